What follows belongs to an exercise in optimizing a design on an open flow for small area, a short achievable clock period and few clock cycles per item; a production flow would make more cautious choices. Where RTL was checked, it was by simulation tests only, not by an equivalence proof against the original. Order is by start time. A run may have started before the one above it ended, and the first run may already hold edits. Not every run is shown, and edits may drop behaviour that the tests do not exercise. Only the layout flow was run in run 1; the RTL was not checked for function there.

## flow/config.mk

```make
export PLATFORM = sky130hd
export DESIGN_NAME = gs_writer
export DESIGN_NICKNAME = gs_writer
export VERILOG_FILES = /design/flow/design.v
export SDC_FILE = /design/flow/constraint.sdc
export NUM_CORES = 4
export LEC_CHECK = 0
export CAP_MARGIN = 20
export CORE_MARGIN = 2
export CORE_UTILIZATION = 40
export PLACE_DENSITY = 0.6
export SLEW_MARGIN = 20
```

## flow/constraint.sdc

```tcl
create_clock -name core_clock -period 6.0 [get_ports {clk}]
set_input_delay 1.2000 -clock core_clock [delete_from_list [all_inputs] [get_ports {clk}]]
set_output_delay 1.2000 -clock core_clock [all_outputs]
set_load 0.01 [all_outputs]
```

## flow/design.v

```verilog
module gs_writer (
    input             clk,
    input             rst,
    input             cmd_valid,
    output            cmd_ready,
    input      [3:0]  cmd_op,
    input      [7:0]  cmd_nbits,
    input      [63:0] cmd_value,
    output            out_valid,
    input             out_ready,
    output     [31:0] out_data,
    output     [2:0]  out_bytes,
    output reg        rsp_valid,
    output reg [2:0]  rsp_code,
    output reg [15:0] rsp_bits,
    output reg [31:0] rsp_crc
);
    localparam [3:0] OP_WOPEN   = 4'h1;
    localparam [3:0] OP_WRITE   = 4'h2;
    localparam [3:0] OP_WRITES  = 4'h3;
    localparam [3:0] OP_PADEMIT = 4'h4;
    localparam [2:0] F_OK       = 3'd0;
    localparam [2:0] F_WIDTH    = 3'd2;
    localparam [2:0] F_ILLEGAL  = 3'd3;
    localparam [2:0] F_STATE    = 3'd4;
    localparam [2:0] F_OVERFLOW = 3'd5;
    localparam [1:0] W_CLOSED  = 2'd0;
    localparam [1:0] W_OPEN    = 2'd1;
    localparam [1:0] W_DONE    = 2'd2;
    localparam [1:0] W_FAULTED = 2'd3;
    localparam [1:0] C_IDLE = 2'd0;
    localparam [1:0] C_CRC  = 2'd1;
    localparam [1:0] C_OUT  = 2'd2;
    localparam [16:0] MAX_BITS = 17'd32768;
    reg  [1:0]  wstate;
    reg  [1:0]  cstate;
    reg  [95:0] acc;       
    reg  [6:0]  cnt;       
    reg  [15:0] total;     
    reg  [31:0] crc;       
    reg  [1:0]  bidx;      
    reg  [2:0]  nbytes;    
    reg         flush;     
    assign cmd_ready = (cstate == C_IDLE);
    assign out_valid = (cstate == C_OUT);
    assign out_data  = acc[95:64];
    assign out_bytes = nbytes;
    wire accept = cmd_valid && cmd_ready;
    wire is_open  = (cmd_op == OP_WOPEN);
    wire is_write = (cmd_op == OP_WRITE) || (cmd_op == OP_WRITES);
    wire is_emit  = (cmd_op == OP_PADEMIT);
    wire no_args  = (cmd_nbits == 8'd0) && (cmd_value == 64'd0);
    wire [16:0] new_total = {1'b0, total} + {9'd0, cmd_nbits};
    reg [2:0] code;
    always @(*) begin
        if (!(is_write || ((is_open || is_emit) && no_args)))
            code = F_ILLEGAL;
        else if (is_open)
            code = F_OK;
        else if (wstate != W_OPEN)
            code = F_STATE;
        else if (is_emit)
            code = F_OK;
        else if (cmd_nbits == 8'd0 || cmd_nbits > 8'd64)
            code = F_WIDTH;
        else if (new_total > MAX_BITS)
            code = F_OVERFLOW;
        else
            code = F_OK;
    end
    wire [63:0] wmask    = {64{1'b1}} >> (7'd64 - cmd_nbits[6:0]);
    wire [95:0] wbits    = {32'd0, cmd_value & wmask};
    wire [6:0]  wshift   = 7'd96 - cnt - cmd_nbits[6:0];
    wire [95:0] acc_wr   = acc | (wbits << wshift);
    wire [6:0]  cnt_wr   = cnt + cmd_nbits[6:0];
    reg [7:0]  crc_byte;
    reg [31:0] crc_next;
    integer i;
    always @(*) begin
        case (bidx)
            2'd0: crc_byte = acc[95:88];
            2'd1: crc_byte = acc[87:80];
            2'd2: crc_byte = acc[79:72];
            default: crc_byte = acc[71:64];
        endcase
        crc_next = crc ^ {24'd0, crc_byte};
        for (i = 0; i < 8; i = i + 1)
            crc_next = crc_next[0] ? ((crc_next >> 1) ^ 32'hEDB88320)
                                   : (crc_next >> 1);
    end
    always @(posedge clk) begin
        if (rst) begin
            wstate    <= W_CLOSED;
            cstate    <= C_IDLE;
            acc       <= 96'd0;
            cnt       <= 7'd0;
            total     <= 16'd0;
            crc       <= 32'hFFFFFFFF;
            bidx      <= 2'd0;
            nbytes    <= 3'd4;
            flush     <= 1'b0;
            rsp_valid <= 1'b0;
            rsp_code  <= 3'd0;
            rsp_bits  <= 16'd0;
            rsp_crc   <= 32'd0;
        end else begin
            rsp_valid <= 1'b0;
            case (cstate)
                C_IDLE: begin
                    if (accept) begin
                        if (code != F_OK) begin
                            rsp_valid <= 1'b1;
                            rsp_code  <= code;
                            rsp_bits  <= 16'd0;
                            rsp_crc   <= 32'd0;
                            if (code != F_ILLEGAL)
                                wstate <= W_FAULTED;
                        end else if (is_open) begin
                            wstate    <= W_OPEN;
                            acc       <= 96'd0;
                            cnt       <= 7'd0;
                            total     <= 16'd0;
                            crc       <= 32'hFFFFFFFF;
                            rsp_valid <= 1'b1;
                            rsp_code  <= F_OK;
                            rsp_bits  <= 16'd0;
                            rsp_crc   <= 32'd0;
                        end else if (is_write) begin
                            acc       <= acc_wr;
                            cnt       <= cnt_wr;
                            total     <= new_total[15:0];
                            rsp_valid <= 1'b1;
                            rsp_code  <= F_OK;
                            rsp_bits  <= 16'd0;
                            rsp_crc   <= 32'd0;
                            if (cnt_wr >= 7'd32) begin
                                cstate <= C_CRC;
                                bidx   <= 2'd0;
                                nbytes <= 3'd4;
                                flush  <= 1'b0;
                            end
                        end else begin
                            if (cnt != 7'd0) begin
                                cstate <= C_CRC;
                                bidx   <= 2'd0;
                                nbytes <= {1'b0, cnt[4:3]} + {2'b0, |cnt[2:0]};
                                flush  <= 1'b1;
                            end else begin
                                wstate    <= W_DONE;
                                rsp_valid <= 1'b1;
                                rsp_code  <= F_OK;
                                rsp_bits  <= total;
                                rsp_crc   <= ~crc;
                            end
                        end
                    end
                end
                C_CRC: begin
                    crc <= crc_next;
                    if ({1'b0, bidx} == nbytes - 3'd1)
                        cstate <= C_OUT;
                    else
                        bidx <= bidx + 2'd1;
                end
                C_OUT: begin
                    if (out_ready) begin
                        if (flush) begin
                            acc       <= 96'd0;
                            cnt       <= 7'd0;
                            wstate    <= W_DONE;
                            cstate    <= C_IDLE;
                            rsp_valid <= 1'b1;
                            rsp_code  <= F_OK;
                            rsp_bits  <= total;
                            rsp_crc   <= ~crc;
                        end else begin
                            acc <= {acc[63:0], 32'd0};
                            cnt <= cnt - 7'd32;
                            if (cnt - 7'd32 >= 7'd32) begin
                                cstate <= C_CRC;
                                bidx   <= 2'd0;
                            end else begin
                                cstate <= C_IDLE;
                            end
                        end
                    end
                end
                default: cstate <= C_IDLE;
            endcase
        end
    end
endmodule
```

## flow/run.sh

```bash
#!/bin/bash
# synth_recipe.tcl (not shown) runs the flow's synth.tcl, then flattens the netlist and writes it again
# the make line also repeats each setting of config.mk as NAME=value (left out here)
make -C /OpenROAD-flow-scripts/flow DESIGN_CONFIG=/design/flow/config.mk WORK_HOME=/design/flow/orfs CLKGATE_MAP_FILE= SYNTH_SCRIPT=/design/flow/synth_recipe.tcl finish
```

==> results of run 1 <==
-- worst min-delay path: stages, from the launching register on --
cell and delay (ps):
dfxtp_1 310, nand2_1 50, a21oi_1 50
-- routing by layer --
metal	part of all wire	vias up	track usage
met3	0.089	275	0.0563
met5	0	-	0
met1	0.42	10400	0.516
li1	-	9533	-
met4	0.061	0	0.200
met2	0.43	1402	0.585
-- cells by family after synthesis --
kind of cell    Yosys count  share of synthesized area
compound gates          895                      0.355
xor+xnor                 99                     0.0482
fa+ha+maj                40                     0.0292
buf+inv                 281                     0.0677
flops                   213                      0.235
mux                      95                     0.0612
simple gates            763                      0.204
-- how the worst max path moves through the flow --
stage	endpoint	slack, ps	depth (start not counted)
global route	acc[9]	400	16
CTS	acc[14]	750	16
floorplan	acc[62]	1050	15
detailed placement	acc[14]	190	16
global placement	acc[64]	-80	15
finish	acc[90]	450	13
-- cell usage after synthesis (26+ instances only) --
master	number	area [um^2]
mux2i_1	52	521
and3_1	26	163
nor4_1	29	181
nand4_1	28	175
a22oi_1	44	330
o21ai_0	111	556
o221ai_1	27	236
mux2_2	33	372
a211oi_1	32	240
dfxtp_1	213	4260
nor3_1	44	220
a21oi_1	174	871
nand3_1	108	541
xnor2_1	67	587
o31ai_1	52	390
xor2_1	31	272
inv_1	52	195
a31oi_1	31	194
nand2_1	235	882
ha_1	36	450
buf_4	33	248
a221oi_1	26	228
nor2_1	165	619
o211ai_1	27	203
clkbuf_1	160	601
o22ai_1	70	438
a21o_1	26	195
-- flip-flops by register name, indices dropped and copies added (netlist names), 3 cells and up --
signal and cells:
acc 96, cnt 7, crc 32, nbytes 3, rsp_bits 16, rsp_code 3
rsp_crc 32, total 16
-- final cells by class --
class,count,area share
timing repair buffer,392,0.157
sequential,213,0.191
multi-input combinational,1892,0.573
inverter,54,0.00909
clock buffer,36,0.0308
clock inverter,10,0.00561
tap,600,0.0337
-- through the flow --
stage               TNS [ps]   util  std cells
floorplan                  0      -       2386
global placement       -80.9  0.476       3151
detailed placement         0  0.476       3151
CTS                        0  0.494       3197
global route               0  0.494       3197
finish                     0  0.494       3197
==> results_dict.tcl, run 1 <==
set metrics [dict create \
    grt_util_all_layers 0.381 \
    grt_pass1_wl_mm 136 \
    reg2reg_from "cnt[1]" \
    holdPathStages 2 \
    r2r-end "acc[87]" \
    critical_path.cell_chain "clkdlybuf4s50_1 -> buf_12 -> nor3_1 -> a21oi_1 -> or2_2 -> buf_4 -> nand3_1 -> o22ai_1 -> a221oi_1 -> o311ai_0 -> mux2_2 -> a2111oi_0 -> o21ai_0" \
    cp.required_ps 6410 \
    coreArea_um2 45100 \
    multi_input_comb_area_um2 12800 \
    grt_overflow_total 0 \
    rsz0062_at_grt "false" \
    reg2reg_depth 16 \
    critPathKind "input pin to flip-flop" \
    start_util 0.402 \
    fillers 4539 \
    worstMarginPinSlew_ps 980 \
    maxSlewHeadroom 0.345 \
    min_period_over_period 0.924 \
    ys_ff_latch 213 \
    cts_root_buf "clkbuf_16" \
    design_area_um2 22300 \
    max_stage_delay_ps 740 \
    hold_ws_ps 454 \
    holdCritStartpoint "rsp_code[1]" \
    cts_buffers 25 \
    worstPathMaxFanout 17 \
    crit_path_end_kind "flip-flop" \
    n_antenna_cell 0 \
    crit_buf_inv 3 \
    htree_levels 1 \
    critPathLaunchType "input pin" \
    cts_tree "done" \
    async_flop_share 0 \
    grt_max_degree 82 \
    clockBufferDepth 3 \
    drive_above_1_share 0.149 \
    yosysWarningCount 1 \
    status "complete, no violations" \
    die_h_um 217 \
    pin_count 169 \
    fmax_ghz 0.180 \
    place_ws_ps 189 \
    io_buffer_count 168 \
    detail_route.first_pass.iterations 8 \
    cap_violations 0 \
    clk_pin_slew_ps 60 \
    synthCells 2386 \
    layout.nets 2698 \
    hold_buffers 0 \
    rrSetupSlack_ps 1550 \
    fin_ws_ps 453 \
    ys_types 105 \
    via_per_inst 6.75 \
    cts_resized 0 \
    avgSynthCellArea_um2 7.60 \
    post-route-drc-count 0 \
    min_period_ps 5550 \
    gp_congestion 1.03 \
    regArea_um2 4260 \
    fp-row-count 78 \
    crit_family "compound AO/OA/AOI/OAI gates" \
    holdPathEnd "rsp_code[1]" \
    min_path_type "flip-flop to flip-flop" \
    placed_cell_area_um2 21500 \
    drt_wl_total_mm 92.9 \
    clkLatencyLatePin_ps 560 \
    wl_per_cell_um 29.0 \
    cp.arrival_ps 5960 \
    final_common_cell "nand2_1" \
    setup_viol_count_final 0 \
    synth_edf_count 0 \
    vias 21600 \
    slew_viol_final 0 \
    postRouteAntennaNets 0 \
    antenna_found_initial 0 \
    cp_slowest_cell "a2111oi_0" \
    drtIter0Drc 2851 \
    synthesis.area_um2 18100 \
    ys_seq_area_frac 0.235 \
    die_w_um 217 \
    ys.flop_type "dfxtp_1" \
    syn-num-nets 2506 \
    clock-sinks 213 \
    cts_setup_buffers 0 \
    report.final.hold_viol_count 0 \
    grt_pass1_vias 20100 \
    skew_ps 19.9 \
    dp.final_hpwl_mm 73.1 \
    critPathLaunch "cmd_nbits[3]" \
    die-area_um2 47100 \
    layout_common_cells "235 x nand2_1, 213 x dfxtp_1, 213 x buf_4, 174 x a21oi_1, 167 x clkdlybuf4s50_1" \
    syn2layout_area_growth_pct 22.9 \
]
Power of run 1 is not shown: the default activity estimate is doubtful for this run.
==> run 2, diff against run 1 <==
==> flow/design.v (replaced) <==
module gs_writer (
    input             clk,
    input             rst,
    input             cmd_valid,
    output            cmd_ready,
    input      [3:0]  cmd_op,
    input      [7:0]  cmd_nbits,
    input      [63:0] cmd_value,
    output            out_valid,
    input             out_ready,
    output     [31:0] out_data,
    output     [2:0]  out_bytes,
    output reg        rsp_valid,
    output reg [2:0]  rsp_code,
    output     [15:0] rsp_bits,
    output     [31:0] rsp_crc
);
    localparam [3:0] OP_WOPEN   = 4'h1;
    localparam [3:0] OP_WRITE   = 4'h2;
    localparam [3:0] OP_WRITES  = 4'h3;
    localparam [3:0] OP_PADEMIT = 4'h4;
    localparam [2:0] F_OK       = 3'd0;
    localparam [2:0] F_WIDTH    = 3'd2;
    localparam [2:0] F_ILLEGAL  = 3'd3;
    localparam [2:0] F_STATE    = 3'd4;
    localparam [2:0] F_OVERFLOW = 3'd5;
    localparam integer W = 96;                
    localparam [16:0] MAX_BITS = 17'd32768;
    reg          wopen;     
    reg          flush;     
    reg  [W-1:0] acc;       
    reg  [6:0]   cnt;       
    reg  [15:0]  total;     
    reg  [31:0]  crc;       
    wire full_word = (cnt >= 7'd32);
    wire last_word = flush && (cnt <= 7'd32);    
    assign out_valid = flush ? (cnt != 7'd0) : full_word;
    assign out_data  = acc[W-1:W-32];
    assign out_bytes = (flush && !full_word) ? ({1'b0, cnt[4:3]} + {2'b0, |cnt[2:0]}) : 3'd4;
    assign rsp_bits  = total;
    assign rsp_crc   = ~crc;
    wire take = out_valid && out_ready;
    assign cmd_ready = !flush &&
                       ((cnt <= 7'd32) || (out_ready && cnt <= 7'd64)) &&
                       !(cmd_op == OP_WOPEN && full_word);
    wire accept = cmd_valid && cmd_ready;
    wire is_open  = (cmd_op == OP_WOPEN);
    wire is_write = (cmd_op == OP_WRITE) || (cmd_op == OP_WRITES);
    wire is_emit  = (cmd_op == OP_PADEMIT);
    wire no_args  = (cmd_nbits == 8'd0) && (cmd_value == 64'd0);
    wire [16:0] new_total = {1'b0, total} + {9'd0, cmd_nbits};
    reg [2:0] code;
    always @(*) begin
        if (!(is_write || ((is_open || is_emit) && no_args)))
            code = F_ILLEGAL;
        else if (is_open)
            code = F_OK;
        else if (!wopen)
            code = F_STATE;
        else if (is_emit)
            code = F_OK;
        else if (cmd_nbits == 8'd0 || cmd_nbits > 8'd64)
            code = F_WIDTH;
        else if (new_total > MAX_BITS)
            code = F_OVERFLOW;
        else
            code = F_OK;
    end
    wire [W-1:0] acc_sh = take ? {acc[W-33:0], 32'd0} : acc;
    wire [6:0]   cnt_sh = take ? (last_word ? 7'd0 : cnt - 7'd32) : cnt;
    wire [63:0]  wmask  = {64{1'b1}} >> (7'd64 - cmd_nbits[6:0]);
    wire [W-1:0] wbits  = {{(W-64){1'b0}}, cmd_value & wmask};
    wire [6:0]   wshift = W - cnt_sh - cmd_nbits[6:0];
    wire [W-1:0] acc_wr = acc_sh | (wbits << wshift);
    wire [6:0]   cnt_wr = cnt_sh + cmd_nbits[6:0];
    function [31:0] crc8;
        input [31:0] c;
        integer k;
        begin
            crc8 = c;
            for (k = 0; k < 8; k = k + 1)
                crc8 = crc8[0] ? ((crc8 >> 1) ^ 32'hEDB88320) : (crc8 >> 1);
        end
    endfunction
    wire [31:0] crc_x = crc ^ {out_data[7:0], out_data[15:8], out_data[23:16], out_data[31:24]};
    wire [31:0] crc_1 = crc8(crc_x);
    wire [31:0] crc_2 = crc8(crc_1);
    wire [31:0] crc_3 = crc8(crc_2);
    wire [31:0] crc_4 = crc8(crc_3);
    reg  [31:0] crc_word;
    always @(*) begin
        case (out_bytes[1:0])
            2'd1: crc_word = crc_1;
            2'd2: crc_word = crc_2;
            2'd3: crc_word = crc_3;
            default: crc_word = crc_4;
        endcase
    end
    always @(posedge clk) begin
        if (rst) begin
            wopen     <= 1'b0;
            flush     <= 1'b0;
            acc       <= {W{1'b0}};
            cnt       <= 7'd0;
            total     <= 16'd0;
            crc       <= 32'hFFFFFFFF;
            rsp_valid <= 1'b0;
            rsp_code  <= 3'd0;
        end else begin
            rsp_valid <= 1'b0;
            acc       <= acc_sh;
            cnt       <= cnt_sh;
            if (take)
                crc <= crc_word;
            if (flush && (cnt == 7'd0 || (take && last_word))) begin
                flush     <= 1'b0;
                wopen     <= 1'b0;
                rsp_valid <= 1'b1;
                rsp_code  <= F_OK;
            end
            if (accept) begin
                rsp_valid <= 1'b1;
                rsp_code  <= code;
                if (code != F_OK) begin
                    if (code != F_ILLEGAL)
                        wopen <= 1'b0;
                end else if (is_open) begin
                    wopen <= 1'b1;
                    acc   <= {W{1'b0}};
                    cnt   <= 7'd0;
                    total <= 16'd0;
                    crc   <= 32'hFFFFFFFF;
                end else if (is_write) begin
                    acc   <= acc_wr;
                    cnt   <= cnt_wr;
                    total <= new_total[15:0];
                end else if (cnt_sh != 7'd0) begin
                    rsp_valid <= 1'b0;
                    flush     <= 1'b1;
                end else begin
                    wopen <= 1'b0;
                end
            end
        end
    end
endmodule
==> run 2 against run 1 <==
Compared with the run above: non-clock buffer count fell by 70; utilization fell by 0.68 points; final area fell by 3.3%; first-iteration DRC count fell by 15%; routed wire length fell by 11%; area after synthesis fell by 1.1%; sequential share of layout area fell by 4.6 points; count of clock-buffer cells in the layout fell by 18; critical path type unchanged.
==> results_dict.tcl, run 2 <==
set metrics [dict create \
    grt_overflow_total 0 \
    grt_pass1_wl_mm 124 \
    synthesis.area_um2 17900 \
    fin_util 0.488 \
    syn-num-nets 2546 \
    ys_types 77 \
    grt_util_all_layers 0.351 \
    status "complete, no violations" \
    avgSynthCellArea_um2 7.38 \
    cp.arrival_ps 5800 \
    reg2reg_from "cnt[2]" \
    critPathKind "input pin to flip-flop" \
    maxSlewHeadroom 0.305 \
    pin_count 169 \
    worstMarginPinSlew_ps 1040 \
    worst-path-stages 19 \
    cap_violations 0 \
    synth_top_area_frac 0.175 \
    placed_cell_area_um2 21000 \
    start_util 0.406 \
    vias 19600 \
    crit_family "compound AO/OA/AOI/OAI gates" \
    critPathLaunch "out_ready" \
    die-area_um2 46600 \
    min_period_ps 5410 \
    syn2layout_area_growth_pct 20.2 \
    wl_per_cell_um 26.2 \
    fmax_ghz 0.185 \
    cp.required_ps 6390 \
    worstSetupEndpoint "acc[68]" \
    cts_tree "done" \
    clkLatencyLatePin_ps 480 \
    gp_congestion 0.993 \
    synth_most_common_cell "nand2_1" \
    dp.final_hpwl_mm 66.3 \
    htree_levels 4 \
    cts_resized 0 \
    final_common_cell "nand2_1" \
    die_h_um 216 \
    detail_route.first_pass.iterations 6 \
    setup_viol_count_final 0 \
    hold_buffers 0 \
    coreArea_um2 44200 \
    synthCells 2430 \
    clk_pin_slew_ps 70 \
    grt_pass1_vias 18300 \
    crit_buf_inv 4 \
    drt_wl_total_mm 83.1 \
    report.final.hold_viol_count 0 \
    layout.nets 2684 \
    n_antenna_cell 0 \
    design_area_um2 21600 \
    clockBufferDepth 2 \
    grt_max_degree 79 \
    antenna_found_initial 0 \
    async_flop_share 0 \
    max_stage_delay_ps 550 \
    ys.flop_type "dfxtp_1" \
    fp-row-count 77 \
    fin_ws_ps 590 \
    io_buffer_count 168 \
    cts_root_buf "clkbuf_16" \
    crit_path_end_kind "flip-flop" \
    reg2reg_depth 21 \
    skew_ps 16.1 \
    rrSetupSlack_ps 590 \
    place_ws_ps 130 \
    cts_buffers 17 \
    post-route-drc-count 0 \
    synthTopCellsByArea "dfxtp_1 18%, xnor2_1 9.4%, mux2i_1 6.2%, nand2_1 6.2%, a21oi_1 5.2%" \
    rsz0062_at_grt "false" \
    layout_common_cells "295 x nand2_1, 217 x nor2_1, 189 x xnor2_1, 184 x a21oi_1, 174 x o21ai_0" \
    critPathLaunchType "input pin" \
    postRouteAntennaNets 0 \
    top_regs "acc: 96 flops, crc: 32 flops, total: 16 flops" \
    synth_edf_count 0 \
    worstPathMaxFanout 25 \
    die_w_um 216 \
    cp_slowest_cell "clkdlybuf4s50_1" \
    finalSetupTns_ps 0 \
    clock-sinks 157 \
    largest-register "acc" \
    drtIter0Drc 2434 \
    r2r-end "acc[68]" \
    via_per_inst 6.18 \
    ys_seq_area_frac 0.175 \
    yosysWarningCount 1 \
    yosysTopAreaCell "dfxtp_1" \
    largest_register_ffs 96 \
    drive_above_1_share 0.117 \
    critical_path.cell_chain "clkdlybuf4s50_1 -> and2_4 -> nand2_1 -> and2_1 -> ha_1 -> inv_1 -> ha_1 -> buf_12 -> a2111oi_0 -> buf_4 -> nand2_1 -> o22ai_1 -> mux2i_1 -> mux2i_1 -> mux4_2 -> nor2_1 -> a211oi_1 -> a21oi_1 -> o22ai_1" \
    cts_setup_buffers 0 \
    slew_viol_final 0 \
    synthTopCellsByCount "296 x nand2_1, 220 x nor2_1, 192 x xnor2_1" \
    ys_ff_latch 157 \
    min_period_over_period 0.902 \
    min_path_type "flip-flop to flip-flop" \
]
run 2: cell count changes after synthesis, sizes merged, moves of 56 or more:
cell   previous run  this run
mux2i            52       111
dfxtp           213       157
xnor2            68       220
xor2             31        93
o21ai           117       183
nand2           235       296
run 2: final cells by class:
| cell class | instances | area (um^2) |
|---|---|---|
| tap | 592 | 741 |
| inverter | 77 | 289 |
| multi-input combinational | 1993 | 13700 |
| timing repair buffer | 322 | 3040 |
| fill | 4408 | 22700 |
| clock buffer | 18 | 429 |
| clock inverter | 14 | 176 |
| sequential | 157 | 3140 |
run 2: cells by family (layout without fill, tap and decap cells):
group	Yosys count	after routing	synth area share
compound gates	748	748	0.264
simple gates	741	741	0.182
xor+xnor	324	324	0.196
buf+inv	280	431	0.0655
flops	157	157	0.175
mux	144	144	0.0914
fa+ha+maj	36	36	0.0268
run 2: worst min path at each step:
stage | start | endpoint | slack, ps | depth (start not counted)
2_1_floorplan | acc[17] | acc[17] | 430 | 2
3_3_place_gp | acc[14] | acc[14] | 440 | 2
3_5_place_dp | acc[8] | acc[8] | 450 | 2
4_1_cts | acc[8] | acc[8] | 460 | 2
5_1_grt | acc[14] | acc[14] | 470 | 2
6_report | acc[8] | acc[8] | 460 | 2
run 2: worst register-to-register path: stages (launching register included):
cell	delay [ps]
dfxtp_1	330
nor3_2	400
a311oi_1	160
a21oi_1	350
and2_4	220
nand2_1	90
and2_1	220
ha_1	290
inv_1	50
ha_1	420
buf_12	230
a2111oi_0	400
buf_4	210
nand2_1	50
o22ai_1	290
mux2i_1	200
mux2i_1	380
mux4_2	330
nor2_1	40
a211oi_1	430
a21oi_1	90
o22ai_1	150
run 2: layer usage:
| metal | share of wire | vias to the layer above | GRT usage |
|---|---|---|---|
| li1 | - | 8964 | - |
| met1 | 0.45 | 9445 | 0.503 |
| met3 | 0.083 | 148 | 0.0591 |
| met5 | 0 | - | 0 |
| met2 | 0.43 | 1062 | 0.539 |
| met4 | 0.030 | 0 | 0.103 |
run 2: per-stage QoR:
stage | hold slack, ps | std cells
after global placement | 441 | 3141
after global routing | 472 | 3173
after CTS | 457 | 3173
final | 461 | 3173
after detailed placement | 447 | 3141
after floorplan | 432 | 2430
Testbench counts for the RTL of run 2, summed over its fixed seeds: cycles 10,058, commands 9,484.
Power of run 2 is not shown: default switching activity piles up to over one toggle a cycle in this logic, so the estimate is an artifact.
==> run 3, diff against run 2 <==
==> flow/design.v (replaced) <==
module gs_writer (
    input             clk,
    input             rst,
    input             cmd_valid,
    output            cmd_ready,
    input      [3:0]  cmd_op,
    input      [7:0]  cmd_nbits,
    input      [63:0] cmd_value,
    output            out_valid,
    input             out_ready,
    output     [31:0] out_data,
    output     [2:0]  out_bytes,
    output reg        rsp_valid,
    output reg [2:0]  rsp_code,
    output     [15:0] rsp_bits,
    output     [31:0] rsp_crc
);
    localparam [3:0] OP_WOPEN   = 4'h1;
    localparam [3:0] OP_WRITE   = 4'h2;
    localparam [3:0] OP_WRITES  = 4'h3;
    localparam [3:0] OP_PADEMIT = 4'h4;
    localparam [2:0] F_OK       = 3'd0;
    localparam [2:0] F_WIDTH    = 3'd2;
    localparam [2:0] F_ILLEGAL  = 3'd3;
    localparam [2:0] F_STATE    = 3'd4;
    localparam [2:0] F_OVERFLOW = 3'd5;
    localparam [16:0] MAX_BITS = 17'd32768;
    reg         wopen;     
    reg         flush;     
    reg         half;      
    reg  [63:0] ring;      
    reg         rd;        
    reg  [6:0]  cnt;       
    reg  [15:0] total;     
    reg  [31:0] crc;       
    reg         busy;      
    reg  [15:0] hold;      
    reg         hold2;     
    wire full_word = cnt[6] | cnt[5];            
    wire last_word = flush && (cnt <= 7'd32);    
    assign out_valid = !busy && (flush ? (cnt != 7'd0) : full_word);
    assign out_data  = rd ? ring[31:0] : ring[63:32];
    assign out_bytes = (flush && !full_word) ? ({1'b0, cnt[4:3]} + {2'b0, |cnt[2:0]}) : 3'd4;
    assign rsp_bits  = total;
    assign rsp_crc   = ~crc;
    wire take = out_valid && out_ready;
    wire long_cmd = cmd_nbits[7] | cmd_nbits[6] | (cmd_nbits[5] & |cmd_nbits[4:0]);
    wire room     = !cnt[6] && !(cnt[5] && |cnt[4:0]) || (out_ready && !busy);
    wire pre_ready = !flush && room && !(cmd_op == OP_WOPEN && full_word);
    assign cmd_ready = pre_ready && !(long_cmd && !half);
    wire accept = cmd_valid && cmd_ready;
    wire is_open  = (cmd_op == OP_WOPEN);
    wire is_write = (cmd_op == OP_WRITE) || (cmd_op == OP_WRITES);
    wire is_emit  = (cmd_op == OP_PADEMIT);
    wire no_args  = (cmd_nbits == 8'd0) && (cmd_value == 64'd0);
    wire [16:0] new_total = {1'b0, total} + {9'd0, cmd_nbits};
    wire [16:0] space     = MAX_BITS - {1'b0, total};
    wire        overflow  = (space[16:7] == 10'd0) && (cmd_nbits[6:0] > space[6:0]);
    reg [2:0] code;
    always @(*) begin
        if (!(is_write || ((is_open || is_emit) && no_args)))
            code = F_ILLEGAL;
        else if (is_open)
            code = F_OK;
        else if (!wopen)
            code = F_STATE;
        else if (is_emit)
            code = F_OK;
        else if (cmd_nbits == 8'd0 || cmd_nbits > 8'd64)
            code = F_WIDTH;
        else if (overflow)
            code = F_OVERFLOW;
        else
            code = F_OK;
    end
    wire write_ok = is_write && (code == F_OK);
    wire first    = cmd_valid && long_cmd && !half && pre_ready;
    wire [31:0] piece = (long_cmd && !half) ? cmd_value[63:32] : cmd_value[31:0];
    reg  [31:0] pmask;
    integer j;
    always @(*)
        for (j = 0; j < 32; j = j + 1)
            pmask[j] = half || (cmd_nbits[4:0] == 5'd0) || (j < cmd_nbits[4:0]);
    wire [5:0] endpos = total[5:0] + cmd_nbits[5:0];
    wire [5:0] rot    = ~endpos ^ {(long_cmd && !half), 5'd0};   
    reg [63:0] ins;
    integer k;
    always @(*) begin
        ins = {32'd0, piece & pmask};
        ins = {ins[62:0], ins[63]};
        for (k = 0; k < 6; k = k + 1)
            if (rot[k])
                ins = (ins << (1 << k)) | (ins >> (64 - (1 << k)));
    end
    wire        put     = (first || accept) && write_ok;
    wire [5:0]  put_len = (long_cmd && !half) ? {1'b0, cmd_nbits[4:0] == 5'd0, cmd_nbits[4:0]}
                        : (half ? 6'd32 : cmd_nbits[5:0]);
    wire [63:0] clr     = take ? (rd ? 64'h00000000FFFFFFFF : 64'hFFFFFFFF00000000) : 64'd0;
    wire [6:0]  cnt_tk  = take ? (last_word ? 7'd0 : cnt - 7'd32) : cnt;
    wire [6:0]  cnt_put = cnt_tk + {1'b0, put_len};
    function [31:0] crc8;
        input [31:0] c;
        integer b;
        begin
            crc8 = c;
            for (b = 0; b < 8; b = b + 1)
                crc8 = crc8[0] ? ((crc8 >> 1) ^ 32'hEDB88320) : (crc8 >> 1);
        end
    endfunction
    wire        more    = out_bytes[2] || out_bytes[1:0] == 2'd3;   
    wire [15:0] crc_in  = busy ? hold : out_data[31:16];
    wire        crc_two = busy ? hold2 : (out_bytes != 3'd1);
    wire [31:0] crc_x   = crc ^ {16'd0, crc_in[7:0], crc_in[15:8]};
    wire [31:0] crc_1   = crc8(crc_x);
    wire [31:0] crc_2   = crc8(crc_1);
    wire [31:0] crc_word = crc_two ? crc_2 : crc_1;
    always @(posedge clk) begin
        if (rst) begin
            wopen     <= 1'b0;
            flush     <= 1'b0;
            half      <= 1'b0;
            ring      <= 64'd0;
            rd        <= 1'b0;
            cnt       <= 7'd0;
            total     <= 16'd0;
            crc       <= 32'hFFFFFFFF;
            busy      <= 1'b0;
            rsp_valid <= 1'b0;
            rsp_code  <= 3'd0;
        end else begin
            rsp_valid <= 1'b0;
            ring      <= (ring & ~clr) | (put ? ins : 64'd0);
            cnt       <= put ? cnt_put : cnt_tk;
            busy <= 1'b0;
            if (take || busy)
                crc <= crc_word;
            if (take) begin
                rd    <= ~rd;
                busy  <= more;
                hold  <= out_data[15:0];
                hold2 <= out_bytes[2];
            end
            if (first)
                half <= 1'b1;
            if (flush && (cnt == 7'd0 || (take && last_word && !more))) begin
                flush     <= 1'b0;
                wopen     <= 1'b0;
                ring      <= 64'd0;
                rd        <= 1'b0;
                rsp_valid <= 1'b1;
                rsp_code  <= F_OK;
            end
            if (accept) begin
                half      <= 1'b0;
                rsp_valid <= 1'b1;
                rsp_code  <= code;
                if (code != F_OK) begin
                    if (code != F_ILLEGAL)
                        wopen <= 1'b0;
                end else if (is_open) begin
                    wopen <= 1'b1;
                    ring  <= 64'd0;
                    rd    <= 1'b0;
                    cnt   <= 7'd0;
                    total <= 16'd0;
                    crc   <= 32'hFFFFFFFF;
                end else if (is_write) begin
                    total <= new_total[15:0];
                end else if (cnt_tk != 7'd0 || (take && more)) begin
                    rsp_valid <= 1'b0;
                    flush     <= 1'b1;
                end else begin
                    wopen <= 1'b0;
                    ring  <= 64'd0;
                    rd    <= 1'b0;
                end
            end
        end
    end
endmodule
==> run 3 against run 2 <==
Compared with the run above: register-to-register slack improved by 500 ps; routed wire length down 42%; area after synthesis fell by 27%; global-route usage down 6.5 points; count of clock-buffer cells in the layout rose by 4; critical path type is now input pin to output port.
==> results_dict.tcl, run 3 <==
set metrics [dict create \
    status "complete, no violations" \
    die_h_um 184 \
    globalRouteMet3Util 0.0435 \
    die_w_um 184 \
    cts_buffers 17 \
    grt_overflow_total 0 \
    cts_root_buf "clkbuf_16" \
    yosysWarningCount 1 \
    final_common_cell "clkdlybuf4s50_1" \
    die-area_um2 34000 \
    start_util 0.403 \
    crit_path_end_kind "output port" \
    synth_top_area_frac 0.197 \
    async_flop_share 0 \
    drive_above_1_share 0.120 \
    holdPathStages 2 \
    cp.required_ps 4800 \
    largest-register "ring" \
    fp-row-count 66 \
    htree_levels 4 \
    yosysTopAreaCell "dfxtp_1" \
    synth_most_common_cell "nor2_1" \
    grt_util_all_layers 0.286 \
    min_period_ps 5260 \
    busiest_layer "met2" \
    avgSynthCellArea_um2 8.13 \
    postRouteAntennaNets 0 \
    maxSlewHeadroom 0.227 \
    grtUsageMet1 0.398 \
    post-route-drc-count 0 \
    worstPathMaxFanout 30 \
    layout.nets 1849 \
    grt_max_degree 41 \
    top_regs "ring: 64 flops, crc: 32 flops" \
    coreArea_um2 32300 \
    antenna_found_initial 0 \
    synthCells 1602 \
    min_period_over_period 0.876 \
    critPathKind "input pin to output port" \
    syn2layout_area_growth_pct 22.1 \
    grt_pass1_vias 12800 \
    finalSetupTns_ps 0 \
    ys.flop_type "dfxtp_1" \
    min_path_type "flip-flop to flip-flop" \
    drt_wl_total_mm 48.5 \
    via_per_inst 6.08 \
    ys_types 87 \
    worstMarginPinSlew_ps 1160 \
    io_buffer_count 168 \
    ys_seq_area_frac 0.236 \
    synthTopCellsByArea "dfxtp_1 20%, xnor2_1 9.3%, mux2i_1 6.1%, a21oi_1 4.6%, mux2_2 4.5%" \
    gp_congestion 0.984 \
    synthTopCellsByCount "141 x nor2_1, 139 x xnor2_1, 128 x dfxtp_1" \
    cap_violations 0 \
    drtIter0Drc 1399 \
    fmax_ghz 0.190 \
    layout_common_cells "168 x clkdlybuf4s50_1, 141 x nor2_1, 134 x xnor2_1, 128 x dfxtp_1, 125 x nand2_1" \
    cts_tree "done" \
    critPathLaunchType "input pin" \
    rsz0062_at_grt "false" \
    reg2reg_depth 11 \
    synth_edf_count 17 \
    clockBufferDepth 2 \
    hold_buffers 0 \
    vias 13400 \
    syn-num-nets 1711 \
    grt_util_met2 0.456 \
    skew_ps 11.3 \
    cp.arrival_ps 4060 \
    wl_per_cell_um 22.1 \
    report.final.hold_viol_count 0 \
    grt_pass1_wl_mm 75.8 \
    synthesis.area_um2 13000 \
    setup_viol_count_final 0 \
    clock-sinks 145 \
    cts_resized 0 \
    clk_pin_slew_ps 60 \
    ys_ff_latch 145 \
    dp.final_hpwl_mm 37.1 \
    pin_count 169 \
    largest_register_ffs 64 \
    detail_route.first_pass.iterations 6 \
    cts_setup_buffers 0 \
    slew_viol_final 0 \
    clkLatencyLatePin_ps 440 \
]
[run 3: cell types whose count changed after synthesis, sizes merged, moves of 29 or more]
| cell | change |
|---|---|
| nand2 | -170 |
| o21ai | -121 |
| nor2 | -78 |
| xnor2 | -74 |
| xor2 | -73 |
| clkbuf | -67 |
| a21oi | -63 |
| a31oi | -47 |
| mux2 | +37 |
| mux2i | -32 |
| dfxtp | -29 |
[run 3: final timing paths]
check	start	endpoint	slack (ps)
setup / recovery	cmd_nbits[0]	cmd_ready	740
hold / removal	rsp_code[0]	rsp_code[0]	470
setup reg to reg	rd	crc[19]	1090
hold reg to reg	rsp_code[0]	rsp_code[0]	470
[run 3: kinds of logic after synthesis]
| logic type | count (synthesis) | synth area share |
|---|---|---|
| mux | 148 | 0.132 |
| flops | 145 | 0.236 |
| fa+ha+maj | 29 | 0.0290 |
| buf+inv | 176 | 0.0557 |
| compound gates | 466 | 0.248 |
| simple gates | 464 | 0.169 |
| xor+xnor | 174 | 0.131 |
[run 3: cell type report]
type	instances	area, um^2
diodes	1	2.50
clock buffers	22	487
clock inverters	10	75.1
fillers	3154	16400
inverters	66	248
multi-input cells	1281	9320
flip-flops and latches	145	3070
well taps	442	553
repair buffers	229	2150
[run 3: through the flow]
step	cells	area, um^2	utilization	hold WS, ps	setup WS (ps)
6_report	2196	15900	0.493	475	741
5_1_grt	2195	15900	0.493	498	665
4_1_cts	2194	15900	0.493	477	779
2_1_floorplan	1602	13000	-	439	1620
3_3_place_gp	2162	15300	0.475	451	403
3_5_place_dp	2162	15300	0.475	462	369
[run 3: metal layers]
layer | share of wire | vias up
li1 | - | 6209
met1 | 0.45 | 6424
met2 | 0.46 | 641
met3 | 0.073 | 82
met4 | 0.023 | 0
met5 | 0 | -
[run 3: critical path, stage by stage]
cell and delay, ps:
clkdlybuf4s50_1 610, or4_1 660, o21ai_1 310, a21oi_4 320
nor2_1 330, clkdlybuf4s50_1 590
Testbench counts for the RTL of run 3, summed over its fixed seeds: cycles 11,217, commands 9,484.
Power of run 3 is not shown: the default activity estimate is doubtful for this run.
==> run 4, diff against run 3 <==
==> flow/design.v (replaced) <==
module gs_writer (
    input             clk,
    input             rst,
    input             cmd_valid,
    output            cmd_ready,
    input      [3:0]  cmd_op,
    input      [7:0]  cmd_nbits,
    input      [63:0] cmd_value,
    output            out_valid,
    input             out_ready,
    output     [31:0] out_data,
    output     [2:0]  out_bytes,
    output reg        rsp_valid,
    output reg [2:0]  rsp_code,
    output     [15:0] rsp_bits,
    output     [31:0] rsp_crc
);
    localparam [2:0] F_OK       = 3'd0;
    localparam [2:0] F_WIDTH    = 3'd2;
    localparam [2:0] F_ILLEGAL  = 3'd3;
    localparam [2:0] F_STATE    = 3'd4;
    localparam [2:0] F_OVERFLOW = 3'd5;
    localparam [16:0] MAX_BITS = 17'd32768;
    reg         c_valid;
    reg         c_open;    
    reg         c_write;   
    reg         c_emit;    
    reg         c_noarg;   
    reg         c_badw;    
    reg         c_long;    
    reg  [6:0]  c_n;       
    reg  [63:0] c_val;     
    reg  [5:0]  c_end;     
    reg         wopen;     
    reg         flush;     
    reg         half;      
    reg  [63:0] ring;      
    reg         rd;        
    reg  [6:0]  cnt;       
    reg  [15:0] total;     
    reg  [31:0] crc;       
    reg  [31:0] cw;        
    reg  [2:0]  cb;        
    wire full_word = cnt[6] | cnt[5];            
    wire last_word = flush && (cnt <= 7'd32);    
    wire crc_free = !cb[2] && !(cb[1] && cb[0]);    
    assign out_valid = crc_free && (flush ? (cnt != 7'd0) : full_word);
    assign out_data  = rd ? ring[31:0] : ring[63:32];
    assign out_bytes = (flush && !full_word) ? ({1'b0, cnt[4:3]} + {2'b0, |cnt[2:0]}) : 3'd4;
    assign rsp_bits  = total;
    assign rsp_crc   = ~crc;
    wire take = out_valid && out_ready;
    wire room  = !cnt[6] && !(cnt[5] && |cnt[4:0]) || (out_ready && crc_free);
    wire go    = c_valid && !flush && room && !(c_open && full_word);
    wire first = go && c_long && !half;
    wire done  = go && !(c_long && !half);
    assign cmd_ready = !c_valid || done;
    wire [16:0] space    = MAX_BITS - {1'b0, total};    
    wire        overflow = (space[16:7] == 10'd0) && (c_n > space[6:0]);
    reg [2:0] code;
    always @(*) begin
        if (!(c_write || ((c_open || c_emit) && c_noarg)))
            code = F_ILLEGAL;
        else if (c_open)
            code = F_OK;
        else if (!wopen)
            code = F_STATE;
        else if (c_emit)
            code = F_OK;
        else if (c_badw)
            code = F_WIDTH;
        else if (overflow)
            code = F_OVERFLOW;
        else
            code = F_OK;
    end
    wire write_ok = c_write && (code == F_OK);
    wire [31:0] piece  = (c_long && !half) ? c_val[63:32] : c_val[31:0];
    wire [5:0]  rot    = ~c_end ^ {(c_long && !half), 5'd0};   
    reg [63:0] ins;
    integer k;
    always @(*) begin
        ins = {32'd0, piece};
        ins = {ins[62:0], ins[63]};
        for (k = 0; k < 6; k = k + 1)
            if (rot[k])
                ins = (ins << (1 << k)) | (ins >> (64 - (1 << k)));
    end
    wire        put     = (first || done) && write_ok;
    wire [5:0]  put_len = (c_long && !half) ? {1'b0, c_n[4:0] == 5'd0, c_n[4:0]}
                        : (half ? 6'd32 : c_n[5:0]);
    wire [63:0] clr     = take ? (rd ? 64'h00000000FFFFFFFF : 64'hFFFFFFFF00000000) : 64'd0;
    wire [6:0]  cnt_tk  = take ? (last_word ? 7'd0 : cnt - 7'd32) : cnt;
    wire [6:0]  cnt_put = cnt_tk + {1'b0, put_len};
    function [31:0] crc8;
        input [31:0] c;
        integer b;
        begin
            crc8 = c;
            for (b = 0; b < 8; b = b + 1)
                crc8 = crc8[0] ? ((crc8 >> 1) ^ 32'hEDB88320) : (crc8 >> 1);
        end
    endfunction
    wire [15:0] crc_in   = cw[31:16];
    wire        crc_two  = cb[2] || cb[1];
    wire [31:0] crc_x    = crc ^ {16'd0, crc_in[7:0], crc_in[15:8]};
    wire [31:0] crc_1    = crc8(crc_x);
    wire [31:0] crc_2    = crc8(crc_1);
    wire [31:0] crc_word = crc_two ? crc_2 : crc_1;
    reg [63:0] vmask;
    integer j;
    always @(*)
        for (j = 0; j < 64; j = j + 1)
            vmask[j] = (cmd_nbits[7:6] != 2'd0) || (j < cmd_nbits[5:0]);
    always @(posedge clk) begin
        if (rst) begin
            c_valid <= 1'b0;
        end else if (cmd_ready) begin
            c_valid <= cmd_valid;
            c_open  <= (cmd_op == 4'h1);
            c_write <= (cmd_op == 4'h2) || (cmd_op == 4'h3);
            c_emit  <= (cmd_op == 4'h4);
            c_noarg <= (cmd_nbits == 8'd0) && (cmd_value == 64'd0);
            c_badw  <= (cmd_nbits == 8'd0) || (cmd_nbits > 8'd64);
            c_long  <= cmd_nbits[7] | cmd_nbits[6] | (cmd_nbits[5] & |cmd_nbits[4:0]);
            c_n     <= cmd_nbits[6:0];
            c_val   <= cmd_value & vmask;
            c_end   <= (done && c_open && c_noarg) ? cmd_nbits[5:0]
                     : (done && c_write) ? c_end + cmd_nbits[5:0]
                     : total[5:0] + cmd_nbits[5:0];
        end
    end
    always @(posedge clk) begin
        if (rst) begin
            wopen     <= 1'b0;
            flush     <= 1'b0;
            half      <= 1'b0;
            ring      <= 64'd0;
            rd        <= 1'b0;
            cnt       <= 7'd0;
            total     <= 16'd0;
            crc       <= 32'hFFFFFFFF;
            cb        <= 3'd0;
            rsp_valid <= 1'b0;
            rsp_code  <= 3'd0;
        end else begin
            rsp_valid <= 1'b0;
            ring      <= (ring & ~clr) | (put ? ins : 64'd0);
            cnt       <= put ? cnt_put : cnt_tk;
            if (cb != 3'd0)
                crc <= crc_word;
            cw <= {cw[15:0], 16'd0};
            cb <= crc_two ? cb - 3'd2 : 3'd0;
            if (take) begin
                rd <= ~rd;
                cw <= out_data;
                cb <= out_bytes;
            end
            if (first)
                half <= 1'b1;
            if (flush && cnt == 7'd0 && crc_free) begin
                flush     <= 1'b0;
                wopen     <= 1'b0;
                ring      <= 64'd0;
                rd        <= 1'b0;
                rsp_valid <= 1'b1;
                rsp_code  <= F_OK;
            end
            if (done) begin
                half      <= 1'b0;
                rsp_valid <= 1'b1;
                rsp_code  <= code;
                if (code != F_OK) begin
                    if (code != F_ILLEGAL)
                        wopen <= 1'b0;
                end else if (c_open) begin
                    wopen <= 1'b1;
                    ring  <= 64'd0;
                    rd    <= 1'b0;
                    cnt   <= 7'd0;
                    total <= 16'd0;
                    crc   <= 32'hFFFFFFFF;
                    cb    <= 3'd0;
                end else if (c_write) begin
                    total <= total + {9'd0, c_n};
                end else begin
                    rsp_valid <= 1'b0;
                    flush     <= 1'b1;
                end
            end
        end
    end
endmodule
--- a/flow/config.mk
+++ b/flow/config.mk
@@ -9,4 +9,5 @@
 export CORE_MARGIN = 2
 export CORE_UTILIZATION = 40
 export PLACE_DENSITY = 0.6
+export SETUP_SLACK_MARGIN = 3
 export SLEW_MARGIN = 20
==> run 4 against run 3 <==
Compared with the run above: non-clock buffer count up 74; highest routed layer is now met5; die area up 30%; clock skew up 21 ps; routed wire length up 20%.
==> results_dict.tcl, run 4 <==
set metrics [dict create \
    cts_tree "done" \
    post-route-drc-count 0 \
    clockBufferDepth 3 \
    design_area_um2 22500 \
    clk_pin_slew_ps 60 \
    cp.arrival_ps 2040 \
    setup_viol_count_final 0 \
    synth_top_area_frac 0.203 \
    holdCritStartpoint "ring[32]" \
    die-area_um2 44200 \
    top_regs "c_val: 64 flops, ring: 64 flops" \
    status "complete, no violations" \
    critPathLaunch "cnt[5]" \
    max_stage_delay_ps 330 \
    io_buffer_count 168 \
    yosysWarningCount 1 \
    min_path_type "flip-flop to flip-flop" \
    synthTopCellsByCount "162 x nand2_1, 131 x dfxtp_1, 115 x edfxtp_1" \
    syn2layout_area_growth_pct 32.6 \
    n_antenna_cell 0 \
    fp-row-count 75 \
    drtIter0Drc 1398 \
    postRouteAntennaNets 0 \
    clock-sinks 246 \
    min_period_ps 3240 \
    synth_most_common_cell "nand2_1" \
    async_flop_share 0 \
    gp_congestion 0.916 \
    slew_viol_final 0 \
    drt_wl_total_mm 58.3 \
    synthesis.area_um2 17000 \
    grt_overflow_total 0 \
    worstPathMaxFanout 3 \
    layout.nets 2055 \
    detail_route.first_pass.iterations 8 \
    fillers 3657 \
    grtUsageMet1 0.364 \
    grt_max_degree 84 \
    pin_count 169 \
    die_h_um 210 \
    ys_ff_latch 246 \
    finalSetupTns_ps 0 \
    clkLatencyLatePin_ps 600 \
    antenna_found_initial 1 \
    rrSetupSlack_ps 2840 \
    syn-num-nets 1828 \
    grt_util_all_layers 0.254 \
    cts_root_buf "clkbuf_16" \
    wl_per_cell_um 23.3 \
    start_util 0.405 \
    layout_common_cells "151 x nand2_1, 126 x clkdlybuf4s50_1, 115 x edfxtp_1, 115 x dfxtp_1, 111 x xnor2_1" \
    cp.required_ps 4800 \
    synth_edf_count 115 \
    critPathLaunchType "flip-flop" \
    skew_ps 32.6 \
    critPathKind "flip-flop to output port" \
    coreArea_um2 41900 \
    report.final.hold_viol_count 0 \
    ys.flop_type "dfxtp_1" \
    dp.final_hpwl_mm 40.6 \
    vias 14800 \
    globalRouteMet3Util 0.0425 \
    crit_family "buffers and inverters" \
    min_period_over_period 0.540 \
    cp_slowest_cell "dfxtp_2" \
    die_w_um 210 \
    avgSynthCellArea_um2 9.92 \
    drive_above_1_share 0.274 \
    fmax_ghz 0.309 \
    rsz0062_at_grt "true" \
    ys_seq_area_frac 0.357 \
    maxSlewHeadroom 0.320 \
    grt_pass1_vias 14400 \
    cts_buffers 29 \
    final_common_cell "nand2_1" \
    critical_path.cell_chain "inv_2 -> ha_4 -> nand2b_4 -> nand3b_1 -> buf_4 -> a211o_4 -> nand2_4 -> buf_6" \
    yosysTopAreaCell "edfxtp_1" \
    reg2reg_from "total[0]" \
    grt_util_met2 0.392 \
    fin_ws_ps 2760 \
    crit_path_end_kind "output port" \
    busiest_layer "met2" \
    hold_buffers 0 \
    cap_violations 0 \
    grt_pass1_wl_mm 87.0 \
    synthCells 1714 \
    synthTopCellsByArea "edfxtp_1 20%, dfxtp_1 15%, mux4_2 7.2%, mux2i_1 6.1%, xnor2_1 5.8%" \
    worstMarginPinSlew_ps 1020 \
    htree_levels 1 \
    crit_buf_inv 3 \
    ys_types 88 \
    place_ws_ps 1420 \
    placed_cell_area_um2 19200 \
    via_per_inst 5.93 \
]
==> run 4: logic make-up after synthesis <==
logic type               share of synthesized area
AND/OR/NAND/NOR                              0.145
AO/OA/AOI/OAI                                0.145
flip-flops                                   0.357
buffers and inverters                       0.0443
adder cells (fa/ha/maj)                     0.0263
XOR/XNOR                                     0.110
multiplexers                                 0.173
==> run 4: what timing repair did <==
| action | CTS | global route |
|---|---|---|
| pin swaps | 30 | 51 |
| resized for setup | 281 | 159 |
| setup endpoints to repair | 231 | 140 |
| setup buffers | 75 | 30 |
| gates cloned | 7 | 7 |
==> run 4: metrics by stage <==
step | hold WS, ps | utilization | std cells
after floorplan | 420 | - | 1714
after global placement | 432 | 0.458 | 2330
after detailed placement | 439 | 0.458 | 2330
after CTS | 450 | 0.512 | 2466
after global routing | 474 | 0.537 | 2503
final | 449 | 0.537 | 2503
==> run 4: path summary, 6_finish.rpt <==
check               to  cells past startpoint
min reg2reg   ring[32]                      2
max reg2reg   ring[42]                     14
max          cmd_ready                      8
min           ring[32]                      2
==> run 4: worst reg2reg max path, cell delays in order, from the launching register on <==
cell and delay [ps]:
dfxtp_4 360, inv_4 60, ha_4 130, or3b_4 410, o31ai_2 240, o21ai_1 100, ha_1 330, nand3_2 120
o21bai_4 200, a211oi_4 230, buf_6 180, buf_12 190, nand2_8 130, a32oi_2 260, o21ai_1 100
==> run 4: cell type report <==
type	instances	area, um^2	area share
Clock buffer	39	773	0.0343
Inverter	68	274	0.0122
Timing Repair Buffer	303	3030	0.134
Sequential cell	246	6110	0.271
Clock inverter	15	203	0.00899
Tap cell	539	674	0.0299
Multi-Input combinational cell	1292	11500	0.509
Timing Repair inverter	1	5.00	0.000222
==> run 4: layer usage <==
layer	up-vias	wire, um
met1	7268	25800
li1	6811	-
met5	-	13
met3	98	4530
met4	2	1460
met2	658	26500
Testbench counts for the RTL of run 4, summed over its fixed seeds: cycles 11,273, commands 9,484.
Power of run 4 is not shown: the default activity estimate is doubtful for this run.
==> run 5, diff against run 4 <==
==> flow/design.v (replaced) <==
module gs_writer (
    input             clk,
    input             rst,
    input             cmd_valid,
    output            cmd_ready,
    input      [3:0]  cmd_op,
    input      [7:0]  cmd_nbits,
    input      [63:0] cmd_value,
    output            out_valid,
    input             out_ready,
    output     [31:0] out_data,
    output     [2:0]  out_bytes,
    output reg        rsp_valid,
    output reg [2:0]  rsp_code,
    output     [15:0] rsp_bits,
    output     [31:0] rsp_crc
);
    localparam [2:0] F_OK       = 3'd0;
    localparam [2:0] F_WIDTH    = 3'd2;
    localparam [2:0] F_ILLEGAL  = 3'd3;
    localparam [2:0] F_STATE    = 3'd4;
    localparam [2:0] F_OVERFLOW = 3'd5;
    reg         c_valid;
    reg         c_open;    
    reg         c_write;   
    reg         c_emit;    
    reg         c_noarg;   
    reg         c_badw;    
    reg         c_long;    
    reg  [6:0]  c_n;       
    reg  [63:0] c_val;     
    reg  [7:0]  c_end;     
    reg         wopen;     
    reg         flush;     
    reg         half;      
    reg  [31:0] wa;        
    reg  [31:0] wb;        
    reg  [6:0]  cnt;       
    reg         f32;       
    reg         g32;       
    reg         nz;        
    reg         par;       
    reg  [15:0] total;     
    reg  [31:0] crc;       
    reg         h1;        
    reg         h2;        
    wire full_word = f32;
    wire any       = nz;
    assign out_valid = h1 && (full_word || (flush && any));
    assign out_data  = wa;
    assign out_bytes = full_word ? 3'd4 : ({1'b0, cnt[4:3]} + {2'b0, |cnt[2:0]});
    assign rsp_bits  = total;
    assign rsp_crc   = ~crc;
    wire take = out_valid && out_ready;
    wire room  = !g32 || take;
    wire go    = c_valid && !flush && room && !(c_open && full_word);
    wire first = go && c_long && !half;
    wire done  = go && !(c_long && !half);
    wire can   = c_valid && !flush && !(c_open && full_word) && !(c_long && !half);
    assign cmd_ready = (!c_valid || (can && !g32)) || ((can && out_valid) && out_ready);
    wire        overflow = total[15] || (total[14:6] == 9'h1FF && c_end[7] && c_end[6:0] != 7'd0);
    reg [2:0] code;
    always @(*) begin
        if (!(c_write || ((c_open || c_emit) && c_noarg)))
            code = F_ILLEGAL;
        else if (c_open)
            code = F_OK;
        else if (!wopen)
            code = F_STATE;
        else if (c_emit)
            code = F_OK;
        else if (c_badw)
            code = F_WIDTH;
        else if (overflow)
            code = F_OVERFLOW;
        else
            code = F_OK;
    end
    wire write_ok = c_write && wopen && !c_badw && !overflow;
    wire [31:0] piece = (c_long && !half) ? c_val[63:32] : c_val[31:0];
    wire [4:0]  rot   = ~c_end[4:0];                                      
    wire        rot32 = ~c_end[5] ^ (c_long && !half) ^ par ^ take;
    reg [63:0] ins;
    integer k;
    always @(*) begin
        ins = {32'd0, piece};
        ins = {ins[62:0], ins[63]};
        for (k = 0; k < 5; k = k + 1)
            if (rot[k])
                ins = (ins << (1 << k)) | (ins >> (64 - (1 << k)));
        if (rot32)
            ins = {ins[31:0], ins[63:32]};
    end
    wire        put     = (first || done) && write_ok;
    wire [5:0]  put_len = (c_long && !half) ? {1'b0, c_n[4:0] == 5'd0, c_n[4:0]}
                        : (half ? 6'd32 : c_n[5:0]);
    wire [6:0]  c_sum   = cnt + {1'b0, put_len};
    wire [6:0]  c_sum32 = c_sum - 7'd32;
    wire [6:0]  c_tk    = full_word ? cnt - 7'd32 : 7'd0;
    wire [6:0]  cnt_put = take ? c_sum32 : c_sum;
    wire [6:0]  cnt_np  = take ? c_tk : cnt;
    wire [6:0]  cnt_nx  = put ? cnt_put : cnt_np;
    function [31:0] crc8;
        input [31:0] c;
        integer b;
        begin
            crc8 = c;
            for (b = 0; b < 8; b = b + 1)
                crc8 = crc8[0] ? ((crc8 >> 1) ^ 32'hEDB88320) : (crc8 >> 1);
        end
    endfunction
    wire        do_h1    = !h1 && (cnt[6] || cnt[5] || cnt[4] || (flush && any));
    wire        do_h2    = out_valid && !h2 && (full_word || (cnt[4] && |cnt[3:0]));
    wire [15:0] crc_in   = h1 ? wa[15:0] : wa[31:16];
    wire        crc_two  = h1 ? (full_word || (cnt[4:3] == 2'b11 && |cnt[2:0]))
                              : (cnt[6:4] != 3'd0 || cnt[3:0] > 4'd8);
    wire [31:0] crc_x    = crc ^ {16'd0, crc_in[7:0], crc_in[15:8]};
    wire [31:0] crc_1    = crc8(crc_x);
    wire [31:0] crc_2    = crc8(crc_1);
    wire [31:0] crc_word = crc_two ? crc_2 : crc_1;
    reg [63:0] vmask;
    integer j;
    always @(*)
        for (j = 0; j < 64; j = j + 1)
            vmask[j] = (cmd_nbits[7:6] != 2'd0) || (j < cmd_nbits[5:0]);
    always @(posedge clk) begin
        if (rst) begin
            c_valid <= 1'b0;
        end else if (cmd_ready) begin
            c_valid <= cmd_valid;
            c_open  <= (cmd_op == 4'h1);
            c_write <= (cmd_op == 4'h2) || (cmd_op == 4'h3);
            c_emit  <= (cmd_op == 4'h4);
            c_noarg <= (cmd_nbits == 8'd0) && (cmd_value == 64'd0);
            c_badw  <= (cmd_nbits == 8'd0) || (cmd_nbits > 8'd64);
            c_long  <= cmd_nbits[7] | cmd_nbits[6] | (cmd_nbits[5] & |cmd_nbits[4:0]);
            c_n     <= cmd_nbits[6:0];
            c_val   <= cmd_value & vmask;
            c_end   <= (c_valid && c_open && c_noarg) ? {1'b0, cmd_nbits[6:0]}
                     : (c_valid && c_write) ? {1'b0, c_end[6:0]} + {1'b0, cmd_nbits[6:0]}
                     : {1'b0, total[6:0]} + {1'b0, cmd_nbits[6:0]};
        end
    end
    always @(posedge clk) begin
        if (rst) begin
            wopen     <= 1'b0;
            flush     <= 1'b0;
            half      <= 1'b0;
            wa        <= 32'd0;
            wb        <= 32'd0;
            cnt       <= 7'd0;
            f32       <= 1'b0;
            g32       <= 1'b0;
            nz        <= 1'b0;
            par       <= 1'b0;
            total     <= 16'd0;
            crc       <= 32'hFFFFFFFF;
            h1        <= 1'b0;
            h2        <= 1'b0;
            rsp_valid <= 1'b0;
            rsp_code  <= 3'd0;
        end else begin
            rsp_valid <= 1'b0;
            {wa, wb}  <= (take ? {wb, 32'd0} : {wa, wb}) | (put ? ins : 64'd0);
            cnt       <= cnt_nx;
            f32       <= cnt_nx >= 7'd32;
            g32       <= cnt_nx > 7'd32;
            nz        <= cnt_nx != 7'd0;
            if (do_h1 || do_h2)
                crc <= crc_word;
            if (do_h1)
                h1 <= 1'b1;
            if (do_h2)
                h2 <= 1'b1;
            if (take) begin
                par <= ~par;
                h1  <= 1'b0;
                h2  <= 1'b0;
            end
            if (first)
                half <= 1'b1;
            if (flush && !any) begin
                flush     <= 1'b0;
                wopen     <= 1'b0;
                par       <= 1'b0;
                rsp_valid <= 1'b1;
                rsp_code  <= F_OK;
            end
            if (done) begin
                half      <= 1'b0;
                rsp_valid <= 1'b1;
                rsp_code  <= code;
                if (code != F_OK) begin
                    if (code != F_ILLEGAL)
                        wopen <= 1'b0;
                end else if (c_open) begin
                    wopen <= 1'b1;
                    wa    <= 32'd0;
                    wb    <= 32'd0;
                    cnt   <= 7'd0;
                    f32   <= 1'b0;
                    g32   <= 1'b0;
                    nz    <= 1'b0;
                    par   <= 1'b0;
                    total <= 16'd0;
                    crc   <= 32'hFFFFFFFF;
                    h1    <= 1'b0;
                    h2    <= 1'b0;
                end else if (c_write) begin
                    total <= total + {9'd0, c_n};
                end else begin
                    rsp_valid <= 1'b0;
                    flush     <= 1'b1;
                end
            end
        end
    end
endmodule
==> run 5 against run 4 <==
Compared with the run above: critical endpoint is now out_bytes[1]; largest cell class unchanged; via count decreased by 13%; worst setup slack improved by 78 ps; synthesized cell count decreased by 9.6%; area after synthesis decreased by 15%; sequential share of layout area increased by 0.58 points; routed wire length decreased by 20%; register-to-register slack improved by 100 ps; fmax increased by 2.5%.
==> results_dict.tcl, run 5 <==
set metrics [dict create \
    multi_input_comb_area_um2 9390 \
    async_flop_share 0 \
    synth_most_common_cell "nor2_1" \
    grt_util_all_layers 0.233 \
    grt_pass1_vias 12100 \
    synth_top_area_frac 0.184 \
    design_area_um2 18900 \
    start_util 0.406 \
    clock-sinks 218 \
    syn-num-nets 1655 \
    ys_seq_area_frac 0.361 \
    ys_types 74 \
    cap_violations 0 \
    die_h_um 194 \
    reg2reg_depth 13 \
    die-area_um2 37600 \
    crit_path_end_kind "output port" \
    pin_count 169 \
    largest-register "c_val" \
    yosysTopAreaCell "dfxtp_1" \
    cts_buffers 26 \
    setup_viol_count_final 0 \
    min_period_ps 3160 \
    synthCells 1549 \
    critPathKind "flip-flop to output port" \
    cts_tree "done" \
    coreArea_um2 35600 \
    grt_overflow_total 0 \
    drt_wl_total_mm 46.8 \
    layout.nets 1854 \
    gp_congestion 0.895 \
    grt_max_degree 86 \
    maxSlewHeadroom 0.340 \
    drtIter0Drc 1145 \
    slew_viol_final 0 \
    antenna_found_initial 0 \
    placed_cell_area_um2 16500 \
    via_per_inst 5.77 \
    grt_pass1_wl_mm 69.9 \
    status "complete, no violations" \
    skew_ps 15.0 \
    dp.final_hpwl_mm 33.0 \
    fp-row-count 69 \
    syn2layout_area_growth_pct 31.0 \
    ys.flop_type "dfxtp_1" \
    cts_root_buf "clkbuf_16" \
    n_antenna_cell 0 \
    vias 12900 \
    finalSetupTns_ps 0 \
    fmax_ghz 0.316 \
    synthTopCellsByArea "dfxtp_1 18%, edfxtp_1 18%, mux2i_1 10%, xnor2_1 6.6%, nor2_1 4.9%" \
    regArea_um2 5230 \
    hold_buffers 0 \
    min_period_over_period 0.527 \
    ys_ff_latch 218 \
    drive_above_1_share 0.185 \
    clk_pin_slew_ps 60 \
    io_buffer_count 168 \
    wl_met3_mm 3.34 \
    synthesis.area_um2 14400 \
    rrSetupSlack_ps 2940 \
    synthTopCellsByCount "187 x nor2_1, 149 x nand2_1, 145 x mux2i_1" \
    avgSynthCellArea_um2 9.32 \
    cp.arrival_ps 1960 \
    worstPathMaxFanout 2 \
    wl_met2_mm 21.3 \
    largest_register_ffs 64 \
    report.final.hold_viol_count 0 \
    post-route-drc-count 0 \
    synth_edf_count 85 \
    postRouteAntennaNets 0 \
    critPathLaunchType "flip-flop" \
    cp.required_ps 4800 \
    highest_layer "met4" \
    layout_common_cells "182 x nor2_1, 157 x clkdlybuf4s50_1, 144 x nand2_1, 124 x dfxtp_1, 123 x mux2i_1" \
    clkLatencyLatePin_ps 540 \
    rsz0062_at_grt "true" \
    holdPathStages 2 \
    htree_levels 1 \
    worstMarginPinSlew_ps 981 \
    met1_length_mm 20.9 \
    die_w_um 194 \
    detail_route.first_pass.iterations 6 \
    clockBufferDepth 3 \
    yosysWarningCount 1 \
    final_common_cell "nor2_1" \
    wl_per_cell_um 21.0 \
    min_path_type "flip-flop to flip-flop" \
    fillers 3185 \
]
run 5: changes by cell type after synthesis, moves of 16 or more:
cell      delta
inv_1       -18
nand3_1     -36
edfxtp_1    -30
a41oi_1     +16
o211ai_1    -35
and3_1      -24
mux4_2      -29
nand4_1     -20
mux2i_1     +41
mux2_2      -50
nor2_1      +89
o21ai_1     -23
run 5: stage by stage:
stage	util	hold slack, ps	cells	worst slack (ps)
floorplan	-	439	1549	2450
global placement	0.465	456	2094	1680
detailed placement	0.465	467	2095	1620
CTS	0.512	480	2188	2840
global route	0.532	499	2227	2800
finish	0.532	475	2227	2840
run 5: final cells by class:
cell class	instances	share of cell area
Timing Repair Buffer	274	0.140
Clock inverter	14	0.00867
Inverter	48	0.00953
Sequential cell	218	0.277
Clock buffer	32	0.0382
Tap cell	461	0.0305
Multi-Input combinational cell	1180	0.496
run 5: kinds of logic (layout without fill, tap and decap cells):
kind of cell / Yosys count / in the layout / synth area share
flops: 218 / 218 / 0.361
fa+ha+maj: 26 / 26 / 0.0241
compound gates: 326 / 326 / 0.151
simple gates: 473 / 476 / 0.147
buf+inv: 154 / 368 / 0.0416
xor+xnor: 169 / 169 / 0.125
mux: 183 / 183 / 0.151
run 5: path summary, 6_finish.rpt:
| path | from | to |
|---|---|---|
| max | cnt[0] | out_bytes[1] |
| min | rsp_code[1] | rsp_code[1] |
| max reg2reg | h1 | crc[25] |
| min reg2reg | rsp_code[1] | rsp_code[1] |
run 5: worst max-delay path: stages (launching register included):
cell	delay, ps
dfxtp_2	320
or3_4	410
ha_4	180
ha_4	240
nor2b_1	120
buf_2	140
run 5: repair_timing:
action / 4_1_cts / 5_1_grt
setup endpoints to repair: 236 / 102
setup buffers: 45 / 37
pin swaps: 23 / 30
gates resized for setup: 102 / 79
cloned: 2 / 2
run 5: routing by layer:
layer / vias up / track usage
met5: - / 0
met4: 0 / 0.0614
met3: 71 / 0.0282
met2: 546 / 0.366
met1: 6244 / 0.340
li1: 5992 / -
Testbench counts for the RTL of run 5, summed over its fixed seeds: cycles 11,688, commands 9,484.
Power of run 5 is not shown: the default activity estimate is doubtful for this run.
==> run 6, diff against run 5 <==
==> flow/flow/run.sh (new file) <==
#!/bin/bash
# The standard layout (standard.sh: ORFS synthesis to final layout), with one change:
# the buffer placed on every input and output port is the smallest buffer cell,
# sky130_fd_sc_hd__buf_1, instead of the default pick. Timing repair may still resize it.
set -euo pipefail
export BUFFER_PORTS_ARGS="-buffer_cell sky130_fd_sc_hd__buf_1"
bash standard.sh > standard.log 2>&1
==> flow/standard.sh (new file) <==
#!/bin/bash
# synth_recipe.tcl (not shown) runs the flow's synth.tcl, then flattens the netlist and writes it again
# the make line also repeats each setting of config.mk as NAME=value (left out here)
make -C /OpenROAD-flow-scripts/flow DESIGN_CONFIG=/design/flow/config.mk WORK_HOME=/design/flow/orfs CLKGATE_MAP_FILE= SYNTH_SCRIPT=/design/flow/synth_recipe.tcl "${@:-finish}"
removed: flow/run.sh
==> run 6 against run 5 <==
Compared with the run above: critical endpoint unchanged; die area did not move; sequential cell count stayed put; cell count shrank 1.0%; worst setup slack gained 27 ps; area after synthesis is the same; fmax grew 0.86%; sequential share of layout area increased by 2.2 points; hold slack got worse by 1.8 ps; final area shrank 7.6%; register-to-register slack better by 60 ps; synthesized cell count unchanged; clock skew grew 13 ps.
==> results_dict.tcl, run 6 <==
set metrics [dict create \
    status "complete, no violations" \
    synth_edf_count 85 \
    critPathKind "flip-flop to output port" \
    die-area_um2 37600 \
    cts_tree "done" \
    layout.nets 1831 \
    skew_ps 28.0 \
    critPathLaunchType "flip-flop" \
    synth_top_area_frac 0.184 \
    drive_above_1_share 0.154 \
    drt_wl_total_mm 47.0 \
    min_path_type "flip-flop to flip-flop" \
    regArea_um2 5230 \
    post-route-drc-count 0 \
    crit_path_end_kind "output port" \
    htree_levels 1 \
    fillers 3406 \
    largest_register_ffs 64 \
    die_w_um 194 \
    synthCells 1549 \
    report.final.hold_viol_count 0 \
    fmax_ghz 0.319 \
    layout_common_cells "182 x nor2_1, 162 x buf_1, 144 x nand2_1, 131 x mux2i_1, 129 x dfxtp_1" \
    ys_types 74 \
    syn2layout_area_growth_pct 21.0 \
    hold_buffers 0 \
    pin_count 169 \
    detail_route.first_pass.iterations 5 \
    synth_most_common_cell "nor2_1" \
    ys_ff_latch 218 \
    cts_root_buf "clkbuf_16" \
    worstPathMaxFanout 2 \
    fp-row-count 69 \
    drtIter0Drc 1328 \
    synthTopCellsByCount "187 x nor2_1, 149 x nand2_1, 145 x mux2i_1" \
    avgSynthCellArea_um2 9.32 \
    async_flop_share 0 \
    wl_per_cell_um 21.3 \
    grt_overflow_total 0 \
    largest-register "c_val" \
    min_period_over_period 0.523 \
    start_util 0.406 \
    min_period_ps 3140 \
    grt_pass1_wl_mm 69.5 \
    gp_congestion 0.945 \
    worstMarginPinSlew_ps 913 \
    final_common_cell "nor2_1" \
    synthTopCellsByArea "dfxtp_1 18%, edfxtp_1 18%, mux2i_1 10%, xnor2_1 6.6%, nor2_1 4.9%" \
    vias 12700 \
    yosysWarningCount 1 \
    cts_buffers 25 \
    antenna_found_initial 0 \
    io_buffer_count 168 \
    grt_pass1_vias 11600 \
    syn-num-nets 1655 \
    rsz0062_at_grt "true" \
    ys_seq_area_frac 0.361 \
    slew_viol_final 0 \
    clock-sinks 218 \
    clk_pin_slew_ps 50 \
    postRouteAntennaNets 0 \
    dp.final_hpwl_mm 33.0 \
    die_h_um 194 \
    coreArea_um2 35600 \
    finalSetupTns_ps 0 \
    grt_max_degree 66 \
    setup_viol_count_final 0 \
    via_per_inst 5.75 \
    cp.required_ps 4800 \
    cp.arrival_ps 1940 \
    yosysTopAreaCell "dfxtp_1" \
    multi_input_comb_area_um2 9180 \
    synthesis.area_um2 14400 \
    n_antenna_cell 0 \
    cap_violations 0 \
    clockBufferDepth 3 \
    grt_util_all_layers 0.233 \
    ys.flop_type "dfxtp_1" \
    clkLatencyLatePin_ps 550 \
    maxSlewHeadroom 0.386 \
]
run 6: final cells by class:
class	count	share of cell area
Clock inverter	17	0.0139
Tap cell	461	0.0330
Sequential cell	218	0.299
Clock buffer	28	0.0376
Inverter	48	0.0103
Timing Repair Buffer	253	0.0802
Multi-Input combinational cell	1179	0.526
run 6: path summary, 6_finish.rpt:
| kind | from | endpoint | slack [ps] | cells past startpoint |
|---|---|---|---|---|
| worst max-delay path | cnt[1] | out_bytes[1] | 2860 | 5 |
| worst max register to register | h1 | crc[4] | 3000 | 10 |
| worst min register to register | crc[22] | crc[22] | 470 | 2 |
| worst min-delay path | crc[22] | crc[22] | 470 | 2 |
run 6: logic make-up after synthesis:
| logic type | synth area share |
|---|---|
| buffers and inverters | 0.0416 |
| DFF | 0.361 |
| xor gates and xnor gates | 0.125 |
| muxes | 0.151 |
| and+or+nand+nor | 0.147 |
| adders and majority gates | 0.0241 |
| AOI/OAI and AO/OA | 0.151 |
run 6: metrics by stage:
step	cell area, um^2	setup slack, ps	utilization	hold WS [ps]	cells
after global placement	15500	2120	0.436	452	2097
after floorplan	14500	2450	-	439	1549
final	17500	2860	0.491	474	2204
after global routing	17500	2820	0.491	487	2204
after CTS	16800	2840	0.472	478	2164
after detailed placement	15500	2120	0.436	466	2097
run 6: worst max-delay path: stages, from the launching register on:
cell and delay (ps):
dfxtp_4 340, or3_4 400, ha_4 180, ha_4 240
nor2b_1 100, buf_2 140
run 6: what timing repair did:
item                       CTS  global route
cloned                       1             2
setup endpoints to repair  200           112
setup buffers               21            38
pin swaps                   10            20
gates resized for setup     44            62
run 6: routing by layer:
layer | routed length, um | global-route usage | share of wire | up-vias
met5 | 0 | 0 | 0 | -
met3 | 3610 | 0.0341 | 0.077 | 56
met2 | 21200 | 0.361 | 0.45 | 516
li1 | - | - | - | 5936
met1 | 21300 | 0.345 | 0.45 | 6165
met4 | 907 | 0.0457 | 0.019 | 0
Power of run 6 is not shown: the default activity estimate is doubtful for this run.
==> run 7, diff against run 6 <==
--- a/flow/design.v
+++ b/flow/design.v
@@ -29,6 +29,9 @@
     reg         c_long;    
     reg  [6:0]  c_n;       
     reg  [63:0] c_val;     
+    reg         c_m4;      
+    reg         c_m8;      
+    reg         c_m16;     
     reg  [7:0]  c_end;     
     reg         wopen;     
     reg         flush;     
@@ -37,8 +40,13 @@
     reg  [31:0] wb;        
     reg  [6:0]  cnt;       
     reg         f32;       
-    reg         g32;       
+    reg         le32;      
+    reg         le48;      
+    reg         le56;      
+    reg         le60;      
     reg         nz;        
+    reg         f16;       
+    reg  [2:0]  tb;        
     reg         par;       
     reg  [15:0] total;     
     reg  [31:0] crc;       
@@ -48,16 +56,19 @@
     wire any       = nz;
     assign out_valid = h1 && (full_word || (flush && any));
     assign out_data  = wa;
-    assign out_bytes = full_word ? 3'd4 : ({1'b0, cnt[4:3]} + {2'b0, |cnt[2:0]});
+    assign out_bytes = full_word ? 3'd4 : tb;
     assign rsp_bits  = total;
     assign rsp_crc   = ~crc;
     wire take = out_valid && out_ready;
-    wire room  = !g32 || take;
+    wire [5:0]  put_len = (c_long && !half) ? {1'b0, c_n[4:0] == 5'd0, c_n[4:0]}
+                        : (half ? 6'd32 : c_n[5:0]);
+    wire fits  = le32 || (le48 && c_m16) || (le56 && c_m8) || (le60 && c_m4);
+    wire room  = fits || take;
     wire go    = c_valid && !flush && room && !(c_open && full_word);
     wire first = go && c_long && !half;
     wire done  = go && !(c_long && !half);
     wire can   = c_valid && !flush && !(c_open && full_word) && !(c_long && !half);
-    assign cmd_ready = (!c_valid || (can && !g32)) || ((can && out_valid) && out_ready);
+    assign cmd_ready = !c_valid || (can && fits);
     wire        overflow = total[15] || (total[14:6] == 9'h1FF && c_end[7] && c_end[6:0] != 7'd0);
     reg [2:0] code;
     always @(*) begin
@@ -92,8 +103,6 @@
             ins = {ins[31:0], ins[63:32]};
     end
     wire        put     = (first || done) && write_ok;
-    wire [5:0]  put_len = (c_long && !half) ? {1'b0, c_n[4:0] == 5'd0, c_n[4:0]}
-                        : (half ? 6'd32 : c_n[5:0]);
     wire [6:0]  c_sum   = cnt + {1'b0, put_len};
     wire [6:0]  c_sum32 = c_sum - 7'd32;
     wire [6:0]  c_tk    = full_word ? cnt - 7'd32 : 7'd0;
@@ -109,11 +118,10 @@
                 crc8 = crc8[0] ? ((crc8 >> 1) ^ 32'hEDB88320) : (crc8 >> 1);
         end
     endfunction
-    wire        do_h1    = !h1 && (cnt[6] || cnt[5] || cnt[4] || (flush && any));
-    wire        do_h2    = out_valid && !h2 && (full_word || (cnt[4] && |cnt[3:0]));
+    wire        do_h1    = !h1 && (f16 || (flush && any));
+    wire        do_h2    = out_valid && !h2 && (full_word || tb[2] || tb[1:0] == 2'd3);
     wire [15:0] crc_in   = h1 ? wa[15:0] : wa[31:16];
-    wire        crc_two  = h1 ? (full_word || (cnt[4:3] == 2'b11 && |cnt[2:0]))
-                              : (cnt[6:4] != 3'd0 || cnt[3:0] > 4'd8);
+    wire        crc_two  = h1 ? (full_word || tb[2]) : (f16 || tb[2] || tb[1]);
     wire [31:0] crc_x    = crc ^ {16'd0, crc_in[7:0], crc_in[15:8]};
     wire [31:0] crc_1    = crc8(crc_x);
     wire [31:0] crc_2    = crc8(crc_1);
@@ -126,6 +134,8 @@
     always @(posedge clk) begin
         if (rst) begin
             c_valid <= 1'b0;
+        end else if (!cmd_ready && done) begin
+            c_valid <= 1'b0;
         end else if (cmd_ready) begin
             c_valid <= cmd_valid;
             c_open  <= (cmd_op == 4'h1);
@@ -135,10 +145,18 @@
             c_badw  <= (cmd_nbits == 8'd0) || (cmd_nbits > 8'd64);
             c_long  <= cmd_nbits[7] | cmd_nbits[6] | (cmd_nbits[5] & |cmd_nbits[4:0]);
             c_n     <= cmd_nbits[6:0];
+            c_m4    <= (cmd_nbits[4:0] <= 5'd4) && cmd_nbits[4:0] != 5'd0;
+            c_m8    <= (cmd_nbits[4:0] <= 5'd8) && cmd_nbits[4:0] != 5'd0;
+            c_m16   <= (cmd_nbits[4:0] <= 5'd16) && cmd_nbits[4:0] != 5'd0;
             c_val   <= cmd_value & vmask;
             c_end   <= (c_valid && c_open && c_noarg) ? {1'b0, cmd_nbits[6:0]}
                      : (c_valid && c_write) ? {1'b0, c_end[6:0]} + {1'b0, cmd_nbits[6:0]}
                      : {1'b0, total[6:0]} + {1'b0, cmd_nbits[6:0]};
+        end
+        if (first) begin
+            c_m4  <= 1'b0;
+            c_m8  <= 1'b0;
+            c_m16 <= 1'b0;
         end
     end
     always @(posedge clk) begin
@@ -150,8 +168,13 @@
             wb        <= 32'd0;
             cnt       <= 7'd0;
             f32       <= 1'b0;
-            g32       <= 1'b0;
+            le32      <= 1'b1;
+            le48      <= 1'b1;
+            le56      <= 1'b1;
+            le60      <= 1'b1;
             nz        <= 1'b0;
+            f16       <= 1'b0;
+            tb        <= 3'd0;
             par       <= 1'b0;
             total     <= 16'd0;
             crc       <= 32'hFFFFFFFF;
@@ -164,8 +187,13 @@
             {wa, wb}  <= (take ? {wb, 32'd0} : {wa, wb}) | (put ? ins : 64'd0);
             cnt       <= cnt_nx;
             f32       <= cnt_nx >= 7'd32;
-            g32       <= cnt_nx > 7'd32;
+            le32      <= cnt_nx <= 7'd32;
+            le48      <= cnt_nx <= 7'd48;
+            le56      <= cnt_nx <= 7'd56;
+            le60      <= cnt_nx <= 7'd60;
             nz        <= cnt_nx != 7'd0;
+            f16       <= cnt_nx >= 7'd16;
+            tb        <= {1'b0, cnt_nx[4:3]} + {2'b0, |cnt_nx[2:0]};
             if (do_h1 || do_h2)
                 crc <= crc_word;
             if (do_h1)
@@ -199,8 +227,13 @@
                     wb    <= 32'd0;
                     cnt   <= 7'd0;
                     f32   <= 1'b0;
-                    g32   <= 1'b0;
+                    le32  <= 1'b1;
+                    le48  <= 1'b1;
+                    le56  <= 1'b1;
+                    le60  <= 1'b1;
                     nz    <= 1'b0;
+                    f16   <= 1'b0;
+                    tb    <= 3'd0;
                     par   <= 1'b0;
                     total <= 16'd0;
                     crc   <= 32'hFFFFFFFF;
==> run 7 against run 6 <==
Compared with the run above: critical path type is now flip-flop to flip-flop; utilization rose by 0.56 points; worst setup slack improved by 96 ps; first-iteration DRC count grew 16%; sequential share of layout area fell by 0.090 points; critical path depth grew 8; via count increased by 5.8%; die area is 3.1% higher; largest cell class unchanged; synthesized cell count rose by 3.1%; cell count rose by 3.2%; non-clock buffer count grew 11; hold slack got worse by 13 ps; highest routed layer unchanged.
==> results_dict.tcl, run 7 <==
set metrics [dict create \
    reg2reg_depth 13 \
    worstPathMaxFanout 7 \
    holdPathStages 2 \
    ys_seq_area_frac 0.363 \
    layout_common_cells "181 x nor2_1, 166 x buf_1, 139 x dfxtp_1, 132 x nand2_1, 111 x mux2i_1" \
    cts_tree "done" \
    holdPathEnd "wb[15]" \
    synth_top_area_frac 0.192 \
    cp.required_ps 6410 \
    synthCells 1597 \
    antenna_found_initial 0 \
    ys.flop_type "dfxtp_1" \
    grt_pass1_vias 12600 \
    grt_util_all_layers 0.246 \
    wl_per_cell_um 21.7 \
    critPathLaunchType "flip-flop" \
    fmax_ghz 0.329 \
    vias 13400 \
    layout.nets 1891 \
    crit_path_end_kind "flip-flop" \
    finalSetupTns_ps 0 \
    worstMarginPinSlew_ps 1050 \
    min_period_ps 3040 \
    coreArea_um2 36600 \
    maxSlewHeadroom 0.298 \
    min_period_over_period 0.507 \
    start_util 0.407 \
    hold_buffers 0 \
    clk_pin_slew_ps 60 \
    ys_types 75 \
    detail_route.first_pass.iterations 8 \
    clockBufferDepth 3 \
    holdCritStartpoint "wb[15]" \
    avgSynthCellArea_um2 9.33 \
    yosysTopAreaCell "dfxtp_1" \
    crit_family "XOR/XNOR gates" \
    synth_edf_count 85 \
    syn2layout_area_growth_pct 22.0 \
    synthTopCellsByCount "187 x nor2_1, 143 x dfxtp_1, 134 x nand2_1" \
    grt_overflow_total 0 \
    critPathKind "flip-flop to flip-flop" \
    post-route-drc-count 0 \
    status "complete, no violations" \
    drt_wl_total_mm 49.4 \
    final_common_cell "nor2_1" \
    rrSetupSlack_ps 2960 \
    htree_levels 1 \
    pin_count 169 \
    max_stage_delay_ps 380 \
    via_per_inst 5.89 \
    rsz0062_at_grt "true" \
    clkLatencyLatePin_ps 570 \
    syn-num-nets 1702 \
    fp-row-count 70 \
    synth_most_common_cell "nor2_1" \
    r2r-end "crc[17]" \
    cts_root_buf "clkbuf_16" \
    grt_pass1_wl_mm 74.3 \
    report.final.hold_viol_count 0 \
    largest_register_ffs 64 \
    min_path_type "flip-flop to flip-flop" \
    cap_violations 0 \
    ys_ff_latch 228 \
    drtIter0Drc 1541 \
    synthTopCellsByArea "dfxtp_1 19%, edfxtp_1 17%, mux2i_1 8.9%, xnor2_1 6.5%, nor2_1 4.7%" \
    cts_buffers 26 \
    gp_congestion 0.910 \
    yosysWarningCount 1 \
    cp.arrival_ps 3450 \
    clock-sinks 228 \
    cp_slowest_cell "dfxtp_4" \
    die_w_um 197 \
    slew_viol_final 0 \
    drive_above_1_share 0.163 \
    grt_max_degree 69 \
    largest-register "c_val" \
    fillers 3379 \
    n_antenna_cell 0 \
    die_h_um 197 \
    reg2reg_from "h1" \
    io_buffer_count 168 \
    dp.final_hpwl_mm 35.1 \
    cpMostUsedCell "buf_12" \
    critical_path.cell_chain "buf_12 -> buf_12 -> mux2i_4 -> xnor2_4 -> buf_12 -> xnor2_2 -> xnor3_2 -> buf_4 -> xnor2_4 -> xnor3_1 -> xor2_1 -> o211ai_1 -> o211ai_1" \
    async_flop_share 0 \
    die-area_um2 38800 \
    synthesis.area_um2 14900 \
    setup_viol_count_final 0 \
    crit_buf_inv 4 \
    postRouteAntennaNets 0 \
    skew_ps 22.7 \
]
==> run 7: changes by cell type in the layout (fill, tap and decap cells not counted), moves of 8 or more <==
cell	change
a21boi_0	-9
nand2_1	-12
mux2i_4	+8
and2_1	+13
dfxtp_1	+10
mux2i_1	-20
a21oi_1	+11
nor3_1	+15
xnor2_1	-10
==> run 7: area by class of cell <==
class                           instances  area [um^2]  area share
Tap cell                              468          586      0.0322
Multi-Input combinational cell       1214         9550       0.525
Clock buffer                           34          711      0.0391
Clock inverter                         14          150     0.00826
Sequential cell                       228         5420       0.298
Timing Repair Buffer                  264         1560      0.0858
Inverter                               52          201      0.0111
==> run 7: stage by stage <==
step	hold WS (ps)	worst slack, ps	cell area (um^2)	utilization	std cells
after floorplan	432	2980	15000	-	1597
after global placement	439	2210	16000	0.436	2153
after detailed placement	452	2150	16000	0.436	2153
after CTS	461	2910	17700	0.484	2249
after global routing	499	2870	18200	0.497	2274
final	461	2960	18200	0.497	2274
==> run 7: kinds of logic (layout without fill, tap and decap cells) <==
| family | Yosys count | in the layout | synth area share |
|---|---|---|---|
| buffers and inverters | 156 | 364 | 0.0403 |
| AND/OR/NAND/NOR | 494 | 494 | 0.153 |
| flip-flops | 228 | 228 | 0.363 |
| multiplexers | 175 | 175 | 0.141 |
| XOR/XNOR | 170 | 170 | 0.122 |
| adder cells (fa/ha/maj) | 25 | 25 | 0.0225 |
| AO/OA/AOI/OAI | 349 | 350 | 0.158 |
==> run 7: tightest hold or removal path, delay by kind of cell (launching register included) <==
kind | cells | cell delay (ps)
simple gates | 1 | 50
flops | 1 | 310
compound gates | 1 | 50
==> run 7: worst max-delay path by stage <==
stage	start	to	slack [ps]	cells past startpoint
floorplan	h1	crc[28]	2980	11
global placement	h1	crc[28]	2210	10
detailed placement	out_ready	wa[7]	2150	8
CTS	half	cmd_ready	2910	5
global route	h1	crc[17]	2870	13
finish	h1	crc[17]	2960	13
==> run 7: routing by layer <==
metal  up-vias  routed length (um)  part of all wire  GRT usage
li1       6164                   -                 -          -
met2       661               21600              0.44      0.370
met4         0                1360             0.027     0.0738
met3        95                4220             0.085     0.0454
met5         -                   0                 0          0
met1      6484               22300              0.45      0.358
==> run 7: what timing repair did <==
item | 4_1_cts | 5_1_grt
setup endpoints to repair | 224 | 99
setup buffers | 47 | 23
pin swaps | 23 | 15
resized for setup | 72 | 59
gates cloned | 1 | 2
Testbench counts for the RTL of run 7, summed over its fixed seeds: cycles 11,572, commands 9,484.
Power of run 7 is not shown: the default activity estimate is doubtful for this run.
==> run 8, diff against run 7 <==
--- a/flow/design.v
+++ b/flow/design.v
@@ -30,7 +30,6 @@
     reg  [6:0]  c_n;       
     reg  [63:0] c_val;     
     reg         c_m4;      
-    reg         c_m8;      
     reg         c_m16;     
     reg  [7:0]  c_end;     
     reg         wopen;     
@@ -42,7 +41,6 @@
     reg         f32;       
     reg         le32;      
     reg         le48;      
-    reg         le56;      
     reg         le60;      
     reg         nz;        
     reg         f16;       
@@ -52,6 +50,9 @@
     reg  [31:0] crc;       
     reg         h1;        
     reg         h2;        
+    reg  [15:0] cd;        
+    reg         cd_v;      
+    reg         cd_two;    
     wire full_word = f32;
     wire any       = nz;
     assign out_valid = h1 && (full_word || (flush && any));
@@ -62,7 +63,7 @@
     wire take = out_valid && out_ready;
     wire [5:0]  put_len = (c_long && !half) ? {1'b0, c_n[4:0] == 5'd0, c_n[4:0]}
                         : (half ? 6'd32 : c_n[5:0]);
-    wire fits  = le32 || (le48 && c_m16) || (le56 && c_m8) || (le60 && c_m4);
+    wire fits  = le32 || (le48 && c_m16) || (le60 && c_m4);
     wire room  = fits || take;
     wire go    = c_valid && !flush && room && !(c_open && full_word);
     wire first = go && c_long && !half;
@@ -122,10 +123,10 @@
     wire        do_h2    = out_valid && !h2 && (full_word || tb[2] || tb[1:0] == 2'd3);
     wire [15:0] crc_in   = h1 ? wa[15:0] : wa[31:16];
     wire        crc_two  = h1 ? (full_word || tb[2]) : (f16 || tb[2] || tb[1]);
-    wire [31:0] crc_x    = crc ^ {16'd0, crc_in[7:0], crc_in[15:8]};
+    wire [31:0] crc_x    = crc ^ {16'd0, cd[7:0], cd[15:8]};
     wire [31:0] crc_1    = crc8(crc_x);
     wire [31:0] crc_2    = crc8(crc_1);
-    wire [31:0] crc_word = crc_two ? crc_2 : crc_1;
+    wire [31:0] crc_word = cd_two ? crc_2 : crc_1;
     reg [63:0] vmask;
     integer j;
     always @(*)
@@ -146,7 +147,6 @@
             c_long  <= cmd_nbits[7] | cmd_nbits[6] | (cmd_nbits[5] & |cmd_nbits[4:0]);
             c_n     <= cmd_nbits[6:0];
             c_m4    <= (cmd_nbits[4:0] <= 5'd4) && cmd_nbits[4:0] != 5'd0;
-            c_m8    <= (cmd_nbits[4:0] <= 5'd8) && cmd_nbits[4:0] != 5'd0;
             c_m16   <= (cmd_nbits[4:0] <= 5'd16) && cmd_nbits[4:0] != 5'd0;
             c_val   <= cmd_value & vmask;
             c_end   <= (c_valid && c_open && c_noarg) ? {1'b0, cmd_nbits[6:0]}
@@ -155,9 +155,12 @@
         end
         if (first) begin
             c_m4  <= 1'b0;
-            c_m8  <= 1'b0;
             c_m16 <= 1'b0;
         end
+    end
+    always @(posedge clk) begin
+        cd     <= crc_in;
+        cd_two <= crc_two;
     end
     always @(posedge clk) begin
         if (rst) begin
@@ -170,7 +173,6 @@
             f32       <= 1'b0;
             le32      <= 1'b1;
             le48      <= 1'b1;
-            le56      <= 1'b1;
             le60      <= 1'b1;
             nz        <= 1'b0;
             f16       <= 1'b0;
@@ -180,6 +182,7 @@
             crc       <= 32'hFFFFFFFF;
             h1        <= 1'b0;
             h2        <= 1'b0;
+            cd_v      <= 1'b0;
             rsp_valid <= 1'b0;
             rsp_code  <= 3'd0;
         end else begin
@@ -189,12 +192,12 @@
             f32       <= cnt_nx >= 7'd32;
             le32      <= cnt_nx <= 7'd32;
             le48      <= cnt_nx <= 7'd48;
-            le56      <= cnt_nx <= 7'd56;
             le60      <= cnt_nx <= 7'd60;
             nz        <= cnt_nx != 7'd0;
             f16       <= cnt_nx >= 7'd16;
             tb        <= {1'b0, cnt_nx[4:3]} + {2'b0, |cnt_nx[2:0]};
-            if (do_h1 || do_h2)
+            cd_v   <= do_h1 || do_h2;
+            if (cd_v)
                 crc <= crc_word;
             if (do_h1)
                 h1 <= 1'b1;
@@ -229,7 +232,6 @@
                     f32   <= 1'b0;
                     le32  <= 1'b1;
                     le48  <= 1'b1;
-                    le56  <= 1'b1;
                     le60  <= 1'b1;
                     nz    <= 1'b0;
                     f16   <= 1'b0;
@@ -237,6 +239,7 @@
                     par   <= 1'b0;
                     total <= 16'd0;
                     crc   <= 32'hFFFFFFFF;
+                    cd_v  <= 1'b0;
                     h1    <= 1'b0;
                     h2    <= 1'b0;
                 end else if (c_write) begin
==> run 8 against run 7 <==
Compared with the run above: still clean; routed wire length up 2.4%; highest routed layer is now met5; sequential share of layout area increased by 1.1 points; worst setup slack improved by 74 ps; non-clock buffer count shrank 33; area after synthesis increased by 5.1%; global-route usage down 0.47 points; fmax increased by 2.5%; count of clock-buffer cells in the layout rose by 1; first-iteration DRC count decreased by 26%; synthesized cell count rose by 2.8%; via count grew 1.6%; critical endpoint is now cmd_ready.
==> results_dict.tcl, run 8 <==
set metrics [dict create \
    grt_overflow_total 0 \
    slew_viol_final 0 \
    place_ws_ps 1860 \
    wl_per_cell_um 21.6 \
    clkLatencyLatePin_ps 570 \
    hold_ws_ps 477 \
    htree_levels 1 \
    fmax_ghz 0.337 \
    drt_wl_total_mm 50.6 \
    post-route-drc-count 0 \
    syn-num-nets 1747 \
    coreArea_um2 38600 \
    rsz0062_at_grt "true" \
    placedCellCount 2249 \
    fillers 3658 \
    layout_common_cells "165 x buf_1, 156 x dfxtp_1, 151 x nand2_1, 134 x a21oi_1, 110 x mux2i_1" \
    cts_root_buf "clkbuf_16" \
    min_path_type "flip-flop to flip-flop" \
    hold_buffers 0 \
    cp.required_ps 4800 \
    fin_ws_ps 3030 \
    postRouteAntennaNets 0 \
    clock-sinks 244 \
    final_common_cell "buf_1" \
    worstMarginPinSlew_ps 926 \
    min_period_ps 2970 \
    die-area_um2 40800 \
    yosysTopAreaCell "dfxtp_1" \
    synthTopCellsByArea "dfxtp_1 20%, edfxtp_1 16%, mux2i_1 7.7%, xnor2_1 5.9%, mux4_2 5.9%" \
    cts_tree "done" \
    status "complete, no violations" \
    critPathKind "flip-flop to output port" \
    pin_count 169 \
    grt_pass1_vias 12700 \
    layout.nets 1912 \
    setup_viol_count_final 0 \
    min_period_over_period 0.494 \
    maxSlewHeadroom 0.383 \
    skew_ps 13.3 \
    gp_congestion 0.917 \
    die_w_um 202 \
    ys.flop_type "dfxtp_1" \
    yosysWarningCount 1 \
    synthCells 1642 \
    synth_edf_count 85 \
    vias 13600 \
    synth_most_common_cell "dfxtp_1" \
    final_cells 2347 \
    grt_util_all_layers 0.241 \
    via_per_inst 5.81 \
    synthesis.area_um2 15700 \
    largest_register_ffs 64 \
    detail_route.first_pass.iterations 5 \
    critPathLaunchType "flip-flop" \
    cap_violations 0 \
    synth_top_area_frac 0.203 \
    worstPathMaxFanout 2 \
    crit_path_end_kind "output port" \
    grt_max_degree 69 \
    ys_ff_latch 244 \
    start_util 0.405 \
    dp.final_hpwl_mm 36.2 \
    n_antenna_cell 0 \
    largest-register "c_val" \
    ys_types 80 \
    syn2layout_area_growth_pct 18.7 \
    report.final.hold_viol_count 0 \
    finalSetupTns_ps 0 \
    fp-row-count 72 \
    die_h_um 202 \
    cts_buffers 28 \
    clk_pin_slew_ps 60 \
    ys_seq_area_frac 0.366 \
    async_flop_share 0 \
    io_buffer_count 168 \
    grt_pass1_wl_mm 76.5 \
    clockBufferDepth 3 \
    cp.arrival_ps 1770 \
    drive_above_1_share 0.154 \
    avgSynthCellArea_um2 9.54 \
    synthTopCellsByCount "159 x dfxtp_1, 158 x nand2_1, 138 x a21oi_1" \
    drtIter0Drc 1142 \
    antenna_found_initial 1 \
]
[run 8: cell count changes after synthesis, moves of 15 or more]
cell,change
nor2_1,-76
a31oi_1,+29
a222oi_1,-21
mux4_2,+16
dfxtp_1,+16
a41oi_1,-15
a21oi_1,+42
nand2_1,+24
[run 8: area by class of cell]
| type | count | area (um^2) | share of cell area |
|---|---|---|---|
| timing repair inverter | 1 | 5.00 | 0.000269 |
| multi-input combinational | 1241 | 9670 | 0.520 |
| clock inverter | 17 | 273 | 0.0147 |
| clock buffer | 35 | 800 | 0.0430 |
| timing repair buffer | 231 | 1210 | 0.0651 |
| inverter | 60 | 243 | 0.0131 |
| sequential | 244 | 5740 | 0.309 |
| tap | 518 | 648 | 0.0349 |
[run 8: timing repair]
item,CTS,global route
cloned,4,0
hold endpoints to repair,0,0
resized for setup,32,53
setup buffers,30,12
setup endpoints to repair,127,98
pin swaps,9,10
[run 8: path summary, 6_finish.rpt]
path | end | slack [ps] | depth (start not counted) | start
worst max-delay path | cmd_ready | 3030 | 4 | c_open
worst min-delay path | wb[14] | 480 | 2 | wb[14]
worst max register to register | le60 | 3060 | 11 | c_n[2]
worst min register to register | wb[14] | 480 | 2 | wb[14]
[run 8: metrics by stage]
step | utilization | cell area [um^2]
3_3_place_gp | 0.433 | 16700
4_1_cts | 0.472 | 18300
2_1_floorplan | - | 15700
6_report | 0.481 | 18600
3_5_place_dp | 0.434 | 16800
5_1_grt | 0.481 | 18600
[run 8: kinds of logic after synthesis]
family	synth area share
AO/OA/AOI/OAI	0.161
XOR/XNOR	0.116
adder cells (fa/ha/maj)	0.0214
buffers and inverters	0.0417
flip-flops	0.366
multiplexers	0.156
AND/OR/NAND/NOR	0.138
[run 8: metal layers]
metal,vias to the layer above,track usage,share of wire,wire [um]
li1,6329,-,-,-
met1,6579,0.350,0.45,22700
met2,634,0.365,0.44,22400
met3,81,0.0410,0.083,4200
met4,2,0.0754,0.026,1320
met5,-,0,0.00036,18
[run 8: worst max-delay path: stages, from the launching register on]
cell and delay [ps]:
edfxtp_1 490, a211oi_2 310, nand2_1 100, o21ai_2 140, buf_4 150
Testbench counts for the RTL of run 8, summed over its fixed seeds: cycles 11,575, commands 9,484.
Power of run 8 is not shown: the default activity estimate is doubtful for this run.
==> run 9, diff against run 8 <==
==> flow/design.v: back to that of run 5 <==
--- a/flow/config.mk
+++ b/flow/config.mk
@@ -7,7 +7,7 @@
 export LEC_CHECK = 0
 export CAP_MARGIN = 20
 export CORE_MARGIN = 2
-export CORE_UTILIZATION = 40
-export PLACE_DENSITY = 0.6
+export CORE_UTILIZATION = 55
+export PLACE_DENSITY = 0.7
 export SETUP_SLACK_MARGIN = 3
 export SLEW_MARGIN = 20
==> run 9 against run 8 <==
Compared with the run above: final area shrank 3.7%; cell count is 10% lower; clock skew is 2.6 ps lower; register-to-register slack lost 170 ps; synthesized cell count shrank 5.7%; hold slack improved by 6.3 ps; via count shrank 2.0%; worst setup slack worse by 190 ps; first-iteration DRC count grew 54%; die area is 32% lower; global-route usage grew 6.9 points; critical endpoint is now out_bytes[2].
==> results_dict.tcl, run 9 <==
set metrics [dict create \
    clockBufferDepth 3 \
    synth_xor_area_frac 0.125 \
    status "complete, no violations" \
    placed_cell_area_um2 15300 \
    layout_common_cells "183 x nor2_1, 162 x buf_1, 145 x nand2_1, 128 x dfxtp_1, 106 x mux2i_1" \
    n_antenna_cell 0 \
    placedCellCount 1969 \
    critPathKind "flip-flop to output port" \
    htree_levels 1 \
    final_cells 2113 \
    cp.required_ps 4800 \
    synth_top_area_frac 0.184 \
    synth_edf_count 85 \
    grt_overflow_total 0 \
    die_h_um 166 \
    synthesis.area_um2 14400 \
    synthMuxAreaShare 0.151 \
    cts_buffers 25 \
    fillers 1919 \
    die_w_um 166 \
    crit_family "simple AND/OR/NAND/NOR gates" \
    drive_above_1_share 0.191 \
    drtIter0Drc 1759 \
    worst-path-stages 5 \
    worstPathMaxFanout 2 \
    coreArea_um2 25900 \
    clk_pin_slew_ps 60 \
    async_flop_share 0 \
    min_path_type "flip-flop to flip-flop" \
    finalSetupTns_ps 0 \
    slew_viol_final 0 \
    synth_compound_area_frac 0.151 \
    pin_count 169 \
    reg2reg_from "h1" \
    hold_buffers 0 \
    syn-num-nets 1655 \
    synth_most_common_cell "nor2_1" \
    postRouteAntennaNets 0 \
    antenna_found_initial 0 \
    start_util 0.557 \
    rsz0062_at_grt "true" \
    report.final.hold_viol_count 0 \
    die-area_um2 27600 \
    cpMostUsedCell "ha_4" \
    avgSynthCellArea_um2 9.32 \
    clock-sinks 218 \
    multi_input_comb_area_um2 9450 \
    vias 13400 \
    critPathLaunchType "flip-flop" \
    yosysWarningCount 1 \
    gp_congestion 0.983 \
    cp.arrival_ps 1950 \
    dp.final_hpwl_mm 30.2 \
    fp-row-count 59 \
    critPathLaunch "cnt[1]" \
    synth_adder_area_share 0.0241 \
    maxSlewHeadroom 0.272 \
    drt_wl_total_mm 47.2 \
    synthCells 1549 \
    yosysTopAreaCell "dfxtp_1" \
    post-route-drc-count 0 \
    fin_ws_ps 2850 \
    ys_seq_area_frac 0.361 \
    min_period_over_period 0.526 \
    detail_route.first_pass.iterations 7 \
    crit_path_end_kind "output port" \
    synth-simple-area-share 0.147 \
    worstSetupEndpoint "out_bytes[2]" \
    crit_buf_inv 1 \
    final_common_cell "nor2_1" \
    largest-register "c_val" \
    synthTopCellsByArea "dfxtp_1 18%, edfxtp_1 18%, mux2i_1 10%, xnor2_1 6.6%, nor2_1 4.9%" \
    min_period_ps 3150 \
    largest_register_ffs 64 \
    cp_slowest_cell "or3_4" \
    fmax_ghz 0.317 \
    rrSetupSlack_ps 2890 \
    place_ws_ps 1920 \
    worstMarginPinSlew_ps 1090 \
    critical_path.cell_chain "or3_4 -> ha_4 -> ha_4 -> or2_4 -> buf_6" \
    max_stage_delay_ps 430 \
    skew_ps 10.7 \
    setup_viol_count_final 0 \
    grt_pass1_vias 12000 \
    io_buffer_count 168 \
    wl_per_cell_um 22.3 \
    layout.nets 1866 \
    synthTopCellsByCount "187 x nor2_1, 149 x nand2_1, 145 x mux2i_1" \
    synth_comb_area_leader "compound AO/OA/AOI/OAI gates" \
    syn2layout_area_growth_pct 23.9 \
    regArea_um2 5230 \
    ys.flop_type "dfxtp_1" \
    ys_types 74 \
    cts_tree "done" \
    design_area_um2 17900 \
    ys_ff_latch 218 \
    grt_max_degree 86 \
    reg2reg_depth 13 \
    grt_pass1_wl_mm 68.3 \
    r2r-end "crc[5]" \
    via_per_inst 6.32 \
    cap_violations 0 \
    grt_util_all_layers 0.310 \
    clkLatencyLatePin_ps 530 \
    cts_root_buf "clkbuf_16" \
]
-- run 9: cell types whose count changed after synthesis, moves of 15 or more --
cell      change
a222oi_1     +16
nor2_1       +76
nand3_1      -15
mux2_2       -18
mux2i_1      +25
a41oi_1      +16
dfxtp_1      -26
o22ai_1      +17
a22oi_1      -17
and2_1       -17
a31oi_1      -25
a21oi_1      -52
mux4_2       -16
-- run 9: cell families after synthesis --
| kind of cell | count (synthesis) |
|---|---|
| fa+ha+maj | 26 |
| buf+inv | 154 |
| xor+xnor | 169 |
| simple gates | 473 |
| flops | 218 |
| compound gates | 326 |
| mux | 183 |
-- run 9: tightest hold or removal path: stages, from the launching register on --
cell,delay [ps]
dfxtp_1,310
nand2_1,50
a211oi_1,60
-- run 9: metal layers --
layer	vias to the layer above	wire [um]	track usage
li1	5999	-	-
met1	6312	19000	0.444
met2	882	21600	0.488
met3	158	4670	0.0453
met4	0	1910	0.0941
met5	-	0	0
-- run 9: worst min-delay path by stage --
stage	startpoint	to	slack [ps]	cells after the start
2_1_floorplan	crc[22]	crc[22]	440	2
3_3_place_gp	crc[22]	crc[22]	460	2
3_5_place_dp	crc[9]	crc[9]	480	2
4_1_cts	crc[3]	crc[3]	490	2
5_1_grt	rsp_code[1]	rsp_code[1]	510	2
6_report	rsp_code[1]	rsp_code[1]	480	2
-- run 9: cell type report --
cell class / instances / area share
timing repair buffer: 287 / 0.0994
inverter: 48 / 0.0101
tap: 335 / 0.0234
clock inverter: 17 / 0.00867
clock buffer: 28 / 0.0385
multi-input combinational: 1180 / 0.528
sequential: 218 / 0.292
-- run 9: metrics by stage --
stage | hold slack [ps] | utilization
2_1_floorplan | 439 | -
3_3_place_gp | 456 | 0.591
3_5_place_dp | 475 | 0.591
4_1_cts | 490 | 0.658
5_1_grt | 509 | 0.691
6_report | 484 | 0.691
-- run 9: what timing repair did --
item                       CTS  global route
setup endpoints to repair  120            89
setup buffers               44            50
cloned                       4             1
pin swaps                   20            33
resized for setup           77            77
Testbench counts for the RTL of run 9, summed over its fixed seeds: cycles 11,688, commands 9,484.
Power of run 9 is not shown: the default activity estimate is doubtful for this run.
==> run 10, diff against run 9 <==
--- a/flow/config.mk
+++ b/flow/config.mk
@@ -7,7 +7,9 @@
 export LEC_CHECK = 0
 export CAP_MARGIN = 20
 export CORE_MARGIN = 2
-export CORE_UTILIZATION = 55
-export PLACE_DENSITY = 0.7
+export CORE_UTILIZATION = 40
+export CTS_CLUSTER_DIAMETER = 100
+export CTS_CLUSTER_SIZE = 30
+export PLACE_DENSITY = 0.6
 export SETUP_SLACK_MARGIN = 3
 export SLEW_MARGIN = 20
==> run 10 against run 9 <==
Compared with the run above: area after synthesis did not move; final area fell by 4.6%; hold slack got worse by 1.5 ps; clock skew rose by 17 ps; critical path depth did not move; synthesized cell count did not move; worst setup slack improved by 38 ps; still clean; register-to-register slack improved by 170 ps; utilization fell by 21 points; largest cell class unchanged; via count fell by 5.3%; non-clock buffer count fell by 35; cell count rose by 3.1%.
==> results_dict.tcl, run 10 <==
set metrics [dict create \
    status "complete, no violations" \
    die-area_um2 37600 \
    detail_route.first_pass.iterations 5 \
    synth-simple-area-share 0.147 \
    dp.final_hpwl_mm 33.0 \
    cpMostUsedCell "ha_4" \
    worstMarginPinSlew_ps 847 \
    async_flop_share 0 \
    cp_slowest_cell "or3_4" \
    rrSetupSlack_ps 3060 \
    cts_buffers 13 \
    cts_tree "done" \
    ys_seq_area_frac 0.361 \
    clock-sinks 218 \
    worstPathMaxFanout 2 \
    clk_pin_slew_ps 100 \
    syn2layout_area_growth_pct 18.2 \
    max_stage_delay_ps 410 \
    synth_most_common_cell "nor2_1" \
    synth_edf_count 85 \
    grt_pass1_vias 11600 \
    wl_per_cell_um 21.4 \
    synthesis.area_um2 14400 \
    synth_comb_area_leader "compound AO/OA/AOI/OAI gates" \
    fp-row-count 69 \
    synthCells 1549 \
    yosysWarningCount 1 \
    cts_root_buf "clkbuf_16" \
    maxSlewHeadroom 0.430 \
    setup_viol_count_final 0 \
    postRouteAntennaNets 0 \
    min_path_type "flip-flop to flip-flop" \
    slew_viol_final 0 \
    clockBufferDepth 3 \
    cp.arrival_ps 1920 \
    post-route-drc-count 0 \
    holdPathStages 2 \
    layout_common_cells "182 x nor2_1, 162 x buf_1, 144 x nand2_1, 129 x dfxtp_1, 118 x mux2i_1" \
    synth_adder_area_share 0.0241 \
    critPathKind "flip-flop to output port" \
    crit_path_end_kind "output port" \
    reg2reg_from "h1" \
    min_period_over_period 0.519 \
    synth_compound_area_frac 0.151 \
    critical_path.cell_chain "or3_4 -> ha_4 -> ha_4 -> nor2b_1 -> buf_2" \
    drt_wl_total_mm 46.6 \
    min_period_ps 3120 \
    coreArea_um2 35600 \
    largest_register_ffs 64 \
    largest-register "c_val" \
    yosysTopAreaCell "dfxtp_1" \
    synthTopCellsByArea "dfxtp_1 18%, edfxtp_1 18%, mux2i_1 10%, xnor2_1 6.6%, nor2_1 4.9%" \
    drive_above_1_share 0.154 \
    fmax_ghz 0.321 \
    hold_buffers 0 \
    pin_count 169 \
    grt_pass1_wl_mm 68.6 \
    synth_top_area_frac 0.184 \
    ys_types 74 \
    syn-num-nets 1655 \
    io_buffer_count 168 \
    drtIter0Drc 1179 \
    grt_max_degree 66 \
    synthMuxAreaShare 0.151 \
    grt_overflow_total 0 \
    rsz0062_at_grt "true" \
    synthTopCellsByCount "187 x nor2_1, 149 x nand2_1, 145 x mux2i_1" \
    r2r-end "crc[21]" \
    htree_levels 1 \
    layout.nets 1818 \
    cp.required_ps 4800 \
    ys.flop_type "dfxtp_1" \
    n_antenna_cell 0 \
    reg2reg_depth 11 \
    start_util 0.406 \
    holdCritStartpoint "rsp_code[1]" \
    cap_violations 0 \
    final_common_cell "nor2_1" \
    vias 12600 \
    die_h_um 194 \
    synth_xor_area_frac 0.125 \
    gp_congestion 0.945 \
    report.final.hold_viol_count 0 \
    holdPathEnd "rsp_code[1]" \
    avgSynthCellArea_um2 9.32 \
    via_per_inst 5.80 \
    antenna_found_initial 0 \
    grt_util_all_layers 0.230 \
    ys_ff_latch 218 \
    critPathLaunchType "flip-flop" \
    clkLatencyLatePin_ps 510 \
    finalSetupTns_ps 0 \
    skew_ps 27.7 \
    die_w_um 194 \
]
-- run 10: cell counts after synthesis --
No cell type changed its count.
-- run 10: layout make-up --
| type | count | area (um^2) |
|---|---|---|
| fillers | 3450 | 18500 |
| inverters | 48 | 180 |
| well taps | 461 | 577 |
| repair buffers | 252 | 1440 |
| clock buffers | 15 | 333 |
| multi-input cells | 1179 | 9230 |
| clock inverters | 6 | 88.8 |
| flip-flops and latches | 218 | 5230 |
-- run 10: how the worst max path moves through the flow --
stage	startpoint	end	slack, ps
global placement	out_ready	wa[14]	2120
floorplan	out_ready	c_badw	2450
global route	cnt[1]	out_bytes[1]	2830
detailed placement	h1	wa[14]	2120
finish	cnt[1]	out_bytes[1]	2880
CTS	out_ready	cmd_ready	2840
-- run 10: timing repair --
action | in CTS | in global routing
pin swaps | 13 | 16
endpoints found under the setup margin | 198 | 110
resized for setup | 43 | 80
setup buffers | 29 | 28
cloned | 1 | 3
-- run 10: logic make-up after synthesis --
family          after synthesis
buf+inv                     154
simple gates                473
xor+xnor                    169
compound gates              326
fa+ha+maj                    26
flops                       218
mux                         183
-- run 10: per-layer routing --
layer / vias to the layer above / part of all wire / global-route usage
li1: 5904 / - / -
met2: 553 / 0.45 / 0.350
met3: 61 / 0.074 / 0.0381
met5: - / 0 / 0
met1: 6127 / 0.46 / 0.342
met4: 0 / 0.019 / 0.0502
-- run 10: worst max-delay path: cells and delay by family, from the launching register on --
family,cells,cell delay [ps]
buf+inv,1,140
simple gates,2,510
flops,1,360
fa+ha+maj,2,420
-- run 10: stage by stage --
stage / util / instances / hold slack [ps] / cell area [um^2] / setup WS (ps)
after floorplan: - / 1549 / 439 / 14500 / 2450
after global routing: 0.480 / 2179 / 494 / 17100 / 2830
after CTS: 0.459 / 2148 / 484 / 16300 / 2840
final: 0.480 / 2179 / 482 / 17100 / 2880
after global placement: 0.436 / 2097 / 452 / 15500 / 2120
after detailed placement: 0.436 / 2097 / 466 / 15500 / 2120
Power of run 10 is not shown: the default activity estimate is doubtful for this run.
==> run 11, diff against run 10 <==
--- a/flow/config.mk
+++ b/flow/config.mk
@@ -8,8 +8,8 @@
 export CAP_MARGIN = 20
 export CORE_MARGIN = 2
 export CORE_UTILIZATION = 40
-export CTS_CLUSTER_DIAMETER = 100
-export CTS_CLUSTER_SIZE = 30
+export CTS_CLUSTER_DIAMETER = 80
+export CTS_CLUSTER_SIZE = 20
 export PLACE_DENSITY = 0.6
 export SETUP_SLACK_MARGIN = 3
 export SLEW_MARGIN = 20
==> run 11 against run 10 <==
Compared with the run above: still clean on timing, DRC and antenna; clock skew shrank 14 ps; sequential share of layout area shrank 0.32 points; worst setup slack is essentially flat; count of clock-buffer cells in the layout grew 7; non-clock buffer count grew 8; area after synthesis is the same; global-route usage grew 0.096 points; via count grew 0.19%; final area grew 1.1%; die area is the same; synthesized cell count is the same; first-iteration DRC count shrank 2.2%; critical path type unchanged; largest cell class unchanged.
==> results_dict.tcl, run 11 <==
set metrics [dict create \
    fmax_ghz 0.321 \
    design_area_um2 17300 \
    min_period_ps 3120 \
    synth_top_area_frac 0.184 \
    die_w_um 194 \
    largest_register_ffs 64 \
    fp-row-count 69 \
    crit_path_end_kind "output port" \
    dp.final_hpwl_mm 33.0 \
    crit_buf_inv 1 \
    placedCellCount 2097 \
    synthTopCellsByArea "dfxtp_1 18%, edfxtp_1 18%, mux2i_1 10%, xnor2_1 6.6%, nor2_1 4.9%" \
    maxSlewHeadroom 0.369 \
    drt_wl_total_mm 46.7 \
    hold_ws_ps 475 \
    cp.required_ps 4800 \
    setup_viol_count_final 0 \
    detail_route.first_pass.iterations 7 \
    via_per_inst 5.76 \
    status "complete, no violations" \
    drive_above_1_share 0.155 \
    htree_levels 1 \
    cts_root_buf "clkbuf_16" \
    regArea_um2 5230 \
    critPathKind "flip-flop to output port" \
    min_path_type "flip-flop to flip-flop" \
    clock-sinks 218 \
    clk_pin_slew_ps 70 \
    final_common_cell "nor2_1" \
    report.final.hold_viol_count 0 \
    yosysTopAreaCell "dfxtp_1" \
    cp.arrival_ps 1920 \
    synth_edf_count 85 \
    max_stage_delay_ps 400 \
    fillers 3417 \
    yosysWarningCount 1 \
    clockBufferDepth 3 \
    grt_max_degree 66 \
    cpMostUsedCell "ha_4" \
    post-route-drc-count 0 \
    ys_types 74 \
    multi_input_comb_area_um2 9200 \
    avgSynthCellArea_um2 9.32 \
    cap_violations 0 \
    pin_count 169 \
    critPathLaunchType "flip-flop" \
    crit_family "simple AND/OR/NAND/NOR gates" \
    ys_ff_latch 218 \
    syn2layout_area_growth_pct 19.5 \
    synthCells 1549 \
    placed_cell_area_um2 15500 \
    grt_overflow_total 0 \
    finalSetupTns_ps 0 \
    synthTopCellsByCount "187 x nor2_1, 149 x nand2_1, 145 x mux2i_1" \
    critical_path.cell_chain "or3_4 -> ha_4 -> ha_4 -> nor2b_1 -> buf_2" \
    antenna_found_initial 0 \
    vias 12700 \
    start_util 0.406 \
    postRouteAntennaNets 0 \
    final_cells 2198 \
    drtIter0Drc 1153 \
    min_period_over_period 0.519 \
    synthesis.area_um2 14400 \
    worstMarginPinSlew_ps 939 \
    ys_seq_area_frac 0.361 \
    die-area_um2 37600 \
    die_h_um 194 \
    syn-num-nets 1655 \
    cts_buffers 18 \
    cp_slowest_cell "or3_4" \
    n_antenna_cell 0 \
    wl_per_cell_um 21.2 \
    ys.flop_type "dfxtp_1" \
    largest-register "c_val" \
    synth_most_common_cell "nor2_1" \
    rsz0062_at_grt "true" \
    coreArea_um2 35600 \
    skew_ps 14.2 \
    layout.nets 1831 \
    grt_util_all_layers 0.231 \
    grt_pass1_wl_mm 68.9 \
    clkLatencyLatePin_ps 510 \
    gp_congestion 0.945 \
    grt_pass1_vias 11500 \
    io_buffer_count 168 \
    async_flop_share 0 \
    layout_common_cells "182 x nor2_1, 162 x buf_1, 144 x nand2_1, 129 x mux2i_1, 129 x dfxtp_1" \
    slew_viol_final 0 \
    cts_tree "done" \
    worstPathMaxFanout 2 \
]
-- run 11: cell counts after synthesis --
Identical to the previous run, type by type.
-- run 11: area by class of cell --
class / instances / share of cell area
Clock inverter: 10 / 0.00537
Timing Repair Buffer: 260 / 0.0866
Multi-Input combinational cell: 1179 / 0.533
Clock buffer: 22 / 0.0282
Tap cell: 461 / 0.0334
Inverter: 48 / 0.0104
Sequential cell: 218 / 0.303
-- run 11: routing by layer --
layer  GRT usage  vias up  wire length, um  share of wire
li1            -     5943                -              -
met2       0.356      527            21100           0.45
met5           0        -                0              0
met1       0.342     6145            21000           0.45
met4      0.0441        0              796          0.017
met3      0.0381       54             3720          0.080
-- run 11: timing repair --
action                     in CTS  in global routing
setup buffers                  26                 40
gates cloned                    1                  2
hold buffers                    0                  0
setup endpoints to repair     199                111
pin swaps                      11                 19
gates resized for setup        43                 71
-- run 11: path summary, 6_finish.rpt --
check	from	end	slack [ps]	cells past startpoint
setup / recovery	cnt[1]	out_bytes[1]	2880	5
hold reg to reg	rsp_code[1]	rsp_code[1]	470	2
setup reg to reg	h1	crc[5]	3040	11
hold / removal	rsp_code[1]	rsp_code[1]	470	2
-- run 11: logic make-up after synthesis --
| logic type | Yosys count | synth area share |
|---|---|---|
| flip-flops | 218 | 0.361 |
| AND/OR/NAND/NOR | 473 | 0.147 |
| multiplexers | 183 | 0.151 |
| adder cells (fa/ha/maj) | 26 | 0.0241 |
| XOR/XNOR | 169 | 0.125 |
| AO/OA/AOI/OAI | 326 | 0.151 |
| buffers and inverters | 154 | 0.0416 |
-- run 11: worst min-delay path, delay by kind of cell, from the launching register on --
family / cells / cell delay, ps
flops: 1 / 310
simple gates: 1 / 60
compound gates: 1 / 60
-- run 11: stage by stage --
step	setup WS (ps)	utilization
floorplan	2450	-
global placement	2120	0.436
detailed placement	2120	0.436
CTS	2870	0.463
global route	2840	0.485
finish	2880	0.485
Power of run 11 is not shown: the default activity estimate is doubtful for this run.
==> run 12, diff against run 11 <==
==> flow/design.v: back to that of run 8 <==
==> run 12 against run 11 <==
Compared with the run above: still clean on timing, DRC and antenna; register-to-register slack gained 40 ps; non-clock buffer count shrank 26; synthesized cell count grew 6.0%; fmax grew 4.4%; worst setup slack gained 130 ps; global-route usage grew 1.0 points; first-iteration DRC count shrank 3.4%; sequential share of layout area grew 1.2 points; clock skew grew 9.1 ps.
==> results_dict.tcl, run 12 <==
set metrics [dict create \
    status "complete, no violations" \
    reg2reg_depth 12 \
    io_buffer_count 168 \
    grt_pass1_vias 12600 \
    detail_route.first_pass.iterations 5 \
    antenna_found_initial 0 \
    die_h_um 202 \
    holdPathStages 1 \
    via_per_inst 5.80 \
    maxSlewHeadroom 0.386 \
    cap_violations 0 \
    wl_per_cell_um 21.6 \
    clock-sinks 244 \
    ys.flop_type "dfxtp_1" \
    synth_adder_area_share 0.0214 \
    reg2reg_from "c_n[1]" \
    grt_util_all_layers 0.241 \
    skew_ps 23.3 \
    crit_buf_inv 2 \
    htree_levels 1 \
    holdCritStartpoint "crc[24]" \
    critPathLaunchType "input pin" \
    layout.nets 1906 \
    cp.required_ps 6450 \
    synthMuxAreaShare 0.156 \
    max_stage_delay_ps 510 \
    coreArea_um2 38600 \
    worstMarginPinSlew_ps 921 \
    avgSynthCellArea_um2 9.54 \
    rrSetupSlack_ps 3080 \
    synthesis.area_um2 15700 \
    yosysWarningCount 1 \
    n_antenna_cell 0 \
    crit_family "simple AND/OR/NAND/NOR gates" \
    die-area_um2 40800 \
    cts_root_buf "clkbuf_16" \
    pin_count 169 \
    synthTopCellsByCount "159 x dfxtp_1, 158 x nand2_1, 138 x a21oi_1" \
    synth_comb_area_leader "compound AO/OA/AOI/OAI gates" \
    ys_types 80 \
    drt_wl_total_mm 50.3 \
    post-route-drc-count 0 \
    drtIter0Drc 1114 \
    start_util 0.405 \
    rsz0062_at_grt "true" \
    finalSetupTns_ps 0 \
    crit_path_end_kind "flip-flop" \
    min_period_over_period 0.497 \
    report.final.hold_viol_count 0 \
    gp_congestion 0.917 \
    synth_top_area_frac 0.203 \
    cts_tree "done" \
    slew_viol_final 0 \
    clockBufferDepth 3 \
    grt_overflow_total 0 \
    worstPathMaxFanout 15 \
    setup_viol_count_final 0 \
    die_w_um 202 \
    min_period_ps 2980 \
    largest-register "c_val" \
    cp.arrival_ps 3430 \
    largest_register_ffs 64 \
    synth_compound_area_frac 0.161 \
    vias 13500 \
    clkLatencyLatePin_ps 550 \
    grt_pass1_wl_mm 76.7 \
    drive_above_1_share 0.152 \
    fmax_ghz 0.335 \
    min_path_type "flip-flop to flip-flop" \
    critPathKind "input pin to flip-flop" \
    yosysTopAreaCell "dfxtp_1" \
    synth_most_common_cell "dfxtp_1" \
    fillers 3687 \
    holdPathEnd "crc[24]" \
    layout_common_cells "165 x buf_1, 156 x dfxtp_1, 152 x nand2_1, 133 x a21oi_1, 109 x mux2i_1" \
    grt_max_degree 69 \
    final_common_cell "buf_1" \
    postRouteAntennaNets 0 \
    ys_ff_latch 244 \
    synth_edf_count 85 \
    clk_pin_slew_ps 80 \
    ys_seq_area_frac 0.366 \
    async_flop_share 0 \
    syn2layout_area_growth_pct 16.3 \
    syn-num-nets 1747 \
    synth-simple-area-share 0.138 \
    synthCells 1642 \
    synth_xor_area_frac 0.116 \
    synthTopCellsByArea "dfxtp_1 20%, edfxtp_1 16%, mux2i_1 7.7%, xnor2_1 5.9%, mux4_2 5.9%" \
    cts_buffers 19 \
    cp_slowest_cell "or4_1" \
    r2r-end "nz" \
    critical_path.cell_chain "buf_1 -> inv_2 -> o31ai_4 -> nand3_2 -> nor2_2 -> a21boi_2 -> nand2_2 -> or4_1 -> a21oi_1" \
    fp-row-count 72 \
    dp.final_hpwl_mm 36.2 \
]
-- run 12: cell count changes after synthesis, sizes merged, moves of 16 or more --
cell    change
a21oi      +52
a222oi     -16
a22oi      +17
a31oi      +25
a41oi      -16
and2       +17
dfxtp      +26
mux2       +18
mux2i      -28
mux4       +16
nor2       -76
o22ai      -17
-- run 12: metal layers --
layer / share of wire / vias to the layer above / wire [um] / global-route usage
met5: 0 / - / 0 / 0
met4: 0.022 / 0 / 1090 / 0.0649
met3: 0.085 / 62 / 4270 / 0.0445
met2: 0.44 / 628 / 22400 / 0.368
met1: 0.45 / 6514 / 22600 / 0.351
li1: - / 6308 / - / -
-- run 12: how the worst max path moves through the flow --
stage | start | to | slack [ps] | depth (start not counted)
floorplan | rst | c_m16 | 2880 | 4
global placement | c_end[2] | wa[31] | 1980 | 8
detailed placement | c_end[2] | wa[31] | 1860 | 8
CTS | out_ready | wb[15] | 3000 | 9
global route | out_ready | total[9] | 2850 | 9
finish | out_ready | total[9] | 3020 | 9
-- run 12: cell type report --
| class | instances | area, um^2 | share of cell area |
|---|---|---|---|
| inverters | 60 | 243 | 0.0133 |
| clock buffers | 22 | 508 | 0.0279 |
| repair inverters | 1 | 5.00 | 0.000275 |
| multi-input cells | 1241 | 9700 | 0.532 |
| clock inverters | 11 | 123 | 0.00673 |
| repair buffers | 234 | 1250 | 0.0687 |
| well taps | 518 | 648 | 0.0356 |
| flip-flops and latches | 244 | 5740 | 0.315 |
-- run 12: what timing repair did --
| item | 4_1_cts | 5_1_grt |
|---|---|---|
| setup buffers | 31 | 14 |
| gates cloned | 4 | 0 |
| setup endpoints to repair | 127 | 98 |
| pin swaps | 9 | 16 |
| resized for setup | 33 | 61 |
| hold endpoints to repair | 0 | 0 |
| hold buffers | 0 | 0 |
-- run 12: logic make-up after synthesis --
group | count (synthesis)
fa+ha+maj | 25
compound gates | 399
flops | 244
xor+xnor | 167
buf+inv | 160
simple gates | 458
mux | 189
-- run 12: through the flow --
stage / cells / hold WS [ps] / worst slack, ps / util / cell area (um^2)
floorplan: 1642 / 410 / 2880 / - / 15700
global placement: 2248 / 455 / 1980 / 0.433 / 16700
detailed placement: 2249 / 464 / 1860 / 0.434 / 16800
CTS: 2317 / 479 / 3000 / 0.462 / 17800
global route: 2331 / 500 / 2850 / 0.471 / 18200
finish: 2331 / 476 / 3020 / 0.471 / 18200
Testbench counts for the RTL of run 12, summed over its fixed seeds: cycles 11,575, commands 9,484.
Power of run 12 is not shown: the default activity estimate is doubtful for this run.
==> run 13, diff against run 12 <==
--- a/flow/design.v
+++ b/flow/design.v
@@ -29,8 +29,6 @@
     reg         c_long;    
     reg  [6:0]  c_n;       
     reg  [63:0] c_val;     
-    reg         c_m4;      
-    reg         c_m16;     
     reg  [7:0]  c_end;     
     reg         wopen;     
     reg         flush;     
@@ -39,37 +37,28 @@
     reg  [31:0] wb;        
     reg  [6:0]  cnt;       
     reg         f32;       
-    reg         le32;      
-    reg         le48;      
-    reg         le60;      
+    reg         g32;       
     reg         nz;        
-    reg         f16;       
-    reg  [2:0]  tb;        
+    reg  [2:0]  ob;        
     reg         par;       
     reg  [15:0] total;     
     reg  [31:0] crc;       
     reg         h1;        
     reg         h2;        
-    reg  [15:0] cd;        
-    reg         cd_v;      
-    reg         cd_two;    
     wire full_word = f32;
     wire any       = nz;
     assign out_valid = h1 && (full_word || (flush && any));
     assign out_data  = wa;
-    assign out_bytes = full_word ? 3'd4 : tb;
+    assign out_bytes = ob;
     assign rsp_bits  = total;
     assign rsp_crc   = ~crc;
     wire take = out_valid && out_ready;
-    wire [5:0]  put_len = (c_long && !half) ? {1'b0, c_n[4:0] == 5'd0, c_n[4:0]}
-                        : (half ? 6'd32 : c_n[5:0]);
-    wire fits  = le32 || (le48 && c_m16) || (le60 && c_m4);
-    wire room  = fits || take;
+    wire room  = !g32 || take;
     wire go    = c_valid && !flush && room && !(c_open && full_word);
     wire first = go && c_long && !half;
     wire done  = go && !(c_long && !half);
     wire can   = c_valid && !flush && !(c_open && full_word) && !(c_long && !half);
-    assign cmd_ready = !c_valid || (can && fits);
+    assign cmd_ready = (!c_valid || (can && !g32)) || ((can && out_valid) && out_ready);
     wire        overflow = total[15] || (total[14:6] == 9'h1FF && c_end[7] && c_end[6:0] != 7'd0);
     reg [2:0] code;
     always @(*) begin
@@ -104,6 +93,8 @@
             ins = {ins[31:0], ins[63:32]};
     end
     wire        put     = (first || done) && write_ok;
+    wire [5:0]  put_len = (c_long && !half) ? {1'b0, c_n[4:0] == 5'd0, c_n[4:0]}
+                        : (half ? 6'd32 : c_n[5:0]);
     wire [6:0]  c_sum   = cnt + {1'b0, put_len};
     wire [6:0]  c_sum32 = c_sum - 7'd32;
     wire [6:0]  c_tk    = full_word ? cnt - 7'd32 : 7'd0;
@@ -119,14 +110,15 @@
                 crc8 = crc8[0] ? ((crc8 >> 1) ^ 32'hEDB88320) : (crc8 >> 1);
         end
     endfunction
-    wire        do_h1    = !h1 && (f16 || (flush && any));
-    wire        do_h2    = out_valid && !h2 && (full_word || tb[2] || tb[1:0] == 2'd3);
+    wire        do_h1    = !h1 && (cnt[6] || cnt[5] || cnt[4] || (flush && any));
+    wire        do_h2    = out_valid && !h2 && (full_word || (cnt[4] && |cnt[3:0]));
     wire [15:0] crc_in   = h1 ? wa[15:0] : wa[31:16];
-    wire        crc_two  = h1 ? (full_word || tb[2]) : (f16 || tb[2] || tb[1]);
-    wire [31:0] crc_x    = crc ^ {16'd0, cd[7:0], cd[15:8]};
+    wire        crc_two  = h1 ? (full_word || (cnt[4:3] == 2'b11 && |cnt[2:0]))
+                              : (cnt[6:4] != 3'd0 || cnt[3:0] > 4'd8);
+    wire [31:0] crc_x    = crc ^ {16'd0, crc_in[7:0], crc_in[15:8]};
     wire [31:0] crc_1    = crc8(crc_x);
     wire [31:0] crc_2    = crc8(crc_1);
-    wire [31:0] crc_word = cd_two ? crc_2 : crc_1;
+    wire [31:0] crc_word = crc_two ? crc_2 : crc_1;
     reg [63:0] vmask;
     integer j;
     always @(*)
@@ -134,8 +126,6 @@
             vmask[j] = (cmd_nbits[7:6] != 2'd0) || (j < cmd_nbits[5:0]);
     always @(posedge clk) begin
         if (rst) begin
-            c_valid <= 1'b0;
-        end else if (!cmd_ready && done) begin
             c_valid <= 1'b0;
         end else if (cmd_ready) begin
             c_valid <= cmd_valid;
@@ -146,21 +136,11 @@
             c_badw  <= (cmd_nbits == 8'd0) || (cmd_nbits > 8'd64);
             c_long  <= cmd_nbits[7] | cmd_nbits[6] | (cmd_nbits[5] & |cmd_nbits[4:0]);
             c_n     <= cmd_nbits[6:0];
-            c_m4    <= (cmd_nbits[4:0] <= 5'd4) && cmd_nbits[4:0] != 5'd0;
-            c_m16   <= (cmd_nbits[4:0] <= 5'd16) && cmd_nbits[4:0] != 5'd0;
             c_val   <= cmd_value & vmask;
             c_end   <= (c_valid && c_open && c_noarg) ? {1'b0, cmd_nbits[6:0]}
                      : (c_valid && c_write) ? {1'b0, c_end[6:0]} + {1'b0, cmd_nbits[6:0]}
                      : {1'b0, total[6:0]} + {1'b0, cmd_nbits[6:0]};
         end
-        if (first) begin
-            c_m4  <= 1'b0;
-            c_m16 <= 1'b0;
-        end
-    end
-    always @(posedge clk) begin
-        cd     <= crc_in;
-        cd_two <= crc_two;
     end
     always @(posedge clk) begin
         if (rst) begin
@@ -171,18 +151,14 @@
             wb        <= 32'd0;
             cnt       <= 7'd0;
             f32       <= 1'b0;
-            le32      <= 1'b1;
-            le48      <= 1'b1;
-            le60      <= 1'b1;
+            g32       <= 1'b0;
             nz        <= 1'b0;
-            f16       <= 1'b0;
-            tb        <= 3'd0;
+            ob        <= 3'd0;
             par       <= 1'b0;
             total     <= 16'd0;
             crc       <= 32'hFFFFFFFF;
             h1        <= 1'b0;
             h2        <= 1'b0;
-            cd_v      <= 1'b0;
             rsp_valid <= 1'b0;
             rsp_code  <= 3'd0;
         end else begin
@@ -190,14 +166,10 @@
             {wa, wb}  <= (take ? {wb, 32'd0} : {wa, wb}) | (put ? ins : 64'd0);
             cnt       <= cnt_nx;
             f32       <= cnt_nx >= 7'd32;
-            le32      <= cnt_nx <= 7'd32;
-            le48      <= cnt_nx <= 7'd48;
-            le60      <= cnt_nx <= 7'd60;
+            g32       <= cnt_nx > 7'd32;
             nz        <= cnt_nx != 7'd0;
-            f16       <= cnt_nx >= 7'd16;
-            tb        <= {1'b0, cnt_nx[4:3]} + {2'b0, |cnt_nx[2:0]};
-            cd_v   <= do_h1 || do_h2;
-            if (cd_v)
+            ob        <= (cnt_nx >= 7'd32) ? 3'd4 : ({1'b0, cnt_nx[4:3]} + {2'b0, |cnt_nx[2:0]});
+            if (do_h1 || do_h2)
                 crc <= crc_word;
             if (do_h1)
                 h1 <= 1'b1;
@@ -230,16 +202,12 @@
                     wb    <= 32'd0;
                     cnt   <= 7'd0;
                     f32   <= 1'b0;
-                    le32  <= 1'b1;
-                    le48  <= 1'b1;
-                    le60  <= 1'b1;
+                    g32   <= 1'b0;
                     nz    <= 1'b0;
-                    f16   <= 1'b0;
-                    tb    <= 3'd0;
+                    ob    <= 3'd0;
                     par   <= 1'b0;
                     total <= 16'd0;
                     crc   <= 32'hFFFFFFFF;
-                    cd_v  <= 1'b0;
                     h1    <= 1'b0;
                     h2    <= 1'b0;
                 end else if (c_write) begin
==> run 13 against run 12 <==
Compared with the run above: register-to-register slack worse by 60 ps; non-clock buffer count up 41; worst setup slack worse by 17 ps; routed wire length down 10%; synthesized cell count down 4.4%; sequential cell count down 23; first-iteration DRC count up 20%; count of clock-buffer cells in the layout up 2; final area down 3.2%; highest routed layer unchanged.
==> results_dict.tcl, run 13 <==
set metrics [dict create \
    status "complete, no violations" \
    synth_top_area_frac 0.186 \
    regArea_um2 5280 \
    synthCells 1570 \
    layout.nets 1865 \
    yosysWarningCount 1 \
    die_w_um 195 \
    synthTopCellsByCount "207 x nor2_1, 136 x dfxtp_1, 114 x mux2i_1" \
    grt_max_degree 86 \
    multi_input_comb_area_um2 9340 \
    clk_pin_slew_ps 70 \
    io_buffer_count 168 \
    min_period_ps 3000 \
    cap_violations 0 \
    clock-sinks 221 \
    async_flop_share 0 \
    htree_levels 1 \
    finalSetupTns_ps 0 \
    cp.arrival_ps 1800 \
    worstPathMaxFanout 4 \
    antenna_found_initial 0 \
    skew_ps 24.1 \
    grt_util_all_layers 0.227 \
    setup_viol_count_final 0 \
    grt_pass1_vias 11900 \
    via_per_inst 5.76 \
    wl_per_cell_um 20.2 \
    slew_viol_final 0 \
    synth_most_common_cell "nor2_1" \
    detail_route.first_pass.iterations 6 \
    layout_common_cells "202 x nor2_1, 165 x buf_1, 133 x dfxtp_1, 104 x xnor2_1, 102 x a21oi_1" \
    fp-row-count 69 \
    crit_family "simple AND/OR/NAND/NOR gates" \
    crit_buf_inv 2 \
    drive_above_1_share 0.172 \
    placed_cell_area_um2 15700 \
    post-route-drc-count 0 \
    synth_edf_count 85 \
    cp_slowest_cell "o21ai_4" \
    coreArea_um2 35700 \
    grt_pass1_wl_mm 69.0 \
    final_common_cell "nor2_1" \
    ys_types 72 \
    min_path_type "flip-flop to flip-flop" \
    largest_register_ffs 64 \
    n_antenna_cell 0 \
    clockBufferDepth 3 \
    largest-register "c_val" \
    cts_buffers 18 \
    worstMarginPinSlew_ps 925 \
    syn-num-nets 1676 \
    max_stage_delay_ps 170 \
    start_util 0.409 \
    synthesis.area_um2 14600 \
    ys.flop_type "dfxtp_1" \
    die_h_um 195 \
    min_period_over_period 0.500 \
    postRouteAntennaNets 0 \
    syn2layout_area_growth_pct 20.7 \
    report.final.hold_viol_count 0 \
    hold_buffers 0 \
    ys_seq_area_frac 0.361 \
    drt_wl_total_mm 45.2 \
    pin_count 169 \
    grt_overflow_total 0 \
    design_area_um2 17600 \
    drtIter0Drc 1332 \
    cts_tree "done" \
    critical_path.cell_chain "buf_8 -> nand2_8 -> o21ai_4 -> nand3_4 -> nand2_4 -> buf_6" \
    critPathLaunchType "input pin" \
    gp_congestion 0.885 \
    critPathKind "input pin to output port" \
    fin_util 0.493 \
    ys_ff_latch 221 \
    fillers 3398 \
    vias 12800 \
    dp.final_hpwl_mm 31.8 \
    synthTopCellsByArea "dfxtp_1 19%, edfxtp_1 17%, mux2i_1 7.8%, xnor2_1 6.7%, nor2_1 5.3%" \
    maxSlewHeadroom 0.383 \
    cts_root_buf "clkbuf_16" \
    hold_ws_ps 468 \
    cp.required_ps 4800 \
    yosysTopAreaCell "dfxtp_1" \
    clkLatencyLatePin_ps 520 \
    rsz0062_at_grt "true" \
    crit_path_end_kind "output port" \
    fmax_ghz 0.333 \
    avgSynthCellArea_um2 9.30 \
    die-area_um2 38100 \
]
==> run 13: logic make-up (layout without fill, tap and decap cells) <==
logic type / after synthesis / count (layout) / share of synthesized area
compound gates: 367 / 367 / 0.165
mux: 156 / 156 / 0.135
xor+xnor: 171 / 171 / 0.128
simple gates: 459 / 460 / 0.142
buf+inv: 170 / 369 / 0.0454
flops: 221 / 221 / 0.361
fa+ha+maj: 26 / 26 / 0.0238
==> run 13: worst paths after layout <==
check                    from           to  slack, ps  depth (start not counted)
hold reg to reg   rsp_code[1]  rsp_code[1]        470                          2
hold / removal    rsp_code[1]  rsp_code[1]        470                          2
setup / recovery    out_ready    cmd_ready       3000                          6
setup reg to reg           h1      crc[22]       3020                         11
==> run 13: what timing repair did <==
action | 4_1_cts | 5_1_grt
setup buffers | 33 | 50
resized for setup | 79 | 66
pin swaps | 19 | 31
endpoints found under the setup margin | 116 | 107
gates cloned | 2 | 0
==> run 13: metrics by stage <==
step	worst slack, ps	instances
4_1_cts	2870	2180
3_3_place_gp	1780	2114
2_1_floorplan	2470	1570
5_1_grt	2920	2231
3_5_place_dp	1650	2114
6_report	3000	2231
==> run 13: layout make-up <==
cell class,count,share of cell area
Timing Repair inverter,1,0.000284
Multi-Input combinational cell,1180,0.530
Clock inverter,7,0.00518
Sequential cell,221,0.300
Tap cell,461,0.0327
Clock buffer,24,0.0280
Timing Repair Buffer,275,0.0911
Inverter,62,0.0134
==> run 13: tightest hold or removal path, stage by stage, from the launching register on <==
cell	delay, ps
dfxtp_1	310
nand3_1	60
a21oi_1	60
==> run 13: routing by layer <==
metal / track usage / part of all wire
met2: 0.358 / 0.45
met3: 0.0302 / 0.068
met4: 0.0472 / 0.022
met1: 0.332 / 0.46
met5: 0 / 0
Testbench counts for the RTL of run 13, summed over its fixed seeds: cycles 11,688, commands 9,484.
Power of run 13 is not shown: the default activity estimate is doubtful for this run.
==> run 14, diff against run 13 <==
--- a/flow/config.mk
+++ b/flow/config.mk
@@ -8,8 +8,8 @@
 export CAP_MARGIN = 20
 export CORE_MARGIN = 2
 export CORE_UTILIZATION = 40
-export CTS_CLUSTER_DIAMETER = 80
-export CTS_CLUSTER_SIZE = 20
+export CTS_CLUSTER_DIAMETER = 100
+export CTS_CLUSTER_SIZE = 30
 export PLACE_DENSITY = 0.6
 export SETUP_SLACK_MARGIN = 3
 export SLEW_MARGIN = 20
==> run 14 against run 13 <==
Compared with the run above: still clean; sequential cell count did not move; utilization rose by 0.26 points; hold slack improved by 2.8 ps; synthesized cell count did not move; critical path type unchanged.
==> results_dict.tcl, run 14 <==
set metrics [dict create \
    setup_viol_count_final 0 \
    cp.arrival_ps 1810 \
    coreArea_um2 35700 \
    htree_levels 1 \
    skew_ps 24.1 \
    drtIter0Drc 1350 \
    slew_viol_final 0 \
    dp.final_hpwl_mm 31.8 \
    die_w_um 195 \
    async_flop_share 0 \
    clock-sinks 221 \
    die_h_um 195 \
    vias 12900 \
    layout_common_cells "202 x nor2_1, 165 x buf_1, 133 x dfxtp_1, 102 x a21oi_1, 100 x xnor2_1" \
    finalSetupTns_ps 0 \
    grt_util_all_layers 0.225 \
    yosysTopAreaCell "dfxtp_1" \
    clkLatencyLatePin_ps 510 \
    synthTopCellsByCount "207 x nor2_1, 136 x dfxtp_1, 114 x mux2i_1" \
    grt_max_degree 86 \
    ys_seq_area_frac 0.361 \
    rsz0062_at_grt "true" \
    synthCells 1570 \
    cp.required_ps 4800 \
    min_period_ps 3010 \
    synth_most_common_cell "nor2_1" \
    layout.nets 1873 \
    largest_register_ffs 64 \
    grt_pass1_vias 11800 \
    final_common_cell "nor2_1" \
    gp_congestion 0.885 \
    clk_pin_slew_ps 90 \
    fp-row-count 69 \
    drt_wl_total_mm 45.6 \
    cts_buffers 14 \
    antenna_found_initial 0 \
    crit_path_end_kind "output port" \
    status "complete, no violations" \
    pin_count 169 \
    worstPathMaxFanout 4 \
    critPathLaunchType "input pin" \
    die-area_um2 38100 \
    detail_route.first_pass.iterations 7 \
    grt_pass1_wl_mm 68.6 \
    avgSynthCellArea_um2 9.30 \
    ys_ff_latch 221 \
    fmax_ghz 0.332 \
    syn2layout_area_growth_pct 21.4 \
    start_util 0.409 \
    min_path_type "flip-flop to flip-flop" \
    ys_types 72 \
    synth_top_area_frac 0.186 \
    postRouteAntennaNets 0 \
    synthesis.area_um2 14600 \
    synthTopCellsByArea "dfxtp_1 19%, edfxtp_1 17%, mux2i_1 7.8%, xnor2_1 6.7%, nor2_1 5.3%" \
    critPathKind "input pin to output port" \
    wl_per_cell_um 20.4 \
    post-route-drc-count 0 \
    fillers 3383 \
    n_antenna_cell 0 \
    cap_violations 0 \
    synth_edf_count 85 \
    min_period_over_period 0.501 \
    io_buffer_count 168 \
    grt_overflow_total 0 \
    report.final.hold_viol_count 0 \
    maxSlewHeadroom 0.371 \
    clockBufferDepth 3 \
    drive_above_1_share 0.179 \
    largest-register "c_val" \
    via_per_inst 5.76 \
    cts_tree "done" \
    worstMarginPinSlew_ps 943 \
    cts_root_buf "clkbuf_16" \
    syn-num-nets 1676 \
    hold_buffers 0 \
    ys.flop_type "dfxtp_1" \
    yosysWarningCount 1 \
]
[run 14: repair_timing]
item,in CTS,in global routing
pin swaps,17,41
setup buffers,27,67
setup endpoints to repair,116,112
gates resized for setup,69,81
cloned,2,1
[run 14: worst paths after layout]
kind / start / end / slack [ps] / cells past startpoint
setup reg to reg: h1 / crc[22] / 2990 / 12
hold / removal: rsp_code[1] / rsp_code[1] / 470 / 2
hold reg to reg: rsp_code[1] / rsp_code[1] / 470 / 2
setup / recovery: out_ready / cmd_ready / 2990 / 6
[run 14: per-layer routing]
metal	part of all wire	GRT usage	wire length (um)	vias up
met4	0.018	0.0489	816	0
met2	0.46	0.354	20900	509
met5	0	0	0	-
li1	-	-	-	6064
met1	0.45	0.330	20600	6246
met3	0.072	0.0285	3300	51
[run 14: through the flow]
step | setup WS, ps | instance area [um^2] | hold WS (ps) | instances | util
2_1_floorplan | 2470 | 14700 | 435 | 1570 | -
3_3_place_gp | 1780 | 15700 | 443 | 2114 | 0.438
3_5_place_dp | 1650 | 15700 | 459 | 2114 | 0.438
4_1_cts | 2910 | 16700 | 472 | 2167 | 0.468
5_1_grt | 2920 | 17700 | 501 | 2236 | 0.496
6_report | 2990 | 17700 | 471 | 2236 | 0.496
[run 14: cell families (layout without fill, tap and decap cells)]
kind of cell | Yosys count | count (layout) | synth area share
AO/OA/AOI/OAI | 367 | 367 | 0.165
XOR/XNOR | 171 | 171 | 0.128
adder cells (fa/ha/maj) | 26 | 26 | 0.0238
buffers and inverters | 170 | 374 | 0.0454
flip-flops | 221 | 221 | 0.361
multiplexers | 156 | 156 | 0.135
AND/OR/NAND/NOR | 459 | 460 | 0.142
[run 14: layout make-up]
class | instances | area [um^2] | area share
repair buffers | 287 | 1760 | 0.0993
multi-input cells | 1180 | 9360 | 0.528
well taps | 461 | 577 | 0.0325
clock buffers | 16 | 379 | 0.0214
inverters | 62 | 236 | 0.0133
flip-flops and latches | 221 | 5280 | 0.298
clock inverters | 8 | 124 | 0.00699
repair inverters | 1 | 5.00 | 0.000282
[run 14: critical path: stages]
cell     delay (ps)
buf_8            90
nand2_8          50
o21ai_4         180
nand3_4         110
nand2_4          80
buf_6           100
Power of run 14 is not shown: the default activity estimate is doubtful for this run.

[what the ideal ports hide]
The flow's constraints put no driver on any port. The routed layouts listed below were extracted and timed again, unchanged, in two steps. Step 1 (the two cells are an assumption about what drives the block):
set clk [get_ports {clk}]
set_driving_cell -lib_cell sky130_fd_sc_hd__clkbuf_16 $clk
set_driving_cell -lib_cell sky130_fd_sc_hd__buf_2 [delete_from_list [all_inputs] $clk]
Step 2 moves the port delays by t, midway between the first and last clock arrival at a register: inputs arrive t later, outputs are due t later. That takes back most of the time a late clock gives input paths. a / b / c = ideal ports / drivers / drivers and shift; a / b = the first two.
run	shift t [ns]	setup WS [ns]	latest minus earliest clock arrival (ns)	slew at the worst register clock pin (ns)	worst slew at a driven data input, ns
run 1	0.610	0.453 / 0.491 / -0.119	0.020 / 0.020	0.06 / 0.06	0.05
run 2	0.520	0.590 / 0.593 / 0.081	0.016 / 0.017	0.08 / 0.08	0.04
run 3	0.483	0.741 / 0.715 / 0.452	0.012 / 0.012	0.07 / 0.07	0.05
run 4	0.632	2.759 / 2.706 / 2.257	0.033 / 0.032	0.07 / 0.07	0.05
run 5	0.589	2.837 / 2.784 / 2.515	0.015 / 0.015	0.06 / 0.06	0.07
run 6	0.595	2.864 / 2.806 / 2.538	0.028 / 0.028	0.07 / 0.07	0.05
run 7	0.609	2.960 / 2.960 / 2.635	0.023 / 0.022	0.07 / 0.07	0.06
run 8	0.621	3.034 / 2.975 / 2.519	0.016 / 0.015	0.07 / 0.07	0.06
run 9	0.581	2.846 / 2.791 / 2.496	0.012 / 0.011	0.07 / 0.07	0.06
run 10	0.552	2.884 / 2.827 / 2.533	0.028 / 0.028	0.12 / 0.12	0.05
run 11	0.564	2.884 / 2.827 / 2.470	0.014 / 0.014	0.09 / 0.09	0.07
run 12	0.593	3.016 / 2.999 / 2.460	0.024 / 0.024	0.09 / 0.09	0.06
run 13	0.563	2.999 / 2.934 / 2.524	0.024 / 0.024	0.09 / 0.09	0.06
run 14	0.553	2.992 / 2.926 / 2.581	0.024 / 0.024	0.12 / 0.12	0.06
With both steps, setup timing fails in run 1, where it was met with ideal ports. For run 1, which loses most, drivers alone change the setup slack by +0.038 ns; drivers and shift together by -0.572 ns.
